This design comes from an exercise in tuning for small area on the open sky130 flow, not from production work.
RTL that was checked went through simulation tests only; none was proved equivalent to the original.
Order is by start time. A run may have started before the one above it ended, and the first run may already hold edits.
Not every run is shown, and edits may drop behaviour that the tests do not exercise.
For runs 3 to 6, only the layout was checked, not whether the RTL still works.
Power figures rest on the tool's default switching activity, not on a simulated workload.

==> design/flow/config.mk <==
export PLATFORM = sky130hd
export DESIGN_NAME = frx_core
export DESIGN_NICKNAME = frx_core
export VERILOG_FILES = /design/flow/design.v
export SDC_FILE = /design/flow/constraint.sdc
export NUM_CORES = 4
export LEC_CHECK = 0
export CAP_MARGIN = 20
export CORE_MARGIN = 2
export CORE_UTILIZATION = 40
export SLEW_MARGIN = 20
==> design/flow/constraint.sdc <==
create_clock -name core_clock -period 25.0 [get_ports {clk}]
set_input_delay 5.0000 -clock core_clock [delete_from_list [all_inputs] [get_ports {clk}]]
set_output_delay 5.0000 -clock core_clock [all_outputs]
set_load 0.01 [all_outputs]
==> design/flow/design.v <==
module frx_channel #(
    parameter CAP = 64,
    parameter IW  = 7       
) (
    input  wire             clk,
    input  wire             rst,
    input  wire             do_play,         
    input  wire             do_stop,         
    input  wire             do_reset,        
    input  wire             do_volume,
    input  wire [15:0]      volume_param,
    input  wire             do_drain,        
    input  wire             start_fail,      
    input  wire             do_fill,         
    input  wire [11:0]      fill_code,
    input  wire             clr_counters,
    input  wire [IW-2:0]    rd_slot,
    output wire [11:0]      rd_code,
    output reg              act,
    output reg  [IW-1:0]    fill_index,
    output reg              is_playing,
    output reg              underrun,
    output reg  [6:0]       volume,
    output reg  [31:0]      total_samples,
    output reg  [31:0]      swaps,
    output reg  [31:0]      underruns,
    output reg  [1:0]       out_state
);
    localparam [1:0] OUT_OFF = 2'd0, OUT_RUNNING = 2'd1, OUT_FALLBACK = 2'd2;
    localparam [11:0] MID = 12'd2048;
    reg [11:0] buf0 [0:CAP-1];
    reg [11:0] buf1 [0:CAP-1];
    wire full = (fill_index == CAP);
    wire drain_go = do_drain && is_playing && (out_state == OUT_RUNNING);
    assign rd_code = act ? buf1[rd_slot] : buf0[rd_slot];
    integer k;
    always @(posedge clk) begin
        if (rst || do_reset) begin
            for (k = 0; k < CAP; k = k + 1) begin
                buf0[k] <= MID;
                buf1[k] <= MID;
            end
        end else if (do_fill && !full) begin
            if (act)
                buf0[fill_index[IW-2:0]] <= fill_code;
            else
                buf1[fill_index[IW-2:0]] <= fill_code;
        end
    end
    always @(posedge clk) begin
        if (rst) begin
            act           <= 1'b0;
            fill_index    <= {IW{1'b0}};
            is_playing    <= 1'b0;
            underrun      <= 1'b0;
            volume        <= 7'd100;
            total_samples <= 32'd0;
            swaps         <= 32'd0;
            underruns     <= 32'd0;
            out_state     <= OUT_OFF;
        end else begin
            if (do_play) begin
                if (full) begin
                    act        <= ~act;
                    fill_index <= {IW{1'b0}};
                    swaps      <= swaps + 32'd1;
                end
                is_playing <= 1'b1;
                underrun   <= 1'b0;
                out_state  <= start_fail ? OUT_FALLBACK : OUT_RUNNING;
            end
            if (do_stop) begin
                is_playing <= 1'b0;
                out_state  <= OUT_OFF;
            end
            if (do_reset) begin
                is_playing <= 1'b0;
                fill_index <= {IW{1'b0}};
                underrun   <= 1'b0;
            end
            if (do_volume)
                volume <= (volume_param > 16'd100) ? 7'd100 : volume_param[6:0];
            if (drain_go) begin
                if (full) begin
                    act        <= ~act;
                    fill_index <= {IW{1'b0}};
                    swaps      <= swaps + 32'd1;
                    underrun   <= 1'b0;
                    out_state  <= start_fail ? OUT_FALLBACK : OUT_RUNNING;
                end else begin
                    underrun  <= 1'b1;
                    underruns <= underruns + 32'd1;
                end
            end
            if (do_fill && !full) begin
                fill_index    <= fill_index + 1'b1;
                total_samples <= total_samples + 32'd1;
            end
            if (clr_counters) begin
                total_samples <= 32'd0;
                swaps         <= 32'd0;
                underruns     <= 32'd0;
            end
        end
    end
endmodule
module frx_core (
    input  wire        clk,
    input  wire        rst,
    input  wire        ev_valid,
    input  wire [3:0]  ev_type,
    input  wire [15:0] ev_arg,
    output wire        ev_ready,
    output reg         resp_valid,
    output reg  [31:0] resp_data,
    output wire        ready_out
);
    localparam CAP       = 64;
    localparam IW        = 7;               
    localparam LAND_SIZE = 4 + 2 * CAP;     
    localparam CW        = 8;               
    localparam [3:0] EV_SEL_ASSERT   = 4'd0,
                     EV_RX_BYTE      = 4'd1,
                     EV_RX_ERROR     = 4'd2,
                     EV_SEL_DEASSERT = 4'd3,
                     EV_DRAIN_HALF   = 4'd4,
                     EV_DRAIN_DONE   = 4'd5,
                     EV_STATUS_READ  = 4'd6,
                     EV_CTRL_WRITE   = 4'd7,
                     EV_SAMPLE_READ  = 4'd8;
    reg             filling;             
    reg             fill_ch;
    reg  [11:0]     fill_j;              
    reg  [11:0]     fill_n;              
    reg             rx_capturing;
    reg             rx_armed;
    reg  [CW-1:0]   rx_count;
    reg  [7:0]      land [0:LAND_SIZE-1];
    reg             clk_running;
    reg  [31:0]     transport_faults;
    reg  [31:0]     invalid_header;
    reg  [31:0]     invalid_chan_len;
    reg  [31:0]     command_frames;
    reg  [31:0]     data_frames;
    reg  [CW-1:0]   last_captured;
    wire            act        [0:1];
    wire [IW-1:0]   fill_index [0:1];
    wire            is_playing [0:1];
    wire            underrun   [0:1];
    wire [6:0]      volume     [0:1];
    wire [31:0]     total_samples [0:1];
    wire [31:0]     swaps      [0:1];
    wire [31:0]     underruns  [0:1];
    wire [1:0]      out_state  [0:1];
    wire [11:0]     rd_code    [0:1];
    assign ev_ready = !filling;
    wire go = ev_valid && ev_ready;
    wire full0 = (fill_index[0] == CAP);
    wire full1 = (fill_index[1] == CAP);
    assign ready_out = (is_playing[0] || is_playing[1]) || (!full0 && !full1);
    wire [7:0]  hdr     = land[0];
    wire [7:0]  f_ch    = land[1];
    wire [7:0]  f_cmd   = land[2];
    wire [15:0] f_param = {land[3], land[4]};
    wire [15:0] f_count = {land[2], land[3]};
    wire [CW-1:0] n     = rx_count;
    wire is_deassert = go && (ev_type == EV_SEL_DEASSERT) && rx_capturing;
    wire parse       = is_deassert && rx_armed;
    wire runt        = n < 4;
    wire is_cmd      = (hdr == 8'hC0);
    wire is_data     = (hdr == 8'hDA);
    wire cmd_short   = (n < 5);
    wire bad_ch      = (f_ch > 8'd1);
    wire cmd_known   = (f_cmd == 8'h01) || (f_cmd == 8'h02) ||
                       (f_cmd == 8'h03) || (f_cmd == 8'hFF);
    wire bad_count   = (f_count == 16'd0) || (f_count > CAP);
    wire [16:0] need = 17'd4 + {f_count, 1'b0};
    wire data_short  = ({9'd0, n} < need);
    wire cmd_ok   = parse && !runt && is_cmd && !cmd_short && !bad_ch && cmd_known;
    wire data_ok  = parse && !runt && is_data && !bad_count && !data_short && !bad_ch;
    wire err_header = parse && !runt &&
                      ((!is_cmd && !is_data) ||
                       (is_cmd && !cmd_short && !bad_ch && !cmd_known));
    wire err_chlen  = parse && (runt ||
                      (is_cmd && cmd_short) || (is_cmd && !cmd_short && bad_ch) ||
                      (is_data && (bad_count || data_short || bad_ch)));
    wire        c_ch   = f_ch[0];
    wire        c_play = cmd_ok && (f_cmd == 8'h01);
    wire        c_stop = cmd_ok && (f_cmd == 8'h02);
    wire        c_vol  = cmd_ok && (f_cmd == 8'h03);
    wire        c_rst  = cmd_ok && (f_cmd == 8'hFF);
    wire term_timeout    = ev_arg[0];
    wire disable_timeout = ev_arg[1];
    wire start_fail      = ev_arg[2];
    wire c_playing   = is_playing[c_ch];
    wire runs_disable = (c_play || c_stop || c_rst) && c_playing;
    wire stops       = (c_stop || c_rst) && c_playing;
    wire e_assert  = go && (ev_type == EV_SEL_ASSERT) && !rx_capturing;
    wire e_byte    = go && (ev_type == EV_RX_BYTE) && rx_capturing && rx_armed &&
                     (rx_count < LAND_SIZE);
    wire e_rxerr   = go && (ev_type == EV_RX_ERROR);
    wire e_drain   = go && (ev_type == EV_DRAIN_DONE);
    wire e_status  = go && (ev_type == EV_STATUS_READ);
    wire e_ctrl    = go && (ev_type == EV_CTRL_WRITE);
    wire e_sample  = go && (ev_type == EV_SAMPLE_READ);
    wire clr       = e_ctrl && (ev_arg[6:2] == 5'd24) && ev_arg[8];
    reg [1:0] tf_inc;
    always @(*) begin
        tf_inc = 2'd0;
        if (e_assert && ev_arg[0])
            tf_inc = ev_arg[1] ? 2'd2 : 2'd1;
        if (e_rxerr)
            tf_inc = ev_arg[1] ? 2'd2 : 2'd1;
        if (is_deassert)
            tf_inc = {1'b0, rx_armed && term_timeout} +
                     {1'b0, runs_disable && disable_timeout};
    end
    wire [CW-1:0]      lo_idx   = 8'd4 + {fill_j[6:0], 1'b0};
    wire signed [15:0] sample   = {land[lo_idx + 8'd1], land[lo_idx]};
    wire signed [11:0] offset   = sample[15:4];             
    wire [6:0]         f_vol    = volume[fill_ch];
    wire signed [19:0] prod     = offset * $signed({1'b0, f_vol});
    wire signed [19:0] quot     = prod / 20'sd100;          
    wire [11:0]        code     = (f_vol < 7'd100) ? (12'd2048 + quot[11:0])
                                                   : (12'd2048 + offset);
    wire               ch_full  = fill_index[fill_ch] == CAP;
    wire               fill_now = filling && !ch_full;
    wire               fill_end = filling && (ch_full || (fill_j + 12'd1 >= fill_n));
    always @(posedge clk) begin
        if (e_byte)
            land[rx_count] <= ev_arg[7:0];
    end
    always @(posedge clk) begin
        if (rst) begin
            filling          <= 1'b0;
            fill_ch          <= 1'b0;
            fill_j           <= 12'd0;
            fill_n           <= 12'd0;
            rx_capturing     <= 1'b0;
            rx_armed         <= 1'b0;
            rx_count         <= {CW{1'b0}};
            clk_running      <= 1'b0;
            transport_faults <= 32'd0;
            invalid_header   <= 32'd0;
            invalid_chan_len <= 32'd0;
            command_frames   <= 32'd0;
            data_frames      <= 32'd0;
            last_captured    <= {CW{1'b0}};
        end else begin
            if (e_assert) begin
                rx_capturing <= 1'b1;
                rx_count     <= {CW{1'b0}};
                rx_armed     <= !(ev_arg[0] && ev_arg[1]);
            end
            if (e_byte)
                rx_count <= rx_count + 1'b1;
            if (e_rxerr)
                rx_armed <= 1'b0;
            if (is_deassert) begin
                rx_capturing  <= 1'b0;
                rx_armed      <= 1'b0;
                last_captured <= n;
            end
            transport_faults <= transport_faults + {30'd0, tf_inc};
            if (err_header)
                invalid_header <= invalid_header + 32'd1;
            if (err_chlen)
                invalid_chan_len <= invalid_chan_len + 32'd1;
            if (cmd_ok)
                command_frames <= command_frames + 32'd1;
            if (data_ok)
                data_frames <= data_frames + 32'd1;
            if (c_play)
                clk_running <= 1'b1;
            else if (stops && !is_playing[~c_ch])
                clk_running <= 1'b0;
            if (data_ok) begin
                filling <= 1'b1;
                fill_ch <= c_ch;
                fill_j  <= 12'd0;
                fill_n  <= f_count[11:0];
            end else if (filling) begin
                fill_j <= fill_j + 12'd1;
                if (fill_end)
                    filling <= 1'b0;
            end
            if (clr) begin
                transport_faults <= 32'd0;
                invalid_header   <= 32'd0;
                invalid_chan_len <= 32'd0;
                command_frames   <= 32'd0;
                data_frames      <= 32'd0;
                last_captured    <= {CW{1'b0}};
            end
        end
    end
    genvar g;
    generate
        for (g = 0; g < 2; g = g + 1) begin : ch
            wire sel_cmd   = (c_ch == g);
            wire sel_drain = (ev_arg[8] == g);
            frx_channel #(.CAP(CAP), .IW(IW)) u_ch (
                .clk           (clk),
                .rst           (rst),
                .do_play       (c_play && sel_cmd),
                .do_stop       (stops && sel_cmd),
                .do_reset      (c_rst && sel_cmd),
                .do_volume     (c_vol && sel_cmd),
                .volume_param  (f_param),
                .do_drain      (e_drain && sel_drain),
                .start_fail    (start_fail),
                .do_fill       (fill_now && (fill_ch == g)),
                .fill_code     (code),
                .clr_counters  (clr),
                .rd_slot       (ev_arg[5:0]),
                .rd_code       (rd_code[g]),
                .act           (act[g]),
                .fill_index    (fill_index[g]),
                .is_playing    (is_playing[g]),
                .underrun      (underrun[g]),
                .volume        (volume[g]),
                .total_samples (total_samples[g]),
                .swaps         (swaps[g]),
                .underruns     (underruns[g]),
                .out_state     (out_state[g])
            );
        end
    endgenerate
    reg [31:0] status_word;
    always @(*) begin
        case (ev_arg[6:2])
            5'd0:  status_word = {28'd0, clk_running, rx_armed, rx_capturing, ready_out};
            5'd1:  status_word = {24'd0, rx_count};
            5'd2:  status_word = {24'd0, last_captured};
            5'd3:  status_word = transport_faults;
            5'd4:  status_word = invalid_header;
            5'd5:  status_word = invalid_chan_len;
            5'd6:  status_word = command_frames;
            5'd7:  status_word = data_frames;
            5'd8:  status_word = {26'd0, out_state[0], act[0], (fill_index[0] >= CAP / 2),
                                  underrun[0], is_playing[0]};
            5'd9:  status_word = {25'd0, fill_index[0]};
            5'd10: status_word = {25'd0, volume[0]};
            5'd11: status_word = total_samples[0];
            5'd12: status_word = swaps[0];
            5'd13: status_word = underruns[0];
            5'd16: status_word = {26'd0, out_state[1], act[1], (fill_index[1] >= CAP / 2),
                                  underrun[1], is_playing[1]};
            5'd17: status_word = {25'd0, fill_index[1]};
            5'd18: status_word = {25'd0, volume[1]};
            5'd19: status_word = total_samples[1];
            5'd20: status_word = swaps[1];
            5'd21: status_word = underruns[1];
            default: status_word = 32'd0;
        endcase
    end
    always @(posedge clk) begin
        if (rst) begin
            resp_valid <= 1'b0;
            resp_data  <= 32'd0;
        end else begin
            resp_valid <= e_status || e_sample;
            if (e_status)
                resp_data <= status_word;
            else if (e_sample)
                resp_data <= {20'd0, rd_code[ev_arg[8]]};
        end
    end
endmodule
==> design/flow/run.sh <==
#!/bin/bash
# synth_recipe.tcl (not shown) runs the flow's synth.tcl, then flattens the netlist and writes it again
# the make line also repeats each setting of config.mk as NAME=value (left out here)
make -C /OpenROAD-flow-scripts/flow DESIGN_CONFIG=/design/flow/config.mk WORK_HOME=/design/flow/orfs CLKGATE_MAP_FILE= SYNTH_SCRIPT=/design/flow/synth_recipe.tcl finish
==> flow_summary_export.csv, run 1 <==
group,metric,value,unit
status,run_status,"complete, no violations",
logic_synthesis,synth_compound_gate_area_share,0.03129,
sta,maximum_achievable_frequency,49.07,MHz
finish,fillCellCount,43240,
power_and_ir_drop,power_frac_comb,0.051,
clock_network,tritoncts,"done",
min_path,worst_hold_startpoint,"fill_n[7]",
floorplanning,core_area,486200,um2
setup_path,crit_path_end_kind,"flop",
power_and_ir_drop,sw_frac_of_total,0.2191,
placement,pre_cts_ws,4.700,ns
finish,final-seq-area,126500,um2
setup_path,timing.critical_path.fanout_max,98,
detailed_routing,routedWlPerCell,26.23,um
finish,most-common-layout-cells,"sky130_fd_sc_hd__edfxtp_1 (3,900), sky130_fd_sc_hd__nor2_1 (3,573), sky130_fd_sc_hd__mux4_2 (1,198)",
logic_synthesis,syn-cell-area,195400,um2
clock_network,cts.hold.buffers_added,0,
logic_synthesis,ys_ff_latch,4368,
power_and_ir_drop,cellInternalPower,12050,uW
grt,globalRouteOverflowTotal,0,
sta,postLayoutSetupSlackWorst,4.622,ns
logic_synthesis,synth.avg_cell_area,13.93,um2
finish,layout.nets,13740,
clock_network,cts-root-buf,"sky130_fd_sc_hd__clkbuf_16",
run,maxCapViolCount,0,
logic_synthesis,synthXorXnorAreaFrac,0.01686,
clock_network,cts.sink_count,4368,
floorplanning,floorplan.die_area,494000,um2
finish,final_cells,20380,
clock_network,cts_resized,0,
grt,first_global_vias,114900,
sta,hold_ws,0.4418,ns
power_and_ir_drop,power_density,71.70,nW/um2
placement,gp_routability_congestion,0.8558,
logic_synthesis,combinational_family_with_the_most_area_after_synthesis,"multiplexers",
setup_path,critical_path.max_stage_delay,0.92,ns
setup_path,worst_path_required,25.71,ns
clock_network,clk_pin_slew_worst_paths,0.06,ns
floorplanning,starting_density_of_the_core,0.4018,
detailed_routing,totalWireLength,534.6,mm
finish,layout_commonest_cell,"sky130_fd_sc_hd__edfxtp_1",
detailed_routing,ant_nets,0,
sta,timing_hold_violations_final,0,
clock_network,tritoncts.num_buffers,432,
clock_network,htree_num_levels,5,
sta,max_slew_margin,0.1904,
finish,fraction_of_layout_cells_with_a_size_suffix_above_1,0.1577,
clock_network,max-clock-path-buffers,4,
logic_synthesis,synth_enable_flop_cells,3900,
detailed_routing,remaining_drc_errors,0,
grt,grt_start_max_net_pins,206,
setup_path,crit_start,"fill_j[0]",
sta,post-route-period-util,0.8151,
power_and_ir_drop,power.net_switching,3382,uW
logic_synthesis,synth-main-ff-cell,"sky130_fd_sc_hd__edfxtp_1",
power_and_ir_drop,clock_power_share,0.414,
detailed_routing,post_drt_via_cell_ratio,5.726,
sta,clock_skew,0.1086,ns
sta,final-setup-viol-count,0,
setup_path,worstPathArrival,21.09,ns
logic_synthesis,seq_total_area_yosys,0.6474,
detailed_routing,number_of_violations_reported_at_the_end_of_detailed_routing_iteration_0,13590,
setup_path,critical_path_cell_with_the_highest_stage_delay,"sky130_fd_sc_hd__a2111oi_0",
placement,placed_cells_incl_taps,19580,
floorplanning,dieHeight,702.9,um
sta,fin_setup_tns,0,ns
logic_synthesis,synth_fa_ha_area_frac,0.01248,
power_and_ir_drop,power.leakage,0.06958,uW
floorplanning,rows,256,
grt,grt_pass1_wl,783.7,mm
detailed_routing,drtPass1Iterations,7,
setup_path,timing.rr.start,"fill_j[0]",
grt,grt.total_usage,0.2126,
logic_synthesis,asyncSetResetFlopFracSynth,0,
placement,post-dp-hpwl,334.9,mm
logic_synthesis,synthMuxAreaShare,0.1458,
placement,port_buffers,50,
logic_synthesis,synth.distinct_cells,118,
sta,worst_pin_slew,1.212,ns
finish,multiInputGateArea,63880,um2
floorplanning,design.portCount,58,
clock_network,clock_insertion_delay_worst_skew,1.06,ns
setup_path,startpoint_type,"flop",
clock_network,cts_setup_buffers,0,
power_and_ir_drop,seq_power_share,0.535,
sta,min_period,20.38,ns
logic_synthesis,post_synth_and_or_nand_nor_area_fraction,0.1178,
detailed_routing,via_count,116700,
sta,drv_slew,0,
logic_synthesis,syn-instance-count,14030,
grt,grt_antenna_before_repair,18,
floorplanning,die_w,702.9,um
logic_synthesis,yosysWarnings,2,
min_path,min-delay-path-class,"reg2reg",
power_and_ir_drop,irDropWorstVdd,0.00009269,V
finish,layout-area-overhead-vs-synth,10.15,%
sta,grt_setup_unrepaired,"no",
setup_path,crit_type,"reg2reg",
==> cell type report <==
type / count / area share
sequential: 4368 / 0.5877
multi-input combinational: 8313 / 0.2968
clock buffer: 556 / 0.05370
tap: 6450 / 0.03750
timing repair buffer: 281 / 0.01178
clock inverter: 236 / 0.009500
inverter: 166 / 0.002895
antenna: 7 / 0.00008139
==> path summary, 6_finish.rpt <==
path                                               end  slack (ns)  cells past startpoint
worst max-delay path            ch[1].u_ch.buf1[17][8]        4.62                     56
worst max register to register  ch[1].u_ch.buf1[17][8]        4.62                     56
worst min register to register               fill_n[7]        0.44                      2
worst min-delay path                         fill_n[7]        0.44                      2
==> per-layer routing <==
metal	GRT usage	wire length, um	vias to the layer above
met2	0.3471	256600	4598
met3	0.03184	41560	809
met4	0.06594	18030	2
li1	-	-	50950
met1	0.2943	218400	60320
met5	0	13	-
==> per-stage QoR <==
stage          instance area (um2)  power, uW  utilization
2_1_floorplan               195500       8851            -
4_1_cts                     215200      15510       0.4426
3_3_place_gp                201600       9176       0.4146
6_report                    215200      15430       0.4426
5_1_grt                     215200      15820       0.4426
3_5_place_dp                201600       9193       0.4146
==> kinds of logic after synthesis <==
family,after synthesis
flops,4368
simple gates,5545
other cells,1
fa+ha+maj,155
buf+inv,1371
mux,1342
compound gates,875
xor+xnor,372
==> registers in the layout, indices dropped and copies added, names as in the netlist, 4 cells and up, named ones only <==
register and flops:
land 828, ch.u_ch.out_state 4, invalid_header 32, ch.u_ch.total_samples 64
ch.u_ch.buf1 1536, ch.u_ch.buf0 1536, resp_data 32, ch.u_ch.volume 14
fill_n 12, data_frames 32, ch.u_ch.swaps 54, ch.u_ch.fill_index 14
fill_j 12, rx_count 8, command_frames 32, last_captured 8
ch.u_ch.underruns 64, invalid_chan_len 32, transport_faults 32
==> critical path, delay by kind of cell (launching register included) <==
| family | cells | cell delay, ns |
|---|---|---|
| simple gates | 16 | 4.01 |
| mux | 7 | 2.82 |
| flops | 1 | 0.86 |
| xor+xnor | 1 | 0.19 |
| fa+ha+maj | 6 | 2.65 |
| buf+inv | 8 | 3.08 |
| compound gates | 18 | 6.08 |
==> power by group through the flow <==
| stage | registers [uW] | logic [uW] | clock network (uW) |
|---|---|---|---|
| floorplan | 8370 | 479 | 0 |
| global placement | 8400 | 780 | 0 |
| detailed placement | 8410 | 784 | 0 |
| CTS | 8250 | 785 | 6470 |
| global route | 8270 | 810 | 6730 |
| finish | 8250 | 784 | 6390 |
==> cells in the mapped netlist (31+ instances only) <==
cell type / instances / area share
sky130_fd_sc_hd__edfxtp_1: 3900 / 0.60
sky130_fd_sc_hd__nor2_1: 3583 / 0.069
sky130_fd_sc_hd__mux4_2: 1198 / 0.14
sky130_fd_sc_hd__clkbuf_1: 913 / 0.018
sky130_fd_sc_hd__nand2_1: 912 / 0.018
sky130_fd_sc_hd__dfxtp_1: 468 / 0.048
sky130_fd_sc_hd__nand3_1: 448 / 0.011
sky130_fd_sc_hd__xor2_1: 255 / 0.011
sky130_fd_sc_hd__a21oi_1: 188 / 0.0048
sky130_fd_sc_hd__inv_1: 165 / 0.0032
sky130_fd_sc_hd__a22oi_1: 156 / 0.0060
sky130_fd_sc_hd__o21ai_0: 152 / 0.0039
sky130_fd_sc_hd__buf_1: 126 / 0.0024
sky130_fd_sc_hd__xnor2_1: 114 / 0.0051
sky130_fd_sc_hd__buf_2: 105 / 0.0027
sky130_fd_sc_hd__nand4_1: 102 / 0.0033
sky130_fd_sc_hd__mux2i_1: 101 / 0.0052
sky130_fd_sc_hd__and3_1: 98 / 0.0031
sky130_fd_sc_hd__nor3_1: 95 / 0.0024
sky130_fd_sc_hd__ha_1: 86 / 0.0055
sky130_fd_sc_hd__or3_1: 71 / 0.0023
sky130_fd_sc_hd__a221oi_1: 69 / 0.0031
sky130_fd_sc_hd__fa_1: 67 / 0.0069
sky130_fd_sc_hd__buf_4: 48 / 0.0018
sky130_fd_sc_hd__mux2_2: 39 / 0.0022
sky130_fd_sc_hd__nor2b_1: 37 / 0.0012
sky130_fd_sc_hd__o211ai_1: 35 / 0.0013
sky130_fd_sc_hd__nand2b_1: 33 / 0.0011
sky130_fd_sc_hd__and2_1: 31 / 0.00099
==> run 2, diff against run 1 <==
==> design/flow/design.v (replaced) <==
module frx_ring #(
    parameter W = 12
) (
    input  wire         clk,
    input  wire         we,
    input  wire [W-1:0] wd,
    output wire [W-1:0] head
);
    reg [W*64-1:0] r;
    assign head = r[W-1:0];
    always @(posedge clk)
        r <= {we ? wd : head, r[W*64-1:W]};
endmodule
module frx_ring4 #(
    parameter W = 12
) (
    input  wire         clk,
    input  wire         we,
    input  wire [1:0]   wp,
    input  wire [W-1:0] wd,
    output wire [W-1:0] head
);
    reg [W*64-1:0] r;
    assign head = r[W-1:0];
    wire [W-1:0] at16 = r[W*17-1:W*16];
    wire [W-1:0] at32 = r[W*33-1:W*32];
    wire [W-1:0] at48 = r[W*49-1:W*48];
    always @(posedge clk)
        r <= {(we && wp == 2'd0) ? wd : head, r[W*64-1:W*49],
              (we && wp == 2'd3) ? wd : at48, r[W*48-1:W*33],
              (we && wp == 2'd2) ? wd : at32, r[W*32-1:W*17],
              (we && wp == 2'd1) ? wd : at16, r[W*16-1:W]};
endmodule
module frx_cnt (
    input  wire        clk,
    input  wire        clear,
    input  wire        first,
    input  wire [1:0]  inc,
    output reg  [31:0] r
);
    reg        c;
    wire       h = r[0];
    wire [1:0] t = first ? ({1'b0, h} + inc) : {h & c, h ^ c};
    always @(posedge clk) begin
        c <= t[1];
        r <= {!clear && t[0], r[31:1]};
    end
endmodule
module frx_channel #(
    parameter CAP = 64,
    parameter IW  = 7
) (
    input  wire          clk,
    input  wire          rst,
    input  wire          do_play,        
    input  wire          do_stop,        
    input  wire          do_reset,       
    input  wire          do_volume,
    input  wire [6:0]    vol_new,
    input  wire          do_drain,       
    input  wire          start_fail,
    input  wire          do_fill,        
    input  wire [IW-1:0] fill_new,
    input  wire          fill_we,
    input  wire [11:0]   fill_wd,
    output wire [11:0]   rd_code,        
    output reg           act,
    output reg  [IW-1:0] fill_index,
    output reg  [1:0]    out_state,
    output reg           underrun,
    output reg  [6:0]    volume
);
    localparam [1:0] OUT_OFF = 2'd0, OUT_RUNNING = 2'd1, OUT_FALLBACK = 2'd2;
    reg mid;
    wire        full = fill_index[IW-1];
    wire [11:0] h0, h1;
    frx_ring #(.W(12)) u_b0 (.clk(clk), .we(fill_we && act),  .wd(fill_wd), .head(h0));
    frx_ring #(.W(12)) u_b1 (.clk(clk), .we(fill_we && !act), .wd(fill_wd), .head(h1));
    assign rd_code = mid ? 12'd2048 : (act ? h1 : h0);
    always @(posedge clk) begin
        if (rst) begin
            act        <= 1'b0;
            mid        <= 1'b1;
            fill_index <= {IW{1'b0}};
            out_state  <= OUT_OFF;
            underrun   <= 1'b0;
            volume     <= 7'd100;
        end else begin
            if (do_play) begin
                if (full) begin
                    act        <= ~act;
                    mid        <= 1'b0;
                    fill_index <= {IW{1'b0}};
                end
                underrun  <= 1'b0;
                out_state <= start_fail ? OUT_FALLBACK : OUT_RUNNING;
            end
            if (do_stop)
                out_state <= OUT_OFF;
            if (do_reset) begin
                mid        <= 1'b1;
                fill_index <= {IW{1'b0}};
                underrun   <= 1'b0;
            end
            if (do_volume)
                volume <= vol_new;
            if (do_drain) begin
                if (full) begin
                    act        <= ~act;
                    mid        <= 1'b0;
                    fill_index <= {IW{1'b0}};
                    underrun   <= 1'b0;
                    out_state  <= start_fail ? OUT_FALLBACK : OUT_RUNNING;
                end else begin
                    underrun   <= 1'b1;
                end
            end
            if (do_fill)
                fill_index <= fill_new;
        end
    end
endmodule
module frx_core (
    input  wire        clk,
    input  wire        rst,
    input  wire        ev_valid,
    input  wire [3:0]  ev_type,
    input  wire [15:0] ev_arg,
    output wire        ev_ready,
    output reg         resp_valid,
    output reg  [31:0] resp_data,
    output wire        ready_out
);
    localparam CAP       = 64;
    localparam IW        = 7;               
    localparam LAND_SIZE = 4 + 2 * CAP;     
    localparam CW        = 8;               
    localparam [3:0] EV_SEL_ASSERT   = 4'd0,
                     EV_RX_BYTE      = 4'd1,
                     EV_RX_ERROR     = 4'd2,
                     EV_SEL_DEASSERT = 4'd3,
                     EV_DRAIN_DONE   = 4'd5,
                     EV_STATUS_READ  = 4'd6,
                     EV_CTRL_WRITE   = 4'd7,
                     EV_SAMPLE_READ  = 4'd8;
    reg  [5:0] ph;
    reg        rclr;                 
    reg        clring;               
    wire       ph0   = (ph == 6'd0);
    wire       first = (ph[4:0] == 5'd0);
    wire       last  = (ph[4:0] == 5'd31);
    reg            rx_capturing;
    reg            rx_armed;
    reg  [CW-1:0]  rx_count;
    reg  [CW-1:0]  last_captured;
    reg            h_c0, h_da;          
    reg            f_ch0, bad_ch;       
    reg  [7:0]     b2, b3, lo;          
    wire           act        [0:1];
    wire [IW-1:0]  fill_index [0:1];
    wire [1:0]     out_state  [0:1];
    wire           underrun   [0:1];
    wire [6:0]     volume     [0:1];
    wire [11:0]    rd_code    [0:1];
    wire play0 = (out_state[0] != 2'd0);
    wire play1 = (out_state[1] != 2'd0);
    wire full0 = fill_index[0][IW-1];
    wire full1 = fill_index[1][IW-1];
    wire clk_running = play0 || play1;
    assign ready_out = clk_running || (!full0 && !full1);
    wire       v    = ev_valid && !rclr;
    wire [3:0] t    = ev_type;
    wire       dch  = ev_arg[8];
    wire [4:0] widx = ev_arg[6:2];
    wire byte_ok = rx_capturing && rx_armed && (rx_count < LAND_SIZE);
    wire d_run   = dch ? (out_state[1] == 2'd1) : (out_state[0] == 2'd1);
    wire d_full  = dch ? full1 : full0;
    wire clr_c   = (widx == 5'd24) && ev_arg[8];
    wire e_assert  = v && (t == EV_SEL_ASSERT) && !rx_capturing;
    wire e_byte    = v && (t == EV_RX_BYTE) && byte_ok;
    wire e_rxerr   = v && (t == EV_RX_ERROR);
    wire e_deass   = v && (t == EV_SEL_DEASSERT) && rx_capturing;
    wire e_drain   = v && (t == EV_DRAIN_DONE) && d_run;
    wire e_status  = v && (t == EV_STATUS_READ);
    wire e_clr     = v && (t == EV_CTRL_WRITE) && clr_c;
    wire e_sample  = v && (t == EV_SAMPLE_READ);
    wire runt       = rx_count < 4;
    wire cmd_short  = rx_count < 5;
    wire cmd_known  = (b2 == 8'h01) || (b2 == 8'h02) || (b2 == 8'h03) || (b2 == 8'hFF);
    wire bad_count  = ({b2, b3} == 16'd0) || ({b2, b3} > CAP);
    wire [6:0] f_n  = b3[6:0];                          
    wire data_short = ({1'b0, rx_count} < (9'd4 + {1'b0, f_n, 1'b0}));
    wire parse    = rx_armed;
    wire cmd_ok   = parse && !runt && h_c0 && !cmd_short && !bad_ch && cmd_known;
    wire data_ok  = parse && !runt && h_da && !bad_count && !data_short && !bad_ch;
    wire err_header = parse && !runt &&
                      ((!h_c0 && !h_da) || (h_c0 && !cmd_short && !bad_ch && !cmd_known));
    wire err_chlen  = parse && (runt ||
                      (h_c0 && cmd_short) || (h_c0 && !cmd_short && bad_ch) ||
                      (h_da && (bad_count || data_short || bad_ch)));
    wire c_ch   = f_ch0;
    wire c_play = cmd_ok && (b2 == 8'h01);
    wire c_stop = cmd_ok && (b2 == 8'h02);
    wire c_vol  = cmd_ok && (b2 == 8'h03);
    wire c_rst  = cmd_ok && (b2 == 8'hFF);
    wire c_playing    = c_ch ? play1 : play0;
    wire c_full       = c_ch ? full1 : full0;
    wire runs_disable = (c_play || c_stop || c_rst) && c_playing;
    wire stops        = (c_stop || c_rst) && c_playing;
    wire [6:0] vol_new = ((b3 != 8'd0) || (lo > 8'd100)) ? 7'd100 : lo[6:0];
    wire [IW-1:0] f_fi  = c_ch ? fill_index[1] : fill_index[0];
    wire [7:0]    f_end = {1'b0, f_fi} + {1'b0, f_n};
    wire [IW-1:0] f_new = (f_end[7:6] != 2'd0) ? 7'd64 : f_end[6:0];
    wire [6:0]    f_m   = f_new - f_fi;
    reg [1:0] tf_inc;
    always @(*) begin
        tf_inc = 2'd0;
        if (e_assert && ev_arg[0])
            tf_inc = ev_arg[1] ? 2'd2 : 2'd1;
        if (e_rxerr)
            tf_inc = ev_arg[1] ? 2'd2 : 2'd1;
        if (e_deass)
            tf_inc = {1'b0, rx_armed && ev_arg[0]} +
                     {1'b0, runs_disable && ev_arg[1]};
    end
    wire signed [11:0] o     = {ev_arg[7:0], lo[7:4]};
    wire        [6:0]  f_vol = c_ch ? volume[1] : volume[0];
    wire signed [19:0] prod  = o * $signed({1'b0, f_vol});
    wire        [18:0] cx    = 19'd204800 + prod[18:0] + (o[11] ? 19'd99 : 19'd0);
    wire        [6:0]  cr [0:12];
    wire        [11:0] code;
    assign cr[0] = cx[18:12];
    genvar gi;
    generate
        for (gi = 0; gi < 12; gi = gi + 1) begin : dv
            wire [7:0] tt = {cr[gi], cx[11-gi]};
            wire [7:0] td = tt - 8'd100;
            assign code[11-gi] = (tt >= 8'd100);
            assign cr[gi+1]    = code[11-gi] ? td[6:0] : tt[6:0];
        end
    endgenerate
    wire conv_ev = e_byte && rx_count[0] && (rx_count >= 5) && h_da && !bad_ch;
    wire [6:0] c_j    = rx_count[7:1] - 7'd2;
    wire [6:0] c_slot = f_fi + c_j;
    wire       c_need = f_fi[6] || !c_slot[6];
    wire [5:0] c_dist = {c_slot[4:0], c_slot[5]} - ph;
    wire       conv_acc = !c_need || (c_dist[3:0] == 4'd0);
    wire cnt_ev  = (e_assert && ev_arg[0]) || e_rxerr || e_deass || e_drain || e_clr;
    wire copy_ev = e_deass && data_ok && !c_full;
    reg  armed;                       
    wire cnt_acc = copy_ev ? (armed && ph0) : first;
    wire st_cnt  = (widx >= 5'd3 && widx <= 5'd7) || (widx >= 5'd11 && widx <= 5'd13) ||
                   (widx >= 5'd19 && widx <= 5'd21);
    wire samp_acc = (ph == {ev_arg[4:0], ev_arg[5]});
    wire acc = cnt_ev   ? cnt_acc :
               e_status ? (!st_cnt || first) :
               e_sample ? samp_acc :
               conv_ev  ? conv_acc : 1'b1;
    assign ev_ready = !rclr && (!ev_valid || acc);
    wire go = ev_valid && ev_ready;
    wire [11:0] s_head;
    frx_ring4 #(.W(12)) u_stage (
        .clk(clk), .we(go && conv_ev && c_need), .wp(c_dist[5:4]), .wd(code), .head(s_head));
    wire [5:0] h_slot = {ph[0], ph[5:1]};           
    wire copy = copy_ev && (armed || ph0) &&
                ({1'b0, h_slot} >= f_fi) && ({2'b0, h_slot} < f_end);
    wire cnt_clear = rst || rclr || clring || (go && e_clr);
    wire [31:0] c_tf, c_ih, c_icl, c_cf, c_df, c_sw0, c_sw1, c_un0, c_un1;
    wire g_dea = go && e_deass;
    wire g_drn = go && e_drain;
    frx_cnt u_tf  (.clk(clk), .clear(cnt_clear), .first(first), .inc(go ? tf_inc : 2'd0), .r(c_tf));
    frx_cnt u_ih  (.clk(clk), .clear(cnt_clear), .first(first), .inc({1'b0, g_dea && err_header}), .r(c_ih));
    frx_cnt u_icl (.clk(clk), .clear(cnt_clear), .first(first), .inc({1'b0, g_dea && err_chlen}), .r(c_icl));
    frx_cnt u_cf  (.clk(clk), .clear(cnt_clear), .first(first), .inc({1'b0, g_dea && cmd_ok}), .r(c_cf));
    frx_cnt u_df  (.clk(clk), .clear(cnt_clear), .first(first), .inc({1'b0, g_dea && data_ok}), .r(c_df));
    frx_cnt u_sw0 (.clk(clk), .clear(cnt_clear), .first(first),
        .inc({1'b0, (g_dea && c_play && c_full && !c_ch) || (g_drn && d_full && !dch)}), .r(c_sw0));
    frx_cnt u_sw1 (.clk(clk), .clear(cnt_clear), .first(first),
        .inc({1'b0, (g_dea && c_play && c_full && c_ch) || (g_drn && d_full && dch)}), .r(c_sw1));
    frx_cnt u_un0 (.clk(clk), .clear(cnt_clear), .first(first),
        .inc({1'b0, g_drn && !d_full && !dch}), .r(c_un0));
    frx_cnt u_un1 (.clk(clk), .clear(cnt_clear), .first(first),
        .inc({1'b0, g_drn && !d_full && dch}), .r(c_un1));
    reg  [31:0] c_ts0, c_ts1;
    reg  [5:0]  ts_c;
    reg         ts_ch;
    wire        ts_ld  = g_dea && data_ok;
    wire        ts_sel = ts_ld ? c_ch : ts_ch;
    wire        ts_h   = ts_sel ? c_ts1[0] : c_ts0[0];
    wire [6:0]  ts_t   = ts_ld ? ({6'd0, ts_h} + f_m) : ({6'd0, ts_h} + {1'b0, ts_c});
    wire        ts_n0  = ts_sel ? c_ts0[0] : ts_t[0];
    wire        ts_n1  = ts_sel ? ts_t[0] : c_ts1[0];
    always @(posedge clk) begin
        if (rst || last)
            ts_c <= 6'd0;
        else
            ts_c <= ts_t[6:1];
        if (ts_ld)
            ts_ch <= c_ch;
        c_ts0 <= {!cnt_clear && ts_n0, c_ts0[31:1]};
        c_ts1 <= {!cnt_clear && ts_n1, c_ts1[31:1]};
    end
    genvar g;
    generate
        for (g = 0; g < 2; g = g + 1) begin : ch
            wire sel_cmd   = (c_ch == g);
            wire sel_drain = (dch == g);
            frx_channel #(.CAP(CAP), .IW(IW)) u_ch (
                .clk        (clk),
                .rst        (rst),
                .do_play    (g_dea && c_play && sel_cmd),
                .do_stop    (g_dea && stops && sel_cmd),
                .do_reset   (g_dea && c_rst && sel_cmd),
                .do_volume  (g_dea && c_vol && sel_cmd),
                .vol_new    (vol_new),
                .do_drain   (g_drn && sel_drain),
                .start_fail (ev_arg[2]),
                .do_fill    (g_dea && data_ok && sel_cmd),
                .fill_new   (f_new),
                .fill_we    (copy && sel_cmd),
                .fill_wd    (s_head),
                .rd_code    (rd_code[g]),
                .act        (act[g]),
                .fill_index (fill_index[g]),
                .out_state  (out_state[g]),
                .underrun   (underrun[g]),
                .volume     (volume[g])
            );
        end
    endgenerate
    always @(posedge clk) begin
        if (rst) begin
            ph            <= 6'd0;
            rclr          <= 1'b1;
            clring        <= 1'b0;
            armed         <= 1'b0;
            rx_capturing  <= 1'b0;
            rx_armed      <= 1'b0;
            rx_count      <= {CW{1'b0}};
            last_captured <= {CW{1'b0}};
        end else begin
            ph    <= ph + 6'd1;
            armed <= copy_ev && (armed || ph0) && !go;
            if (last) begin
                rclr   <= 1'b0;
                clring <= 1'b0;
            end
            if (go && e_clr) begin
                clring        <= 1'b1;
                last_captured <= {CW{1'b0}};
            end
            if (go && e_assert) begin
                rx_capturing <= 1'b1;
                rx_count     <= {CW{1'b0}};
                rx_armed     <= !(ev_arg[0] && ev_arg[1]);
            end
            if (go && e_byte)
                rx_count <= rx_count + 1'b1;
            if (go && e_rxerr)
                rx_armed <= 1'b0;
            if (g_dea) begin
                rx_capturing  <= 1'b0;
                rx_armed      <= 1'b0;
                last_captured <= rx_count;
            end
        end
    end
    always @(posedge clk) begin
        if (go && e_byte) begin
            if (rx_count == 8'd0) begin
                h_c0 <= (ev_arg[7:0] == 8'hC0);
                h_da <= (ev_arg[7:0] == 8'hDA);
            end
            if (rx_count == 8'd1) begin
                f_ch0  <= ev_arg[0];
                bad_ch <= (ev_arg[7:1] != 7'd0);
            end
            if (rx_count == 8'd2)
                b2 <= ev_arg[7:0];
            if (rx_count == 8'd3)
                b3 <= ev_arg[7:0];
            if (!rx_count[0] && (rx_count >= 8'd4) && ((rx_count == 8'd4) || !h_c0))
                lo <= ev_arg[7:0];
        end
    end
    reg [31:0] status_word;
    always @(*) begin
        case (widx)
            5'd0:  status_word = {28'd0, clk_running, rx_armed, rx_capturing, ready_out};
            5'd1:  status_word = {24'd0, rx_count};
            5'd2:  status_word = {24'd0, last_captured};
            5'd3:  status_word = c_tf;
            5'd4:  status_word = c_ih;
            5'd5:  status_word = c_icl;
            5'd6:  status_word = c_cf;
            5'd7:  status_word = c_df;
            5'd8:  status_word = {26'd0, out_state[0], act[0],
                                  fill_index[0][6] | fill_index[0][5], underrun[0], play0};
            5'd9:  status_word = {25'd0, fill_index[0]};
            5'd10: status_word = {25'd0, volume[0]};
            5'd11: status_word = c_ts0;
            5'd12: status_word = c_sw0;
            5'd13: status_word = c_un0;
            5'd16: status_word = {26'd0, out_state[1], act[1],
                                  fill_index[1][6] | fill_index[1][5], underrun[1], play1};
            5'd17: status_word = {25'd0, fill_index[1]};
            5'd18: status_word = {25'd0, volume[1]};
            5'd19: status_word = c_ts1;
            5'd20: status_word = c_sw1;
            5'd21: status_word = c_un1;
            default: status_word = 32'd0;
        endcase
    end
    always @(posedge clk)
        resp_data <= (t == EV_SAMPLE_READ) ? {20'd0, rd_code[dch]} : status_word;
    always @(posedge clk) begin
        if (rst)
            resp_valid <= 1'b0;
        else
            resp_valid <= go && (e_status || e_sample);
    end
endmodule
==> run 2 against run 1 <==
  * Flip-flop and latch count is 34 lower
  * Worst hold slack worse by 0.20 ns
  * Critical path depth is 28 higher
  * Wire length is 69% lower
  * Clock skew is 0.016 ns lower
==> flow_summary_export.csv, run 2 <==
group,metric,value,unit
sta,timing_hold_violations_final,0,
floorplanning,design.portCount,58,
setup_path,worst-r2r-setup-slack,6.20,ns
sta,grt_setup_unrepaired,"no",
detailed_routing,routedWlPerCell,15.58,um
setup_path,critical_path_cell_with_the_highest_stage_delay,"sky130_fd_sc_hd__clkdlybuf4s50_1",
sta,fin_setup_tns,0,ns
status,run_status,"complete, no violations",
clock_network,cts-root-buf,"sky130_fd_sc_hd__clkbuf_16",
floorplanning,dieHeight,509.5,um
logic_synthesis,syn-instance-count,6446,
detailed_routing,number_of_violations_reported_at_the_end_of_detailed_routing_iteration_0,2518,
sta,worst_pin_slew,1.109,ns
setup_path,cpMostUsedCell,"sky130_fd_sc_hd__ha_1",
clock_network,cts.sink_count,4334,
setup_path,number_of_cells_traversed_by_the_worst_register_to_register_path,81,
setup_path,worstPathArrival,23.39,ns
logic_synthesis,synth.distinct_cells,116,
sta,post-route-period-util,0.9038,
setup_path,crit_path_end_kind,"flop",
clock_network,cts_resized,0,
floorplanning,floorplan.die_area,259600,um2
logic_synthesis,asyncSetResetFlopFracSynth,0,
sta,final-setup-viol-count,0,
detailed_routing,post_drt_via_cell_ratio,4.295,
setup_path,critical_path.max_stage_delay,0.78,ns
grt,globalRouteOverflowTotal,0,
setup_path,crit_type,"in2reg",
finish,layout_commonest_cell,"sky130_fd_sc_hd__dfxtp_1",
logic_synthesis,ys_ff_latch,4334,
setup_path,regToRegEndpoint,"u_stage.r[180]",
logic_synthesis,synth.top_cells.by_count,"sky130_fd_sc_hd__dfxtp_1 (4,306), sky130_fd_sc_hd__nor2_1 (200), sky130_fd_sc_hd__inv_1 (176)",
finish,fraction_of_layout_cells_with_a_size_suffix_above_1,0.1280,
detailed_routing,drtPass1Iterations,6,
min_path,worst_hold_startpoint,"ch[0].u_ch.u_b0.r[750]",
logic_synthesis,synth_most_common_cell,"sky130_fd_sc_hd__dfxtp_1",
clock_network,cts_setup_buffers,0,
clock_network,clock_insertion_delay_worst_skew,0.98,ns
placement,post-dp-hpwl,99.65,mm
clock_network,htree_num_levels,5,
sta,postLayoutSetupSlackWorst,2.405,ns
logic_synthesis,synth-main-ff-cell,"sky130_fd_sc_hd__dfxtp_1",
finish,most-common-layout-cells,"sky130_fd_sc_hd__dfxtp_1 (4,304), sky130_fd_sc_hd__clkbuf_16 (387), sky130_fd_sc_hd__nor2_1 (193)",
finish,fillCellCount,21550,
sta,hold_ws,0.2389,ns
min_path,min-delay-path-class,"reg2reg",
grt,grt.total_usage,0.1269,
floorplanning,rows,185,
sta,drv_slew,0,
logic_synthesis,synth_enable_flop_cells,28,
min_path,timing.hold.worst_endpoint,"ch[0].u_ch.u_b0.r[738]",
logic_synthesis,synth_top_area_frac,0.8432,
floorplanning,starting_density_of_the_core,0.4022,
logic_synthesis,seq_total_area_yosys,0.8515,
grt,first_global_vias,46030,
grt,grt_antenna_before_repair,3,
clock_network,clk_pin_slew_worst_paths,0.07,ns
finish,layout.nets,7113,
finish,largest_registers,"ch.u_ch.u_b0.r x1536, ch.u_ch.u_b1.r x1536, u_stage.r x768",
sta,maximum_achievable_frequency,44.26,MHz
clock_network,tritoncts,"done",
clock_network,cts.hold.buffers_added,0,
floorplanning,core_area,254200,um2
setup_path,startpoint_type,"primary input",
detailed_routing,ant_nets,0,
finish,postLayoutCellArea,120400,um2
grt,grt_start_max_net_pins,69,
logic_synthesis,yosysWarnings,5,
setup_path,worst_path_required,25.79,ns
placement,port_buffers,50,
setup_path,timing.rr.start,"f_ch0",
sta,clock_skew,0.09267,ns
detailed_routing,remaining_drc_errors,0,
logic_synthesis,syn-cell-area,102200,um2
logic_synthesis,synth.avg_cell_area,15.86,um2
detailed_routing,totalWireLength,164.4,mm
finish,layout-area-overhead-vs-synth,17.82,%
logic_synthesis,synth_area_leader_cell,"sky130_fd_sc_hd__dfxtp_1",
logic_synthesis,synth.top_cells.by_area,"sky130_fd_sc_hd__dfxtp_1 (84%), sky130_fd_sc_hd__ha_1 (1.7%), sky130_fd_sc_hd__fa_1 (1.4%)",
run,maxCapViolCount,0,
sta,min_period,22.59,ns
placement,placement_cell_area,107500,um2
clock_network,tritoncts.num_buffers,384,
setup_path,timing.critical_path.fanout_max,10,
floorplanning,die_w,509.5,um
placement,pre_cts_ws,1.560,ns
placement,gp_routability_congestion,0.8867,
grt,grt_pass1_wl,260.3,mm
sta,max_slew_margin,0.2588,
detailed_routing,via_count,45300,
clock_network,max-clock-path-buffers,4,
min_path,whs_path_depth,0,
==> run 2: cell count changes after synthesis, moves of 752 or more <==
cell                       delta
sky130_fd_sc_hd__nor2_1    -3383
sky130_fd_sc_hd__edfxtp_1  -3872
sky130_fd_sc_hd__nand2_1    -752
sky130_fd_sc_hd__mux4_2    -1198
sky130_fd_sc_hd__dfxtp_1   +3838
sky130_fd_sc_hd__clkbuf_1   -810
==> run 2: worst max-delay path: cells and delay by family <==
family | cells | cell delay, ns
buffers and inverters | 11 | 1.92
adder cells (fa/ha/maj) | 16 | 4.96
multiplexers | 3 | 0.85
XOR/XNOR | 7 | 1.53
AO/OA/AOI/OAI | 30 | 6.36
AND/OR/NAND/NOR | 17 | 2.71
==> run 2: layer usage <==
metal  routed length (um)  track usage  share of wire  up-vias
met3                 7425      0.02572          0.045      397
li1                     -            -              -    22210
met1                81180       0.1794           0.49    21810
met5                    0            0              0        -
met2                69580       0.1885           0.42      881
met4                 6186      0.05481          0.038        0
==> run 2: cell families (layout without fill, tap and decap cells) <==
family / Yosys count / in the layout / share of synthesized area
and+or+nand+nor: 743 / 743 / 0.03671
DFF: 4334 / 4334 / 0.8515
buffers and inverters: 305 / 1032 / 0.01160
xor gates and xnor gates: 70 / 70 / 0.005997
muxes: 140 / 140 / 0.01516
adders and majority gates: 212 / 212 / 0.03131
AOI/OAI and AO/OA: 642 / 642 / 0.04776
other: 0 / 8 / 0
==> run 2: cell type report <==
| class | count | area, um2 | share of cell area |
|---|---|---|---|
| clock inverters | 147 | 1866 | 0.01549 |
| well taps | 3366 | 4212 | 0.03497 |
| clock buffers | 534 | 11090 | 0.09205 |
| multi-input cells | 1807 | 14140 | 0.1174 |
| inverters | 181 | 679.4 | 0.005641 |
| diodes | 8 | 20.02 | 0.0001662 |
| flip-flops and latches | 4334 | 87050 | 0.7227 |
| repair buffers | 170 | 1400 | 0.01162 |
==> run 2: how the worst max path moves through the flow <==
stage                           to       from  cells past startpoint  slack, ns
finish              u_stage.r[180]  ev_arg[5]                     84       2.41
global route        u_stage.r[564]  ev_arg[5]                     84       1.06
CTS                 u_stage.r[180]  ev_arg[5]                     84       2.47
detailed placement  u_stage.r[756]  ev_arg[5]                     84       1.56
global placement    u_stage.r[372]  ev_arg[5]                     84       1.52
floorplan           u_stage.r[180]  ev_arg[3]                     89       2.25
==> run 2: stage by stage <==
stage / util / instances
after floorplan: - / 6446
after CTS: 0.4738 / 10540
after detailed placement: 0.4228 / 9857
after global routing: 0.4739 / 10540
after global placement: 0.4227 / 9855
final: 0.4739 / 10550
Power of run 2 is not shown: default switching activity piles up to over one toggle a cycle in this logic, so the estimate is an artifact.
==> run 3, diff against run 2 <==
--- a/design/flow/design.v
+++ b/design/flow/design.v
@@ -6,3 +6,4 @@
     input  wire [W-1:0] wd,
-    output wire [W-1:0] head
+    output wire [W-1:0] head,
+    output wire [W-1:0] tail
 );
@@ -10,2 +11,3 @@
     assign head = r[W-1:0];
+    assign tail = r[W*64-1:W*63];
     always @(posedge clk)
@@ -66,2 +68,3 @@
     output wire [11:0]   rd_code,        
+    output wire [11:0]   rd_last,        
     output reg           act,
@@ -75,6 +78,7 @@
     wire        full = fill_index[IW-1];
-    wire [11:0] h0, h1;
-    frx_ring #(.W(12)) u_b0 (.clk(clk), .we(fill_we && act),  .wd(fill_wd), .head(h0));
-    frx_ring #(.W(12)) u_b1 (.clk(clk), .we(fill_we && !act), .wd(fill_wd), .head(h1));
+    wire [11:0] h0, h1, t0, t1;
+    frx_ring #(.W(12)) u_b0 (.clk(clk), .we(fill_we && act),  .wd(fill_wd), .head(h0), .tail(t0));
+    frx_ring #(.W(12)) u_b1 (.clk(clk), .we(fill_we && !act), .wd(fill_wd), .head(h1), .tail(t1));
     assign rd_code = mid ? 12'd2048 : (act ? h1 : h0);
+    assign rd_last = mid ? 12'd2048 : (act ? t1 : t0);
     always @(posedge clk) begin
@@ -130,3 +134,3 @@
     output reg         resp_valid,
-    output reg  [31:0] resp_data,
+    output reg  [31:0] resp_data,      
     output wire        ready_out
@@ -164,2 +168,3 @@
     wire [11:0]    rd_code    [0:1];
+    wire [11:0]    rd_last    [0:1];
     wire play0 = (out_state[0] != 2'd0);
@@ -322,2 +327,3 @@
                 .rd_code    (rd_code[g]),
+                .rd_last    (rd_last[g]),
                 .act        (act[g]),
@@ -385,5 +391,23 @@
     end
+    reg       q_smp, q_ch;
+    reg [4:0] q_idx;
+    always @(posedge clk) begin
+        q_smp <= (t == EV_SAMPLE_READ);
+        q_ch  <= dch;
+        q_idx <= widx;
+    end
+    wire [31:0] v_tf  = {c_tf[30:0],  c_tf[31]};
+    wire [31:0] v_ih  = {c_ih[30:0],  c_ih[31]};
+    wire [31:0] v_icl = {c_icl[30:0], c_icl[31]};
+    wire [31:0] v_cf  = {c_cf[30:0],  c_cf[31]};
+    wire [31:0] v_df  = {c_df[30:0],  c_df[31]};
+    wire [31:0] v_ts0 = {c_ts0[30:0], c_ts0[31]};
+    wire [31:0] v_sw0 = {c_sw0[30:0], c_sw0[31]};
+    wire [31:0] v_un0 = {c_un0[30:0], c_un0[31]};
+    wire [31:0] v_ts1 = {c_ts1[30:0], c_ts1[31]};
+    wire [31:0] v_sw1 = {c_sw1[30:0], c_sw1[31]};
+    wire [31:0] v_un1 = {c_un1[30:0], c_un1[31]};
     reg [31:0] status_word;
     always @(*) begin
-        case (widx)
+        case (q_idx)
             5'd0:  status_word = {28'd0, clk_running, rx_armed, rx_capturing, ready_out};
@@ -391,7 +415,7 @@
             5'd2:  status_word = {24'd0, last_captured};
-            5'd3:  status_word = c_tf;
-            5'd4:  status_word = c_ih;
-            5'd5:  status_word = c_icl;
-            5'd6:  status_word = c_cf;
-            5'd7:  status_word = c_df;
+            5'd3:  status_word = v_tf;
+            5'd4:  status_word = v_ih;
+            5'd5:  status_word = v_icl;
+            5'd6:  status_word = v_cf;
+            5'd7:  status_word = v_df;
             5'd8:  status_word = {26'd0, out_state[0], act[0],
@@ -400,5 +424,5 @@
             5'd10: status_word = {25'd0, volume[0]};
-            5'd11: status_word = c_ts0;
-            5'd12: status_word = c_sw0;
-            5'd13: status_word = c_un0;
+            5'd11: status_word = v_ts0;
+            5'd12: status_word = v_sw0;
+            5'd13: status_word = v_un0;
             5'd16: status_word = {26'd0, out_state[1], act[1],
@@ -407,5 +431,5 @@
             5'd18: status_word = {25'd0, volume[1]};
-            5'd19: status_word = c_ts1;
-            5'd20: status_word = c_sw1;
-            5'd21: status_word = c_un1;
+            5'd19: status_word = v_ts1;
+            5'd20: status_word = v_sw1;
+            5'd21: status_word = v_un1;
             default: status_word = 32'd0;
@@ -413,4 +437,4 @@
     end
-    always @(posedge clk)
-        resp_data <= (t == EV_SAMPLE_READ) ? {20'd0, rd_code[dch]} : status_word;
+    always @(*)
+        resp_data = q_smp ? {20'd0, rd_last[q_ch]} : status_word;
     always @(posedge clk) begin
--- a/design/flow/config.mk
+++ b/design/flow/config.mk
@@ -9,3 +9,7 @@
 export CORE_MARGIN = 2
-export CORE_UTILIZATION = 40
+export CORE_UTILIZATION = 65
+export CTS_BUF_LIST = sky130_fd_sc_hd__clkbuf_8
+export CTS_CLUSTER_DIAMETER = 40
+export CTS_CLUSTER_SIZE = 16
+export PLACE_DENSITY = 0.75
 export SLEW_MARGIN = 20
==> run 3 against run 2 <==
  * First-iteration DRC count rose by 17%
  * Worst hold slack improved by 0.037 ns
  * Wire length up 2.6%
  * Die area down 39%
  * Global-route usage rose by 9.0 points
  * Via count shrank 2.9%
  * Count of clock-buffer cells in the layout decreased by 146
==> flow_summary_export.csv, run 3 <==
group,metric,value,unit
finish,layout_commonest_cell,"sky130_fd_sc_hd__dfxtp_1",
sta,postLayoutSetupSlackWorst,1.717,ns
detailed_routing,post_drt_via_cell_ratio,4.939,
setup_path,cpMostUsedCell,"sky130_fd_sc_hd__ha_1",
floorplanning,die_w,398.5,um
logic_synthesis,synth_top_area_frac,0.8473,
sta,drv_slew,0,
setup_path,worst_path_required,25.83,ns
clock_network,tritoncts.num_buffers,361,
logic_synthesis,ys_ff_latch,4309,
placement,gp_routability_congestion,0.8943,
finish,layout-area-overhead-vs-synth,9.635,%
floorplanning,floorplan.die_area,158800,um2
detailed_routing,maxUsedRoutingLayer,"met4",
sta,hold_ws,0.2758,ns
status,run_status,"complete, no violations",
sta,min_period,23.28,ns
grt,grt_start_max_net_pins,60,
logic_synthesis,yosysWarnings,5,
sta,final-setup-viol-count,0,
run,maxCapViolCount,0,
setup_path,worst_setup_path_endpoint,"u_stage.r[756]",
sta,worst_pin_slew,1.175,ns
sta,post-route-period-util,0.9313,
detailed_routing,number_of_violations_reported_at_the_end_of_detailed_routing_iteration_0,2952,
sta,timing_hold_violations_final,0,
detailed_routing,totalWireLength,168.6,mm
setup_path,critical_path.max_stage_delay,1.11,ns
placement,placement_cell_area,104200,um2
grt,grt_pass1_wl,264.4,mm
grt,grt.total_usage,0.2164,
detailed_routing,met3_wirelength,6.974,mm
clock_network,clock_insertion_delay_worst_skew,1.03,ns
placement,port_buffers,50,
setup_path,crit_start,"ev_arg[1]",
clock_network,htree_num_levels,5,
setup_path,critical_path_cell_with_the_highest_stage_delay,"sky130_fd_sc_hd__clkdlybuf4s50_1",
placement,post-dp-hpwl,100.7,mm
setup_path,regToRegEndpoint,"u_stage.r[756]",
finish,layout.nets,6949,
grt,grt_antenna_before_repair,6,
logic_synthesis,asyncSetResetFlopFracSynth,0,
clock_network,cts.sink_count,4309,
logic_synthesis,syn-cell-area,101100,um2
sta,grt_setup_unrepaired,"no",
logic_synthesis,synth.distinct_cells,107,
clock_network,cts.hold.buffers_added,0,
finish,largest_registers,"ch.u_ch.u_b0.r x1536, ch.u_ch.u_b1.r x1536, u_stage.r x768",
sta,max_slew_margin,0.2097,
setup_path,worst-r2r-setup-slack,5.67,ns
detailed_routing,via_count,44000,
clock_network,max-clock-path-buffers,4,
floorplanning,starting_density_of_the_core,0.6558,
setup_path,crit_path_end_kind,"flop",
detailed_routing,routedWlPerCell,18.93,um
setup_path,critPathTopFamily,"adder cells",
setup_path,critPathBufInv,9,
logic_synthesis,synth.avg_cell_area,15.90,um2
clock_network,cts_setup_buffers,0,
setup_path,timing.critical_path.fanout_max,17,
setup_path,crit_type,"in2reg",
clock_network,cts-root-buf,"sky130_fd_sc_hd__clkbuf_8",
logic_synthesis,synth-main-ff-cell,"sky130_fd_sc_hd__dfxtp_1",
logic_synthesis,synth_enable_flop_cells,28,
detailed_routing,wl_met1,76.76,mm
detailed_routing,routed-wl-met2,81.06,mm
clock_network,clk_pin_slew_worst_paths,0.10,ns
floorplanning,rows,144,
setup_path,timing.critical_path.depth,77,
logic_synthesis,syn-instance-count,6361,
logic_synthesis,seq_total_area_yosys,0.8556,
clock_network,tritoncts,"done",
clock_network,cts_resized,0,
finish,postLayoutCellArea,110900,um2
detailed_routing,remaining_drc_errors,0,
sta,fin_setup_tns,0,ns
setup_path,startpoint_type,"primary input",
grt,first_global_vias,46410,
grt,globalRouteOverflowTotal,0,
setup_path,worstPathArrival,24.12,ns
finish,most-common-layout-cells,"sky130_fd_sc_hd__dfxtp_1 (4,281), sky130_fd_sc_hd__clkbuf_8 (388), sky130_fd_sc_hd__nand2_1 (209)",
setup_path,number_of_cells_traversed_by_the_worst_register_to_register_path,77,
setup_path,timing.rr.start,"f_ch0",
floorplanning,core_area,154200,um2
logic_synthesis,synth_area_leader_cell,"sky130_fd_sc_hd__dfxtp_1",
floorplanning,design.portCount,58,
sta,clock_skew,0.09953,ns
min_path,min-delay-path-class,"reg2reg",
detailed_routing,ant_nets,0,
logic_synthesis,synth.top_cells.by_area,"sky130_fd_sc_hd__dfxtp_1 (85%), sky130_fd_sc_hd__ha_1 (1.7%), sky130_fd_sc_hd__fa_1 (1.4%)",
finish,fraction_of_layout_cells_with_a_size_suffix_above_1,0.09972,
detailed_routing,drtPass1Iterations,6,
placement,pre_cts_ws,1.022,ns
logic_synthesis,synth_most_common_cell,"sky130_fd_sc_hd__dfxtp_1",
sta,maximum_achievable_frequency,42.95,MHz
logic_synthesis,synth.top_cells.by_count,"sky130_fd_sc_hd__dfxtp_1 (4,281), sky130_fd_sc_hd__nand2_1 (209), sky130_fd_sc_hd__nor2_1 (175)",
floorplanning,dieHeight,398.5,um
## run 3: worst min path at each step
stage                                  end  slack, ns  depth (start not counted)              startpoint
global route        ch[1].u_ch.u_b1.r[276]       0.27                          0  ch[1].u_ch.u_b1.r[288]
detailed placement  ch[0].u_ch.u_b0.r[638]       0.31                          0  ch[0].u_ch.u_b0.r[650]
CTS                 ch[1].u_ch.u_b1.r[114]       0.26                          0  ch[1].u_ch.u_b1.r[126]
floorplan             ch[0].u_ch.u_b0.r[0]       0.31                          0   ch[0].u_ch.u_b0.r[12]
finish              ch[1].u_ch.u_b1.r[114]       0.28                          0  ch[1].u_ch.u_b1.r[126]
global placement              u_stage.r[8]       0.31                          0           u_stage.r[20]
## run 3: per-layer routing
| metal | vias to the layer above | GRT usage |
|---|---|---|
| li1 | 21490 | - |
| met1 | 21230 | 0.2944 |
| met2 | 986 | 0.3584 |
| met3 | 307 | 0.03535 |
| met4 | 0 | 0.06792 |
| met5 | - | 0 |
## run 3: cell families (layout without fill, tap and decap cells)
logic type      after synthesis  in the layout  synth area share
flops                      4309           4309            0.8556
other cells                   0              6                 0
compound gates              626            626           0.04508
buf+inv                     276            774           0.01065
simple gates                724            724           0.03518
xor+xnor                     73             73          0.006470
fa+ha+maj                   212            212           0.03164
mux                         141            141           0.01538
## run 3: cell type report
class / instances / area [um2]
antenna: 6 / 15.01
multi-input combinational: 1776 / 13640
inverter: 177 / 669.4
clock buffer: 388 / 5340
sequential: 4309 / 86540
tap: 2044 / 2557
fill: 9095 / 43330
timing repair buffer: 89 / 799.5
clock inverter: 120 / 1333
## run 3: metrics by stage
stage / instances / utilization
floorplan: 6361 / -
global placement: 8393 / 0.6754
detailed placement: 8393 / 0.6754
CTS: 8901 / 0.7187
global route: 8904 / 0.7189
finish: 8909 / 0.7190
Power of run 3 is left out for the same reason.
==> run 4, diff against run 3 <==
--- a/design/flow/design.v
+++ b/design/flow/design.v
@@ -126,2 +126,67 @@
 endmodule
+module frx_add #(
+    parameter N = 8
+) (
+    input  wire [N-1:0] a,
+    input  wire [N-1:0] b,
+    input  wire         ci,
+    output wire [N-1:0] s,
+    output wire         co
+);
+    wire [N:0] c;
+    assign c[0] = ci;
+    genvar i;
+    generate
+        for (i = 0; i < N; i = i + 1) begin : bit_
+            assign s[i]   = a[i] ^ b[i] ^ c[i];
+            assign c[i+1] = (a[i] & b[i]) | (c[i] & (a[i] ^ b[i]));
+        end
+    endgenerate
+    assign co = c[N];
+endmodule
+module frx_conv (
+    input  wire [11:0] o,
+    input  wire [6:0]  v,
+    output wire [11:0] code
+);
+    wire        neg = o[11];
+    wire [10:0] l   = o[10:0];
+    wire [17:0] a0 = {7'd0, v[0] ? l : 11'd0};
+    wire [11:0] s1; wire c1;
+    frx_add #(.N(12)) u1 (.a(a0[11:0]), .b({v[1] ? l : 11'd0, neg}), .ci(1'b0), .s(s1), .co(c1));
+    wire [17:0] a1 = {5'd0, c1, s1};
+    wire [11:0] s2; wire c2;
+    frx_add #(.N(12)) u2 (.a(a1[12:1]), .b({v[2] ? l : 11'd0, neg}), .ci(1'b0), .s(s2), .co(c2));
+    wire [17:0] a2 = {4'd0, c2, s2, a1[0]};
+    wire [10:0] s3; wire c3;
+    frx_add #(.N(11)) u3 (.a(a2[13:3]), .b(v[3] ? l : 11'd0), .ci(1'b0), .s(s3), .co(c3));
+    wire [17:0] a3 = {3'd0, c3, s3, a2[2:0]};
+    wire [10:0] s4; wire c4;
+    frx_add #(.N(11)) u4 (.a(a3[14:4]), .b(v[4] ? l : 11'd0), .ci(1'b0), .s(s4), .co(c4));
+    wire [17:0] a4 = {2'd0, c4, s4, a3[3:0]};
+    wire [10:0] s5; wire c5;
+    frx_add #(.N(11)) u5 (.a(a4[15:5]), .b(v[5] ? l : 11'd0), .ci(neg), .s(s5), .co(c5));
+    wire [17:0] a5 = {1'd0, c5, s5, a4[4:0]};
+    wire [10:0] s6; wire c6;
+    frx_add #(.N(11)) u6 (.a(a5[16:6]), .b(v[6] ? l : 11'd0), .ci(neg), .s(s6), .co(c6));
+    wire [17:0] a6 = {c6, s6, a5[5:0]};
+    wire [7:0] hi; wire hco;
+    frx_add #(.N(8)) uh (.a(8'd100), .b(neg ? {1'b1, ~v} : 8'd0), .ci(neg), .s(hi), .co(hco));
+    wire [7:0] xh; wire xco;
+    frx_add #(.N(8)) ux (.a({1'b0, a6[17:11]}), .b(hi), .ci(1'b0), .s(xh), .co(xco));
+    wire [18:0] x = {xh, a6[10:0]};
+    wire [6:0] r [0:12];
+    assign r[0] = x[18:12];
+    genvar i;
+    generate
+        for (i = 0; i < 12; i = i + 1) begin : dv
+            wire [7:0] t = {r[i], x[11-i]};
+            wire       q = t[7] | (t[6] & t[5] & (t[4] | t[3] | t[2]));
+            wire [4:0] d; wire dco;
+            frx_add #(.N(5)) us (.a(t[6:2]), .b(5'd7), .ci(1'b0), .s(d), .co(dco));
+            assign code[11-i] = q;
+            assign r[i+1]     = q ? {d, t[1:0]} : t[6:0];
+        end
+    endgenerate
+endmodule
 module frx_core (
@@ -230,18 +295,6 @@
     end
-    wire signed [11:0] o     = {ev_arg[7:0], lo[7:4]};
+    wire        [11:0] o     = {ev_arg[7:0], lo[7:4]};
     wire        [6:0]  f_vol = c_ch ? volume[1] : volume[0];
-    wire signed [19:0] prod  = o * $signed({1'b0, f_vol});
-    wire        [18:0] cx    = 19'd204800 + prod[18:0] + (o[11] ? 19'd99 : 19'd0);
-    wire        [6:0]  cr [0:12];
     wire        [11:0] code;
-    assign cr[0] = cx[18:12];
-    genvar gi;
-    generate
-        for (gi = 0; gi < 12; gi = gi + 1) begin : dv
-            wire [7:0] tt = {cr[gi], cx[11-gi]};
-            wire [7:0] td = tt - 8'd100;
-            assign code[11-gi] = (tt >= 8'd100);
-            assign cr[gi+1]    = code[11-gi] ? td[6:0] : tt[6:0];
-        end
-    endgenerate
+    frx_conv u_conv (.o(o), .v(f_vol), .code(code));
     wire conv_ev = e_byte && rx_count[0] && (rx_count >= 5) && h_da && !bad_ch;
==> design/flow/flow/run.sh (new file) <==
#!/bin/bash
# The standard layout (standard.sh: ORFS synthesis through final),
# with clock tree synthesis told not to add dummy loads for balancing.
set -euo pipefail
export CTS_ARGS="-sink_clustering_enable -repair_clock_nets -sink_clustering_size 16 -sink_clustering_max_diameter 40 -buf_list sky130_fd_sc_hd__clkbuf_8 -dont_use_dummy_load"
bash standard.sh > standard_flow.log 2>&1
==> design/flow/standard.sh (new file) <==
#!/bin/bash
# synth_recipe.tcl (not shown) runs the flow's synth.tcl, then flattens the netlist and writes it again
# the make line also repeats each setting of config.mk as NAME=value (left out here)
make -C /OpenROAD-flow-scripts/flow DESIGN_CONFIG=/design/flow/config.mk WORK_HOME=/design/flow/orfs CLKGATE_MAP_FILE= SYNTH_SCRIPT=/design/flow/synth_recipe.tcl "${@:-finish}"
removed: design/flow/run.sh
==> run 4 against run 3 <==
  * Still clean
  * Setup slack worse by 0.83 ns
  * Flip-flop and latch count stayed put
  * Design area is 1.5% lower
  * Synthesized cell count is 3.3% lower
  * Sequential share of layout area is 1.2 points higher
  * Wire length is 6.6% lower
  * Non-clock buffer count is 146 higher
  * Register-to-register slack worse by 1.9 ns
  * Critical path type unchanged
  * Critical endpoint is now u_stage.r[372]
  * Largest cell class unchanged
==> flow_summary_export.csv, run 4 <==
group,metric,value,unit
detailed_routing,ant_nets,0,
sta,postLayoutSetupSlackWorst,0.8848,ns
sta,timing_hold_violations_final,0,
floorplanning,die_w,395.8,um
setup_path,crit_type,"in2reg",
logic_synthesis,syn-cell-area,99800,um2
setup_path,worst_path_required,25.87,ns
clock_network,cts.hold.buffers_added,0,
clock_network,tritoncts.num_buffers,372,
finish,layout_commonest_cell,"sky130_fd_sc_hd__dfxtp_1",
floorplanning,floorplan.die_area,156700,um2
detailed_routing,drtPass1Iterations,7,
logic_synthesis,synth_enable_flop_cells,28,
status,run_status,"complete, no violations",
detailed_routing,number_of_violations_reported_at_the_end_of_detailed_routing_iteration_0,2251,
finish,fillCellCount,9251,
setup_path,crit_path_end_kind,"flop",
logic_synthesis,synth-main-ff-cell,"sky130_fd_sc_hd__dfxtp_1",
setup_path,timing.critical_path.fanout_max,7,
clock_network,tritoncts,"done",
sta,drv_slew,0,
clock_network,clock_insertion_delay_worst_skew,1.02,ns
min_path,worst_hold_startpoint,"ch[1].u_ch.u_b0.r[224]",
sta,hold_ws,0.2250,ns
logic_synthesis,synth.distinct_cells,97,
grt,grt.total_usage,0.2033,
setup_path,cpMostUsedCell,"sky130_fd_sc_hd__inv_1",
placement,port_buffers,50,
clock_network,cts-root-buf,"sky130_fd_sc_hd__clkbuf_8",
floorplanning,rows,143,
grt,grt_antenna_before_repair,6,
sta,min_period,24.12,ns
clock_network,max-clock-path-buffers,4,
setup_path,worst-r2r-setup-slack,3.81,ns
logic_synthesis,ys_ff_latch,4309,
setup_path,number_of_cells_traversed_by_the_worst_register_to_register_path,85,
run,maxCapViolCount,0,
grt,globalRouteOverflowTotal,0,
finish,largest_registers,"ch.u_ch.u_b0.r x1536, ch.u_ch.u_b1.r x1536, u_stage.r x768",
sta,clock_skew,0.1286,ns
sta,fin_setup_tns,0,ns
setup_path,critical_path.max_stage_delay,0.58,ns
logic_synthesis,synth.top_cells.by_area,"sky130_fd_sc_hd__dfxtp_1 (86%), sky130_fd_sc_hd__ha_1 (1.6%), sky130_fd_sc_hd__fa_1 (1.4%)",
logic_synthesis,synth_most_common_cell,"sky130_fd_sc_hd__dfxtp_1",
logic_synthesis,synth_top_area_frac,0.8588,
detailed_routing,via_count,42510,
min_path,whs_path_depth,0,
logic_synthesis,synth.top_cells.by_count,"sky130_fd_sc_hd__dfxtp_1 (4,281), sky130_fd_sc_hd__nand2_1 (201), sky130_fd_sc_hd__nor2_1 (161)",
placement,placed_cells_incl_taps,8298,
grt,grt_start_max_net_pins,69,
finish,final-seq-area,86550,um2
finish,final_cells,8683,
detailed_routing,post_drt_via_cell_ratio,4.896,
clock_network,clk_pin_slew_worst_paths,0.09,ns
setup_path,critical_path_cell_with_the_highest_stage_delay,"sky130_fd_sc_hd__fa_1",
min_path,timing.hold.worst_endpoint,"ch[1].u_ch.u_b0.r[212]",
sta,max_slew_margin,0.3011,
detailed_routing,totalWireLength,157.4,mm
finish,fraction_of_layout_cells_with_a_size_suffix_above_1,0.1127,
logic_synthesis,yosysWarnings,6,
sta,maximum_achievable_frequency,41.47,MHz
clock_network,cts.sink_count,4309,
placement,post-dp-hpwl,96.79,mm
finish,layout-area-overhead-vs-synth,9.478,%
finish,multiInputGateArea,12590,um2
placement,pre_cts_ws,-0.8577,ns
grt,grt_pass1_wl,246.5,mm
setup_path,startpoint_type,"primary input",
logic_synthesis,synth_area_leader_cell,"sky130_fd_sc_hd__dfxtp_1",
floorplanning,core_area,152300,um2
detailed_routing,routedWlPerCell,18.13,um
floorplanning,starting_density_of_the_core,0.6554,
logic_synthesis,seq_total_area_yosys,0.8672,
sta,final-setup-viol-count,0,
clock_network,htree_num_levels,5,
finish,layout.nets,6869,
placement,gp_routability_congestion,0.9363,
logic_synthesis,syn-instance-count,6153,
finish,most-common-layout-cells,"sky130_fd_sc_hd__dfxtp_1 (4,279), sky130_fd_sc_hd__clkbuf_8 (372), sky130_fd_sc_hd__nand2_1 (201)",
setup_path,timing.rr.start,"f_ch0",
setup_path,worstPathArrival,24.98,ns
logic_synthesis,asyncSetResetFlopFracSynth,0,
detailed_routing,remaining_drc_errors,0,
sta,post-route-period-util,0.9646,
sta,worst_pin_slew,1.047,ns
floorplanning,design.portCount,58,
setup_path,regToRegEndpoint,"u_stage.r[372]",
min_path,min-delay-path-class,"reg2reg",
grt,first_global_vias,44330,
floorplanning,dieHeight,395.8,um
logic_synthesis,synth.avg_cell_area,16.22,um2
## run 4: changes by cell type in the layout (fill, tap and decap cells not counted), moves of 18 or more
cell	before	now
sky130_fd_sc_hd__a31oi_1	13	31
sky130_fd_sc_hd__fa_2	0	31
sky130_fd_sc_hd__buf_4	37	181
sky130_fd_sc_hd__a22o_1	50	25
sky130_fd_sc_hd__fa_1	73	41
sky130_fd_sc_hd__and3_1	38	16
sky130_fd_sc_hd__inv_1	186	138
sky130_fd_sc_hd__clkinv_2	21	0
sky130_fd_sc_hd__clkinvlp_4	27	0
sky130_fd_sc_hd__mux2i_1	56	77
sky130_fd_sc_hd__a21oi_1	118	65
## run 4: final cells by class
type | instances | share of cell area
tap | 2030 | 0.02325
clock buffer | 372 | 0.04686
antenna | 6 | 0.0001374
inverter | 138 | 0.004741
timing repair buffer | 235 | 0.01767
multi-input combinational | 1593 | 0.1152
sequential | 4309 | 0.7921
## run 4: metrics by stage
step	utilization	area (um2)
global placement	0.6822	103900
global route	0.7175	109200
detailed placement	0.6823	103900
CTS	0.7159	109000
floorplan	-	99890
finish	0.7176	109300
## run 4: worst max-delay path: cells and delay by family
kind                       cells  cell delay, ns
and+or+nand+nor               11            1.98
adders and majority gates     37           12.51
buffers and inverters         18            1.43
xor gates and xnor gates       3            0.51
AOI/OAI and AO/OA             14            3.27
muxes                          1            0.25
## run 4: logic make-up (layout without fill, tap and decap cells)
family,Yosys count,count (layout),synth area share
and+or+nand+nor,644,644,0.03119
AOI/OAI and AO/OA,535,535,0.03904
buffers and inverters,251,745,0.009829
DFF,4309,4309,0.8672
other,0,6,0
adders and majority gates,197,197,0.03011
muxes,164,164,0.01760
xor gates and xnor gates,53,53,0.005028
## run 4: what timing repair did
action / 4_1_cts / 5_1_grt
gates resized for setup: 0 / 37
setup buffers: 0 / 4
endpoints found under the setup margin: 0 / 8
## run 4: per-layer routing
metal	up-vias	wire, um	track usage
met5	-	9	0
met4	2	4366	0.07204
met3	342	5744	0.03526
met2	796	71050	0.3155
met1	20530	76270	0.2910
li1	20840	-	-
## run 4: worst max path at each step
stage / from / endpoint / cells past startpoint
detailed placement: ev_arg[7] / u_stage.r[756] / 84
CTS: ev_arg[7] / u_stage.r[180] / 85
finish: ev_arg[7] / u_stage.r[372] / 84
floorplan: ev_arg[7] / u_stage.r[180] / 88
global route: ev_arg[7] / u_stage.r[372] / 85
global placement: ev_arg[7] / u_stage.r[756] / 86
Power of run 4 is left out for the same reason.
==> run 5, diff against run 4 <==
==> design/flow/flow/run.sh (replaced) <==
#!/bin/bash
# The standard layout (standard.sh: ORFS synthesis through final),
# with clock tree synthesis told not to add dummy loads for balancing.
set -euo pipefail
export CTS_ARGS="-sink_clustering_enable -repair_clock_nets -sink_clustering_size 26 -sink_clustering_max_diameter 40 -buf_list sky130_fd_sc_hd__clkbuf_16 -dont_use_dummy_load"
bash standard.sh > standard_flow.log 2>&1
==> run 5 against run 4 <==
  * First-iteration DRC count grew 14%
  * Synthesized cell count is the same
  * Non-clock buffer count grew 1
  * Register-to-register slack gained 0.11 ns
  * Die area is the same
  * Critical path depth shrank 1
  * Still clean
  * Flip-flop and latch count is the same
  * Area after synthesis is the same
  * Highest routed layer is now met4
==> flow_summary_export.csv, run 5 <==
group,metric,value,unit
status,run_status,"complete, no violations",
detailed_routing,number_of_violations_reported_at_the_end_of_detailed_routing_iteration_0,2573,
clock_network,tritoncts.num_buffers,330,
grt,first_global_vias,46740,
floorplanning,die_w,395.8,um
sta,maximum_achievable_frequency,41.46,MHz
floorplanning,floorplan.die_area,156700,um2
floorplanning,rows,143,
setup_path,critical_path_cell_with_the_highest_stage_delay,"sky130_fd_sc_hd__fa_1",
grt,grt.total_usage,0.2307,
finish,largest_registers,"ch.u_ch.u_b0.r x1536, ch.u_ch.u_b1.r x1536, u_stage.r x768",
detailed_routing,ant_nets,0,
logic_synthesis,ys_ff_latch,4309,
placement,pre_cts_ws,-0.8577,ns
finish,multiInputGateArea,12600,um2
clock_network,clk_pin_slew_worst_paths,0.08,ns
min_path,min-delay-path-class,"reg2reg",
placement,post-dp-hpwl,96.79,mm
setup_path,critical_path.max_stage_delay,0.58,ns
sta,postLayoutSetupSlackWorst,0.8778,ns
grt,grt_start_max_net_pins,69,
logic_synthesis,synth.avg_cell_area,16.22,um2
logic_synthesis,synth_enable_flop_cells,28,
setup_path,startpoint_type,"primary input",
setup_path,worstPathArrival,24.93,ns
setup_path,crit_type,"in2reg",
setup_path,crit_path_end_kind,"flop",
clock_network,cts-root-buf,"sky130_fd_sc_hd__clkbuf_16",
logic_synthesis,synth_top_area_frac,0.8588,
grt,grt_pass1_wl,276.0,mm
placement,placement_cell_area,103900,um2
setup_path,number_of_cells_traversed_by_the_worst_register_to_register_path,84,
grt,globalRouteOverflowTotal,0,
sta,timing_hold_violations_final,0,
min_path,whs_path_depth,0,
detailed_routing,remaining_drc_errors,0,
logic_synthesis,synth_area_leader_cell,"sky130_fd_sc_hd__dfxtp_1",
grt,grt_antenna_before_repair,7,
finish,layout_commonest_cell,"sky130_fd_sc_hd__dfxtp_1",
detailed_routing,post_drt_via_cell_ratio,5.015,
sta,clock_skew,0.1078,ns
detailed_routing,routedWlPerCell,20.56,um
logic_synthesis,synth.top_cells.by_area,"sky130_fd_sc_hd__dfxtp_1 (86%), sky130_fd_sc_hd__ha_1 (1.6%), sky130_fd_sc_hd__fa_1 (1.4%)",
sta,worst_pin_slew,1.120,ns
logic_synthesis,synth-main-ff-cell,"sky130_fd_sc_hd__dfxtp_1",
logic_synthesis,synth_most_common_cell,"sky130_fd_sc_hd__dfxtp_1",
sta,final-setup-viol-count,0,
placement,gp_routability_congestion,0.9363,
floorplanning,starting_density_of_the_core,0.6554,
clock_network,cts.sink_count,4309,
floorplanning,design.portCount,58,
sta,post-route-period-util,0.9649,
finish,layout.nets,6828,
finish,final_core_util,0.7382,
sta,max_slew_margin,0.2519,
detailed_routing,via_count,43320,
finish,fillCellCount,8694,
clock_network,max-clock-path-buffers,4,
run,maxCapViolCount,0,
floorplanning,core_area,152300,um2
sta,drv_slew,0,
clock_network,tritoncts,"done",
setup_path,timing.critical_path.fanout_max,7,
finish,fraction_of_layout_cells_with_a_size_suffix_above_1,0.1078,
detailed_routing,drtPass1Iterations,6,
logic_synthesis,asyncSetResetFlopFracSynth,0,
finish,layout-area-overhead-vs-synth,12.62,%
finish,postLayoutCellArea,112400,um2
floorplanning,dieHeight,395.8,um
finish,final-seq-area,86550,um2
finish,most-common-layout-cells,"sky130_fd_sc_hd__dfxtp_1 (4,279), sky130_fd_sc_hd__clkbuf_16 (330), sky130_fd_sc_hd__nand2_1 (201)",
logic_synthesis,synth.distinct_cells,97,
placement,port_buffers,50,
sta,grt_setup_unrepaired,"no",
clock_network,clock_insertion_delay_worst_skew,0.93,ns
logic_synthesis,synth.top_cells.by_count,"sky130_fd_sc_hd__dfxtp_1 (4,281), sky130_fd_sc_hd__nand2_1 (201), sky130_fd_sc_hd__nor2_1 (161)",
detailed_routing,totalWireLength,177.6,mm
clock_network,htree_num_levels,5,
logic_synthesis,syn-cell-area,99800,um2
logic_synthesis,syn-instance-count,6153,
sta,min_period,24.12,ns
sta,hold_ws,0.2587,ns
logic_synthesis,seq_total_area_yosys,0.8672,
logic_synthesis,yosysWarnings,6,
setup_path,worst_path_required,25.80,ns
-- run 5: cell families (layout without fill, tap and decap cells) --
logic type                 Yosys count  in the layout  synth area share
DFF                               4309           4309            0.8672
buffers and inverters              251            704          0.009829
other                                0              2                 0
AOI/OAI and AO/OA                  535            535           0.03904
and+or+nand+nor                    644            644           0.03119
muxes                              164            164           0.01760
xor gates and xnor gates            53             53          0.005028
adders and majority gates          197            197           0.03011
-- run 5: cell type report --
type                            instances  share of cell area
Sequential cell                      4309              0.7700
Clock buffer                          330             0.07347
Tap cell                             2030             0.02260
Multi-Input combinational cell       1593              0.1121
Timing Repair Buffer                  236             0.01718
Antenna cell                            2          0.00004453
Inverter                              138            0.004609
-- run 5: worst paths after layout --
path                          from                    end  slack [ns]
max                      ev_arg[7]         u_stage.r[756]        0.88
min          ch[1].u_ch.u_b0.r[80]  ch[1].u_ch.u_b0.r[68]        0.26
max reg2reg                  f_ch0         u_stage.r[756]        3.92
min reg2reg  ch[1].u_ch.u_b0.r[80]  ch[1].u_ch.u_b0.r[68]        0.26
-- run 5: stage by stage --
step / std cells / TNS [ns]
3_3_place_gp: 8298 / -4.408
4_1_cts: 8628 / 0
2_1_floorplan: 6153 / 0
5_1_grt: 8636 / 0
6_report: 8638 / 0
3_5_place_dp: 8298 / -5.133
-- run 5: worst max-delay path: cells and delay by family --
family / cells / cell delay (ns)
compound gates: 14 / 3.42
xor+xnor: 4 / 0.65
fa+ha+maj: 37 / 12.34
buf+inv: 19 / 1.61
mux: 2 / 0.60
simple gates: 7 / 1.24
-- run 5: per-layer routing --
metal	share of wire	up-vias	track usage
met5	0	-	0
met4	0.027	0	0.07489
met3	0.036	363	0.03497
met2	0.48	908	0.3812
met1	0.46	21210	0.3154
li1	-	20840	-
-- run 5: timing repair --
item | 4_1_cts | 5_1_grt
hold buffers | 0 | 0
resized for setup | 0 | 41
setup buffers | 0 | 6
endpoints found under the setup margin | 0 | 8
Power of run 5 is left out for the same reason.
==> run 6, diff against run 5 <==
--- a/design/flow/design.v
+++ b/design/flow/design.v
@@ -261,3 +261,4 @@
     wire [6:0] f_n  = b3[6:0];                          
-    wire data_short = ({1'b0, rx_count} < (9'd4 + {1'b0, f_n, 1'b0}));
+    wire [6:0] c_j  = rx_count[7:1] - 7'd2;
+    wire data_short = (c_j < f_n);
     wire parse    = rx_armed;
@@ -300,7 +301,7 @@
     wire conv_ev = e_byte && rx_count[0] && (rx_count >= 5) && h_da && !bad_ch;
-    wire [6:0] c_j    = rx_count[7:1] - 7'd2;
     wire [6:0] c_slot = f_fi + c_j;
     wire       c_need = f_fi[6] || !c_slot[6];
-    wire [5:0] c_dist = {c_slot[4:0], c_slot[5]} - ph;
-    wire       conv_acc = !c_need || (c_dist[3:0] == 4'd0);
+    wire [5:0] c_phys = {c_slot[4:0], c_slot[5]};
+    wire [1:0] c_wp   = c_phys[5:4] - ph[5:4];      
+    wire       conv_acc = !c_need || (c_phys[3:0] == ph[3:0]);
     wire cnt_ev  = (e_assert && ev_arg[0]) || e_rxerr || e_deass || e_drain || e_clr;
@@ -320,3 +321,3 @@
     frx_ring4 #(.W(12)) u_stage (
-        .clk(clk), .we(go && conv_ev && c_need), .wp(c_dist[5:4]), .wd(code), .head(s_head));
+        .clk(clk), .we(go && conv_ev && c_need), .wp(c_wp), .wd(code), .head(s_head));
     wire [5:0] h_slot = {ph[0], ph[5:1]};           
@@ -347,3 +348,3 @@
     wire        ts_h   = ts_sel ? c_ts1[0] : c_ts0[0];
-    wire [6:0]  ts_t   = ts_ld ? ({6'd0, ts_h} + f_m) : ({6'd0, ts_h} + {1'b0, ts_c});
+    wire [6:0]  ts_t   = {6'd0, ts_h} + (ts_ld ? f_m : {1'b0, ts_c});
     wire        ts_n0  = ts_sel ? c_ts0[0] : ts_t[0];
==> design/flow/flow/run.sh (replaced) <==
#!/bin/bash
# The standard layout (standard.sh: ORFS synthesis through final),
# with clock tree synthesis told not to add dummy loads for balancing.
set -euo pipefail
export CTS_ARGS="-sink_clustering_enable -repair_clock_nets -sink_clustering_size 19 -sink_clustering_max_diameter 40 -buf_list sky130_fd_sc_hd__clkbuf_8 -dont_use_dummy_load"
bash standard.sh > standard_flow.log 2>&1
==> run 6 against run 5 <==
  * Via count is 3.1% lower
  * Flip-flop and latch count stayed put
  * Cell count is 0.67% lower
  * Area after synthesis is 0.35% lower
  * Setup slack better by 0.18 ns
  * Non-clock buffer count is 37 lower
  * Synthesized cell count is 0.54% lower
  * Clock skew is 0.00078 ns higher
  * Design area is 3.9% lower
  * Worst hold slack worse by 0.014 ns
  * Die area is 0.35% lower
  * Count of clock-buffer cells in the layout is 14 higher
==> flow_summary_export.csv, run 6 <==
group,metric,value,unit
sta,timing_hold_violations_final,0,
detailed_routing,routedWlPerCell,18.28,um
logic_synthesis,synth_area_leader_cell,"sky130_fd_sc_hd__dfxtp_1",
finish,layout.nets,6753,
logic_synthesis,synth-main-ff-cell,"sky130_fd_sc_hd__dfxtp_1",
detailed_routing,via_count,41970,
sta,post-route-period-util,0.9577,
clock_network,clock_insertion_delay_worst_skew,1.02,ns
finish,layout-area-overhead-vs-synth,8.641,%
detailed_routing,ant_nets,0,
min_path,min-delay-path-class,"reg2reg",
clock_network,cts.hold.buffers_added,0,
floorplanning,starting_density_of_the_core,0.6547,
detailed_routing,post_drt_via_cell_ratio,4.891,
setup_path,worstPathArrival,24.81,ns
sta,maximum_achievable_frequency,41.77,MHz
setup_path,worst_path_required,25.87,ns
logic_synthesis,ys_ff_latch,4309,
placement,placed_cells_incl_taps,8226,
logic_synthesis,synth_top_area_frac,0.8618,
clock_network,cts-root-buf,"sky130_fd_sc_hd__clkbuf_8",
finish,layout_commonest_cell,"sky130_fd_sc_hd__dfxtp_1",
grt,globalRouteOverflowTotal,0,
grt,grt_antenna_before_repair,7,
setup_path,crit_type,"in2reg",
finish,most-common-layout-cells,"sky130_fd_sc_hd__dfxtp_1 (4,281), sky130_fd_sc_hd__clkbuf_8 (344), sky130_fd_sc_hd__nand2_1 (182)",
floorplanning,dieHeight,395.1,um
logic_synthesis,synth.top_cells.by_count,"sky130_fd_sc_hd__dfxtp_1 (4,281), sky130_fd_sc_hd__nor2_1 (187), sky130_fd_sc_hd__nand2_1 (182)",
placement,port_buffers,50,
grt,first_global_vias,43780,
sta,postLayoutSetupSlackWorst,1.057,ns
logic_synthesis,syn-cell-area,99450,um2
floorplanning,rows,143,
finish,fraction_of_layout_cells_with_a_size_suffix_above_1,0.09674,
status,run_status,"complete, no violations",
sta,hold_ws,0.2451,ns
placement,gp_routability_congestion,0.8800,
logic_synthesis,yosysWarnings,6,
sta,final-setup-viol-count,0,
clock_network,max-clock-path-buffers,4,
detailed_routing,number_of_violations_reported_at_the_end_of_detailed_routing_iteration_0,2177,
clock_network,cts.sink_count,4309,
logic_synthesis,synth.top_cells.by_area,"sky130_fd_sc_hd__dfxtp_1 (86%), sky130_fd_sc_hd__fa_1 (1.4%), sky130_fd_sc_hd__ha_1 (1.4%)",
logic_synthesis,asyncSetResetFlopFracSynth,0,
setup_path,critical_path.max_stage_delay,0.58,ns
logic_synthesis,synth.avg_cell_area,16.25,um2
grt,grt_start_max_net_pins,74,
clock_network,clk_pin_slew_worst_paths,0.10,ns
logic_synthesis,seq_total_area_yosys,0.8702,
setup_path,cpMostUsedCell,"sky130_fd_sc_hd__fa_1",
detailed_routing,drtPass1Iterations,6,
grt,grt.total_usage,0.2024,
floorplanning,floorplan.die_area,156100,um2
detailed_routing,totalWireLength,156.8,mm
setup_path,timing.critical_path.fanout_max,10,
placement,pre_cts_ws,-0.7003,ns
floorplanning,design.portCount,58,
clock_network,htree_num_levels,5,
floorplanning,core_area,151900,um2
clock_network,tritoncts.num_buffers,344,
sta,clock_skew,0.1086,ns
sta,max_slew_margin,0.2467,
run,maxCapViolCount,0,
placement,post-dp-hpwl,93.95,mm
logic_synthesis,syn-instance-count,6120,
setup_path,critical_path_cell_with_the_highest_stage_delay,"sky130_fd_sc_hd__fa_2",
logic_synthesis,synth_most_common_cell,"sky130_fd_sc_hd__dfxtp_1",
finish,postLayoutCellArea,108000,um2
finish,final_cells,8580,
placement,placement_cell_area,103200,um2
logic_synthesis,synth.distinct_cells,86,
sta,min_period,23.94,ns
clock_network,tritoncts,"done",
logic_synthesis,synth_enable_flop_cells,28,
setup_path,crit_path_end_kind,"flop",
detailed_routing,remaining_drc_errors,0,
setup_path,startpoint_type,"primary input",
floorplanning,die_w,395.1,um
sta,worst_pin_slew,1.127,ns
grt,grt_pass1_wl,244.9,mm
sta,drv_slew,0,
finish,fillCellCount,9223,
finish,largest_registers,"ch.u_ch.u_b0.r x1536, ch.u_ch.u_b1.r x1536, u_stage.r x768",
==> run 6: final cells by class <==
cell class	instances	area [um2]	share of cell area
multi-input combinational	1563	12090	0.1119
sequential	4309	86540	0.8010
antenna	7	17.52	0.0001621
clock buffer	344	4735	0.04382
inverter	128	480.5	0.004447
tap	2030	2540	0.02351
timing repair buffer	199	1632	0.01510
==> run 6: layer usage <==
metal | vias up | track usage | part of all wire
met3 | 375 | 0.03613 | 0.046
met1 | 20160 | 0.2899 | 0.48
li1 | 20510 | - | -
met5 | - | 0 | 0
met4 | 0 | 0.07415 | 0.031
met2 | 917 | 0.3116 | 0.44
==> run 6: final timing paths <==
check	startpoint	endpoint	slack, ns	cells after the start
worst min register to register	u_stage.r[60]	u_stage.r[48]	0.25	0
worst max-delay path	ev_arg[7]	u_stage.r[564]	1.06	80
worst min-delay path	u_stage.r[60]	u_stage.r[48]	0.25	0
worst max register to register	f_ch0	u_stage.r[564]	3.98	81
==> run 6: logic make-up after synthesis <==
group / after synthesis / share of synthesized area
mux: 160 / 0.01736
flops: 4309 / 0.8702
xor+xnor: 57 / 0.005309
simple gates: 644 / 0.03108
compound gates: 517 / 0.03733
buf+inv: 248 / 0.009977
fa+ha+maj: 185 / 0.02871
==> run 6: worst max-delay path, delay by kind of cell <==
kind / cells / cell delay [ns]
muxes: 4 / 1.11
and+or+nand+nor: 5 / 0.65
adders and majority gates: 35 / 12.50
xor gates and xnor gates: 5 / 0.87
AOI/OAI and AO/OA: 13 / 2.97
buffers and inverters: 18 / 1.69
==> run 6: stage by stage <==
stage,TNS [ns],utilization
2_1_floorplan,0,-
3_3_place_gp,-3.832,0.6791
3_5_place_dp,-3.991,0.6791
4_1_cts,0,0.7103
5_1_grt,-0.05483,0.7112
6_report,0,0.7112
==> run 6: what timing repair did <==
item | CTS | global route
setup endpoints to repair | 0 | 8
setup buffers | 0 | 1
resized for setup | 0 | 22
Power of run 6 is left out for the same reason.
==> run 7, diff against run 6 <==
--- a/design/flow/design.v
+++ b/design/flow/design.v
@@ -126,67 +126,2 @@
 endmodule
-module frx_add #(
-    parameter N = 8
-) (
-    input  wire [N-1:0] a,
-    input  wire [N-1:0] b,
-    input  wire         ci,
-    output wire [N-1:0] s,
-    output wire         co
-);
-    wire [N:0] c;
-    assign c[0] = ci;
-    genvar i;
-    generate
-        for (i = 0; i < N; i = i + 1) begin : bit_
-            assign s[i]   = a[i] ^ b[i] ^ c[i];
-            assign c[i+1] = (a[i] & b[i]) | (c[i] & (a[i] ^ b[i]));
-        end
-    endgenerate
-    assign co = c[N];
-endmodule
-module frx_conv (
-    input  wire [11:0] o,
-    input  wire [6:0]  v,
-    output wire [11:0] code
-);
-    wire        neg = o[11];
-    wire [10:0] l   = o[10:0];
-    wire [17:0] a0 = {7'd0, v[0] ? l : 11'd0};
-    wire [11:0] s1; wire c1;
-    frx_add #(.N(12)) u1 (.a(a0[11:0]), .b({v[1] ? l : 11'd0, neg}), .ci(1'b0), .s(s1), .co(c1));
-    wire [17:0] a1 = {5'd0, c1, s1};
-    wire [11:0] s2; wire c2;
-    frx_add #(.N(12)) u2 (.a(a1[12:1]), .b({v[2] ? l : 11'd0, neg}), .ci(1'b0), .s(s2), .co(c2));
-    wire [17:0] a2 = {4'd0, c2, s2, a1[0]};
-    wire [10:0] s3; wire c3;
-    frx_add #(.N(11)) u3 (.a(a2[13:3]), .b(v[3] ? l : 11'd0), .ci(1'b0), .s(s3), .co(c3));
-    wire [17:0] a3 = {3'd0, c3, s3, a2[2:0]};
-    wire [10:0] s4; wire c4;
-    frx_add #(.N(11)) u4 (.a(a3[14:4]), .b(v[4] ? l : 11'd0), .ci(1'b0), .s(s4), .co(c4));
-    wire [17:0] a4 = {2'd0, c4, s4, a3[3:0]};
-    wire [10:0] s5; wire c5;
-    frx_add #(.N(11)) u5 (.a(a4[15:5]), .b(v[5] ? l : 11'd0), .ci(neg), .s(s5), .co(c5));
-    wire [17:0] a5 = {1'd0, c5, s5, a4[4:0]};
-    wire [10:0] s6; wire c6;
-    frx_add #(.N(11)) u6 (.a(a5[16:6]), .b(v[6] ? l : 11'd0), .ci(neg), .s(s6), .co(c6));
-    wire [17:0] a6 = {c6, s6, a5[5:0]};
-    wire [7:0] hi; wire hco;
-    frx_add #(.N(8)) uh (.a(8'd100), .b(neg ? {1'b1, ~v} : 8'd0), .ci(neg), .s(hi), .co(hco));
-    wire [7:0] xh; wire xco;
-    frx_add #(.N(8)) ux (.a({1'b0, a6[17:11]}), .b(hi), .ci(1'b0), .s(xh), .co(xco));
-    wire [18:0] x = {xh, a6[10:0]};
-    wire [6:0] r [0:12];
-    assign r[0] = x[18:12];
-    genvar i;
-    generate
-        for (i = 0; i < 12; i = i + 1) begin : dv
-            wire [7:0] t = {r[i], x[11-i]};
-            wire       q = t[7] | (t[6] & t[5] & (t[4] | t[3] | t[2]));
-            wire [4:0] d; wire dco;
-            frx_add #(.N(5)) us (.a(t[6:2]), .b(5'd7), .ci(1'b0), .s(d), .co(dco));
-            assign code[11-i] = q;
-            assign r[i+1]     = q ? {d, t[1:0]} : t[6:0];
-        end
-    endgenerate
-endmodule
 module frx_core (
@@ -296,6 +231,19 @@
     end
-    wire        [11:0] o     = {ev_arg[7:0], lo[7:4]};
+    reg         [7:0]  hq;
+    wire signed [11:0] o     = {hq, lo[7:4]};
     wire        [6:0]  f_vol = c_ch ? volume[1] : volume[0];
+    wire signed [19:0] prod  = o * $signed({1'b0, f_vol});
+    wire        [18:0] cx    = 19'd204800 + prod[18:0] + (o[11] ? 19'd99 : 19'd0);
+    wire        [6:0]  cr [0:12];
     wire        [11:0] code;
-    frx_conv u_conv (.o(o), .v(f_vol), .code(code));
+    assign cr[0] = cx[18:12];
+    genvar gi;
+    generate
+        for (gi = 0; gi < 12; gi = gi + 1) begin : dv
+            wire [7:0] tt = {cr[gi], cx[11-gi]};
+            wire [7:0] td = tt - 8'd100;
+            assign code[11-gi] = (tt >= 8'd100);
+            assign cr[gi+1]    = code[11-gi] ? td[6:0] : tt[6:0];
+        end
+    endgenerate
     wire conv_ev = e_byte && rx_count[0] && (rx_count >= 5) && h_da && !bad_ch;
@@ -304,4 +252,5 @@
     wire [5:0] c_phys = {c_slot[4:0], c_slot[5]};
-    wire [1:0] c_wp   = c_phys[5:4] - ph[5:4];      
-    wire       conv_acc = !c_need || (c_phys[3:0] == ph[3:0]);
+    wire [5:0] ph1    = ph + 6'd1;                  
+    wire [1:0] c_wp   = c_phys[5:4] - ph1[5:4];     
+    wire       conv_acc = !c_need || (c_phys[3:0] == ph1[3:0]);
     wire cnt_ev  = (e_assert && ev_arg[0]) || e_rxerr || e_deass || e_drain || e_clr;
@@ -320,4 +269,11 @@
     wire [11:0] s_head;
+    reg         s_we;
+    reg  [1:0]  s_wp;
+    always @(posedge clk) begin
+        hq   <= ev_arg[7:0];
+        s_wp <= c_wp;
+        s_we <= go && conv_ev && c_need;
+    end
     frx_ring4 #(.W(12)) u_stage (
-        .clk(clk), .we(go && conv_ev && c_need), .wp(c_wp), .wd(code), .head(s_head));
+        .clk(clk), .we(s_we), .wp(s_wp), .wd(code), .head(s_head));
     wire [5:0] h_slot = {ph[0], ph[5:1]};           
==> run 7 against run 6 <==
  * Sequential share of layout area shrank 0.77 points
  * Cell count grew 2.5%
  * Non-clock buffer count shrank 118
  * Wire length grew 6.1%
  * Synthesized cell count grew 4.8%
  * Maximum frequency grew 16%
  * Setup slack gained 3.2 ns
  * Largest cell class unchanged
  * Count of clock-buffer cells in the layout grew 1
  * Die area grew 2.1%
  * Utilization shrank 0.95 points
  * Clock skew grew 0.049 ns
  * Via count grew 4.9%
==> flow_summary_export.csv, run 7 <==
group,metric,value,unit
setup_path,crit_path_end_kind,"flop",
setup_path,worst-r2r-setup-slack,4.28,ns
detailed_routing,routedWlPerCell,18.92,um
setup_path,worstPathArrival,21.62,ns
clock_network,cts_setup_buffers,0,
placement,pre_cts_ws,4.176,ns
setup_path,critical_path.max_stage_delay,0.74,ns
run,maxCapViolCount,0,
detailed_routing,ant_nets,0,
finish,layout_commonest_cell,"sky130_fd_sc_hd__dfxtp_1",
logic_synthesis,synth.top_cells.by_count,"sky130_fd_sc_hd__dfxtp_1 (4,287), sky130_fd_sc_hd__nand2_1 (223), sky130_fd_sc_hd__inv_1 (169)",
finish,layout.nets,6958,
detailed_routing,remaining_drc_errors,0,
setup_path,regToRegEndpoint,"u_stage.r[564]",
finish,fraction_of_layout_cells_with_a_size_suffix_above_1,0.08005,
sta,fin_setup_tns,0,ns
sta,worst_pin_slew,1.033,ns
setup_path,worst_setup_path_endpoint,"u_stage.r[564]",
setup_path,timing.critical_path.fanout_max,30,
finish,most-common-layout-cells,"sky130_fd_sc_hd__dfxtp_1 (4,285), sky130_fd_sc_hd__clkbuf_8 (345), sky130_fd_sc_hd__nand2_1 (223)",
setup_path,crit_type,"reg2reg",
clock_network,tritoncts,"done",
floorplanning,design.portCount,58,
clock_network,max-clock-path-buffers,4,
placement,gp_routability_congestion,0.8994,
finish,final_core_util,0.7018,
floorplanning,core_area,155700,um2
floorplanning,rows,145,
setup_path,crit_start,"f_ch0",
setup_path,critical_path_cell_with_the_highest_stage_delay,"sky130_fd_sc_hd__mux2i_2",
logic_synthesis,yosysWarnings,5,
sta,grt_setup_unrepaired,"no",
setup_path,worst_path_required,25.90,ns
status,run_status,"complete, no violations",
setup_path,cpMostUsedCell,"sky130_fd_sc_hd__ha_1",
placement,post-dp-hpwl,97.56,mm
clock_network,clock_insertion_delay_worst_skew,1.04,ns
logic_synthesis,synth-main-ff-cell,"sky130_fd_sc_hd__dfxtp_1",
finish,largest_registers,"ch.u_ch.u_b0.r x1536, ch.u_ch.u_b1.r x1536, u_stage.r x768",
logic_synthesis,synth.top_cells.by_area,"sky130_fd_sc_hd__dfxtp_1 (85%), sky130_fd_sc_hd__ha_1 (1.6%), sky130_fd_sc_hd__fa_1 (1.4%)",
logic_synthesis,synth_area_leader_cell,"sky130_fd_sc_hd__dfxtp_1",
clock_network,tritoncts.num_buffers,345,
sta,max_slew_margin,0.3059,
grt,grt_antenna_before_repair,6,
sta,timing_hold_violations_final,0,
sta,final-setup-viol-count,0,
clock_network,cts_resized,0,
clock_network,cts-root-buf,"sky130_fd_sc_hd__clkbuf_8",
logic_synthesis,syn-instance-count,6416,
clock_network,clk_pin_slew_worst_paths,0.09,ns
logic_synthesis,ys_ff_latch,4315,
detailed_routing,totalWireLength,166.4,mm
floorplanning,dieHeight,399.3,um
grt,globalRouteOverflowTotal,0,
logic_synthesis,syn-cell-area,101500,um2
floorplanning,die_w,399.3,um
placement,placement_cell_area,104500,um2
clock_network,cts.hold.buffers_added,0,
sta,drv_slew,0,
finish,postLayoutCellArea,109200,um2
detailed_routing,drtPass1Iterations,7,
clock_network,htree_num_levels,5,
logic_synthesis,synth.distinct_cells,115,
detailed_routing,post_drt_via_cell_ratio,5.004,
grt,grt_start_max_net_pins,74,
detailed_routing,number_of_violations_reported_at_the_end_of_detailed_routing_iteration_0,2807,
logic_synthesis,synth_enable_flop_cells,28,
sta,clock_skew,0.1572,ns
finish,layout-area-overhead-vs-synth,7.576,%
floorplanning,starting_density_of_the_core,0.6524,
logic_synthesis,synth_top_area_frac,0.8452,
setup_path,number_of_cells_traversed_by_the_worst_register_to_register_path,76,
logic_synthesis,synth_most_common_cell,"sky130_fd_sc_hd__dfxtp_1",
setup_path,timing.rr.start,"f_ch0",
grt,grt.total_usage,0.2112,
detailed_routing,via_count,44000,
sta,postLayoutSetupSlackWorst,4.281,ns
sta,min_period,20.72,ns
min_path,min-delay-path-class,"reg2reg",
placement,port_buffers,50,
finish,fillCellCount,9531,
logic_synthesis,asyncSetResetFlopFracSynth,0,
logic_synthesis,seq_total_area_yosys,0.8534,
clock_network,cts.sink_count,4315,
sta,maximum_achievable_frequency,48.27,MHz
grt,first_global_vias,45720,
grt,grt_pass1_wl,259.5,mm
logic_synthesis,synth.avg_cell_area,15.83,um2
floorplanning,floorplan.die_area,159400,um2
sta,post-route-period-util,0.8288,
setup_path,startpoint_type,"flop",
## run 7: cell count changes after synthesis, sizes merged, moves of 14 or more
cell    before  now
a21oi       82  125
inv        128  171
nand2      183  224
nor2       187  155
o21ai       86  117
nand3       28   54
mux2i       78   55
o211ai       4   25
a222oi       9   28
nor3        34   50
and3        19   33
ha         113  127
## run 7: kinds of logic after synthesis
family	share of synthesized area
compound gates	0.04809
xor+xnor	0.005939
fa+ha+maj	0.03004
buf+inv	0.01072
flops	0.8534
mux	0.01344
simple gates	0.03833
## run 7: through the flow
stage          cells  hold WS (ns)
2_1_floorplan   6416        0.3096
3_3_place_gp    8446        0.3097
3_5_place_dp    8446        0.3121
4_1_cts         8791        0.2518
5_1_grt         8792        0.2496
6_report        8794        0.2561
## run 7: critical path: cells and delay by family (launching register included)
kind | cells | cell delay [ns]
AOI/OAI and AO/OA | 29 | 6.92
adders and majority gates | 16 | 5.55
and+or+nand+nor | 13 | 3.13
xor gates and xnor gates | 7 | 2.34
muxes | 4 | 1.42
buffers and inverters | 7 | 0.93
DFF | 1 | 0.32
## run 7: final cells by class
class / instances / area [um2] / share of cell area
diodes: 3 / 7.507 / 0.00006872
clock buffers: 345 / 4748 / 0.04347
inverters: 172 / 645.6 / 0.005910
multi-input cells: 1820 / 13870 / 0.1270
flip-flops and latches: 4315 / 86670 / 0.7934
well taps: 2058 / 2575 / 0.02357
repair buffers: 81 / 728.2 / 0.006666
## run 7: worst min-delay path by stage
stage	to	slack, ns	from	cells past startpoint
finish	u_stage.r[429]	0.26	u_stage.r[441]	0
floorplan	ch[0].u_ch.u_b0.r[0]	0.31	ch[0].u_ch.u_b0.r[12]	0
CTS	u_stage.r[429]	0.25	u_stage.r[441]	0
detailed placement	ch[0].u_ch.u_b0.r[181]	0.31	ch[0].u_ch.u_b0.r[193]	0
global placement	ch[0].u_ch.u_b0.r[735]	0.31	ch[0].u_ch.u_b0.r[747]	0
global route	u_stage.r[429]	0.25	u_stage.r[441]	0
## run 7: metal layers
metal	global-route usage	up-vias	wire, um
met5	0	-	0
met3	0.03673	347	7299
met2	0.3352	942	76080
met1	0.2976	21220	78360
li1	-	21490	-
met4	0.06847	0	4667
Power of run 7 is left out for the same reason.
==> run 8, diff against run 7 <==
==> design/flow/run.sh (new file) <==
#!/bin/bash
# synth_recipe.tcl (not shown) runs the flow's synth.tcl, then flattens the netlist and writes it again
# the make line also repeats each setting of config.mk as NAME=value (left out here)
make -C /OpenROAD-flow-scripts/flow DESIGN_CONFIG=/design/flow/config.mk WORK_HOME=/design/flow/orfs CLKGATE_MAP_FILE= SYNTH_SCRIPT=/design/flow/synth_recipe.tcl finish
removed: design/flow/flow/run.sh
removed: design/flow/standard.sh
==> run 8 against run 7 <==
  * Still clean on timing, DRC and antenna
  * Flip-flop and latch count unchanged
  * Via count up 1.1%
  * Synthesized cell count unchanged
  * Clock skew down 0.0085 ns
  * Count of clock-buffer cells in the layout up 55
  * Global-route usage up 0.62 points
  * Cell count up 2.1%
  * Area after synthesis unchanged
  * Setup slack worse by 0.030 ns
  * Design area up 2.2%
  * Die area unchanged
  * Non-clock buffer count unchanged
  * Critical endpoint is now u_stage.r[756]
==> flow_summary_export.csv, run 8 <==
group,metric,value,unit
clock_network,cts_setup_buffers,0,
min_path,min-delay-path-class,"reg2reg",
logic_synthesis,synth_enable_flop_cells,28,
detailed_routing,via_count,44500,
placement,gp_routability_congestion,0.8994,
detailed_routing,remaining_drc_errors,0,
logic_synthesis,synth.top_cells.by_count,"sky130_fd_sc_hd__dfxtp_1 (4,287), sky130_fd_sc_hd__nand2_1 (223), sky130_fd_sc_hd__inv_1 (169)",
finish,fillCellCount,9198,
finish,layout-area-overhead-vs-synth,9.889,%
clock_network,clk_pin_slew_worst_paths,0.09,ns
grt,grt.total_usage,0.2174,
clock_network,tritoncts,"done",
setup_path,startpoint_type,"flop",
sta,drv_slew,0,
floorplanning,design.portCount,58,
setup_path,worst_path_required,25.84,ns
status,run_status,"complete, no violations",
detailed_routing,ant_nets,0,
setup_path,critical_path.max_stage_delay,0.77,ns
clock_network,htree_num_levels,5,
finish,fraction_of_layout_cells_with_a_size_suffix_above_1,0.1020,
logic_synthesis,syn-instance-count,6416,
clock_network,tritoncts.num_buffers,365,
logic_synthesis,synth.distinct_cells,115,
detailed_routing,drtPass1Iterations,6,
finish,layout.nets,6978,
detailed_routing,post_drt_via_cell_ratio,4.958,
floorplanning,core_area,155700,um2
detailed_routing,routedWlPerCell,18.95,um
clock_network,clock_insertion_delay_worst_skew,1.04,ns
clock_network,cts.hold.buffers_added,0,
floorplanning,dieHeight,399.3,um
logic_synthesis,synth.top_cells.by_area,"sky130_fd_sc_hd__dfxtp_1 (85%), sky130_fd_sc_hd__ha_1 (1.6%), sky130_fd_sc_hd__fa_1 (1.4%)",
setup_path,critPathTopFamily,"compound AO/OA/AOI/OAI gates",
sta,clock_skew,0.1487,ns
setup_path,critPathBufInv,7,
logic_synthesis,synth_most_common_cell,"sky130_fd_sc_hd__dfxtp_1",
sta,max_slew_margin,0.2898,
setup_path,worstPathArrival,21.59,ns
sta,final-setup-viol-count,0,
detailed_routing,totalWireLength,170.0,mm
logic_synthesis,synth_top_area_frac,0.8452,
detailed_routing,number_of_violations_reported_at_the_end_of_detailed_routing_iteration_0,2803,
grt,globalRouteOverflowTotal,0,
grt,first_global_vias,46720,
setup_path,critical_path_cell_with_the_highest_stage_delay,"sky130_fd_sc_hd__mux2i_2",
placement,port_buffers,50,
sta,post-route-period-util,0.8300,
finish,most-common-layout-cells,"sky130_fd_sc_hd__dfxtp_1 (4,285), sky130_fd_sc_hd__clkbuf_8 (400), sky130_fd_sc_hd__nand2_1 (223)",
grt,grt_start_max_net_pins,74,
logic_synthesis,asyncSetResetFlopFracSynth,0,
clock_network,max-clock-path-buffers,4,
logic_synthesis,yosysWarnings,5,
logic_synthesis,seq_total_area_yosys,0.8534,
grt,grt_pass1_wl,266.7,mm
floorplanning,starting_density_of_the_core,0.6524,
sta,grt_setup_unrepaired,"no",
clock_network,cts-root-buf,"sky130_fd_sc_hd__clkbuf_8",
sta,worst_pin_slew,1.064,ns
sta,min_period,20.75,ns
floorplanning,die_w,399.3,um
logic_synthesis,ys_ff_latch,4315,
floorplanning,rows,145,
clock_network,cts.sink_count,4315,
logic_synthesis,syn-cell-area,101500,um2
finish,largest_registers,"ch.u_ch.u_b0.r x1536, ch.u_ch.u_b1.r x1536, u_stage.r x768",
logic_synthesis,synth-main-ff-cell,"sky130_fd_sc_hd__dfxtp_1",
setup_path,crit_path_end_kind,"flop",
finish,layout_commonest_cell,"sky130_fd_sc_hd__dfxtp_1",
logic_synthesis,synth.avg_cell_area,15.83,um2
sta,maximum_achievable_frequency,48.19,MHz
grt,grt_antenna_before_repair,4,
setup_path,cpMostUsedCell,"sky130_fd_sc_hd__ha_1",
floorplanning,floorplan.die_area,159400,um2
sta,timing_hold_violations_final,0,
run,maxCapViolCount,0,
clock_network,cts_resized,0,
logic_synthesis,synth_area_leader_cell,"sky130_fd_sc_hd__dfxtp_1",
placement,post-dp-hpwl,97.56,mm
sta,fin_setup_tns,0,ns
setup_path,timing.critical_path.fanout_max,30,
setup_path,crit_type,"reg2reg",
## run 8: changes by cell type in the layout (fill, tap and decap cells not counted), sizes merged
cell	previous run	this run
clkbuf	345	400
diode	3	2
inv	171	203
clkinvlp	0	17
bufinv	0	29
clkinv	1	50
## run 8: logic make-up after synthesis
kind of cell	share of synthesized area
mux	0.01344
xor+xnor	0.005939
simple gates	0.03833
flops	0.8534
compound gates	0.04809
fa+ha+maj	0.03004
buf+inv	0.01072
## run 8: final timing paths
check / from / end / slack [ns] / depth (start not counted)
worst min register to register: ch[1].u_ch.u_b1.r[306] / ch[1].u_ch.u_b1.r[294] / 0.26 / 0
worst max-delay path: f_ch0 / u_stage.r[756] / 4.25 / 76
worst min-delay path: ch[1].u_ch.u_b1.r[306] / ch[1].u_ch.u_b1.r[294] / 0.26 / 0
worst max register to register: f_ch0 / u_stage.r[756] / 4.25 / 76
## run 8: routing by layer
layer	wire length [um]	track usage	vias up
met1	78660	0.3016	21490
met2	78830	0.3492	928
met4	4774	0.07062	0
met5	0	0	-
met3	7773	0.03914	354
li1	-	-	21720
## run 8: through the flow
stage | std cells | instance area [um2] | hold slack, ns | setup WS [ns] | util
6_report | 8975 | 111600 | 0.2575 | 4.251 | 0.7169
5_1_grt | 8974 | 111600 | 0.2721 | 2.475 | 0.7168
4_1_cts | 8973 | 111600 | 0.2539 | 4.120 | 0.7168
3_5_place_dp | 8446 | 104500 | 0.3121 | 4.176 | 0.6712
3_3_place_gp | 8446 | 104500 | 0.3097 | 4.491 | 0.6712
2_1_floorplan | 6416 | 101500 | 0.3096 | 6.669 | -
## run 8: area by class of cell
| cell class | count | area [um2] | share of cell area |
|---|---|---|---|
| Antenna cell | 2 | 5.005 | 0.00004485 |
| Timing Repair Buffer | 81 | 728.2 | 0.006526 |
| Tap cell | 2058 | 2575 | 0.02308 |
| Multi-Input combinational cell | 1820 | 13870 | 0.1243 |
| Inverter | 172 | 645.6 | 0.005786 |
| Sequential cell | 4315 | 86670 | 0.7767 |
| Clock inverter | 127 | 1590 | 0.01425 |
| Clock buffer | 400 | 5505 | 0.04934 |
## run 8: worst reg2reg max path: cells and delay by family (launching register included)
kind / cells / cell delay (ns)
and+or+nand+nor: 13 / 3.17
xor gates and xnor gates: 7 / 2.33
adders and majority gates: 16 / 5.53
DFF: 1 / 0.33
AOI/OAI and AO/OA: 29 / 6.88
muxes: 4 / 1.49
buffers and inverters: 7 / 0.93
Power of run 8 is left out for the same reason.
==> run 9, diff against run 8 <==
--- a/design/flow/design.v
+++ b/design/flow/design.v
@@ -126,2 +126,477 @@
 endmodule
+module frx_conv (
+    input  wire [11:0] o,
+    input  wire [6:0]  v,
+    output wire [11:0] code
+);
+    wire p0_1 = v[0] & o[0];
+    wire p0_2 = v[0] & o[1];
+    wire p0_3 = v[0] & o[2];
+    wire p0_4 = v[0] & o[3];
+    wire p0_5 = v[0] & o[4];
+    wire p0_6 = v[0] & o[5];
+    wire p0_7 = v[0] & o[6];
+    wire p0_8 = v[0] & o[7];
+    wire p0_9 = v[0] & o[8];
+    wire p0_10 = v[0] & o[9];
+    wire p0_11 = v[0] & o[10];
+    wire p1_12 = v[1] & o[0];
+    wire p1_13 = v[1] & o[1];
+    wire p1_14 = v[1] & o[2];
+    wire p1_15 = v[1] & o[3];
+    wire p1_16 = v[1] & o[4];
+    wire p1_17 = v[1] & o[5];
+    wire p1_18 = v[1] & o[6];
+    wire p1_19 = v[1] & o[7];
+    wire p1_20 = v[1] & o[8];
+    wire p1_21 = v[1] & o[9];
+    wire p1_22 = v[1] & o[10];
+    wire p2_23 = v[2] & o[0];
+    wire p2_24 = v[2] & o[1];
+    wire p2_25 = v[2] & o[2];
+    wire p2_26 = v[2] & o[3];
+    wire p2_27 = v[2] & o[4];
+    wire p2_28 = v[2] & o[5];
+    wire p2_29 = v[2] & o[6];
+    wire p2_30 = v[2] & o[7];
+    wire p2_31 = v[2] & o[8];
+    wire p2_32 = v[2] & o[9];
+    wire p2_33 = v[2] & o[10];
+    wire p3_34 = v[3] & o[0];
+    wire p3_35 = v[3] & o[1];
+    wire p3_36 = v[3] & o[2];
+    wire p3_37 = v[3] & o[3];
+    wire p3_38 = v[3] & o[4];
+    wire p3_39 = v[3] & o[5];
+    wire p3_40 = v[3] & o[6];
+    wire p3_41 = v[3] & o[7];
+    wire p3_42 = v[3] & o[8];
+    wire p3_43 = v[3] & o[9];
+    wire p3_44 = v[3] & o[10];
+    wire p4_45 = v[4] & o[0];
+    wire p4_46 = v[4] & o[1];
+    wire p4_47 = v[4] & o[2];
+    wire p4_48 = v[4] & o[3];
+    wire p4_49 = v[4] & o[4];
+    wire p4_50 = v[4] & o[5];
+    wire p4_51 = v[4] & o[6];
+    wire p4_52 = v[4] & o[7];
+    wire p4_53 = v[4] & o[8];
+    wire p4_54 = v[4] & o[9];
+    wire p4_55 = v[4] & o[10];
+    wire p5_56 = v[5] & o[0];
+    wire p5_57 = v[5] & o[1];
+    wire p5_58 = v[5] & o[2];
+    wire p5_59 = v[5] & o[3];
+    wire p5_60 = v[5] & o[4];
+    wire p5_61 = v[5] & o[5];
+    wire p5_62 = v[5] & o[6];
+    wire p5_63 = v[5] & o[7];
+    wire p5_64 = v[5] & o[8];
+    wire p5_65 = v[5] & o[9];
+    wire p5_66 = v[5] & o[10];
+    wire p6_67 = v[6] & o[0];
+    wire p6_68 = v[6] & o[1];
+    wire p6_69 = v[6] & o[2];
+    wire p6_70 = v[6] & o[3];
+    wire p6_71 = v[6] & o[4];
+    wire p6_72 = v[6] & o[5];
+    wire p6_73 = v[6] & o[6];
+    wire p6_74 = v[6] & o[7];
+    wire p6_75 = v[6] & o[8];
+    wire p6_76 = v[6] & o[9];
+    wire p6_77 = v[6] & o[10];
+    wire s_r178 = p0_1 ^ o[11];
+    wire k_r179 = p0_1 & o[11];
+    wire s_r180 = p0_2 ^ p1_12 ^ k_r179;
+    wire k_r181 = (p0_2 & p1_12) | (k_r179 & (p0_2 ^ p1_12));
+    wire s_r182 = p0_3 ^ p1_13 ^ k_r181;
+    wire k_r183 = (p0_3 & p1_13) | (k_r181 & (p0_3 ^ p1_13));
+    wire s_r184 = p0_4 ^ p1_14 ^ k_r183;
+    wire k_r185 = (p0_4 & p1_14) | (k_r183 & (p0_4 ^ p1_14));
+    wire s_r186 = p0_5 ^ p1_15 ^ k_r185;
+    wire k_r187 = (p0_5 & p1_15) | (k_r185 & (p0_5 ^ p1_15));
+    wire s_r188 = p0_6 ^ p1_16 ^ k_r187;
+    wire k_r189 = (p0_6 & p1_16) | (k_r187 & (p0_6 ^ p1_16));
+    wire s_r190 = p0_7 ^ p1_17 ^ k_r189;
+    wire k_r191 = (p0_7 & p1_17) | (k_r189 & (p0_7 ^ p1_17));
+    wire s_r192 = p0_8 ^ p1_18 ^ k_r191;
+    wire k_r193 = (p0_8 & p1_18) | (k_r191 & (p0_8 ^ p1_18));
+    wire s_r194 = p0_9 ^ p1_19 ^ k_r193;
+    wire k_r195 = (p0_9 & p1_19) | (k_r193 & (p0_9 ^ p1_19));
+    wire s_r196 = p0_10 ^ p1_20 ^ k_r195;
+    wire k_r197 = (p0_10 & p1_20) | (k_r195 & (p0_10 ^ p1_20));
+    wire s_r198 = p0_11 ^ p1_21 ^ k_r197;
+    wire k_r199 = (p0_11 & p1_21) | (k_r197 & (p0_11 ^ p1_21));
+    wire s_r1100 = p1_22 ^ k_r199;
+    wire k_r1101 = p1_22 & k_r199;
+    wire s_r2102 = s_r180 ^ o[11];
+    wire k_r2103 = s_r180 & o[11];
+    wire s_r2104 = s_r182 ^ p2_23 ^ k_r2103;
+    wire k_r2105 = (s_r182 & p2_23) | (k_r2103 & (s_r182 ^ p2_23));
+    wire s_r2106 = s_r184 ^ p2_24 ^ k_r2105;
+    wire k_r2107 = (s_r184 & p2_24) | (k_r2105 & (s_r184 ^ p2_24));
+    wire s_r2108 = s_r186 ^ p2_25 ^ k_r2107;
+    wire k_r2109 = (s_r186 & p2_25) | (k_r2107 & (s_r186 ^ p2_25));
+    wire s_r2110 = s_r188 ^ p2_26 ^ k_r2109;
+    wire k_r2111 = (s_r188 & p2_26) | (k_r2109 & (s_r188 ^ p2_26));
+    wire s_r2112 = s_r190 ^ p2_27 ^ k_r2111;
+    wire k_r2113 = (s_r190 & p2_27) | (k_r2111 & (s_r190 ^ p2_27));
+    wire s_r2114 = s_r192 ^ p2_28 ^ k_r2113;
+    wire k_r2115 = (s_r192 & p2_28) | (k_r2113 & (s_r192 ^ p2_28));
+    wire s_r2116 = s_r194 ^ p2_29 ^ k_r2115;
+    wire k_r2117 = (s_r194 & p2_29) | (k_r2115 & (s_r194 ^ p2_29));
+    wire s_r2118 = s_r196 ^ p2_30 ^ k_r2117;
+    wire k_r2119 = (s_r196 & p2_30) | (k_r2117 & (s_r196 ^ p2_30));
+    wire s_r2120 = s_r198 ^ p2_31 ^ k_r2119;
+    wire k_r2121 = (s_r198 & p2_31) | (k_r2119 & (s_r198 ^ p2_31));
+    wire s_r2122 = s_r1100 ^ p2_32 ^ k_r2121;
+    wire k_r2123 = (s_r1100 & p2_32) | (k_r2121 & (s_r1100 ^ p2_32));
+    wire s_r2124 = k_r1101 ^ p2_33 ^ k_r2123;
+    wire k_r2125 = (k_r1101 & p2_33) | (k_r2123 & (k_r1101 ^ p2_33));
+    wire s_r3126 = s_r2106 ^ p3_34;
+    wire k_r3127 = s_r2106 & p3_34;
+    wire s_r3128 = s_r2108 ^ p3_35 ^ k_r3127;
+    wire k_r3129 = (s_r2108 & p3_35) | (k_r3127 & (s_r2108 ^ p3_35));
+    wire s_r3130 = s_r2110 ^ p3_36 ^ k_r3129;
+    wire k_r3131 = (s_r2110 & p3_36) | (k_r3129 & (s_r2110 ^ p3_36));
+    wire s_r3132 = s_r2112 ^ p3_37 ^ k_r3131;
+    wire k_r3133 = (s_r2112 & p3_37) | (k_r3131 & (s_r2112 ^ p3_37));
+    wire s_r3134 = s_r2114 ^ p3_38 ^ k_r3133;
+    wire k_r3135 = (s_r2114 & p3_38) | (k_r3133 & (s_r2114 ^ p3_38));
+    wire s_r3136 = s_r2116 ^ p3_39 ^ k_r3135;
+    wire k_r3137 = (s_r2116 & p3_39) | (k_r3135 & (s_r2116 ^ p3_39));
+    wire s_r3138 = s_r2118 ^ p3_40 ^ k_r3137;
+    wire k_r3139 = (s_r2118 & p3_40) | (k_r3137 & (s_r2118 ^ p3_40));
+    wire s_r3140 = s_r2120 ^ p3_41 ^ k_r3139;
+    wire k_r3141 = (s_r2120 & p3_41) | (k_r3139 & (s_r2120 ^ p3_41));
+    wire s_r3142 = s_r2122 ^ p3_42 ^ k_r3141;
+    wire k_r3143 = (s_r2122 & p3_42) | (k_r3141 & (s_r2122 ^ p3_42));
+    wire s_r3144 = s_r2124 ^ p3_43 ^ k_r3143;
+    wire k_r3145 = (s_r2124 & p3_43) | (k_r3143 & (s_r2124 ^ p3_43));
+    wire s_r3146 = k_r2125 ^ p3_44 ^ k_r3145;
+    wire k_r3147 = (k_r2125 & p3_44) | (k_r3145 & (k_r2125 ^ p3_44));
+    wire s_r4148 = s_r3128 ^ p4_45;
+    wire k_r4149 = s_r3128 & p4_45;
+    wire s_r4150 = s_r3130 ^ p4_46 ^ k_r4149;
+    wire k_r4151 = (s_r3130 & p4_46) | (k_r4149 & (s_r3130 ^ p4_46));
+    wire s_r4152 = s_r3132 ^ p4_47 ^ k_r4151;
+    wire k_r4153 = (s_r3132 & p4_47) | (k_r4151 & (s_r3132 ^ p4_47));
+    wire s_r4154 = s_r3134 ^ p4_48 ^ k_r4153;
+    wire k_r4155 = (s_r3134 & p4_48) | (k_r4153 & (s_r3134 ^ p4_48));
+    wire s_r4156 = s_r3136 ^ p4_49 ^ k_r4155;
+    wire k_r4157 = (s_r3136 & p4_49) | (k_r4155 & (s_r3136 ^ p4_49));
+    wire s_r4158 = s_r3138 ^ p4_50 ^ k_r4157;
+    wire k_r4159 = (s_r3138 & p4_50) | (k_r4157 & (s_r3138 ^ p4_50));
+    wire s_r4160 = s_r3140 ^ p4_51 ^ k_r4159;
+    wire k_r4161 = (s_r3140 & p4_51) | (k_r4159 & (s_r3140 ^ p4_51));
+    wire s_r4162 = s_r3142 ^ p4_52 ^ k_r4161;
+    wire k_r4163 = (s_r3142 & p4_52) | (k_r4161 & (s_r3142 ^ p4_52));
+    wire s_r4164 = s_r3144 ^ p4_53 ^ k_r4163;
+    wire k_r4165 = (s_r3144 & p4_53) | (k_r4163 & (s_r3144 ^ p4_53));
+    wire s_r4166 = s_r3146 ^ p4_54 ^ k_r4165;
+    wire k_r4167 = (s_r3146 & p4_54) | (k_r4165 & (s_r3146 ^ p4_54));
+    wire s_r4168 = k_r3147 ^ p4_55 ^ k_r4167;
+    wire k_r4169 = (k_r3147 & p4_55) | (k_r4167 & (k_r3147 ^ p4_55));
+    wire s_r5170 = s_r4150 ^ p5_56 ^ o[11];
+    wire k_r5171 = (s_r4150 & p5_56) | (o[11] & (s_r4150 ^ p5_56));
+    wire s_r5172 = s_r4152 ^ p5_57 ^ k_r5171;
+    wire k_r5173 = (s_r4152 & p5_57) | (k_r5171 & (s_r4152 ^ p5_57));
+    wire s_r5174 = s_r4154 ^ p5_58 ^ k_r5173;
+    wire k_r5175 = (s_r4154 & p5_58) | (k_r5173 & (s_r4154 ^ p5_58));
+    wire s_r5176 = s_r4156 ^ p5_59 ^ k_r5175;
+    wire k_r5177 = (s_r4156 & p5_59) | (k_r5175 & (s_r4156 ^ p5_59));
+    wire s_r5178 = s_r4158 ^ p5_60 ^ k_r5177;
+    wire k_r5179 = (s_r4158 & p5_60) | (k_r5177 & (s_r4158 ^ p5_60));
+    wire s_r5180 = s_r4160 ^ p5_61 ^ k_r5179;
+    wire k_r5181 = (s_r4160 & p5_61) | (k_r5179 & (s_r4160 ^ p5_61));
+    wire s_r5182 = s_r4162 ^ p5_62 ^ k_r5181;
+    wire k_r5183 = (s_r4162 & p5_62) | (k_r5181 & (s_r4162 ^ p5_62));
+    wire s_r5184 = s_r4164 ^ p5_63 ^ k_r5183;
+    wire k_r5185 = (s_r4164 & p5_63) | (k_r5183 & (s_r4164 ^ p5_63));
+    wire s_r5186 = s_r4166 ^ p5_64 ^ k_r5185;
+    wire k_r5187 = (s_r4166 & p5_64) | (k_r5185 & (s_r4166 ^ p5_64));
+    wire s_r5188 = s_r4168 ^ p5_65 ^ k_r5187;
+    wire k_r5189 = (s_r4168 & p5_65) | (k_r5187 & (s_r4168 ^ p5_65));
+    wire s_r5190 = k_r4169 ^ p5_66 ^ k_r5189;
+    wire k_r5191 = (k_r4169 & p5_66) | (k_r5189 & (k_r4169 ^ p5_66));
+    wire s_r6192 = s_r5172 ^ p6_67 ^ o[11];
+    wire k_r6193 = (s_r5172 & p6_67) | (o[11] & (s_r5172 ^ p6_67));
+    wire s_r6194 = s_r5174 ^ p6_68 ^ k_r6193;
+    wire k_r6195 = (s_r5174 & p6_68) | (k_r6193 & (s_r5174 ^ p6_68));
+    wire s_r6196 = s_r5176 ^ p6_69 ^ k_r6195;
+    wire k_r6197 = (s_r5176 & p6_69) | (k_r6195 & (s_r5176 ^ p6_69));
+    wire s_r6198 = s_r5178 ^ p6_70 ^ k_r6197;
+    wire k_r6199 = (s_r5178 & p6_70) | (k_r6197 & (s_r5178 ^ p6_70));
+    wire s_r6200 = s_r5180 ^ p6_71 ^ k_r6199;
+    wire k_r6201 = (s_r5180 & p6_71) | (k_r6199 & (s_r5180 ^ p6_71));
+    wire s_r6202 = s_r5182 ^ p6_72 ^ k_r6201;
+    wire k_r6203 = (s_r5182 & p6_72) | (k_r6201 & (s_r5182 ^ p6_72));
+    wire s_r6204 = s_r5184 ^ p6_73 ^ k_r6203;
+    wire k_r6205 = (s_r5184 & p6_73) | (k_r6203 & (s_r5184 ^ p6_73));
+    wire s_r6206 = s_r5186 ^ p6_74 ^ k_r6205;
+    wire k_r6207 = (s_r5186 & p6_74) | (k_r6205 & (s_r5186 ^ p6_74));
+    wire s_r6208 = s_r5188 ^ p6_75 ^ k_r6207;
+    wire k_r6209 = (s_r5188 & p6_75) | (k_r6207 & (s_r5188 ^ p6_75));
+    wire s_r6210 = s_r5190 ^ p6_76 ^ k_r6209;
+    wire k_r6211 = (s_r5190 & p6_76) | (k_r6209 & (s_r5190 ^ p6_76));
+    wire s_r6212 = k_r5191 ^ p6_77 ^ k_r6211;
+    wire k_r6213 = (k_r5191 & p6_77) | (k_r6211 & (k_r5191 ^ p6_77));
+    wire nv214 = o[11] & !v[0];
+    wire nv215 = o[11] & !v[1];
+    wire nv216 = o[11] & !v[2];
+    wire nv217 = o[11] & !v[3];
+    wire nv218 = o[11] & !v[4];
+    wire nv219 = o[11] & !v[5];
+    wire nv220 = o[11] & !v[6];
+    wire s_h221 = nv214 ^ o[11];
+    wire k_h222 = nv214 & o[11];
+    wire s_h223 = nv215 ^ k_h222;
+    wire k_h224 = nv215 & k_h222;
+    wire s_h225 = 1'b1 ^ nv216 ^ k_h224;
+    wire k_h226 = (1'b1 & nv216) | (k_h224 & (1'b1 ^ nv216));
+    wire s_h227 = nv217 ^ k_h226;
+    wire k_h228 = nv217 & k_h226;
+    wire s_h229 = nv218 ^ k_h228;
+    wire k_h230 = nv218 & k_h228;
+    wire s_h231 = 1'b1 ^ nv219 ^ k_h230;
+    wire k_h232 = (1'b1 & nv219) | (k_h230 & (1'b1 ^ nv219));
+    wire s_h233 = 1'b1 ^ nv220 ^ k_h232;
+    wire k_h234 = (1'b1 & nv220) | (k_h232 & (1'b1 ^ nv220));
+    wire s_h235 = o[11] ^ k_h234;
+    wire k_h236 = o[11] & k_h234;
+    wire s_x237 = s_r6202 ^ s_h221;
+    wire k_x238 = s_r6202 & s_h221;
+    wire s_x239 = s_r6204 ^ s_h223 ^ k_x238;
+    wire k_x240 = (s_r6204 & s_h223) | (k_x238 & (s_r6204 ^ s_h223));
+    wire s_x241 = s_r6206 ^ s_h225 ^ k_x240;
+    wire k_x242 = (s_r6206 & s_h225) | (k_x240 & (s_r6206 ^ s_h225));
+    wire s_x243 = s_r6208 ^ s_h227 ^ k_x242;
+    wire k_x244 = (s_r6208 & s_h227) | (k_x242 & (s_r6208 ^ s_h227));
+    wire s_x245 = s_r6210 ^ s_h229 ^ k_x244;
+    wire k_x246 = (s_r6210 & s_h229) | (k_x244 & (s_r6210 ^ s_h229));
+    wire s_x247 = s_r6212 ^ s_h231 ^ k_x246;
+    wire k_x248 = (s_r6212 & s_h231) | (k_x246 & (s_r6212 ^ s_h231));
+    wire s_x249 = k_r6213 ^ s_h233 ^ k_x248;
+    wire k_x250 = (k_r6213 & s_h233) | (k_x248 & (k_r6213 ^ s_h233));
+    wire s_x251 = s_h235 ^ k_x250;
+    wire k_x252 = s_h235 & k_x250;
+    wire q253 = s_x251 | (s_x249 & s_x247 & (s_x245 | s_x243 | s_x241));
+    wire s_d254 = s_x241 ^ 1'b1;
+    wire k_d255 = s_x241 & 1'b1;
+    wire s_d256 = s_x243 ^ 1'b1 ^ k_d255;
+    wire k_d257 = (s_x243 & 1'b1) | (k_d255 & (s_x243 ^ 1'b1));
+    wire s_d258 = s_x245 ^ 1'b1 ^ k_d257;
+    wire k_d259 = (s_x245 & 1'b1) | (k_d257 & (s_x245 ^ 1'b1));
+    wire s_d260 = s_x247 ^ k_d259;
+    wire k_d261 = s_x247 & k_d259;
+    wire s_d262 = s_x249 ^ k_d261;
+    wire k_d263 = s_x249 & k_d261;
+    wire n264 = q253 ? s_x237 : s_x237;
+    wire n265 = q253 ? s_x239 : s_x239;
+    wire n266 = q253 ? s_d254 : s_x241;
+    wire n267 = q253 ? s_d256 : s_x243;
+    wire n268 = q253 ? s_d258 : s_x245;
+    wire n269 = q253 ? s_d260 : s_x247;
+    wire n270 = q253 ? s_d262 : s_x249;
+    wire q271 = n270 | (n269 & n268 & (n267 | n266 | n265));
+    wire s_d272 = n265 ^ 1'b1;
+    wire k_d273 = n265 & 1'b1;
+    wire s_d274 = n266 ^ 1'b1 ^ k_d273;
+    wire k_d275 = (n266 & 1'b1) | (k_d273 & (n266 ^ 1'b1));
+    wire s_d276 = n267 ^ 1'b1 ^ k_d275;
+    wire k_d277 = (n267 & 1'b1) | (k_d275 & (n267 ^ 1'b1));
+    wire s_d278 = n268 ^ k_d277;
+    wire k_d279 = n268 & k_d277;
+    wire s_d280 = n269 ^ k_d279;
+    wire k_d281 = n269 & k_d279;
+    wire n282 = q271 ? s_r6200 : s_r6200;
+    wire n283 = q271 ? n264 : n264;
+    wire n284 = q271 ? s_d272 : n265;
+    wire n285 = q271 ? s_d274 : n266;
+    wire n286 = q271 ? s_d276 : n267;
+    wire n287 = q271 ? s_d278 : n268;
+    wire n288 = q271 ? s_d280 : n269;
+    wire q289 = n288 | (n287 & n286 & (n285 | n284 | n283));
+    wire s_d290 = n283 ^ 1'b1;
+    wire k_d291 = n283 & 1'b1;
+    wire s_d292 = n284 ^ 1'b1 ^ k_d291;
+    wire k_d293 = (n284 & 1'b1) | (k_d291 & (n284 ^ 1'b1));
+    wire s_d294 = n285 ^ 1'b1 ^ k_d293;
+    wire k_d295 = (n285 & 1'b1) | (k_d293 & (n285 ^ 1'b1));
+    wire s_d296 = n286 ^ k_d295;
+    wire k_d297 = n286 & k_d295;
+    wire s_d298 = n287 ^ k_d297;
+    wire k_d299 = n287 & k_d297;
+    wire n300 = q289 ? s_r6198 : s_r6198;
+    wire n301 = q289 ? n282 : n282;
+    wire n302 = q289 ? s_d290 : n283;
+    wire n303 = q289 ? s_d292 : n284;
+    wire n304 = q289 ? s_d294 : n285;
+    wire n305 = q289 ? s_d296 : n286;
+    wire n306 = q289 ? s_d298 : n287;
+    wire q307 = n306 | (n305 & n304 & (n303 | n302 | n301));
+    wire s_d308 = n301 ^ 1'b1;
+    wire k_d309 = n301 & 1'b1;
+    wire s_d310 = n302 ^ 1'b1 ^ k_d309;
+    wire k_d311 = (n302 & 1'b1) | (k_d309 & (n302 ^ 1'b1));
+    wire s_d312 = n303 ^ 1'b1 ^ k_d311;
+    wire k_d313 = (n303 & 1'b1) | (k_d311 & (n303 ^ 1'b1));
+    wire s_d314 = n304 ^ k_d313;
+    wire k_d315 = n304 & k_d313;
+    wire s_d316 = n305 ^ k_d315;
+    wire k_d317 = n305 & k_d315;
+    wire n318 = q307 ? s_r6196 : s_r6196;
+    wire n319 = q307 ? n300 : n300;
+    wire n320 = q307 ? s_d308 : n301;
+    wire n321 = q307 ? s_d310 : n302;
+    wire n322 = q307 ? s_d312 : n303;
+    wire n323 = q307 ? s_d314 : n304;
+    wire n324 = q307 ? s_d316 : n305;
+    wire q325 = n324 | (n323 & n322 & (n321 | n320 | n319));
+    wire s_d326 = n319 ^ 1'b1;
+    wire k_d327 = n319 & 1'b1;
+    wire s_d328 = n320 ^ 1'b1 ^ k_d327;
+    wire k_d329 = (n320 & 1'b1) | (k_d327 & (n320 ^ 1'b1));
+    wire s_d330 = n321 ^ 1'b1 ^ k_d329;
+    wire k_d331 = (n321 & 1'b1) | (k_d329 & (n321 ^ 1'b1));
+    wire s_d332 = n322 ^ k_d331;
+    wire k_d333 = n322 & k_d331;
+    wire s_d334 = n323 ^ k_d333;
+    wire k_d335 = n323 & k_d333;
+    wire n336 = q325 ? s_r6194 : s_r6194;
+    wire n337 = q325 ? n318 : n318;
+    wire n338 = q325 ? s_d326 : n319;
+    wire n339 = q325 ? s_d328 : n320;
+    wire n340 = q325 ? s_d330 : n321;
+    wire n341 = q325 ? s_d332 : n322;
+    wire n342 = q325 ? s_d334 : n323;
+    wire q343 = n342 | (n341 & n340 & (n339 | n338 | n337));
+    wire s_d344 = n337 ^ 1'b1;
+    wire k_d345 = n337 & 1'b1;
+    wire s_d346 = n338 ^ 1'b1 ^ k_d345;
+    wire k_d347 = (n338 & 1'b1) | (k_d345 & (n338 ^ 1'b1));
+    wire s_d348 = n339 ^ 1'b1 ^ k_d347;
+    wire k_d349 = (n339 & 1'b1) | (k_d347 & (n339 ^ 1'b1));
+    wire s_d350 = n340 ^ k_d349;
+    wire k_d351 = n340 & k_d349;
+    wire s_d352 = n341 ^ k_d351;
+    wire k_d353 = n341 & k_d351;
+    wire n354 = q343 ? s_r6192 : s_r6192;
+    wire n355 = q343 ? n336 : n336;
+    wire n356 = q343 ? s_d344 : n337;
+    wire n357 = q343 ? s_d346 : n338;
+    wire n358 = q343 ? s_d348 : n339;
+    wire n359 = q343 ? s_d350 : n340;
+    wire n360 = q343 ? s_d352 : n341;
+    wire q361 = n360 | (n359 & n358 & (n357 | n356 | n355));
+    wire s_d362 = n355 ^ 1'b1;
+    wire k_d363 = n355 & 1'b1;
+    wire s_d364 = n356 ^ 1'b1 ^ k_d363;
+    wire k_d365 = (n356 & 1'b1) | (k_d363 & (n356 ^ 1'b1));
+    wire s_d366 = n357 ^ 1'b1 ^ k_d365;
+    wire k_d367 = (n357 & 1'b1) | (k_d365 & (n357 ^ 1'b1));
+    wire s_d368 = n358 ^ k_d367;
+    wire k_d369 = n358 & k_d367;
+    wire s_d370 = n359 ^ k_d369;
+    wire k_d371 = n359 & k_d369;
+    wire n372 = q361 ? s_r5170 : s_r5170;
+    wire n373 = q361 ? n354 : n354;
+    wire n374 = q361 ? s_d362 : n355;
+    wire n375 = q361 ? s_d364 : n356;
+    wire n376 = q361 ? s_d366 : n357;
+    wire n377 = q361 ? s_d368 : n358;
+    wire n378 = q361 ? s_d370 : n359;
+    wire q379 = n378 | (n377 & n376 & (n375 | n374 | n373));
+    wire s_d380 = n373 ^ 1'b1;
+    wire k_d381 = n373 & 1'b1;
+    wire s_d382 = n374 ^ 1'b1 ^ k_d381;
+    wire k_d383 = (n374 & 1'b1) | (k_d381 & (n374 ^ 1'b1));
+    wire s_d384 = n375 ^ 1'b1 ^ k_d383;
+    wire k_d385 = (n375 & 1'b1) | (k_d383 & (n375 ^ 1'b1));
+    wire s_d386 = n376 ^ k_d385;
+    wire k_d387 = n376 & k_d385;
+    wire s_d388 = n377 ^ k_d387;
+    wire k_d389 = n377 & k_d387;
+    wire n390 = q379 ? s_r4148 : s_r4148;
+    wire n391 = q379 ? n372 : n372;
+    wire n392 = q379 ? s_d380 : n373;
+    wire n393 = q379 ? s_d382 : n374;
+    wire n394 = q379 ? s_d384 : n375;
+    wire n395 = q379 ? s_d386 : n376;
+    wire n396 = q379 ? s_d388 : n377;
+    wire q397 = n396 | (n395 & n394 & (n393 | n392 | n391));
+    wire s_d398 = n391 ^ 1'b1;
+    wire k_d399 = n391 & 1'b1;
+    wire s_d400 = n392 ^ 1'b1 ^ k_d399;
+    wire k_d401 = (n392 & 1'b1) | (k_d399 & (n392 ^ 1'b1));
+    wire s_d402 = n393 ^ 1'b1 ^ k_d401;
+    wire k_d403 = (n393 & 1'b1) | (k_d401 & (n393 ^ 1'b1));
+    wire s_d404 = n394 ^ k_d403;
+    wire k_d405 = n394 & k_d403;
+    wire s_d406 = n395 ^ k_d405;
+    wire k_d407 = n395 & k_d405;
+    wire n408 = q397 ? s_r3126 : s_r3126;
+    wire n409 = q397 ? n390 : n390;
+    wire n410 = q397 ? s_d398 : n391;
+    wire n411 = q397 ? s_d400 : n392;
+    wire n412 = q397 ? s_d402 : n393;
+    wire n413 = q397 ? s_d404 : n394;
+    wire n414 = q397 ? s_d406 : n395;
+    wire q415 = n414 | (n413 & n412 & (n411 | n410 | n409));
+    wire s_d416 = n409 ^ 1'b1;
+    wire k_d417 = n409 & 1'b1;
+    wire s_d418 = n410 ^ 1'b1 ^ k_d417;
+    wire k_d419 = (n410 & 1'b1) | (k_d417 & (n410 ^ 1'b1));
+    wire s_d420 = n411 ^ 1'b1 ^ k_d419;
+    wire k_d421 = (n411 & 1'b1) | (k_d419 & (n411 ^ 1'b1));
+    wire s_d422 = n412 ^ k_d421;
+    wire k_d423 = n412 & k_d421;
+    wire s_d424 = n413 ^ k_d423;
+    wire k_d425 = n413 & k_d423;
+    wire n426 = q415 ? s_r2104 : s_r2104;
+    wire n427 = q415 ? n408 : n408;
+    wire n428 = q415 ? s_d416 : n409;
+    wire n429 = q415 ? s_d418 : n410;
+    wire n430 = q415 ? s_d420 : n411;
+    wire n431 = q415 ? s_d422 : n412;
+    wire n432 = q415 ? s_d424 : n413;
+    wire q433 = n432 | (n431 & n430 & (n429 | n428 | n427));
+    wire s_d434 = n427 ^ 1'b1;
+    wire k_d435 = n427 & 1'b1;
+    wire s_d436 = n428 ^ 1'b1 ^ k_d435;
+    wire k_d437 = (n428 & 1'b1) | (k_d435 & (n428 ^ 1'b1));
+    wire s_d438 = n429 ^ 1'b1 ^ k_d437;
+    wire k_d439 = (n429 & 1'b1) | (k_d437 & (n429 ^ 1'b1));
+    wire s_d440 = n430 ^ k_d439;
+    wire k_d441 = n430 & k_d439;
+    wire s_d442 = n431 ^ k_d441;
+    wire k_d443 = n431 & k_d441;
+    wire n444 = q433 ? s_r2102 : s_r2102;
+    wire n445 = q433 ? n426 : n426;
+    wire n446 = q433 ? s_d434 : n427;
+    wire n447 = q433 ? s_d436 : n428;
+    wire n448 = q433 ? s_d438 : n429;
+    wire n449 = q433 ? s_d440 : n430;
+    wire n450 = q433 ? s_d442 : n431;
+    wire q451 = n450 | (n449 & n448 & (n447 | n446 | n445));
+    wire s_d452 = n445 ^ 1'b1;
+    wire k_d453 = n445 & 1'b1;
+    wire s_d454 = n446 ^ 1'b1 ^ k_d453;
+    wire k_d455 = (n446 & 1'b1) | (k_d453 & (n446 ^ 1'b1));
+    wire s_d456 = n447 ^ 1'b1 ^ k_d455;
+    wire k_d457 = (n447 & 1'b1) | (k_d455 & (n447 ^ 1'b1));
+    wire s_d458 = n448 ^ k_d457;
+    wire k_d459 = n448 & k_d457;
+    wire s_d460 = n449 ^ k_d459;
+    wire k_d461 = n449 & k_d459;
+    wire n462 = q451 ? s_r178 : s_r178;
+    wire n463 = q451 ? n444 : n444;
+    wire n464 = q451 ? s_d452 : n445;
+    wire n465 = q451 ? s_d454 : n446;
+    wire n466 = q451 ? s_d456 : n447;
+    wire n467 = q451 ? s_d458 : n448;
+    wire n468 = q451 ? s_d460 : n449;
+    assign code = {q253, q271, q289, q307, q325, q343, q361, q379, q397, q415, q433, q451};
+endmodule
 module frx_core (
@@ -232,18 +707,6 @@
     reg         [7:0]  hq;
-    wire signed [11:0] o     = {hq, lo[7:4]};
+    wire        [11:0] o     = {hq, lo[7:4]};
     wire        [6:0]  f_vol = c_ch ? volume[1] : volume[0];
-    wire signed [19:0] prod  = o * $signed({1'b0, f_vol});
-    wire        [18:0] cx    = 19'd204800 + prod[18:0] + (o[11] ? 19'd99 : 19'd0);
-    wire        [6:0]  cr [0:12];
     wire        [11:0] code;
-    assign cr[0] = cx[18:12];
-    genvar gi;
-    generate
-        for (gi = 0; gi < 12; gi = gi + 1) begin : dv
-            wire [7:0] tt = {cr[gi], cx[11-gi]};
-            wire [7:0] td = tt - 8'd100;
-            assign code[11-gi] = (tt >= 8'd100);
-            assign cr[gi+1]    = code[11-gi] ? td[6:0] : tt[6:0];
-        end
-    endgenerate
+    frx_conv u_conv (.o(o), .v(f_vol), .code(code));
     wire conv_ev = e_byte && rx_count[0] && (rx_count >= 5) && h_da && !bad_ch;
==> design/flow/flow/run.sh (new file) <==
#!/bin/bash
# The standard layout (standard.sh: ORFS synthesis through final),
# with clock tree synthesis told not to add dummy loads for balancing.
set -euo pipefail
export CTS_ARGS="-sink_clustering_enable -repair_clock_nets -sink_clustering_size 19 -sink_clustering_max_diameter 40 -buf_list sky130_fd_sc_hd__clkbuf_8 -dont_use_dummy_load"
bash standard.sh > standard_flow.log 2>&1
==> design/flow/standard.sh (new file) <==
#!/bin/bash
# synth_recipe.tcl (not shown) runs the flow's synth.tcl, then flattens the netlist and writes it again
# the make line also repeats each setting of config.mk as NAME=value (left out here)
make -C /OpenROAD-flow-scripts/flow DESIGN_CONFIG=/design/flow/config.mk WORK_HOME=/design/flow/orfs CLKGATE_MAP_FILE= SYNTH_SCRIPT=/design/flow/synth_recipe.tcl "${@:-finish}"
removed: design/flow/run.sh
==> run 9 against run 8 <==
  * Flip-flop and latch count did not move
  * Clock skew fell by 0.0097 ns
  * Still clean
  * Setup slack got worse by 2.8 ns
  * Critical path type unchanged
==> flow_summary_export.csv, run 9 <==
group,metric,value,unit
finish,layout_commonest_cell,"sky130_fd_sc_hd__dfxtp_1",
grt,first_global_vias,43200,
logic_synthesis,synth.distinct_cells,95,
floorplanning,rows,143,
finish,fraction_of_layout_cells_with_a_size_suffix_above_1,0.07976,
finish,most-common-layout-cells,"sky130_fd_sc_hd__dfxtp_1 (4,285), sky130_fd_sc_hd__clkbuf_8 (346), sky130_fd_sc_hd__nand2_1 (188)",
run,maxCapViolCount,0,
sta,maximum_achievable_frequency,42.41,MHz
sta,post-route-period-util,0.9431,
detailed_routing,drtPass1Iterations,8,
floorplanning,dieHeight,395.5,um
floorplanning,die_w,395.5,um
setup_path,critical_path.max_stage_delay,0.57,ns
logic_synthesis,synth.top_cells.by_area,"sky130_fd_sc_hd__dfxtp_1 (86%), sky130_fd_sc_hd__fa_1 (1.4%), sky130_fd_sc_hd__ha_1 (1.4%)",
placement,post-dp-hpwl,91.70,mm
clock_network,tritoncts.num_buffers,346,
grt,grt.total_usage,0.1959,
clock_network,tritoncts,"done",
placement,gp_routability_congestion,0.9204,
logic_synthesis,synth-main-ff-cell,"sky130_fd_sc_hd__dfxtp_1",
setup_path,cpMostUsedCell,"sky130_fd_sc_hd__fa_1",
logic_synthesis,ys_ff_latch,4315,
grt,grt_pass1_wl,239.1,mm
sta,grt_setup_unrepaired,"no",
logic_synthesis,synth_area_leader_cell,"sky130_fd_sc_hd__dfxtp_1",
sta,max_slew_margin,0.3028,
finish,final_core_util,0.7066,
min_path,min-delay-path-class,"reg2reg",
detailed_routing,met3_wirelength,6.494,mm
finish,largest_registers,"ch.u_ch.u_b0.r x1536, ch.u_ch.u_b1.r x1536, u_stage.r x768",
logic_synthesis,synth.avg_cell_area,16.27,um2
sta,fin_setup_tns,0,ns
detailed_routing,wl_met1,73.81,mm
detailed_routing,maxUsedRoutingLayer,"met5",
setup_path,worstPathArrival,24.42,ns
detailed_routing,totalWireLength,151.4,mm
setup_path,crit_path_end_kind,"flop",
logic_synthesis,seq_total_area_yosys,0.8698,
setup_path,critical_path_cell_with_the_highest_stage_delay,"sky130_fd_sc_hd__edfxtp_1",
logic_synthesis,syn-instance-count,6124,
sta,final-setup-viol-count,0,
placement,port_buffers,50,
logic_synthesis,asyncSetResetFlopFracSynth,0,
sta,clock_skew,0.1389,ns
clock_network,htree_num_levels,5,
detailed_routing,number_of_violations_reported_at_the_end_of_detailed_routing_iteration_0,2530,
detailed_routing,post_drt_via_cell_ratio,4.927,
finish,layout-area-overhead-vs-synth,7.854,%
logic_synthesis,syn-cell-area,99640,um2
logic_synthesis,synth.top_cells.by_count,"sky130_fd_sc_hd__dfxtp_1 (4,287), sky130_fd_sc_hd__nand2_1 (188), sky130_fd_sc_hd__nor2_1 (177)",
logic_synthesis,synth_enable_flop_cells,28,
clock_network,max-clock-path-buffers,4,
detailed_routing,ant_nets,0,
sta,timing_hold_violations_final,0,
logic_synthesis,synth_most_common_cell,"sky130_fd_sc_hd__dfxtp_1",
status,run_status,"complete, no violations",
grt,grt_start_max_net_pins,74,
grt,globalRouteOverflowTotal,0,
detailed_routing,routedWlPerCell,17.83,um
floorplanning,starting_density_of_the_core,0.6551,
clock_network,cts.sink_count,4315,
setup_path,worst_path_required,25.84,ns
logic_synthesis,yosysWarnings,5,
finish,layout.nets,6667,
sta,worst_pin_slew,1.043,ns
clock_network,clock_insertion_delay_worst_skew,1.04,ns
setup_path,timing.critical_path.fanout_max,13,
setup_path,crit_type,"reg2reg",
sta,drv_slew,0,
setup_path,startpoint_type,"flop",
detailed_routing,remaining_drc_errors,0,
logic_synthesis,synth_top_area_frac,0.8614,
floorplanning,floorplan.die_area,156400,um2
clock_network,clk_pin_slew_worst_paths,0.08,ns
grt,grt_antenna_before_repair,12,
finish,fillCellCount,9423,
detailed_routing,via_count,41850,
detailed_routing,routed-wl-met2,65.87,mm
floorplanning,core_area,152100,um2
sta,min_period,23.58,ns
floorplanning,design.portCount,58,
clock_network,cts-root-buf,"sky130_fd_sc_hd__clkbuf_8",
clock_network,cts.hold.buffers_added,0,
[run 9: logic make-up after synthesis]
group / Yosys count / synth area share
xor gates and xnor gates: 55 / 0.005136
adders and majority gates: 185 / 0.02866
AOI/OAI and AO/OA: 558 / 0.04148
muxes: 141 / 0.01504
buffers and inverters: 230 / 0.008903
and+or+nand+nor: 640 / 0.03099
DFF: 4315 / 0.8698
[run 9: timing repair]
| item | in CTS | in global routing |
|---|---|---|
| setup buffers | 0 | 5 |
| setup endpoints to repair | 0 | 4 |
| resized for setup | 0 | 1 |
[run 9: routing by layer]
| metal | vias up | track usage |
|---|---|---|
| li1 | 20440 | - |
| met1 | 20110 | 0.2863 |
| met2 | 930 | 0.2940 |
| met3 | 368 | 0.03584 |
| met4 | 2 | 0.07360 |
| met5 | - | 0 |
[run 9: worst paths after layout]
| path | from | end | slack, ns | cells past startpoint |
|---|---|---|---|---|
| max reg2reg | f_ch0 | u_stage.r[756] | 1.42 | 84 |
| min reg2reg | ch[1].u_ch.u_b0.r[121] | ch[1].u_ch.u_b0.r[109] | 0.25 | 0 |
| max | f_ch0 | u_stage.r[756] | 1.42 | 84 |
| min | ch[1].u_ch.u_b0.r[121] | ch[1].u_ch.u_b0.r[109] | 0.25 | 0 |
[run 9: per-stage QoR]
step	cell area, um2	hold slack (ns)	setup slack (ns)	std cells
after CTS	107400	0.2475	1.022	8481
after floorplan	99640	0.3096	3.320	6124
after detailed placement	102600	0.3121	1.063	8135
after global placement	102600	0.3095	1.115	8135
final	107500	0.2524	1.423	8493
after global routing	107500	0.2447	0.2091	8492
[run 9: layout make-up]
cell class / instances / area [um2] / share of cell area
sequential: 4315 / 86670 / 0.8065
tap: 2030 / 2540 / 0.02364
inverter: 126 / 473.0 / 0.004401
timing repair buffer: 91 / 807.0 / 0.007510
multi-input combinational: 1579 / 12200 / 0.1135
clock buffer: 346 / 4762 / 0.04431
antenna: 6 / 15.01 / 0.0001397
[run 9: worst max-delay path: cells and delay by family, from the launching register on]
kind                       cells  cell delay (ns)
and+or+nand+nor               11             2.14
DFF                            1             0.57
AOI/OAI and AO/OA             16             4.45
muxes                          3             1.26
xor gates and xnor gates       3             0.66
buffers and inverters         15             1.16
adders and majority gates     36            13.20
Power of run 9 is left out for the same reason.
==> run 10, diff against run 9 <==
==> design/flow/flow/run.sh (replaced) <==
#!/bin/bash
# The standard layout (standard.sh: ORFS synthesis through final),
# with clock tree synthesis told not to add dummy loads for balancing.
set -euo pipefail
export CTS_ARGS="-sink_clustering_enable -repair_clock_nets -sink_clustering_size 22 -sink_clustering_max_diameter 36 -buf_list sky130_fd_sc_hd__clkbuf_8 -dont_use_dummy_load"
bash standard.sh > standard_flow.log 2>&1
==> run 10 against run 9 <==
  * Still clean
  * Design area is 0.71% higher
  * Global-route usage grew 0.16 points
  * Clock skew is 0.0028 ns higher
  * Worst hold slack worse by 0.026 ns
  * Cell count is 0.65% higher
  * First-iteration DRC count down 6.8%
  * Utilization increased by 0.51 points
  * Synthesized cell count unchanged
  * Critical path type unchanged
  * Highest routed layer unchanged
==> flow_summary_export.csv, run 10 <==
group,metric,value,unit
setup_path,startpoint_type,"flop",
finish,most-common-layout-cells,"sky130_fd_sc_hd__dfxtp_1 (4,285), sky130_fd_sc_hd__clkbuf_8 (402), sky130_fd_sc_hd__nand2_1 (188)",
grt,grt.total_usage,0.1976,
status,run_status,"complete, no violations",
setup_path,cpMostUsedCell,"sky130_fd_sc_hd__fa_1",
logic_synthesis,ys_ff_latch,4315,
run,maxCapViolCount,0,
finish,layout_commonest_cell,"sky130_fd_sc_hd__dfxtp_1",
logic_synthesis,synthMuxAreaShare,0.01504,
logic_synthesis,synth_top_area_frac,0.8614,
detailed_routing,totalWireLength,151.9,mm
floorplanning,dieHeight,395.5,um
detailed_routing,drtPass1Iterations,5,
logic_synthesis,synthXorXnorAreaFrac,0.005136,
finish,layout.nets,6723,
setup_path,critical_path_cell_with_the_highest_stage_delay,"sky130_fd_sc_hd__fa_1",
clock_network,tritoncts.num_buffers,402,
logic_synthesis,post_synth_and_or_nand_nor_area_fraction,0.03099,
floorplanning,design.portCount,58,
finish,layout-area-overhead-vs-synth,8.625,%
clock_network,cts.sink_count,4315,
detailed_routing,ant_nets,0,
setup_path,worstPathArrival,24.47,ns
clock_network,cts-root-buf,"sky130_fd_sc_hd__clkbuf_8",
grt,first_global_vias,43740,
min_path,min-delay-path-class,"reg2reg",
min_path,worst_hold_startpoint,"u_stage.r[596]",
setup_path,crit_start,"f_ch0",
placement,placement_cell_area,102600,um2
finish,final-seq-area,86670,um2
logic_synthesis,synth_compound_gate_area_share,0.04148,
setup_path,critical_path.max_stage_delay,0.57,ns
placement,post-dp-hpwl,91.70,mm
logic_synthesis,synth.top_cells.by_area,"sky130_fd_sc_hd__dfxtp_1 (86%), sky130_fd_sc_hd__fa_1 (1.4%), sky130_fd_sc_hd__ha_1 (1.4%)",
logic_synthesis,synth.top_cells.by_count,"sky130_fd_sc_hd__dfxtp_1 (4,287), sky130_fd_sc_hd__nand2_1 (188), sky130_fd_sc_hd__nor2_1 (177)",
floorplanning,die_w,395.5,um
floorplanning,starting_density_of_the_core,0.6551,
clock_network,htree_num_levels,5,
setup_path,crit_path_end_kind,"flop",
logic_synthesis,syn-cell-area,99640,um2
sta,min_period,23.64,ns
finish,postLayoutCellArea,108200,um2
grt,globalRouteOverflowTotal,0,
grt,grt_antenna_before_repair,14,
finish,fillCellCount,9232,
setup_path,timing.critical_path.fanout_max,13,
sta,drv_slew,0,
setup_path,timing.rr.start,"f_ch0",
logic_synthesis,synth_fa_ha_area_frac,0.02866,
sta,fin_setup_tns,0,ns
finish,largest_registers,"ch.u_ch.u_b0.r x1536, ch.u_ch.u_b1.r x1536, u_stage.r x768",
placement,gp_routability_congestion,0.9204,
floorplanning,core_area,152100,um2
sta,max_slew_margin,0.3147,
detailed_routing,number_of_violations_reported_at_the_end_of_detailed_routing_iteration_0,2357,
floorplanning,rows,143,
finish,fraction_of_layout_cells_with_a_size_suffix_above_1,0.08767,
sta,worst_pin_slew,1.025,ns
sta,post-route-period-util,0.9457,
logic_synthesis,synth.distinct_cells,95,
logic_synthesis,synth.avg_cell_area,16.27,um2
logic_synthesis,seq_total_area_yosys,0.8698,
clock_network,tritoncts,"done",
logic_synthesis,asyncSetResetFlopFracSynth,0,
logic_synthesis,synth_most_common_cell,"sky130_fd_sc_hd__dfxtp_1",
clock_network,clk_pin_slew_worst_paths,0.10,ns
sta,grt_setup_unrepaired,"no",
grt,grt_pass1_wl,240.4,mm
logic_synthesis,syn-instance-count,6124,
grt,grt_start_max_net_pins,74,
detailed_routing,remaining_drc_errors,0,
clock_network,max-clock-path-buffers,4,
logic_synthesis,yosysWarnings,5,
detailed_routing,post_drt_via_cell_ratio,4.913,
sta,clock_skew,0.1417,ns
finish,multiInputGateArea,12200,um2
logic_synthesis,synth-main-ff-cell,"sky130_fd_sc_hd__dfxtp_1",
logic_synthesis,synth_enable_flop_cells,28,
logic_synthesis,synth_area_leader_cell,"sky130_fd_sc_hd__dfxtp_1",
sta,maximum_achievable_frequency,42.30,MHz
placement,port_buffers,50,
detailed_routing,routedWlPerCell,17.77,um
logic_synthesis,combinational_family_with_the_most_area_after_synthesis,"compound AO/OA/AOI/OAI gates",
detailed_routing,via_count,42000,
setup_path,crit_type,"reg2reg",
clock_network,clock_insertion_delay_worst_skew,1.08,ns
sta,hold_ws,0.2261,ns
sta,final-setup-viol-count,0,
setup_path,worst_path_required,25.82,ns
floorplanning,floorplan.die_area,156400,um2
finish,final_cells,8548,
placement,placed_cells_incl_taps,8135,
sta,timing_hold_violations_final,0,
run 10: repair_timing:
action                                  4_1_cts  5_1_grt
hold buffers                                  0        0
setup buffers                                 0        5
gates resized for setup                       0        1
endpoints found under the setup margin        0        4
run 10: layout make-up:
| type | instances | area share |
|---|---|---|
| inverter | 126 | 0.004370 |
| tap | 2030 | 0.02347 |
| timing repair buffer | 91 | 0.007457 |
| sequential | 4315 | 0.8008 |
| antenna | 5 | 0.0001156 |
| clock buffer | 402 | 0.05112 |
| multi-input combinational | 1579 | 0.1127 |
run 10: stage by stage:
stage | setup WS [ns] | utilization
final | 1.358 | 0.7117
after global routing | 0.1948 | 0.7116
after CTS | 1.011 | 0.7112
after detailed placement | 1.063 | 0.6748
after global placement | 1.115 | 0.6748
after floorplan | 3.320 | -
run 10: worst paths after layout:
kind	end	slack (ns)	cells past startpoint
worst min-delay path	u_stage.r[584]	0.23	0
worst max-delay path	u_stage.r[756]	1.36	84
worst max register to register	u_stage.r[756]	1.36	84
worst min register to register	u_stage.r[584]	0.23	0
run 10: worst max-delay path: cells and delay by family, from the launching register on:
family | cells | cell delay, ns
AOI/OAI and AO/OA | 16 | 4.46
xor gates and xnor gates | 3 | 0.69
adders and majority gates | 36 | 13.23
buffers and inverters | 15 | 1.15
DFF | 1 | 0.56
muxes | 3 | 1.26
and+or+nand+nor | 11 | 2.12
run 10: kinds of logic after synthesis:
logic type / count (synthesis)
AO/OA/AOI/OAI: 558
XOR/XNOR: 55
adder cells (fa/ha/maj): 185
buffers and inverters: 230
flip-flops: 4315
multiplexers: 141
AND/OR/NAND/NOR: 640
run 10: routing by layer:
layer  GRT usage  up-vias  share of wire
li1            -    20550              -
met1      0.2793    20070           0.48
met2      0.2940      998           0.43
met3     0.04939      375          0.059
met4     0.07998        2          0.033
met5           0        -       0.000086
Power of run 10 is left out for the same reason.
==> run 11, diff against run 10 <==
--- a/design/flow/design.v
+++ b/design/flow/design.v
@@ -601,2 +601,53 @@
 endmodule
+module frx_add6 (
+    input  wire [5:0] a,
+    input  wire [5:0] b,
+    input  wire       ci,
+    output wire [5:0] s,
+    output wire       co
+);
+    wire c1 = (a[0] & b[0]) | (ci & (a[0] ^ b[0]));
+    wire c2 = (a[1] & b[1]) | (c1 & (a[1] ^ b[1]));
+    wire c3 = (a[2] & b[2]) | (c2 & (a[2] ^ b[2]));
+    wire c4 = (a[3] & b[3]) | (c3 & (a[3] ^ b[3]));
+    wire c5 = (a[4] & b[4]) | (c4 & (a[4] ^ b[4]));
+    wire c6 = (a[5] & b[5]) | (c5 & (a[5] ^ b[5]));
+    assign s  = {a[5] ^ b[5] ^ c5, a[4] ^ b[4] ^ c4, a[3] ^ b[3] ^ c3, a[2] ^ b[2] ^ c2, a[1] ^ b[1] ^ c1, a[0] ^ b[0] ^ ci};
+    assign co = c6;
+endmodule
+module frx_add7 (
+    input  wire [6:0] a,
+    input  wire [6:0] b,
+    input  wire       ci,
+    output wire [6:0] s,
+    output wire       co
+);
+    wire c1 = (a[0] & b[0]) | (ci & (a[0] ^ b[0]));
+    wire c2 = (a[1] & b[1]) | (c1 & (a[1] ^ b[1]));
+    wire c3 = (a[2] & b[2]) | (c2 & (a[2] ^ b[2]));
+    wire c4 = (a[3] & b[3]) | (c3 & (a[3] ^ b[3]));
+    wire c5 = (a[4] & b[4]) | (c4 & (a[4] ^ b[4]));
+    wire c6 = (a[5] & b[5]) | (c5 & (a[5] ^ b[5]));
+    wire c7 = (a[6] & b[6]) | (c6 & (a[6] ^ b[6]));
+    assign s  = {a[6] ^ b[6] ^ c6, a[5] ^ b[5] ^ c5, a[4] ^ b[4] ^ c4, a[3] ^ b[3] ^ c3, a[2] ^ b[2] ^ c2, a[1] ^ b[1] ^ c1, a[0] ^ b[0] ^ ci};
+    assign co = c7;
+endmodule
+module frx_add8 (
+    input  wire [7:0] a,
+    input  wire [7:0] b,
+    input  wire       ci,
+    output wire [7:0] s,
+    output wire       co
+);
+    wire c1 = (a[0] & b[0]) | (ci & (a[0] ^ b[0]));
+    wire c2 = (a[1] & b[1]) | (c1 & (a[1] ^ b[1]));
+    wire c3 = (a[2] & b[2]) | (c2 & (a[2] ^ b[2]));
+    wire c4 = (a[3] & b[3]) | (c3 & (a[3] ^ b[3]));
+    wire c5 = (a[4] & b[4]) | (c4 & (a[4] ^ b[4]));
+    wire c6 = (a[5] & b[5]) | (c5 & (a[5] ^ b[5]));
+    wire c7 = (a[6] & b[6]) | (c6 & (a[6] ^ b[6]));
+    wire c8 = (a[7] & b[7]) | (c7 & (a[7] ^ b[7]));
+    assign s  = {a[7] ^ b[7] ^ c7, a[6] ^ b[6] ^ c6, a[5] ^ b[5] ^ c5, a[4] ^ b[4] ^ c4, a[3] ^ b[3] ^ c3, a[2] ^ b[2] ^ c2, a[1] ^ b[1] ^ c1, a[0] ^ b[0] ^ ci};
+    assign co = c8;
+endmodule
 module frx_core (
@@ -671,4 +722,8 @@
     wire [6:0] f_n  = b3[6:0];                          
-    wire [6:0] c_j  = rx_count[7:1] - 7'd2;
-    wire data_short = (c_j < f_n);
+    wire [6:0] c_j;
+    wire       c_j_co, ds_co;
+    wire [6:0] ds_s;
+    frx_add7 u_cj (.a(rx_count[7:1]), .b(7'h7E), .ci(1'b0), .s(c_j), .co(c_j_co));
+    frx_add7 u_ds (.a(c_j), .b(~f_n), .ci(1'b1), .s(ds_s), .co(ds_co));
+    wire data_short = !ds_co;
     wire parse    = rx_armed;
@@ -692,5 +747,8 @@
     wire [IW-1:0] f_fi  = c_ch ? fill_index[1] : fill_index[0];
-    wire [7:0]    f_end = {1'b0, f_fi} + {1'b0, f_n};
+    wire [7:0]    f_end;
+    frx_add7 u_fe (.a(f_fi), .b(f_n), .ci(1'b0), .s(f_end[6:0]), .co(f_end[7]));
     wire [IW-1:0] f_new = (f_end[7:6] != 2'd0) ? 7'd64 : f_end[6:0];
-    wire [6:0]    f_m   = f_new - f_fi;
+    wire [6:0]    f_m;
+    wire          f_m_co;
+    frx_add7 u_fm (.a(f_new), .b(~f_fi), .ci(1'b1), .s(f_m), .co(f_m_co));
     reg [1:0] tf_inc;
@@ -712,6 +770,10 @@
     wire conv_ev = e_byte && rx_count[0] && (rx_count >= 5) && h_da && !bad_ch;
-    wire [6:0] c_slot = f_fi + c_j;
+    wire [6:0] c_slot;
+    wire       c_slot_co;
+    frx_add7 u_cs (.a(f_fi), .b(c_j), .ci(1'b0), .s(c_slot), .co(c_slot_co));
     wire       c_need = f_fi[6] || !c_slot[6];
     wire [5:0] c_phys = {c_slot[4:0], c_slot[5]};
-    wire [5:0] ph1    = ph + 6'd1;                  
+    wire [5:0] ph1;                                 
+    wire       ph1_co;
+    frx_add6 u_ph1 (.a(ph), .b(6'd0), .ci(1'b1), .s(ph1), .co(ph1_co));
     wire [1:0] c_wp   = c_phys[5:4] - ph1[5:4];     
@@ -742,4 +804,8 @@
     wire [5:0] h_slot = {ph[0], ph[5:1]};           
-    wire copy = copy_ev && (armed || ph0) &&
-                ({1'b0, h_slot} >= f_fi) && ({2'b0, h_slot} < f_end);
+    wire [6:0] cp_lo;
+    wire [7:0] cp_hi;
+    wire       cp_ge, cp_nlt;
+    frx_add7 u_cpl (.a({1'b0, h_slot}), .b(~f_fi),  .ci(1'b1), .s(cp_lo), .co(cp_ge));
+    frx_add8 u_cph (.a({2'b0, h_slot}), .b(~f_end), .ci(1'b1), .s(cp_hi), .co(cp_nlt));
+    wire copy = copy_ev && (armed || ph0) && cp_ge && !cp_nlt;
     wire cnt_clear = rst || rclr || clring || (go && e_clr);
@@ -767,3 +833,5 @@
     wire        ts_h   = ts_sel ? c_ts1[0] : c_ts0[0];
-    wire [6:0]  ts_t   = {6'd0, ts_h} + (ts_ld ? f_m : {1'b0, ts_c});
+    wire [6:0]  ts_t;
+    wire        ts_co;
+    frx_add7 u_ts (.a({6'd0, ts_h}), .b(ts_ld ? f_m : {1'b0, ts_c}), .ci(1'b0), .s(ts_t), .co(ts_co));
     wire        ts_n0  = ts_sel ? c_ts0[0] : ts_t[0];
@@ -809,2 +877,5 @@
     endgenerate
+    wire [7:0] rx_inc;
+    wire       rx_inc_co;
+    frx_add8 u_rxi (.a(rx_count), .b(8'd0), .ci(1'b1), .s(rx_inc), .co(rx_inc_co));
     always @(posedge clk) begin
@@ -820,3 +891,3 @@
         end else begin
-            ph    <= ph + 6'd1;
+            ph    <= ph1;
             armed <= copy_ev && (armed || ph0) && !go;
@@ -836,3 +907,3 @@
             if (go && e_byte)
-                rx_count <= rx_count + 1'b1;
+                rx_count <= rx_inc;
             if (go && e_rxerr)
==> design/flow/flow/run.sh (replaced) <==
#!/bin/bash
# The standard layout (standard.sh: ORFS synthesis through final),
# with clock tree synthesis told not to add dummy loads for balancing.
set -euo pipefail
export CTS_ARGS="-sink_clustering_enable -repair_clock_nets -sink_clustering_size 19 -sink_clustering_max_diameter 40 -buf_list sky130_fd_sc_hd__clkbuf_8 -dont_use_dummy_load"
bash standard.sh > standard_flow.log 2>&1
==> run 11 against run 10 <==
  * Largest cell class unchanged
  * Flip-flop and latch count did not move
  * Area after synthesis shrank 0.48%
  * Count of clock-buffer cells in the layout down 55
  * Still clean on timing, DRC and antenna
  * Worst hold slack better by 0.0039 ns
==> flow_summary_export.csv, run 11 <==
group,metric,value,unit
finish,layout_commonest_cell,"sky130_fd_sc_hd__dfxtp_1",
setup_path,startpoint_type,"flop",
sta,clock_skew,0.1126,ns
sta,min_period,22.87,ns
sta,timing_hold_violations_final,0,
logic_synthesis,asyncSetResetFlopFracSynth,0,
floorplanning,die_w,394.6,um
logic_synthesis,synth.avg_cell_area,16.36,um2
setup_path,crit_path_end_kind,"flop",
finish,most-common-layout-cells,"sky130_fd_sc_hd__dfxtp_1 (4,285), sky130_fd_sc_hd__clkbuf_8 (347), sky130_fd_sc_hd__nand2_1 (217)",
logic_synthesis,synth-main-ff-cell,"sky130_fd_sc_hd__dfxtp_1",
clock_network,clk_pin_slew_worst_paths,0.10,ns
clock_network,cts-root-buf,"sky130_fd_sc_hd__clkbuf_8",
clock_network,max-clock-path-buffers,4,
clock_network,tritoncts.num_buffers,347,
logic_synthesis,syn-cell-area,99160,um2
sta,worst_pin_slew,1.080,ns
detailed_routing,post_drt_via_cell_ratio,4.877,
logic_synthesis,synth_enable_flop_cells,28,
logic_synthesis,synth.distinct_cells,95,
placement,post-dp-hpwl,89.60,mm
finish,largest_registers,"ch.u_ch.u_b0.r x1536, ch.u_ch.u_b1.r x1536, u_stage.r x768",
logic_synthesis,synth_area_leader_cell,"sky130_fd_sc_hd__dfxtp_1",
sta,final-setup-viol-count,0,
finish,layout.nets,6608,
sta,maximum_achievable_frequency,43.72,MHz
detailed_routing,number_of_violations_reported_at_the_end_of_detailed_routing_iteration_0,2090,
logic_synthesis,synth_most_common_cell,"sky130_fd_sc_hd__dfxtp_1",
setup_path,cpMostUsedCell,"sky130_fd_sc_hd__fa_1",
detailed_routing,routedWlPerCell,17.72,um
placement,port_buffers,50,
clock_network,cts_setup_buffers,0,
logic_synthesis,syn-instance-count,6060,
setup_path,crit_type,"reg2reg",
grt,first_global_vias,42640,
sta,max_slew_margin,0.2780,
clock_network,tritoncts,"done",
logic_synthesis,synth.top_cells.by_area,"sky130_fd_sc_hd__dfxtp_1 (87%), sky130_fd_sc_hd__fa_1 (1.7%), sky130_fd_sc_hd__ha_1 (1.4%)",
grt,globalRouteOverflowTotal,0,
clock_network,htree_num_levels,5,
grt,grt.total_usage,0.1952,
clock_network,cts.hold.buffers_added,0,
logic_synthesis,synth_top_area_frac,0.8655,
logic_synthesis,yosysWarnings,5,
run,maxCapViolCount,0,
logic_synthesis,seq_total_area_yosys,0.8740,
grt,grt_antenna_before_repair,8,
detailed_routing,remaining_drc_errors,0,
grt,grt_start_max_net_pins,69,
setup_path,timing.critical_path.fanout_max,13,
detailed_routing,ant_nets,0,
floorplanning,floorplan.die_area,155700,um2
min_path,min-delay-path-class,"reg2reg",
logic_synthesis,synth.top_cells.by_count,"sky130_fd_sc_hd__dfxtp_1 (4,287), sky130_fd_sc_hd__nand2_1 (217), sky130_fd_sc_hd__inv_1 (129)",
finish,fraction_of_layout_cells_with_a_size_suffix_above_1,0.07795,
grt,grt_pass1_wl,237.6,mm
setup_path,worst_path_required,25.73,ns
setup_path,worstPathArrival,23.60,ns
clock_network,cts.sink_count,4315,
detailed_routing,totalWireLength,149.3,mm
sta,post-route-period-util,0.9148,
placement,placed_cells_incl_taps,8072,
finish,final_cells,8423,
floorplanning,design.portCount,58,
clock_network,cts_resized,0,
clock_network,clock_insertion_delay_worst_skew,1.01,ns
sta,grt_setup_unrepaired,"no",
detailed_routing,drtPass1Iterations,6,
logic_synthesis,ys_ff_latch,4315,
detailed_routing,via_count,41080,
floorplanning,dieHeight,394.6,um
sta,fin_setup_tns,0,ns
status,run_status,"complete, no violations",
floorplanning,rows,143,
floorplanning,starting_density_of_the_core,0.6535,
setup_path,critical_path.max_stage_delay,0.64,ns
floorplanning,core_area,151700,um2
finish,layout-area-overhead-vs-synth,7.832,%
setup_path,critical_path_cell_with_the_highest_stage_delay,"sky130_fd_sc_hd__edfxtp_1",
placement,gp_routability_congestion,0.8945,
sta,drv_slew,0,
[run 11: cell types whose count changed in the layout (fill, tap and decap cells not counted), moves of 9 or more]
cell and change:
sky130_fd_sc_hd__nor2_1 -64, sky130_fd_sc_hd__clkbuf_8 -55, sky130_fd_sc_hd__nand2_1 +29, sky130_fd_sc_hd__nand3_1 +23
sky130_fd_sc_hd__a31oi_1 -17, sky130_fd_sc_hd__o21ai_0 +15, sky130_fd_sc_hd__xnor2_1 -15, sky130_fd_sc_hd__a21o_1 -14
sky130_fd_sc_hd__a21oi_1 +13, sky130_fd_sc_hd__fa_1 +13, sky130_fd_sc_hd__and2_1 +10, sky130_fd_sc_hd__mux2i_1 -10
sky130_fd_sc_hd__a22o_1 -9
[run 11: cells by family after synthesis]
| family | count (synthesis) | synth area share |
|---|---|---|
| flip-flops | 4315 | 0.8740 |
| AND/OR/NAND/NOR | 628 | 0.03088 |
| AO/OA/AOI/OAI | 525 | 0.03754 |
| buffers and inverters | 231 | 0.008946 |
| adder cells (fa/ha/maj) | 194 | 0.03091 |
| multiplexers | 133 | 0.01436 |
| XOR/XNOR | 34 | 0.003382 |
[run 11: metrics by stage]
stage                     hold slack (ns)  setup WS [ns]  instance area, um2  utilization
after global placement             0.3095          2.268              102100       0.6732
after CTS                          0.2214          2.069              106900       0.7046
final                              0.2299          2.129              106900       0.7047
after detailed placement           0.3121          2.217              102100       0.6732
after floorplan                    0.3096          3.990               99160            -
after global routing               0.2215         0.6535              106900       0.7047
[run 11: worst paths after layout]
path,startpoint,end,slack [ns],depth (start not counted)
worst min-delay path,u_stage.r[19],u_stage.r[7],0.23,0
worst max-delay path,f_ch0,u_stage.r[756],2.13,77
worst min register to register,u_stage.r[19],u_stage.r[7],0.23,0
worst max register to register,f_ch0,u_stage.r[756],2.13,77
[run 11: worst max-delay path: cells and delay by family (launching register included)]
family	cells	cell delay [ns]
xor+xnor	4	1.14
flops	1	0.64
compound gates	11	3.41
simple gates	11	2.15
mux	4	1.61
fa+ha+maj	37	13.11
buf+inv	10	0.58
[run 11: metal layers]
| layer | up-vias | routed length, um | global-route usage |
|---|---|---|---|
| met5 | - | 26 | 0 |
| li1 | 20140 | - | - |
| met4 | 4 | 4426 | 0.06870 |
| met1 | 19790 | 73990 | 0.2875 |
| met2 | 805 | 64390 | 0.2910 |
| met3 | 343 | 6461 | 0.03803 |
[run 11: area by class of cell]
cell class                      count  area [um2]
Fill cell                        9571       44800
Clock buffer                      347        4776
Antenna cell                        4       10.01
Tap cell                         2030        2540
Sequential cell                  4315       86670
Multi-Input combinational cell   1514       11700
Timing Repair Buffer               83       743.2
Inverter                          130       488.0
Power of run 11 is left out for the same reason.
==> run 12, diff against run 11 <==
==> design/flow/flow/run.sh (replaced) <==
#!/bin/bash
# The standard layout (standard.sh: ORFS synthesis through final),
# with clock tree synthesis told not to add dummy loads for balancing.
set -euo pipefail
export CTS_ARGS="-sink_clustering_enable -repair_clock_nets -sink_clustering_size 20 -sink_clustering_max_diameter 46 -buf_list sky130_fd_sc_hd__clkbuf_8 -dont_use_dummy_load"
bash standard.sh > standard_flow.log 2>&1
==> run 12 against run 11 <==
  * Flip-flop and latch count is the same
  * Register-to-register slack gained 0.13 ns
  * Critical endpoint unchanged
  * Synthesized cell count unchanged
  * First-iteration DRC count increased by 5.6%
  * Design area is 0.80% lower
  * Cell count down 0.76%
  * Worst hold slack got worse by 0.012 ns
  * Still clean on timing, DRC and antenna
==> flow_summary_export.csv, run 12 <==
group,metric,value,unit
logic_synthesis,synth_area_leader_cell,"sky130_fd_sc_hd__dfxtp_1",
setup_path,regToRegEndpoint,"u_stage.r[756]",
setup_path,critical_path_cell_with_the_highest_stage_delay,"sky130_fd_sc_hd__edfxtp_1",
floorplanning,design.portCount,58,
sta,maximum_achievable_frequency,43.98,MHz
finish,largest_registers,"ch.u_ch.u_b0.r x1536, ch.u_ch.u_b1.r x1536, u_stage.r x768",
grt,grt.total_usage,0.1907,
sta,post-route-period-util,0.9095,
floorplanning,floorplan.die_area,155700,um2
run,maxCapViolCount,0,
floorplanning,die_w,394.6,um
setup_path,number_of_cells_traversed_by_the_worst_register_to_register_path,77,
detailed_routing,drtPass1Iterations,8,
placement,gp_routability_congestion,0.8945,
logic_synthesis,post_synth_and_or_nand_nor_area_fraction,0.03088,
logic_synthesis,synth.top_cells.by_count,"sky130_fd_sc_hd__dfxtp_1 (4,287), sky130_fd_sc_hd__nand2_1 (217), sky130_fd_sc_hd__inv_1 (129)",
setup_path,worstPathArrival,23.58,ns
detailed_routing,via_count,40710,
logic_synthesis,synth-main-ff-cell,"sky130_fd_sc_hd__dfxtp_1",
sta,max_slew_margin,0.2700,
grt,first_global_vias,41660,
min_path,min-delay-path-class,"reg2reg",
grt,grt_antenna_before_repair,6,
setup_path,worst-r2r-setup-slack,2.26,ns
detailed_routing,number_of_violations_reported_at_the_end_of_detailed_routing_iteration_0,2206,
finish,fraction_of_layout_cells_with_a_size_suffix_above_1,0.06891,
clock_network,tritoncts.num_buffers,285,
logic_synthesis,synth_top_area_frac,0.8655,
finish,layout-area-overhead-vs-synth,6.967,%
sta,fin_setup_tns,0,ns
clock_network,cts-root-buf,"sky130_fd_sc_hd__clkbuf_8",
setup_path,startpoint_type,"flop",
logic_synthesis,synth.top_cells.by_area,"sky130_fd_sc_hd__dfxtp_1 (87%), sky130_fd_sc_hd__fa_1 (1.7%), sky130_fd_sc_hd__ha_1 (1.4%)",
logic_synthesis,synth_fa_ha_area_frac,0.03091,
finish,fillCellCount,9729,
detailed_routing,routedWlPerCell,17.49,um
sta,drv_slew,0,
grt,grt_start_max_net_pins,69,
logic_synthesis,ys_ff_latch,4315,
logic_synthesis,yosysWarnings,5,
setup_path,timing.rr.start,"f_ch0",
clock_network,htree_num_levels,5,
setup_path,critical_path.max_stage_delay,0.64,ns
setup_path,worst_path_required,25.84,ns
logic_synthesis,syn-instance-count,6060,
setup_path,timing.critical_path.fanout_max,13,
clock_network,cts_resized,0,
placement,post-dp-hpwl,89.60,mm
sta,min_period,22.74,ns
finish,layout.nets,6546,
logic_synthesis,synth_most_common_cell,"sky130_fd_sc_hd__dfxtp_1",
detailed_routing,ant_nets,0,
min_path,timing.hold.worst_endpoint,"u_stage.r[131]",
sta,final-setup-viol-count,0,
sta,worst_pin_slew,1.092,ns
floorplanning,rows,143,
min_path,whs_path_depth,0,
setup_path,crit_type,"reg2reg",
logic_synthesis,synth.avg_cell_area,16.36,um2
finish,most-common-layout-cells,"sky130_fd_sc_hd__dfxtp_1 (4,285), sky130_fd_sc_hd__clkbuf_8 (285), sky130_fd_sc_hd__nand2_1 (217)",
sta,timing_hold_violations_final,0,
sta,clock_skew,0.1089,ns
clock_network,cts.sink_count,4315,
sta,hold_ws,0.2184,ns
setup_path,crit_path_end_kind,"flop",
grt,grt_pass1_wl,232.2,mm
logic_synthesis,synthMuxAreaShare,0.01436,
detailed_routing,remaining_drc_errors,0,
clock_network,cts_setup_buffers,0,
clock_network,tritoncts,"done",
clock_network,clk_pin_slew_worst_paths,0.11,ns
clock_network,clock_insertion_delay_worst_skew,0.99,ns
logic_synthesis,synthXorXnorAreaFrac,0.003382,
finish,final_core_util,0.6991,
placement,pre_cts_ws,2.217,ns
clock_network,max-clock-path-buffers,4,
floorplanning,starting_density_of_the_core,0.6535,
logic_synthesis,synth_enable_flop_cells,28,
logic_synthesis,asyncSetResetFlopFracSynth,0,
setup_path,cpMostUsedCell,"sky130_fd_sc_hd__fa_1",
placement,port_buffers,50,
logic_synthesis,synth.distinct_cells,95,
logic_synthesis,syn-cell-area,99160,um2
sta,grt_setup_unrepaired,"no",
min_path,worst_hold_startpoint,"u_stage.r[143]",
clock_network,cts.hold.buffers_added,0,
logic_synthesis,combinational_family_with_the_most_area_after_synthesis,"compound AO/OA/AOI/OAI gates",
logic_synthesis,seq_total_area_yosys,0.8740,
logic_synthesis,synth_compound_gate_area_share,0.03754,
floorplanning,core_area,151700,um2
status,run_status,"complete, no violations",
floorplanning,dieHeight,394.6,um
detailed_routing,totalWireLength,146.2,mm
grt,globalRouteOverflowTotal,0,
detailed_routing,post_drt_via_cell_ratio,4.870,
finish,layout_commonest_cell,"sky130_fd_sc_hd__dfxtp_1",
sta,postLayoutSetupSlackWorst,2.262,ns
run 12: cell count changes in the layout (fill, tap and decap cells not counted), sizes merged:
cell / before / now
clkbuf: 347 / 285
diode: 4 / 2
run 12: routing by layer:
| layer | share of wire | vias up | global-route usage |
|---|---|---|---|
| met4 | 0.033 | 4 | 0.06816 |
| met2 | 0.42 | 798 | 0.2811 |
| met1 | 0.50 | 19550 | 0.2851 |
| met3 | 0.044 | 357 | 0.03456 |
| li1 | - | 20000 | - |
| met5 | 0.00018 | - | 0 |
run 12: cell type report:
type                            instances  area, um2  share of cell area
Tap cell                             2030       2540             0.02395
Multi-Input combinational cell       1514      11700              0.1103
Inverter                              130      488.0            0.004601
Antenna cell                            2      5.005          0.00004719
Timing Repair Buffer                   83      743.2            0.007007
Clock buffer                          285       3923             0.03698
Sequential cell                      4315      86670              0.8171
run 12: how the worst max path moves through the flow:
stage	start	endpoint	slack (ns)	depth (start not counted)
floorplan	f_ch0	u_stage.r[372]	3.99	82
finish	f_ch0	u_stage.r[756]	2.26	77
global route	f_ch0	u_stage.r[756]	0.81	79
global placement	f_ch0	u_stage.r[756]	2.27	79
CTS	f_ch0	u_stage.r[756]	2.22	79
detailed placement	f_ch0	u_stage.r[756]	2.22	79
run 12: logic make-up (layout without fill, tap and decap cells):
family                   count (synthesis)  count (layout)
buffers and inverters                  231             498
AO/OA/AOI/OAI                          525             525
multiplexers                           133             133
other                                    0               2
AND/OR/NAND/NOR                        628             628
adder cells (fa/ha/maj)                194             194
XOR/XNOR                                34              34
flip-flops                            4315            4315
run 12: worst max-delay path, delay by kind of cell, from the launching register on:
kind / cells / cell delay, ns
buf+inv: 10 / 0.58
fa+ha+maj: 37 / 13.11
simple gates: 11 / 2.17
mux: 4 / 1.62
xor+xnor: 4 / 1.14
compound gates: 11 / 3.42
flops: 1 / 0.64
run 12: stage by stage:
step,instances,cell area [um2]
floorplan,6060,99160
global placement,8072,102100
detailed placement,8072,102100
CTS,8357,106100
global route,8358,106100
finish,8359,106100
Power of run 12 is left out for the same reason.
==> run 13, diff against run 12 <==
==> design/flow/flow/run.sh (replaced) <==
#!/bin/bash
# The standard layout (standard.sh: ORFS synthesis through final),
# with clock tree synthesis told not to add dummy loads for balancing.
set -euo pipefail
export CTS_ARGS="-sink_clustering_enable -repair_clock_nets -sink_clustering_size 21 -sink_clustering_max_diameter 48 -buf_list sky130_fd_sc_hd__clkbuf_8 -dont_use_dummy_load"
bash standard.sh > standard_flow.log 2>&1
==> run 13 against run 12 <==
  * Synthesized cell count unchanged
  * Sequential share of layout area increased by 0.49 points
  * Highest routed layer unchanged
  * Critical path depth unchanged
  * Via count decreased by 0.60%
  * Worst hold slack improved by 0.022 ns
  * Design area decreased by 0.59%
  * Die area unchanged
  * Count of clock-buffer cells in the layout decreased by 46
  * Clock skew increased by 0.038 ns
  * Register-to-register slack got worse by 0.04 ns
  * Global-route usage decreased by 0.052 points
  * Area after synthesis unchanged
==> flow_summary_export.csv, run 13 <==
group,metric,value,unit
status,run_status,"complete, no violations",
sta,final-setup-viol-count,0,
floorplanning,floorplan.die_area,155700,um2
finish,largest_registers,"ch.u_ch.u_b0.r x1536, ch.u_ch.u_b1.r x1536, u_stage.r x768",
finish,fraction_of_layout_cells_with_a_size_suffix_above_1,0.06209,
sta,worst_pin_slew,1.114,ns
clock_network,cts.sink_count,4315,
clock_network,htree_num_levels,4,
detailed_routing,routedWlPerCell,17.56,um
setup_path,critical_path.max_stage_delay,0.65,ns
setup_path,crit_type,"reg2reg",
min_path,worst_hold_startpoint,"u_stage.r[143]",
detailed_routing,number_of_violations_reported_at_the_end_of_detailed_routing_iteration_0,2207,
sta,grt_setup_unrepaired,"no",
placement,gp_routability_congestion,0.8945,
finish,layout.nets,6500,
clock_network,clk_pin_slew_worst_paths,0.11,ns
min_path,min-delay-path-class,"reg2reg",
logic_synthesis,synth_enable_flop_cells,28,
clock_network,cts_setup_buffers,0,
detailed_routing,ant_nets,0,
sta,maximum_achievable_frequency,43.90,MHz
clock_network,clock_insertion_delay_worst_skew,0.97,ns
clock_network,max-clock-path-buffers,3,
min_path,whs_path_depth,0,
finish,layout_commonest_cell,"sky130_fd_sc_hd__dfxtp_1",
detailed_routing,via_count,40460,
floorplanning,die_w,394.6,um
logic_synthesis,asyncSetResetFlopFracSynth,0,
logic_synthesis,yosysWarnings,5,
logic_synthesis,synth-main-ff-cell,"sky130_fd_sc_hd__dfxtp_1",
setup_path,critical_path_cell_with_the_highest_stage_delay,"sky130_fd_sc_hd__edfxtp_1",
floorplanning,dieHeight,394.6,um
detailed_routing,remaining_drc_errors,0,
setup_path,crit_path_end_kind,"flop",
grt,first_global_vias,41220,
logic_synthesis,synth.top_cells.by_area,"sky130_fd_sc_hd__dfxtp_1 (87%), sky130_fd_sc_hd__fa_1 (1.7%), sky130_fd_sc_hd__ha_1 (1.4%)",
sta,fin_setup_tns,0,ns
clock_network,tritoncts.num_buffers,239,
grt,grt.total_usage,0.1902,
setup_path,number_of_cells_traversed_by_the_worst_register_to_register_path,77,
grt,grt_antenna_before_repair,10,
finish,most-common-layout-cells,"sky130_fd_sc_hd__dfxtp_1 (4,285), sky130_fd_sc_hd__clkbuf_8 (239), sky130_fd_sc_hd__nand2_1 (217)",
floorplanning,core_area,151700,um2
setup_path,startpoint_type,"flop",
detailed_routing,drtPass1Iterations,5,
detailed_routing,post_drt_via_cell_ratio,4.866,
finish,layout-area-overhead-vs-synth,6.333,%
sta,timing_hold_violations_final,0,
placement,placement_cell_area,102100,um2
logic_synthesis,seq_total_area_yosys,0.8740,
setup_path,worst-r2r-setup-slack,2.22,ns
grt,grt_pass1_wl,231.5,mm
floorplanning,rows,143,
floorplanning,starting_density_of_the_core,0.6535,
sta,clock_skew,0.1469,ns
sta,min_period,22.78,ns
logic_synthesis,synth_area_leader_cell,"sky130_fd_sc_hd__dfxtp_1",
logic_synthesis,syn-cell-area,99160,um2
finish,postLayoutCellArea,105400,um2
sta,drv_slew,0,
floorplanning,design.portCount,58,
setup_path,worst_path_required,25.80,ns
logic_synthesis,synth_top_area_frac,0.8655,
clock_network,tritoncts,"done",
grt,globalRouteOverflowTotal,0,
setup_path,timing.critical_path.fanout_max,13,
setup_path,cpMostUsedCell,"sky130_fd_sc_hd__fa_1",
detailed_routing,totalWireLength,146.0,mm
sta,post-route-period-util,0.9111,
clock_network,cts_resized,0,
sta,max_slew_margin,0.2558,
grt,grt_start_max_net_pins,69,
setup_path,timing.rr.start,"f_ch0",
logic_synthesis,ys_ff_latch,4315,
setup_path,crit_start,"f_ch0",
logic_synthesis,synth_most_common_cell,"sky130_fd_sc_hd__dfxtp_1",
logic_synthesis,synth.top_cells.by_count,"sky130_fd_sc_hd__dfxtp_1 (4,287), sky130_fd_sc_hd__nand2_1 (217), sky130_fd_sc_hd__inv_1 (129)",
placement,post-dp-hpwl,89.60,mm
run,maxCapViolCount,0,
setup_path,regToRegEndpoint,"u_stage.r[756]",
logic_synthesis,synth.distinct_cells,95,
logic_synthesis,syn-instance-count,6060,
setup_path,worst_setup_path_endpoint,"u_stage.r[756]",
placement,port_buffers,50,
clock_network,cts-root-buf,"sky130_fd_sc_hd__clkbuf_8",
clock_network,cts.hold.buffers_added,0,
setup_path,worstPathArrival,23.58,ns
logic_synthesis,synth.avg_cell_area,16.36,um2
[run 13: area by class of cell]
class	count	area [um2]
repair buffers	83	743.2
multi-input cells	1514	11700
diodes	4	10.01
flip-flops and latches	4315	86670
inverters	130	488.0
fillers	9836	46290
clock buffers	239	3289
well taps	2030	2540
[run 13: critical path: cells and delay by family (launching register included)]
family / cells / cell delay, ns
multiplexers: 4 / 1.62
AND/OR/NAND/NOR: 11 / 2.17
buffers and inverters: 10 / 0.58
XOR/XNOR: 4 / 1.14
flip-flops: 1 / 0.65
AO/OA/AOI/OAI: 11 / 3.42
adder cells (fa/ha/maj): 37 / 13.12
[run 13: worst min-delay path by stage]
| stage | end | slack, ns |
|---|---|---|
| after floorplan | ch[0].u_ch.u_b0.r[0] | 0.31 |
| after global placement | ch[0].u_ch.u_b1.r[679] | 0.31 |
| after detailed placement | ch[0].u_ch.u_b0.r[30] | 0.31 |
| after CTS | ch[1].u_ch.u_b0.r[599] | 0.23 |
| after global routing | u_stage.r[131] | 0.23 |
| final | u_stage.r[131] | 0.24 |
[run 13: logic make-up after synthesis]
kind of cell | share of synthesized area
flops | 0.8740
simple gates | 0.03088
compound gates | 0.03754
buf+inv | 0.008946
fa+ha+maj | 0.03091
mux | 0.01436
xor+xnor | 0.003382
[run 13: metal layers]
| metal | share of wire | GRT usage | wire, um | vias to the layer above |
|---|---|---|---|---|
| met5 | 0.00018 | 0 | 26 | - |
| met4 | 0.028 | 0.06073 | 4031 | 4 |
| met3 | 0.042 | 0.03431 | 6157 | 294 |
| met2 | 0.42 | 0.2816 | 61840 | 733 |
| met1 | 0.51 | 0.2863 | 73990 | 19500 |
| li1 | - | - | - | 19930 |
[run 13: metrics by stage]
stage                     hold WS, ns  instances  utilization  setup WS (ns)
after floorplan                0.3096       6060            -          3.990
after global placement         0.3095       8072       0.6732          2.268
after detailed placement       0.3121       8072       0.6732          2.217
after CTS                      0.2324       8311       0.6948          2.201
after global routing           0.2305       8314       0.6949         0.7981
final                          0.2402       8315       0.6949          2.222
Power of run 13 is left out for the same reason.

==> afterwards: timing with drivers on the ports <==
No port has a modelled driver above. Below, the same layouts with a new extraction and two added sets of constraints. Step 1 sets driving cells, clkbuf_16 on the clock port and buf_2 on the other inputs (assumed; they add their load-dependent delay and slew). Step 2 also shifts input and output timing later by t, the mid clock arrival at the registers, as if the neighbouring blocks saw the same clock. Three values: ideal ports, drivers, drivers and shift; two values: the first two.
run | shift t [ns] | setup slack, ns | hold WS [ns] | worst setup path at the end
run 1 | 1.116 | 4.622 / 4.622 / 4.622 | 0.442 / 0.442 / 0.442 | register to register
run 2 | 1.012 | 2.405 / 2.468 / 1.457 | 0.239 / 0.239 / 0.239 | input to register
run 3 | 1.054 | 1.717 / 1.767 / 0.714 | 0.276 / 0.276 / 0.276 | input to register
run 4 | 1.038 | 0.885 / 0.929 / -0.109 | 0.225 / 0.225 / 0.225 | input to register
run 5 | 0.950 | 0.878 / 0.926 / -0.024 | 0.259 / 0.259 / 0.259 | input to register
run 6 | 1.053 | 1.057 / 1.123 / 0.070 | 0.245 / 0.245 / 0.245 | input to register
run 7 | 1.039 | 4.281 / 4.281 / 4.281 | 0.256 / 0.256 / 0.256 | register to register
run 8 | 1.046 | 4.251 / 4.251 / 4.251 | 0.257 / 0.257 / 0.257 | register to register
run 9 | 1.039 | 1.423 / 1.423 / 1.423 | 0.252 / 0.252 / 0.252 | register to register
run 10 | 1.091 | 1.358 / 1.358 / 1.358 | 0.226 / 0.226 / 0.226 | register to register
run 11 | 1.035 | 2.129 / 2.129 / 2.129 | 0.230 / 0.230 / 0.230 | register to register
run 12 | 1.029 | 2.262 / 2.262 / 2.262 | 0.218 / 0.218 / 0.218 | register to register
run 13 | 0.996 | 2.222 / 2.222 / 2.222 | 0.240 / 0.240 / 0.240 | register to register
Met with ideal ports but missed after step 2: setup timing in run 4 and run 5. The setup slack of run 3, which loses most, moves by +0.050 ns with the drivers and by -1.003 ns with both steps.
